What follows belongs to an exercise in optimizing a design on an open flow for small area, a short achievable clock period and few clock cycles per item; a production flow would make more cautious choices. At most, simulation tests tie the RTL to the original design; equivalence was not proved. Order is by start time. A run may have started before the one above it ended, and the first run may already hold edits. The series may have gaps, and a smaller design here may also do less where the tests do not look. Only the layout flow was run in runs 4 to 8 and 11; the RTL was not checked for function there. Power figures rest on the tool's default switching activity, not on a simulated workload.

## design/flow/design.v

```verilog
module fxcore_div (
    input  wire        clk,
    input  wire        rst,
    input  wire        start,
    input  wire [47:0] dividend,
    input  wire [31:0] divisor,
    output reg         done,
    output wire [47:0] quotient,
    output wire [31:0] remainder
);
    reg [47:0] quo;
    reg [31:0] rem;
    reg [31:0] dvs;
    reg [5:0]  cnt;
    reg        busy;
    wire [32:0] shifted = {rem, quo[47]};
    wire [32:0] diff    = shifted - {1'b0, dvs};
    wire        fits    = ~diff[32];
    assign quotient  = quo;
    assign remainder = rem;
    always @(posedge clk) begin
        if (rst) begin
            busy <= 1'b0;
            done <= 1'b0;
            cnt  <= 6'd0;
            quo  <= 48'd0;
            rem  <= 32'd0;
            dvs  <= 32'd0;
        end else begin
            done <= 1'b0;
            if (start) begin
                quo  <= dividend;
                rem  <= 32'd0;
                dvs  <= divisor;
                cnt  <= 6'd0;
                busy <= 1'b1;
            end else if (busy) begin
                quo <= {quo[46:0], fits};
                rem <= fits ? diff[31:0] : shifted[31:0];
                cnt <= cnt + 6'd1;
                if (cnt == 6'd47) begin
                    busy <= 1'b0;
                    done <= 1'b1;
                end
            end
        end
    end
endmodule
module fxcore (
    input  wire        clk,
    input  wire        rst,
    input  wire        req,
    input  wire        we,
    input  wire [4:0]  addr,
    input  wire [31:0] wdata,
    output reg  [31:0] rdata,
    output reg         ack
);
    localparam [5:0] OP_FROMINT = 6'h01, OP_FADD   = 6'h02, OP_FSUB   = 6'h03,
                     OP_FMUL    = 6'h04, OP_FDIV   = 6'h05, OP_FROUND = 6'h06,
                     OP_FFLOOR  = 6'h07, OP_FCEIL  = 6'h08, OP_FFRAC  = 6'h09,
                     OP_FCLAMP  = 6'h0A, OP_FLERP  = 6'h0B, OP_FCMP   = 6'h0C,
                     OP_FSQRT   = 6'h0D, OP_ISQRT  = 6'h0E,
                     OP_RINT    = 6'h18, OP_RRANGE = 6'h19, OP_RBOOL  = 6'h1A,
                     OP_RFIX    = 6'h1B,
                     OP_VADD2   = 6'h20, OP_VADD3  = 6'h21, OP_VSUB2  = 6'h22,
                     OP_VSUB3   = 6'h23, OP_VSCALE2 = 6'h24, OP_VSCALE3 = 6'h25,
                     OP_VDIVS2  = 6'h26, OP_VDIVS3 = 6'h27, OP_VNEG2  = 6'h28,
                     OP_VNEG3   = 6'h29, OP_VDOT2  = 6'h2A, OP_VDOT3  = 6'h2B,
                     OP_VCROSS3 = 6'h2C, OP_VEQ2   = 6'h2D, OP_VEQ3   = 6'h2E,
                     OP_VLENSQ2 = 6'h30, OP_VLENSQ3 = 6'h31, OP_VLEN2 = 6'h32,
                     OP_VLEN3   = 6'h33, OP_VNORM2 = 6'h34, OP_VNORM3 = 6'h35,
                     OP_VDIST2  = 6'h36, OP_VDIST3 = 6'h37;
    localparam [4:0] A_CMD = 5'd16, A_STATUS = 5'd17, A_ERRCMD = 5'd18, A_SEED = 5'd19;
    localparam [31:0] RNG_A = 32'd1664525;
    localparam [31:0] RNG_C = 32'd1013904223;
    localparam [3:0] S_IDLE = 4'd0, S_EXEC = 4'd1, S_MUL = 4'd2, S_SQ = 4'd3,
                     S_SQL = 4'd4, S_SQW = 4'd5, S_DIVV = 4'd6, S_DIVW = 4'd7,
                     S_RNDW = 4'd8, S_FIN = 4'd9;
    function [8:0] op_class;
        input [5:0] op;
        begin
            case (op)
                OP_FROMINT, OP_FROUND, OP_FFLOOR, OP_FCEIL, OP_FFRAC,
                OP_FSQRT, OP_ISQRT, OP_RINT:
                    op_class = {1'b1, 2'd1, 2'd1, 2'd0, 2'd0};
                OP_FADD, OP_FSUB, OP_FMUL, OP_FDIV, OP_FCMP, OP_RRANGE:
                    op_class = {1'b1, 2'd1, 2'd1, 2'd1, 2'd0};
                OP_FCLAMP, OP_FLERP:
                    op_class = {1'b1, 2'd1, 2'd1, 2'd1, 2'd1};
                OP_RBOOL, OP_RFIX:
                    op_class = {1'b1, 2'd1, 2'd0, 2'd0, 2'd0};
                OP_VADD2, OP_VSUB2:
                    op_class = {1'b1, 2'd2, 2'd2, 2'd2, 2'd0};
                OP_VADD3, OP_VSUB3, OP_VCROSS3:
                    op_class = {1'b1, 2'd3, 2'd3, 2'd3, 2'd0};
                OP_VSCALE2, OP_VDIVS2:
                    op_class = {1'b1, 2'd2, 2'd2, 2'd1, 2'd0};
                OP_VSCALE3, OP_VDIVS3:
                    op_class = {1'b1, 2'd3, 2'd3, 2'd1, 2'd0};
                OP_VNEG2, OP_VNORM2:
                    op_class = {1'b1, 2'd2, 2'd2, 2'd0, 2'd0};
                OP_VNEG3, OP_VNORM3:
                    op_class = {1'b1, 2'd3, 2'd3, 2'd0, 2'd0};
                OP_VDOT2, OP_VEQ2, OP_VDIST2:
                    op_class = {1'b1, 2'd1, 2'd2, 2'd2, 2'd0};
                OP_VDOT3, OP_VEQ3, OP_VDIST3:
                    op_class = {1'b1, 2'd1, 2'd3, 2'd3, 2'd0};
                OP_VLENSQ2, OP_VLEN2:
                    op_class = {1'b1, 2'd1, 2'd2, 2'd0, 2'd0};
                OP_VLENSQ3, OP_VLEN3:
                    op_class = {1'b1, 2'd1, 2'd3, 2'd0, 2'd0};
                default:
                    op_class = 9'd0;
            endcase
        end
    endfunction
    function grp_ok;
        input [3:0] f;
        input [1:0] k;
        begin
            grp_ok = (k == 2'd0) || ({1'b0, f} + {3'd0, k} - 5'd1 <= 5'd15);
        end
    endfunction
    reg [31:0] R [0:15];
    reg [31:0] seed;
    reg        st_err, st_ovr;
    reg [3:0]  st_cause;
    reg [31:0] errcmd;
    reg [3:0]  state;
    reg [5:0]  op_r;
    reg [3:0]  rd_r;
    reg [1:0]  nres;           
    reg [31:0] A0, A1, A2, B0, B1, B2, C0;
    reg [31:0] res0, res1, res2;
    reg [31:0] acc;
    reg [2:0]  j;
    reg [31:0] dvsr;           
    reg [31:0] sqx;            
    reg [31:0] g;              
    reg [3:0]  it;             
    wire [5:0] c_op  = wdata[31:26];
    wire [3:0] c_rd  = wdata[25:22];
    wire [3:0] c_rs1 = wdata[21:18];
    wire [3:0] c_rs2 = wdata[17:14];
    wire [3:0] c_rs3 = wdata[13:10];
    wire [8:0] c_cls = op_class(c_op);
    wire [1:0] k_rd  = c_cls[7:6];
    wire [1:0] k_rs1 = c_cls[5:4];
    wire [1:0] k_rs2 = c_cls[3:2];
    wire [1:0] k_rs3 = c_cls[1:0];
    reg [3:0] c_cause;
    always @* begin
        if (!c_cls[8])
            c_cause = 4'd1;
        else if (wdata[9:0] != 10'd0)
            c_cause = 4'd2;
        else if ((k_rs1 == 2'd0 && c_rs1 != 4'd0) || (k_rs2 == 2'd0 && c_rs2 != 4'd0) ||
                 (k_rs3 == 2'd0 && c_rs3 != 4'd0))
            c_cause = 4'd3;
        else if (!grp_ok(c_rd, k_rd) || !grp_ok(c_rs1, k_rs1) || !grp_ok(c_rs2, k_rs2))
            c_cause = 4'd4;
        else
            c_cause = 4'd0;
    end
    wire [31:0] seed_nx = seed * RNG_A + RNG_C;
    wire [15:0] rnd_h   = seed_nx[31:16];
    wire [32:0] round_sum = {A0[31], A0} + 33'd32768;
    wire [32:0] round_sh  = $signed(round_sum) >>> 16;
    wire [31:0] floor_v   = $signed(A0) >>> 16;
    wire [31:0] ceil_v    = floor_v + {31'd0, (A0[15:0] != 16'd0)};
    wire [31:0] clamp_v   = ($signed(A0) < $signed(B0)) ? B0 :
                            ($signed(A0) > $signed(C0)) ? C0 : A0;
    wire [31:0] cmp_v     = ($signed(A0) < $signed(B0)) ? 32'hFFFFFFFF :
                            (A0 == B0) ? 32'd0 : 32'd1;
    wire [32:0] span      = {B0[31], B0} - {A0[31], A0};
    reg  [31:0] mx, my;
    reg  [2:0]  mul_steps;
    always @* begin
        mx = A0;
        my = B0;
        case (op_r)
            OP_FMUL:    begin mx = A0;      my = B0; end
            OP_FLERP:   begin mx = B0 - A0; my = C0; end
            OP_VSCALE2, OP_VSCALE3: begin
                mx = (j == 3'd0) ? A0 : (j == 3'd1) ? A1 : A2;
                my = B0;
            end
            OP_VDOT2, OP_VDOT3: begin
                mx = (j == 3'd0) ? A0 : (j == 3'd1) ? A1 : A2;
                my = (j == 3'd0) ? B0 : (j == 3'd1) ? B1 : B2;
            end
            OP_VCROSS3: begin
                case (j)
                    3'd0:    begin mx = A1; my = B2; end
                    3'd1:    begin mx = A2; my = B1; end
                    3'd2:    begin mx = A2; my = B0; end
                    3'd3:    begin mx = A0; my = B2; end
                    3'd4:    begin mx = A0; my = B1; end
                    default: begin mx = A1; my = B0; end
                endcase
            end
            default: begin   
                mx = (j == 3'd0) ? A0 : (j == 3'd1) ? A1 : A2;
                my = mx;
            end
        endcase
        case (op_r)
            OP_FMUL, OP_FLERP:                                   mul_steps = 3'd1;
            OP_VSCALE2, OP_VDOT2, OP_VLENSQ2, OP_VLEN2,
            OP_VNORM2, OP_VDIST2:                                mul_steps = 3'd2;
            OP_VCROSS3:                                          mul_steps = 3'd6;
            default:                                             mul_steps = 3'd3;
        endcase
    end
    wire [63:0] prod  = $signed(mx) * $signed(my);
    wire [31:0] mulf  = prod[47:16];
    wire [31:0] msum  = acc + mulf;
    wire [31:0] Aj     = (j == 3'd0) ? A0 : (j == 3'd1) ? A1 : A2;
    wire [31:0] Aj_mag = Aj[31] ? -Aj : Aj;
    wire [31:0] dv_mag = dvsr[31] ? -dvsr : dvsr;
    wire        is_isqrt = (op_r == OP_ISQRT);
    reg         div_start;
    reg  [47:0] div_dvd;
    reg  [31:0] div_dvs;
    wire        div_done;
    wire [47:0] div_q;
    wire [31:0] div_r;
    always @* begin
        div_start = 1'b0;
        div_dvd   = {Aj_mag, 16'd0};
        div_dvs   = dv_mag;
        case (state)
            S_EXEC: begin
                div_dvd = {32'd0, rnd_h};
                if (op_r == OP_RINT) begin
                    div_start = ~A0[31] && (A0 != 32'd0);
                    div_dvs   = A0;
                end else if (op_r == OP_RRANGE) begin
                    div_start = ~span[32] && (span != 33'd0);
                    div_dvs   = span[31:0];
                end
            end
            S_SQL: begin
                div_start = (it != 4'd8) && (g != 32'd0);
                div_dvd   = is_isqrt ? {16'd0, sqx} : {sqx, 16'd0};
                div_dvs   = g;
            end
            S_DIVV: begin
                div_start = 1'b1;
            end
            default: ;
        endcase
    end
    fxcore_div u_div (
        .clk(clk), .rst(rst),
        .start(div_start), .dividend(div_dvd), .divisor(div_dvs),
        .done(div_done), .quotient(div_q), .remainder(div_r)
    );
    wire [47:0] q_signed = (Aj[31] ^ dvsr[31]) ? -div_q : div_q;
    wire [32:0] newton   = {g[31], g} + {div_q[31], div_q[31:0]};
    wire [32:0] newton_h = $signed(newton) >>> 1;
    reg [31:0] rd_val;
    always @* begin
        if (!addr[4])
            rd_val = R[addr[3:0]];
        else case (addr)
            A_STATUS: rd_val = {24'd0, st_cause, 2'b00, st_ovr, st_err};
            A_ERRCMD: rd_val = errcmd;
            A_SEED:   rd_val = seed;
            default:  rd_val = 32'd0;
        endcase
    end
    integer i;
    always @(posedge clk) begin
        if (rst) begin
            for (i = 0; i < 16; i = i + 1) R[i] <= 32'd0;
            seed     <= 32'd0;
            st_err   <= 1'b0;
            st_ovr   <= 1'b0;
            st_cause <= 4'd0;
            errcmd   <= 32'd0;
            state    <= S_IDLE;
            ack      <= 1'b0;
            rdata    <= 32'd0;
            op_r     <= 6'd0;
            rd_r     <= 4'd0;
            nres     <= 2'd0;
            A0 <= 32'd0; A1 <= 32'd0; A2 <= 32'd0;
            B0 <= 32'd0; B1 <= 32'd0; B2 <= 32'd0; C0 <= 32'd0;
            res0 <= 32'd0; res1 <= 32'd0; res2 <= 32'd0;
            acc  <= 32'd0;
            j    <= 3'd0;
            dvsr <= 32'd0;
            sqx  <= 32'd0;
            g    <= 32'd0;
            it   <= 4'd0;
        end else begin
            ack <= 1'b0;
            case (state)
                S_IDLE: begin
                    if (req && !ack) begin
                        if (we && addr == A_CMD) begin
                            if (c_cause != 4'd0) begin
                                if (!st_err) begin
                                    st_err   <= 1'b1;
                                    st_cause <= c_cause;
                                    errcmd   <= wdata;
                                end else begin
                                    st_ovr <= 1'b1;
                                end
                                ack <= 1'b1;
                            end else begin
                                op_r  <= c_op;
                                rd_r  <= c_rd;
                                nres  <= k_rd;
                                A0    <= R[c_rs1];
                                A1    <= R[c_rs1 + 4'd1];
                                A2    <= R[c_rs1 + 4'd2];
                                B0    <= R[c_rs2];
                                B1    <= R[c_rs2 + 4'd1];
                                B2    <= R[c_rs2 + 4'd2];
                                C0    <= R[c_rs3];
                                state <= S_EXEC;
                            end
                        end else begin
                            ack <= 1'b1;
                            if (!we) begin
                                rdata <= rd_val;
                            end else if (!addr[4]) begin
                                R[addr[3:0]] <= wdata;
                            end else if (addr == A_STATUS) begin
                                if (wdata[0]) begin
                                    st_err   <= 1'b0;
                                    st_ovr   <= 1'b0;
                                    st_cause <= 4'd0;
                                    errcmd   <= 32'd0;
                                end
                            end else if (addr == A_SEED) begin
                                seed <= wdata;
                            end
                        end
                    end
                end
                S_EXEC: begin
                    j   <= 3'd0;
                    acc <= 32'd0;
                    state <= S_FIN;
                    case (op_r)
                        OP_FROMINT: res0 <= {A0[15:0], 16'd0};
                        OP_FADD:    res0 <= A0 + B0;
                        OP_FSUB:    res0 <= A0 - B0;
                        OP_FROUND:  res0 <= round_sh[31:0];
                        OP_FFLOOR:  res0 <= floor_v;
                        OP_FCEIL:   res0 <= ceil_v;
                        OP_FFRAC:   res0 <= {16'd0, A0[15:0]};
                        OP_FCLAMP:  res0 <= clamp_v;
                        OP_FCMP:    res0 <= cmp_v;
                        OP_RBOOL:   res0 <= {31'd0, rnd_h[0]};
                        OP_RFIX:    res0 <= {16'd0, rnd_h};
                        OP_VADD2, OP_VADD3: begin
                            res0 <= A0 + B0; res1 <= A1 + B1; res2 <= A2 + B2;
                        end
                        OP_VSUB2, OP_VSUB3: begin
                            res0 <= A0 - B0; res1 <= A1 - B1; res2 <= A2 - B2;
                        end
                        OP_VNEG2, OP_VNEG3: begin
                            res0 <= 32'd0 - A0; res1 <= 32'd0 - A1; res2 <= 32'd0 - A2;
                        end
                        OP_VEQ2:    res0 <= {31'd0, (A0 == B0) && (A1 == B1)};
                        OP_VEQ3:    res0 <= {31'd0, (A0 == B0) && (A1 == B1) && (A2 == B2)};
                        OP_FMUL, OP_FLERP, OP_VSCALE2, OP_VSCALE3, OP_VDOT2, OP_VDOT3,
                        OP_VCROSS3, OP_VLENSQ2, OP_VLENSQ3, OP_VLEN2, OP_VLEN3,
                        OP_VNORM2, OP_VNORM3:
                            state <= S_MUL;
                        OP_VDIST2, OP_VDIST3: begin
                            A0 <= A0 - B0; A1 <= A1 - B1; A2 <= A2 - B2;
                            state <= S_MUL;
                        end
                        OP_FDIV: begin
                            dvsr <= B0;
                            if (B0 == 32'd0) res0 <= 32'd0;
                            else             state <= S_DIVV;
                        end
                        OP_VDIVS2, OP_VDIVS3: begin
                            dvsr <= B0;
                            if (B0 == 32'd0) begin
                                res0 <= A0; res1 <= A1; res2 <= A2;
                            end else begin
                                state <= S_DIVV;
                            end
                        end
                        OP_FSQRT, OP_ISQRT: begin
                            sqx   <= A0;
                            state <= S_SQ;
                        end
                        OP_RINT: begin
                            if (div_start) state <= S_RNDW;
                            else           res0 <= 32'd0;
                        end
                        OP_RRANGE: begin
                            if (div_start) state <= S_RNDW;
                            else           res0 <= A0;
                        end
                        default: ;
                    endcase
                end
                S_MUL: begin
                    j <= j + 3'd1;
                    case (op_r)
                        OP_FMUL:  res0 <= mulf;
                        OP_FLERP: res0 <= A0 + mulf;
                        OP_VSCALE2, OP_VSCALE3: begin
                            if (j == 3'd0) res0 <= mulf;
                            if (j == 3'd1) res1 <= mulf;
                            if (j == 3'd2) res2 <= mulf;
                        end
                        OP_VCROSS3: begin
                            if (!j[0]) acc <= mulf;
                            if (j == 3'd1) res0 <= acc - mulf;
                            if (j == 3'd3) res1 <= acc - mulf;
                            if (j == 3'd5) res2 <= acc - mulf;
                        end
                        default: begin
                            acc  <= msum;
                            res0 <= msum;
                        end
                    endcase
                    if (j == mul_steps - 3'd1) begin
                        state <= S_FIN;
                        case (op_r)
                            OP_VLEN2, OP_VLEN3, OP_VNORM2, OP_VNORM3,
                            OP_VDIST2, OP_VDIST3: begin
                                sqx   <= msum;
                                state <= S_SQ;
                            end
                            default: ;
                        endcase
                    end
                end
                S_SQ: begin
                    it <= 4'd0;
                    if ($signed(sqx) <= 0) begin
                        g  <= 32'd0;
                        it <= 4'd8;
                    end else if (is_isqrt || sqx[31:16] != 16'd0) begin
                        g <= {1'b0, sqx[31:1]};
                    end else begin
                        g <= sqx;
                    end
                    state <= S_SQL;
                end
                S_SQL: begin
                    if (it == 4'd8) begin
                        res0  <= g;
                        state <= S_FIN;
                        if (op_r == OP_VNORM2 || op_r == OP_VNORM3) begin
                            j    <= 3'd0;
                            dvsr <= g;
                            if (g == 32'd0) begin
                                res0 <= A0; res1 <= A1; res2 <= A2;
                            end else begin
                                state <= S_DIVV;
                            end
                        end
                    end else if (g == 32'd0) begin
                        it <= it + 4'd1;
                    end else begin
                        state <= S_SQW;
                    end
                end
                S_SQW: begin
                    if (div_done) begin
                        g     <= newton_h[31:0];
                        it    <= it + 4'd1;
                        state <= S_SQL;
                    end
                end
                S_DIVV: begin
                    state <= S_DIVW;
                end
                S_DIVW: begin
                    if (div_done) begin
                        if (j == 3'd0) res0 <= q_signed[31:0];
                        if (j == 3'd1) res1 <= q_signed[31:0];
                        if (j == 3'd2) res2 <= q_signed[31:0];
                        j <= j + 3'd1;
                        if ({1'b0, j} == {1'b0, nres} - 3'd1) state <= S_FIN;
                        else                                   state <= S_DIVV;
                    end
                end
                S_RNDW: begin
                    if (div_done) begin
                        res0  <= (op_r == OP_RRANGE) ? A0 + div_r : div_r;
                        state <= S_FIN;
                    end
                end
                S_FIN: begin
                    R[rd_r] <= res0;
                    if (nres >= 2'd2) R[rd_r + 4'd1] <= res1;
                    if (nres == 2'd3) R[rd_r + 4'd2] <= res2;
                    if (op_r == OP_RINT || op_r == OP_RRANGE ||
                        op_r == OP_RBOOL || op_r == OP_RFIX)
                        seed <= seed_nx;
                    ack   <= 1'b1;
                    state <= S_IDLE;
                end
                default: state <= S_IDLE;
            endcase
        end
    end
endmodule
```

## design/flow/run.sh

```bash
#!/bin/bash
# synth_recipe.tcl (not shown) runs the flow's synth.tcl, then flattens the netlist and writes it again
# the make line also repeats each setting of config.mk as NAME=value (left out here)
make -C /OpenROAD-flow-scripts/flow DESIGN_CONFIG=/design/flow/config.mk WORK_HOME=/design/flow/orfs CLKGATE_MAP_FILE= SYNTH_SCRIPT=/design/flow/synth_recipe.tcl finish
```

## design/flow/config.mk

```make
export PLATFORM = sky130hd
export DESIGN_NAME = fxcore
export DESIGN_NICKNAME = fxcore
export VERILOG_FILES = /design/flow/design.v
export SDC_FILE = /design/flow/constraint.sdc
export NUM_CORES = 8
export LEC_CHECK = 0
export CAP_MARGIN = 20
export CORE_MARGIN = 2
export CORE_UTILIZATION = 40
export SLEW_MARGIN = 20
```

## design/flow/constraint.sdc

```tcl
create_clock -name core_clock -period 14.0 [get_ports {clk}]
set_input_delay 2.8000 -clock core_clock [delete_from_list [all_inputs] [get_ports {clk}]]
set_output_delay 2.8000 -clock core_clock [all_outputs]
set_load 0.01 [all_outputs]
```

==> results of run 1 <==
[state kept, by name, summed over array words and instances (netlist names), 32 cells and up]
register / flops
rdata: 32
res2: 32
A2: 32
A0: 32
acc: 32
u_div.rem: 32
seed: 32
B0: 32
C0: 32
sqx: 32
B1: 32
u_div.dvs: 32
g: 32
res1: 32
B2: 32
u_div.quo: 48
A1: 32
R: 512
dvsr: 32
res0: 32
errcmd: 32
[cell type report]
type,instances,area (um2)
fillers,37100,209000
multi-input cells,12800,114000
flip-flops and latches,1205,29300
repair buffers,1448,12200
well taps,5038,6300
inverters,1534,5760
clock buffers,223,4540
clock inverters,56,691
diodes,91,228
[kinds of logic after synthesis]
family                   after synthesis  synth area share, %
AND/OR/NAND/NOR                     4352                 12.4
buffers and inverters               3027                 7.44
flip-flops                          1205                 19.1
multiplexers                        1496                 19.1
AO/OA/AOI/OAI                       4562                 19.4
adder cells (fa/ha/maj)             1801                 19.5
XOR/XNOR                             539                 3.12
[how the worst max path moves through the flow]
| stage | to | from | slack [ns] |
|---|---|---|---|
| finish | res2[31]$_SDFFE_PP0P_ | op_r[1]$_SDFFE_PP0P_ | 0.36 |
| detailed placement | res2[31]$_SDFFE_PP0P_ | A0[2]$_SDFFE_PP0P_ | -0.52 |
| CTS | res2[31]$_SDFFE_PP0P_ | A0[2]$_SDFFE_PP0P_ | 0.008 |
| global route | res2[31]$_SDFFE_PP0P_ | A0[5]$_SDFFE_PP0P_ | -0.10 |
| floorplan | res0[31]$_SDFFE_PP0P_ | j[1]$_SDFFE_PP0P_ | 0.04 |
| global placement | res2[31]$_SDFFE_PP0P_ | A0[2]$_SDFFE_PP0P_ | -0.44 |
[per-layer routing]
layer,global-route usage [%],up-vias,wire [um]
li1,-,61900,-
met1,49.1,76500,285000
met2,59.7,13300,341000
met3,18.9,3925,130000
met4,37.7,64,95900
met5,1.11,-,756
[worst max-delay path: cells and delay by family, from the launching register on]
kind / cells / cell delay [ns]
compound gates: 21 / 4.08
xor+xnor: 3 / 0.60
fa+ha+maj: 10 / 4.20
buf+inv: 11 / 1.93
flops: 1 / 0.50
simple gates: 7 / 2.27
[where the power goes]
group / internal [mW] / leakage, nW / total (mW) / switching, mW
registers: 3.72 / 10.9 / 3.84 / 0.120
logic: 0.695 / 54.0 / 1.68 / 0.989
clock network: 2.51 / 2.54 / 4.39 / 1.87
total: 6.93 / 67.4 / 9.91 / 2.98
[Yosys cell counts (all sizes together) (322+ instances only)]
library cell / number / area [um2]
nor2: 1743 / 6540
inv: 1529 / 5740
nand2: 1468 / 5510
clkbuf: 1248 / 4690
o21ai: 1149 / 5750
mux4: 1140 / 25700
a21oi: 1053 / 5270
fa: 990 / 19800
ha: 811 / 10100
a22oi: 719 / 5400
dfxtp: 693 / 13900
edfxtp: 512 / 15400
xnor2: 374 / 3280
a211oi: 357 / 2690
mux2i: 322 / 3220
[what timing repair did]
action | 4_1_cts | 5_1_grt
resized for setup | 12 | 126
pin swaps | 3 | 32
setup buffers | 3 | 23
cloned | 0 | 0
setup endpoints to repair | 6 | 36
[through the flow]
step | setup slack (ns) | util (%) | setup TNS [ns] | instances | hold slack (ns)
finish | 0.355 | 45.4 | 0 | 22300 | 0.480
global route | -0.102 | 45.4 | -0.160 | 22300 | 0.498
CTS | 0.00788 | 45.1 | 0 | 22200 | 0.481
detailed placement | -0.524 | 43.7 | -1.30 | 21900 | 0.468
global placement | -0.445 | 43.7 | -1.06 | 21900 | 0.458
floorplan | 0.0449 | - | 0 | 17000 | 0.424
==> flow_metrics.tcl, run 1 <==
set metrics [dict create \
    endpoint_kind "flop" \
    ir_worst_vdd_uv 106 \
    cts.sinks 1205 \
    cts_buffer_depth 4 \
    grt_setup_unrepaired "yes" \
    drive_gt1_share_pct 18.6 \
    hold_depth 2 \
    cpPeakStageDelay_ns 0.77 \
    drtPass1Iterations 13 \
    start_kind "flop" \
    place_hpwl_um 631000 \
    hold_start "acc[11]$_SDFFE_PP0P_" \
    syn_to_final_growth_pct 13.1 \
    synthCells 17000 \
    worst-r2r-cell-count 52 \
    grt_usage_pct 42.7 \
    cts_tree "built" \
    gp_congestion 1.17 \
    grt_pass1_vias 147000 \
    clk_pin_slew_ns 0.05 \
    io_buffers 73 \
    die_area_um2 388000 \
    reg2reg_from "op_r[1]$_SDFFE_PP0P_" \
    cp_slowest_cell "a2111o_1" \
    antenna_found_initial 83 \
    slew_headroom_pct 5.57 \
    detail-route-antenna-nets 0 \
    wl_per_cell_um 38.2 \
    setup_viol 0 \
    crit_required_ns 14.85 \
    cp.arrival_ns 14.49 \
    die_w_um 623 \
    route.detailed.drc 0 \
    synth-async-reset-ratio_pct 0 \
    max_slew.worst_pin.slew_ns 1.39 \
    critical_path_class "flop to flop" \
    total_leakage_power_nw 67.4 \
    max_freq_mhz 73.3 \
    final_cell_area_um2 173000 \
    hold_end "acc[11]$_SDFFE_PP0P_" \
    via_per_inst 6.97 \
    via_count 156000 \
    holdBufCountCts 0 \
    period_needed_ns 13.64 \
    synthFlopType "dfxtp_1" \
    fin_skew_ns 0.119 \
    start_util_pct 40.1 \
    htree_levels 4 \
    synth_area_per_cell_um2 9.03 \
    synth.cell_area_um2 153000 \
    synth_nets 18800 \
    final_common_cell "nor2_1" \
    grt_overflow_total 0 \
    row_count 227 \
    synth_edf_count 512 \
    finalHoldViolCount 0 \
    drtIter0Drc 25600 \
    r2r_end "res2[31]$_SDFFE_PP0P_" \
    netlist-cell-type-count 107 \
    most-common-layout-cells "nor2_1 (1699), inv_1 (1524), nand2_1 (1444)" \
    yosysWarnings 2 \
    cp_max_fo 17 \
    placed_cell_area_um2 167000 \
    grt_pass1_wl_um 1170000 \
    period_share_pct 97.5 \
    hp-class "flop to flop" \
    drv_slew 0 \
    status "complete, no violations" \
    cts_buffers 160 \
    chipHeight_um 623 \
    clk_latency_ns 0.96 \
    wirelength_um 853000 \
    core_area_um2 382000 \
    r2r_slack_ns 0.36 \
    power_mw 9.91 \
    grt_max_degree 158 \
    maxCapViolCount 0 \
    ys_seq_elements 1205 \
    root_buffer "clkbuf_16" \
    ioPinCount 74 \
    powerDensity_nw_per_um2 57.1 \
    synth-seq-area-share_pct 19.1 \
    fin_nets 18900 \
]
Testbench counts, summed over its fixed seeds: cycles 199,015, cmds 3,200.
==> inputs of run 2 (changes only) <==
==> design/flow/design.v (replaced) <==
module fxcore_div (
    input  wire [31:0] r,
    input  wire [1:0]  b,
    input  wire [31:0] d,
    input  wire [33:0] d3,
    output wire [31:0] r_nx,
    output wire [1:0]  q
);
    wire [33:0] sh = {r, b};
    wire [34:0] t1 = {1'b0, sh} - {3'b0, d};
    wire [34:0] t2 = {1'b0, sh} - {2'b0, d, 1'b0};
    wire [34:0] t3 = {1'b0, sh} - {1'b0, d3};
    assign q    = !t3[34] ? 2'd3 : !t2[34] ? 2'd2 : !t1[34] ? 2'd1 : 2'd0;
    assign r_nx = !t3[34] ? t3[31:0] : !t2[34] ? t2[31:0] : !t1[34] ? t1[31:0] : sh[31:0];
endmodule
module fxcore (
    input  wire        clk,
    input  wire        rst,
    input  wire        req,
    input  wire        we,
    input  wire [4:0]  addr,
    input  wire [31:0] wdata,
    output reg  [31:0] rdata,
    output wire        ack
);
    localparam [5:0] OP_FROMINT = 6'h01, OP_FADD   = 6'h02, OP_FSUB   = 6'h03,
                     OP_FMUL    = 6'h04, OP_FDIV   = 6'h05, OP_FROUND = 6'h06,
                     OP_FFLOOR  = 6'h07, OP_FCEIL  = 6'h08, OP_FFRAC  = 6'h09,
                     OP_FCLAMP  = 6'h0A, OP_FLERP  = 6'h0B, OP_FCMP   = 6'h0C,
                     OP_FSQRT   = 6'h0D, OP_ISQRT  = 6'h0E,
                     OP_RINT    = 6'h18, OP_RRANGE = 6'h19, OP_RBOOL  = 6'h1A,
                     OP_RFIX    = 6'h1B,
                     OP_VADD2   = 6'h20, OP_VADD3  = 6'h21, OP_VSUB2  = 6'h22,
                     OP_VSUB3   = 6'h23, OP_VSCALE2 = 6'h24, OP_VSCALE3 = 6'h25,
                     OP_VDIVS2  = 6'h26, OP_VDIVS3 = 6'h27, OP_VNEG2  = 6'h28,
                     OP_VNEG3   = 6'h29, OP_VDOT2  = 6'h2A, OP_VDOT3  = 6'h2B,
                     OP_VCROSS3 = 6'h2C, OP_VEQ2   = 6'h2D, OP_VEQ3   = 6'h2E,
                     OP_VLENSQ2 = 6'h30, OP_VLENSQ3 = 6'h31, OP_VLEN2 = 6'h32,
                     OP_VLEN3   = 6'h33, OP_VNORM2 = 6'h34, OP_VNORM3 = 6'h35,
                     OP_VDIST2  = 6'h36, OP_VDIST3 = 6'h37;
    localparam [4:0] A_CMD = 5'd16, A_STATUS = 5'd17, A_ERRCMD = 5'd18, A_SEED = 5'd19;
    localparam [31:0] RNG_A = 32'd1664525;
    localparam [31:0] RNG_C = 32'd1013904223;
    localparam [3:0] S_IDLE = 4'd0, S_ERR = 4'd1, S_EX = 4'd2, S_QSET = 4'd3,
                     S_DIV = 4'd4, S_DFIX = 4'd5, S_SQS = 4'd6, S_NFIX = 4'd7,
                     S_WB0 = 4'd8, S_WB1 = 4'd9, S_COPY = 4'd10;
    function [8:0] op_class;
        input [5:0] op;
        begin
            case (op)
                OP_FROMINT, OP_FROUND, OP_FFLOOR, OP_FCEIL, OP_FFRAC,
                OP_FSQRT, OP_ISQRT, OP_RINT:
                    op_class = {1'b1, 2'd1, 2'd1, 2'd0, 2'd0};
                OP_FADD, OP_FSUB, OP_FMUL, OP_FDIV, OP_FCMP, OP_RRANGE:
                    op_class = {1'b1, 2'd1, 2'd1, 2'd1, 2'd0};
                OP_FCLAMP, OP_FLERP:
                    op_class = {1'b1, 2'd1, 2'd1, 2'd1, 2'd1};
                OP_RBOOL, OP_RFIX:
                    op_class = {1'b1, 2'd1, 2'd0, 2'd0, 2'd0};
                OP_VADD2, OP_VSUB2:
                    op_class = {1'b1, 2'd2, 2'd2, 2'd2, 2'd0};
                OP_VADD3, OP_VSUB3, OP_VCROSS3:
                    op_class = {1'b1, 2'd3, 2'd3, 2'd3, 2'd0};
                OP_VSCALE2, OP_VDIVS2:
                    op_class = {1'b1, 2'd2, 2'd2, 2'd1, 2'd0};
                OP_VSCALE3, OP_VDIVS3:
                    op_class = {1'b1, 2'd3, 2'd3, 2'd1, 2'd0};
                OP_VNEG2, OP_VNORM2:
                    op_class = {1'b1, 2'd2, 2'd2, 2'd0, 2'd0};
                OP_VNEG3, OP_VNORM3:
                    op_class = {1'b1, 2'd3, 2'd3, 2'd0, 2'd0};
                OP_VDOT2, OP_VEQ2, OP_VDIST2:
                    op_class = {1'b1, 2'd1, 2'd2, 2'd2, 2'd0};
                OP_VDOT3, OP_VEQ3, OP_VDIST3:
                    op_class = {1'b1, 2'd1, 2'd3, 2'd3, 2'd0};
                OP_VLENSQ2, OP_VLEN2:
                    op_class = {1'b1, 2'd1, 2'd2, 2'd0, 2'd0};
                OP_VLENSQ3, OP_VLEN3:
                    op_class = {1'b1, 2'd1, 2'd3, 2'd0, 2'd0};
                default:
                    op_class = 9'd0;
            endcase
        end
    endfunction
    function grp_ok;
        input [3:0] f;
        input [1:0] k;
        begin
            grp_ok = (k == 2'd0) || ({1'b0, f} + {3'd0, k} - 5'd1 <= 5'd15);
        end
    endfunction
    reg [31:0] R [0:15];
    reg [31:0] seed;
    reg        st_err, st_ovr;
    reg [3:0]  st_cause;
    reg [31:0] errcmd;
    reg [3:0]  state;
    reg [5:0]  op;
    reg [3:0]  rd, rs1, rs2, rs3;
    reg        n3;             
    reg [2:0]  st;             
    reg [1:0]  jn;             
    reg [2:0]  it;             
    reg [2:0]  cnt;            
    reg        flag;           
    reg        bsign;          
    reg        qsign;          
    reg        sqp;            
    reg [3:0]  ha, hb;         
    reg [31:0] OA, OB;         
    reg [31:0] T0, T1, ACC;
    reg [31:0] DR, D1;         
    reg [33:0] D3;             
    reg [47:0] DQ;             
    wire [5:0] c_op  = wdata[31:26];
    wire [3:0] c_rd  = wdata[25:22];
    wire [3:0] c_rs1 = wdata[21:18];
    wire [3:0] c_rs2 = wdata[17:14];
    wire [3:0] c_rs3 = wdata[13:10];
    wire [8:0] c_cls = op_class(c_op);
    wire [1:0] k_rd  = c_cls[7:6];
    wire [1:0] k_rs1 = c_cls[5:4];
    wire [1:0] k_rs2 = c_cls[3:2];
    wire [1:0] k_rs3 = c_cls[1:0];
    reg [3:0] c_cause;
    always @* begin
        if (!c_cls[8])
            c_cause = 4'd1;
        else if (wdata[9:0] != 10'd0)
            c_cause = 4'd2;
        else if ((k_rs1 == 2'd0 && c_rs1 != 4'd0) || (k_rs2 == 2'd0 && c_rs2 != 4'd0) ||
                 (k_rs3 == 2'd0 && c_rs3 != 4'd0))
            c_cause = 4'd3;
        else if (!grp_ok(c_rd, k_rd) || !grp_ok(c_rs1, k_rs1) || !grp_ok(c_rs2, k_rs2))
            c_cause = 4'd4;
        else
            c_cause = 4'd0;
    end
    wire c_n3 = (c_op == OP_VEQ3) || (c_op == OP_VCROSS3) ||
                (c_op != OP_VEQ2 && c_op[0]);
    wire idle = (state == S_IDLE);
    wire cmdw = req && we && (addr == A_CMD);
    wire c_b_rs1 = (c_op == OP_VNEG2) || (c_op == OP_VNEG3) ||
                   (c_op == OP_VLENSQ2) || (c_op == OP_VLENSQ3) ||
                   (c_op == OP_VLEN2) || (c_op == OP_VLEN3) ||
                   (c_op == OP_VNORM2) || (c_op == OP_VNORM3) ||
                   (c_op == OP_RINT) || (c_op == OP_RRANGE) || (c_op == OP_FLERP);
    wire c_a_rs2 = (c_op == OP_FLERP) || (c_op == OP_RRANGE);
    wire [3:0] pha = !idle ? ha : cmdw ? (c_a_rs2 ? c_rs2 : c_rs1) : addr[3:0];
    wire [3:0] phb = !idle ? hb : (c_b_rs1 ? c_rs1 : c_rs2);
    wire [31:0] PH = R[pha];
    wire [31:0] PB = R[phb];
    always @* begin
        if (!addr[4])
            rdata = PH;
        else case (addr)
            A_STATUS: rdata = {24'd0, st_cause, 2'b00, st_ovr, st_err};
            A_ERRCMD: rdata = errcmd;
            A_SEED:   rdata = seed;
            default:  rdata = 32'd0;
        endcase
    end
    reg [1:0] ax_sel;    
    reg [1:0] ay_sel;    
    reg       alu_sub, alu_cin;
    reg [1:0] mx_sel;    
    reg [1:0] my_sel;    
    reg [2:0] madd;      
    reg [3:0] res_sel;
    reg       w_en;
    reg [1:0] w_ofs;
    reg       t0_en, t1_en, acc_en;
    wire [31:0] floor_v = {{16{OA[31]}}, OA[31:16]};
    wire [31:0] AX = (ax_sel == 2'd0) ? OA : (ax_sel == 2'd1) ? 32'd0 : floor_v;
    wire [31:0] AY = (ay_sel == 2'd0) ? OB : (ay_sel == 2'd1) ? 32'd0 :
                     (ay_sel == 2'd2) ? DQ[31:0] : DR;
    wire [31:0] alu = AX + (AY ^ {32{alu_sub}}) + {31'd0, alu_sub | alu_cin};
    wire        a_eq = (alu == 32'd0);                       
    wire        a_lt = (OA[31] ^ OB[31]) ? OA[31] : alu[31];  
    wire [31:0] MX = (mx_sel == 2'd0) ? OA : (mx_sel == 2'd1) ? T0 : seed;
    wire [31:0] MY = (my_sel == 2'd0) ? OB : (my_sel == 2'd1) ? T0 : RNG_A;
    wire [31:0] add_hi = (madd == 3'd1) ? OA : (madd == 3'd2) ? ACC :
                         (madd == 3'd3) ? ~ACC : (madd == 3'd4) ? {16'd0, RNG_C[31:16]} : 32'd0;
    wire [15:0] add_lo = (madd == 3'd4) ? RNG_C[15:0] : 16'd0;
    wire [47:0] Z = $signed(MX) * $signed(MY) + $signed({add_hi, add_lo}) +
                    $signed({31'd0, madd == 3'd3, 16'd0});
    wire [31:0] mres = (madd == 3'd4) ? Z[31:0] : Z[47:16];
    wire [31:0] dr1, dr2, dr3;
    wire [1:0]  dq1, dq2, dq3;
    fxcore_div u_s1 (.r(DR),  .b(DQ[47:46]), .d(D1), .d3(D3), .r_nx(dr1), .q(dq1));
    fxcore_div u_s2 (.r(dr1), .b(DQ[45:44]), .d(D1), .d3(D3), .r_nx(dr2), .q(dq2));
    fxcore_div u_s3 (.r(dr2), .b(DQ[43:42]), .d(D1), .d3(D3), .r_nx(dr3), .q(dq3));
    reg  [31:0] dv;
    reg         dv_hi, dv_load;
    reg         dv_w48;
    wire [31:0] OA_abs = OA[31] ? (32'd0 - OA) : OA;
    wire        oa_fits = (D1[31:24] != 8'd0) || (OA_abs[31:8] < D1[23:0]);
    wire [47:0] dv48 = dv_hi ? {dv, 16'd0} : {16'd0, dv};
    wire        is_isqrt = (op == OP_ISQRT);
    wire        x_small  = (ACC[31:16] == 16'd0);
    wire [31:0] g0 = (!is_isqrt && x_small) ? ACC : {1'b0, ACC[31:1]};
    wire [31:0] q0 = is_isqrt ? ((ACC == 32'd3) ? 32'd3 : 32'd2) :
                     x_small ? 32'h00010000 :
                     32'h00020000 |
                     ((ACC[0] && ACC == 32'h00010001) ? 32'd2 :
                      (ACC[0] && ACC <= 32'h00020001) ? 32'd1 : 32'd0);
    wire        sq_zero  = ACC[31] || (ACC == 32'd0) || (is_isqrt && ACC == 32'd1);
    wire [31:0] n_x = (state == S_SQS) ? g0 : D1;
    wire [31:0] n_y = (state == S_SQS) ? q0 : {8'd0, DQ[23:0]};
    wire [32:0] nsum = {1'b0, n_x} + {1'b0, n_y};
    wire [31:0] gnew = nsum[32:1];
    wire        conv = ({8'd0, DQ[23:0]} >= D1);          
    wire        keep_g = conv && !it[0];                   
    wire        n_last = conv || (it == 3'd7);
    wire [31:0] sq_fin = keep_g ? D1 : gnew;
    reg         d_load;
    wire [31:0] d_in  = (state == S_EX) ? alu : gnew;
    wire [33:0] d3_in = {2'b0, d_in} + {1'b0, d_in, 1'b0};
    localparam [3:0] R_ALU = 4'd0, R_FROMINT = 4'd1, R_FFRAC = 4'd2, R_CMP = 4'd3,
                     R_CLAMP1 = 4'd4, R_CLAMP2 = 4'd5, R_EQ = 4'd6, R_MUL = 4'd7,
                     R_RBOOL = 4'd8, R_RFIX = 4'd9, R_ZERO = 4'd10, R_OA = 4'd11,
                     R_OB = 4'd12, R_T0 = 4'd13, R_T1 = 4'd14, R_SQ = 4'd15;
    reg [31:0] res;
    always @* begin
        case (res_sel)
            R_ALU:     res = alu;
            R_FROMINT: res = {OA[15:0], 16'd0};
            R_FFRAC:   res = {16'd0, OA[15:0]};
            R_CMP:     res = a_lt ? 32'hFFFFFFFF : a_eq ? 32'd0 : 32'd1;
            R_CLAMP1:  res = a_lt ? OB : OA;
            R_CLAMP2:  res = flag ? T0 : (!a_lt && !a_eq) ? OB : OA;
            R_EQ:      res = {31'd0, flag && a_eq};
            R_MUL:     res = mres;
            R_RBOOL:   res = {31'd0, Z[16]};
            R_RFIX:    res = {16'd0, Z[31:16]};
            R_ZERO:    res = 32'd0;
            R_OA:      res = OA;
            R_OB:      res = OB;
            R_T0:      res = T0;
            R_T1:      res = T1;
            default:   res = sq_fin;
        endcase
    end
    wire op_vec_div = (op == OP_VDIVS2) || (op == OP_VDIVS3) ||
                      (op == OP_VNORM2) || (op == OP_VNORM3);
    wire op_rng_div = (op == OP_RINT) || (op == OP_RRANGE);
    wire [1:0] nlast = n3 ? 2'd2 : 2'd1;      
    wire oa_zero = (OA == 32'd0);
    wire ob_zero = (OB == 32'd0);
    reg [3:0] state_nx;
    reg [2:0] st_nx;
    reg [1:0] jn_nx;
    reg [3:0] ha_nx, hb_nx;
    reg       done;            
    reg       flag_nx;
    reg       seed_en;
    reg       bsign_en, qsign_en;
    reg [2:0] it_nx, cnt_nx;
    function [1:0] xa;
        input [2:0] s;
        case (s)
            3'd1: xa = 2'd2; 3'd2: xa = 2'd1; 3'd3: xa = 2'd0;
            3'd4: xa = 2'd2; 3'd5: xa = 2'd1; default: xa = 2'd0;
        endcase
    endfunction
    function [1:0] xb;
        input [2:0] s;
        case (s)
            3'd1: xb = 2'd1; 3'd2: xb = 2'd2; 3'd3: xb = 2'd2;
            3'd4: xb = 2'd0; 3'd5: xb = 2'd0; default: xb = 2'd1;
        endcase
    endfunction
    always @* begin
        state_nx = state;
        st_nx    = st;
        jn_nx    = jn;
        ha_nx    = ha;
        hb_nx    = hb;
        it_nx    = it;
        cnt_nx   = cnt;
        flag_nx  = flag;
        done     = 1'b0;
        ax_sel   = 2'd0;
        ay_sel   = 2'd0;
        alu_sub  = 1'b0;
        alu_cin  = 1'b0;
        mx_sel   = 2'd0;
        my_sel   = 2'd0;
        madd     = 3'd0;
        res_sel  = R_ALU;
        w_en     = 1'b0;
        w_ofs    = 2'd0;
        t0_en    = 1'b0;
        t1_en    = 1'b0;
        acc_en   = 1'b0;
        seed_en  = 1'b0;
        bsign_en = 1'b0;
        qsign_en = 1'b0;
        d_load   = 1'b0;
        dv_load  = 1'b0;
        dv       = ACC;
        dv_hi    = !is_isqrt;
        dv_w48   = 1'b0;
        case (state)
            S_EX: begin
                st_nx = st + 3'd1;
                ha_nx = ha + 4'd1;
                hb_nx = hb + 4'd1;
                case (op)
                    OP_FROMINT: begin res_sel = R_FROMINT; w_en = 1'b1; done = 1'b1; end
                    OP_FFRAC:   begin res_sel = R_FFRAC;   w_en = 1'b1; done = 1'b1; end
                    OP_FFLOOR:  begin ax_sel = 2'd2; ay_sel = 2'd1; w_en = 1'b1; done = 1'b1; end
                    OP_FROUND:  begin ax_sel = 2'd2; ay_sel = 2'd1; alu_cin = OA[15];
                                      w_en = 1'b1; done = 1'b1; end
                    OP_FCEIL:   begin ax_sel = 2'd2; ay_sel = 2'd1; alu_cin = (OA[15:0] != 16'd0);
                                      w_en = 1'b1; done = 1'b1; end
                    OP_FADD:    begin w_en = 1'b1; done = 1'b1; end
                    OP_FSUB:    begin alu_sub = 1'b1; w_en = 1'b1; done = 1'b1; end
                    OP_FCMP:    begin alu_sub = 1'b1; res_sel = R_CMP; w_en = 1'b1; done = 1'b1; end
                    OP_FMUL:    begin res_sel = R_MUL; w_en = 1'b1; done = 1'b1; end
                    OP_FCLAMP: begin
                        alu_sub = 1'b1;
                        if (st == 3'd0) begin
                            res_sel = R_CLAMP1; t0_en = 1'b1; flag_nx = a_lt;
                        end else begin
                            res_sel = R_CLAMP2; w_en = 1'b1; done = 1'b1;
                        end
                    end
                    OP_FLERP: begin
                        if (st == 3'd0) begin
                            alu_sub = 1'b1; t0_en = 1'b1;      
                        end else begin
                            mx_sel = 2'd1; madd = 3'd1; res_sel = R_MUL;
                            w_en = 1'b1; done = 1'b1;
                        end
                    end
                    OP_FDIV, OP_VDIVS2, OP_VDIVS3: begin
                        ax_sel = 2'd1; alu_sub = OB[31];
                        ha_nx = ha;
                        bsign_en = 1'b1;
                        if (ob_zero) begin
                            if (op == OP_FDIV) begin
                                res_sel = R_ZERO; w_en = 1'b1; done = 1'b1;
                            end else begin
                                jn_nx = 2'd0; ha_nx = ha + 4'd1; state_nx = S_COPY;
                            end
                        end else begin
                            d_load = 1'b1; jn_nx = 2'd0; state_nx = S_QSET;
                        end
                    end
                    OP_RBOOL, OP_RFIX: begin
                        mx_sel = 2'd2; my_sel = 2'd2; madd = 3'd4; seed_en = 1'b1;
                        res_sel = (op == OP_RBOOL) ? R_RBOOL : R_RFIX;
                        w_en = 1'b1; done = 1'b1;
                    end
                    OP_RINT, OP_RRANGE: begin
                        mx_sel = 2'd2; my_sel = 2'd2; madd = 3'd4; seed_en = 1'b1;
                        ha_nx = ha;
                        if (op == OP_RINT) begin
                            ax_sel = 2'd1;                     
                            if (OB[31] || ob_zero) begin
                                res_sel = R_ZERO; w_en = 1'b1; done = 1'b1;
                            end else begin
                                d_load = 1'b1; state_nx = S_QSET;
                            end
                        end else begin
                            alu_sub = 1'b1;                    
                            if (a_lt || a_eq) begin
                                res_sel = R_OB; w_en = 1'b1; done = 1'b1;
                            end else begin
                                d_load = 1'b1; state_nx = S_QSET;
                            end
                        end
                    end
                    OP_VADD2, OP_VADD3, OP_VSUB2, OP_VSUB3, OP_VNEG2, OP_VNEG3,
                    OP_VSCALE2, OP_VSCALE3: begin
                        if (op == OP_VNEG2 || op == OP_VNEG3) ax_sel = 2'd1;
                        alu_sub = (op == OP_VSUB2) || (op == OP_VSUB3) ||
                                  (op == OP_VNEG2) || (op == OP_VNEG3);
                        if (op == OP_VSCALE2 || op == OP_VSCALE3) begin
                            res_sel = R_MUL; hb_nx = hb;
                        end
                        w_ofs = st[1:0];
                        if (st[1:0] == 2'd0) t0_en = 1'b1;
                        if (st[1:0] == 2'd1) t1_en = 1'b1;
                        if (st[1:0] == nlast) begin
                            t0_en = 1'b0; t1_en = 1'b0; w_en = 1'b1; state_nx = S_WB0;
                        end
                    end
                    OP_VEQ2, OP_VEQ3: begin
                        alu_sub = 1'b1; res_sel = R_EQ;
                        flag_nx = (st == 3'd0) ? a_eq : (flag && a_eq);
                        if (st == 3'd0) res_sel = R_EQ;
                        if (st[1:0] == nlast) begin
                            w_en = 1'b1; done = 1'b1;
                        end
                    end
                    OP_VDOT2, OP_VDOT3, OP_VLENSQ2, OP_VLENSQ3,
                    OP_VLEN2, OP_VLEN3, OP_VNORM2, OP_VNORM3: begin
                        madd = (st == 3'd0) ? 3'd0 : 3'd2;
                        acc_en = 1'b1; res_sel = R_MUL;
                        if (st[1:0] == nlast) begin
                            if (op == OP_VDOT2 || op == OP_VDOT3 ||
                                op == OP_VLENSQ2 || op == OP_VLENSQ3) begin
                                w_en = 1'b1; done = 1'b1;
                            end else begin
                                state_nx = S_SQS;
                                ha_nx = rs1; hb_nx = rs1;
                            end
                        end
                    end
                    OP_VDIST2, OP_VDIST3: begin
                        alu_sub = 1'b1; t0_en = 1'b1;         
                        mx_sel = 2'd1; my_sel = 2'd1;
                        madd = (st == 3'd1) ? 3'd0 : 3'd2;
                        acc_en = (st != 3'd0);
                        if (st[1:0] == nlast + 2'd1) state_nx = S_SQS;
                    end
                    OP_VCROSS3: begin
                        ha_nx = rs1 + {2'd0, xa(st + 3'd2)};
                        hb_nx = rs2 + {2'd0, xb(st + 3'd2)};
                        res_sel = R_MUL;
                        madd = (st == 3'd2 || st == 3'd4 || st == 3'd6) ? 3'd3 : 3'd0;
                        acc_en = (st == 3'd1 || st == 3'd3 || st == 3'd5);
                        t0_en = (st == 3'd2);
                        t1_en = (st == 3'd4);
                        if (st == 3'd6) begin
                            w_ofs = 2'd2; w_en = 1'b1; state_nx = S_WB0;
                        end
                    end
                    default: begin
                        done = 1'b1;
                    end
                endcase
            end
            S_QSET: begin
                if (op_rng_div) begin
                    dv_load = 1'b1; dv = {16'd0, seed[31:16]}; dv_hi = 1'b0;
                    cnt_nx = 3'd3;
                end else begin
                    dv_load = 1'b1; dv = OA_abs; dv_hi = 1'b1; dv_w48 = !oa_fits;
                    qsign_en = 1'b1; cnt_nx = oa_fits ? 3'd3 : 3'd7;
                    if (op_vec_div) ha_nx = ha + 4'd1;
                end
                state_nx = S_DIV;
            end
            S_DIV: begin
                cnt_nx = cnt - 3'd1;
                if (cnt == 3'd0)
                    state_nx = sqp ? S_NFIX : S_DFIX;
            end
            S_DFIX: begin
                if (op_rng_div) begin
                    ay_sel = 2'd3;
                    if (op == OP_RINT) ax_sel = 2'd1;      
                    w_en = 1'b1; done = 1'b1;
                end else begin
                    ax_sel = 2'd1; ay_sel = 2'd2; alu_sub = qsign;
                    if (op == OP_FDIV) begin
                        w_en = 1'b1; done = 1'b1;
                    end else begin
                        w_ofs = jn;
                        if (jn == nlast) begin
                            w_en = 1'b1; state_nx = S_WB0;
                        end else begin
                            if (jn == 2'd0) t0_en = 1'b1; else t1_en = 1'b1;
                            jn_nx = jn + 2'd1;
                            dv_load = 1'b1; dv = OA_abs; dv_hi = 1'b1; dv_w48 = !oa_fits;
                            qsign_en = 1'b1; cnt_nx = oa_fits ? 3'd3 : 3'd7;
                            ha_nx = ha + 4'd1;
                            state_nx = S_DIV;
                        end
                    end
                end
            end
            S_SQS: begin
                it_nx = 3'd1;
                if (sq_zero) begin
                    if (op == OP_VNORM2 || op == OP_VNORM3) begin
                        jn_nx = 2'd0; ha_nx = ha + 4'd1; state_nx = S_COPY;
                    end else begin
                        res_sel = R_ZERO; w_en = 1'b1; done = 1'b1;
                    end
                end else begin
                    d_load = 1'b1;
                    dv_load = 1'b1; cnt_nx = 3'd3;
                    state_nx = S_DIV;
                end
            end
            S_NFIX: begin
                it_nx = it + 3'd1;
                if (n_last) begin
                    if (!keep_g) d_load = 1'b1;
                    if (op == OP_VNORM2 || op == OP_VNORM3) begin
                        jn_nx = 2'd0; state_nx = S_QSET;
                    end else begin
                        res_sel = R_SQ; w_en = 1'b1; done = 1'b1;
                    end
                end else begin
                    d_load = 1'b1;
                    dv_load = 1'b1; cnt_nx = 3'd3;
                    state_nx = S_DIV;
                end
            end
            S_COPY: begin
                res_sel = R_OA;
                ha_nx = ha + 4'd1;
                w_ofs = jn;
                jn_nx = jn + 2'd1;
                if (jn == 2'd0) t0_en = 1'b1;
                if (jn == 2'd1) t1_en = 1'b1;
                if (jn == nlast) begin
                    t0_en = 1'b0; t1_en = 1'b0; w_en = 1'b1; state_nx = S_WB0;
                end
            end
            S_WB0: begin
                res_sel = R_T0; w_en = 1'b1; w_ofs = 2'd0;
                if (n3) state_nx = S_WB1;
                else    done = 1'b1;
            end
            S_WB1: begin
                res_sel = R_T1; w_en = 1'b1; w_ofs = 2'd1; done = 1'b1;
            end
            S_ERR: begin
                done = 1'b1;
            end
            default: ;
        endcase
        if (done) state_nx = S_IDLE;
    end
    assign ack = req && (idle ? !cmdw : done);
    wire        hw_en  = idle && req && we && !addr[4];
    wire        rf_en  = hw_en || (!idle && w_en);
    wire [3:0]  rf_sel = idle ? addr[3:0] : rd + {2'd0, w_ofs};
    wire [31:0] rf_d   = rst ? 32'd0 : idle ? wdata : res;
    genvar gi;
    generate
        for (gi = 0; gi < 16; gi = gi + 1) begin : g_rf
            always @(posedge clk)
                if (rst || (rf_en && rf_sel == gi)) R[gi] <= rf_d;
        end
    endgenerate
    always @(posedge clk) begin
        OA <= PH;
        OB <= PB;
        if (t0_en) T0 <= res;
        if (t1_en) T1 <= res;
        if (idle) ACC <= PH;
        else if (acc_en) ACC <= mres;
        if (d_load) begin
            D1 <= d_in;
            D3 <= d3_in;
        end
        if (bsign_en) bsign <= OB[31];
        if (qsign_en) qsign <= OA[31] ^ (bsign_en ? OB[31] : bsign);
        if (dv_load) begin
            DR <= dv_w48 ? 32'd0 : {8'd0, dv48[47:24]};
            DQ <= dv_w48 ? dv48 : {dv48[23:0], 24'd0};
        end else if (state == S_DIV) begin
            DR <= dr3;
            DQ <= {DQ[41:0], dq1, dq2, dq3};
        end
        st   <= st_nx;
        jn   <= jn_nx;
        ha   <= ha_nx;
        hb   <= hb_nx;
        it   <= it_nx;
        cnt  <= cnt_nx;
        flag <= flag_nx;
        if (state == S_SQS) sqp <= 1'b1;
        if (state == S_NFIX && n_last) sqp <= 1'b0;
        if (rst) begin
            state    <= S_IDLE;
            seed     <= 32'd0;
            st_err   <= 1'b0;
            st_ovr   <= 1'b0;
            st_cause <= 4'd0;
            errcmd   <= 32'd0;
        end else begin
            state <= state_nx;
            if (seed_en) seed <= Z[31:0];
            if (idle && req) begin
                if (cmdw) begin
                    if (c_cause != 4'd0) begin
                        if (!st_err) begin
                            st_err   <= 1'b1;
                            st_cause <= c_cause;
                            errcmd   <= wdata;
                        end else begin
                            st_ovr <= 1'b1;
                        end
                        state <= S_ERR;
                    end else begin
                        op    <= c_op;
                        rd    <= c_rd;
                        rs1   <= c_rs1;
                        rs2   <= c_rs2;
                        rs3   <= c_rs3;
                        n3    <= c_n3;
                        bsign <= 1'b0;
                        sqp   <= 1'b0;
                        st    <= 3'd0;
                        state <= (c_op == OP_FSQRT || c_op == OP_ISQRT) ? S_SQS : S_EX;
                        if (c_op == OP_FCLAMP || c_op == OP_FLERP) begin
                            ha <= c_rs1; hb <= c_rs3;
                        end else if (c_op == OP_VCROSS3) begin
                            ha <= c_rs1 + 4'd2; hb <= c_rs2 + 4'd1;
                        end else if (c_op == OP_FDIV || c_op == OP_VDIVS2 || c_op == OP_VDIVS3 ||
                                     c_op == OP_RINT || c_op == OP_RRANGE ||
                                     c_op == OP_FSQRT || c_op == OP_ISQRT) begin
                            ha <= c_rs1; hb <= c_rs2;
                        end else if (c_b_rs1) begin
                            ha <= c_rs1 + 4'd1; hb <= c_rs1 + 4'd1;
                        end else if (c_op == OP_VSCALE2 || c_op == OP_VSCALE3) begin
                            ha <= c_rs1 + 4'd1; hb <= c_rs2;
                        end else begin
                            ha <= c_rs1 + 4'd1; hb <= c_rs2 + 4'd1;
                        end
                    end
                end else if (we && addr == A_STATUS) begin
                    if (wdata[0]) begin
                        st_err   <= 1'b0;
                        st_ovr   <= 1'b0;
                        st_cause <= 4'd0;
                        errcmd   <= 32'd0;
                    end
                end else if (we && addr == A_SEED) begin
                    seed <= wdata;
                end
            end
        end
    end
endmodule
==> run 2 against run 1 <==
  * Non-clock buffer count down 795
  * Flip-flop and latch count is 273 lower
  * Sequential share of layout area grew 6.6 points
  * Maximum frequency increased by 0.16%
  * Core utilization fell by 0.48 points
  * Die area shrank 34%
==> flow_metrics.tcl, run 2 <==
set metrics [dict create \
    status "complete, no violations" \
    synth_area_leaders "edfxtp_1 (23%), fa_1 (18%), ha_1 (8.2%), nand2_1 (4.7%), inv_1 (4.4%)" \
    reg2reg_from "D1[5]$_DFFE_PP_" \
    place_hpwl_um 391000 \
    max_freq_mhz 73.4 \
    period_share_pct 97.3 \
    fill_cells 24300 \
    cts_tree "built" \
    cp_slowest_cell "o21ai_4" \
    r2r_slack_ns 0.38 \
    detail-route-antenna-nets 0 \
    yosysWarnings 2 \
    grt_setup_unrepaired "no" \
    slew_headroom_pct 12.5 \
    drive_gt1_share_pct 8.49 \
    top_regs "R (512), DQ (48), D3 (33)" \
    ys_top_cells_by_count "nand2_1 (1259), inv_1 (1172), nor2_1 (1025)" \
    wl_per_cell_um 34.0 \
    grt_pass1_wl_um 707000 \
    via_per_inst 6.53 \
    chipHeight_um 507 \
    drtPass1Iterations 7 \
    critical_path_class "flop to flop" \
    io_buffers 73 \
    ioPinCount 74 \
    crit_required_ns 14.45 \
    cp_max_fo 30 \
    start_kind "flop" \
    drv_slew 0 \
    grt_pass1_vias 93800 \
    netlist-cell-type-count 116 \
    synth_top_cell_by_area "edfxtp_1" \
    largest_register_ffs 512 \
    most-common-layout-cells "nand2_1 (1258), inv_1 (1171), nor2_1 (979)" \
    cts_buffers 104 \
    cts.sinks 932 \
    start_util_pct 40.2 \
    endpoint_kind "flop" \
    cp.arrival_ns 14.08 \
    synth-async-reset-ratio_pct 0 \
    synth_area_per_cell_um2 8.93 \
    fin_nets 13100 \
    hold_depth 2 \
    cts_setup_buffers 0 \
    route.detailed.drc 0 \
    grt_max_degree 88 \
    core_area_um2 251000 \
    maxCapViolCount 0 \
    tns_ns 0 \
    period_needed_ns 13.62 \
    crit_top_cell "a21oi_1" \
    cts_buffer_depth 3 \
    fin_skew_ns 0.116 \
    max_slew.worst_pin.slew_ns 1.30 \
    top_register "R" \
    gp_congestion 1.07 \
    cpPeakStageDelay_ns 0.79 \
    finalHoldViolCount 0 \
    via_count 97600 \
    grt_usage_pct 38.4 \
    die_area_um2 257000 \
    multi_input_comb_area_um2 68800 \
    clk_pin_slew_ns 0.06 \
    clk_latency_ns 0.82 \
    synth-seq-area-share_pct 26.2 \
    ff_latch_area_um2 26500 \
    drtIter0Drc 14600 \
    die_w_um 507 \
    final_common_cell "nand2_1" \
    row_count 184 \
    ys_seq_elements 932 \
    wirelength_um 508000 \
    setup_viol 0 \
    root_buffer "clkbuf_16" \
    synth_edf_count 782 \
    synth_nets 12900 \
    synthCells 11300 \
    hp-class "flop to flop" \
    syn_to_final_growth_pct 11.7 \
    grt_overflow_total 0 \
    worst-r2r-cell-count 48 \
    htree_levels 3 \
    hold_end "errcmd[28]$_SDFFE_PP0P_" \
    synth_most_common_cell "nand2_1" \
    hold_start "errcmd[28]$_SDFFE_PP0P_" \
    synthFlopType "edfxtp_1" \
    r2r_end "DR[28]$_SDFFCE_PP0P_" \
    antenna_found_initial 47 \
    synth.top_cell.area_share_pct 23.2 \
    synth.cell_area_um2 101000 \
]
==> run 2: cell count changes after synthesis, sizes merged, moves of 149 or more <==
cell / change
mux4: -1140
clkbuf: -746
nor2: -716
dfxtp: -543
o21ai: -543
a22oi: -369
inv: -357
a21oi: -318
edfxtp: +270
a211oi: -255
mux2i: -253
nand2: -208
buf: -156
ha: -149
==> run 2: how the worst max path moves through the flow <==
stage	from	endpoint	slack (ns)	depth (start not counted)
after floorplan	state[2]$_SDFF_PP0_	R[0][27]$_DFFE_PP_	1.42	42
after global placement	D1[0]$_DFFE_PP_	DR[23]$_DFFE_PP_	0.86	44
after detailed placement	D1[0]$_DFFE_PP_	DR[23]$_DFFE_PP_	0.72	47
after CTS	D1[0]$_DFFE_PP_	DR[28]$_SDFFCE_PP0P_	0.70	47
final	D1[5]$_DFFE_PP_	DR[28]$_SDFFCE_PP0P_	0.38	48
after global routing	D1[0]$_DFFE_PP_	DR[23]$_DFFE_PP_	0.02	45
==> run 2: kinds of logic (layout without fill, tap and decap cells) <==
logic type	count (synthesis)	after routing	share of synthesized area (%)
muxes	91	91	0.928
AOI/OAI and AO/OA	3175	3175	21.1
other	0	26	0
buffers and inverters	1768	2023	6.63
xor gates and xnor gates	466	466	4.06
adders and majority gates	1581	1581	26.4
and+or+nand+nor	3305	3305	14.7
DFF	932	932	26.2
==> run 2: per-layer routing <==
metal  track usage [%]  part of all wire [%]
met4              17.1                   5.4
met5              1.20                  0.11
met1              52.3                    40
met3              12.6                    14
met2              55.2                    41
==> run 2: what timing repair did <==
action / in CTS / in global routing
hold buffers: 0 / 0
setup endpoints to repair: 0 / 8
gates resized for setup: 0 / 2
==> run 2: cell type report <==
| cell class | instances | area share, % |
|---|---|---|
| antenna | 26 | 0.0576 |
| clock buffer | 123 | 2.44 |
| clock inverter | 70 | 0.821 |
| inverter | 1177 | 3.91 |
| multi-input combinational | 8618 | 60.9 |
| sequential | 932 | 23.5 |
| tap | 3348 | 3.71 |
| timing repair buffer | 653 | 4.70 |
==> run 2: critical path: cells and delay by family, from the launching register on <==
kind / cells / cell delay [ns]
compound gates: 27 / 8.42
fa+ha+maj: 3 / 0.84
buf+inv: 6 / 1.17
flops: 1 / 0.43
mux: 1 / 0.36
simple gates: 11 / 2.02
==> run 2: stage by stage <==
step	area, um2	std cells	setup WS (ns)	utilization [%]	hold slack (ns)
finish	113000	14900	0.377	44.9	0.457
global route	113000	14900	0.0189	44.9	0.481
CTS	113000	14900	0.703	44.9	0.460
floorplan	101000	11300	1.42	-	0.429
detailed placement	109000	14700	0.717	43.4	0.451
global placement	109000	14700	0.857	43.4	0.443
Testbench counts for the RTL of run 2, summed over its fixed seeds: cycles 34,583, cmds 3,200.
Power of run 2 is not shown: default switching activity piles up to over one toggle a cycle in this logic, so the estimate is an artifact.
==> inputs of run 3 (changes only) <==
--- a/design/flow/config.mk
+++ b/design/flow/config.mk
@@ -9,3 +9,4 @@
 export CORE_MARGIN = 2
 export CORE_UTILIZATION = 40
+export SETUP_SLACK_MARGIN = 4
 export SLEW_MARGIN = 20
==> run 3 against run 2 <==
  * Hold slack better by 0.0022 ns
  * Non-clock buffer count rose by 576
  * First-iteration DRC count grew 6.6%
  * Final cell count rose by 4.0%
  * Design area increased by 12%
  * Maximum frequency increased by 24%
  * Routed wire length rose by 7.2%
  * Critical path depth fell by 6
  * Highest routed layer unchanged
  * Critical endpoint is now R[11][31]$_DFFE_PP_
==> flow_metrics.tcl, run 3 <==
set metrics [dict create \
    core_area_um2 251000 \
    die_area_um2 257000 \
    cp.arrival_ns 11.52 \
    cts_tree "built" \
    netlist-cell-type-count 116 \
    synth_area_leaders "edfxtp_1 (23%), fa_1 (18%), ha_1 (8.2%), nand2_1 (4.7%), inv_1 (4.4%)" \
    top_regs "R (512), DQ (48), D3 (33)" \
    drtPass1Iterations 9 \
    ff_latch_area_um2 26500 \
    synth_edf_count 782 \
    period_share_pct 78.8 \
    drv_slew 0 \
    antenna_found_initial 56 \
    largest_register_ffs 512 \
    synth.cell_area_um2 101000 \
    max_slew.worst_pin.slew_ns 1.35 \
    die_w_um 507 \
    clk_latency_ns 0.81 \
    multi_input_comb_area_um2 75100 \
    grt_usage_pct 40.9 \
    ys_seq_elements 932 \
    status "complete, no violations" \
    chipHeight_um 507 \
    syn_to_final_growth_pct 24.7 \
    slew_headroom_pct 9.18 \
    gp_congestion 1.07 \
    utilization_pct 50.1 \
    wl_per_cell_um 35.1 \
    cts_buffer_depth 3 \
    cts_buffers 102 \
    clk_pin_slew_ns 0.07 \
    grt_setup_unrepaired "yes" \
    holdBufCountCts 0 \
    critical_path_class "flop to flop" \
    synthCells 11300 \
    whs_ns 0.459 \
    io_buffers 73 \
    synth_top_cell_by_area "edfxtp_1" \
    synth_area_per_cell_um2 8.93 \
    synth_nets 12900 \
    crit_required_ns 14.49 \
    ioPinCount 74 \
    period_needed_ns 11.03 \
    tns_ns 0 \
    most-common-layout-cells "nand2_1 (1206), inv_1 (1121), nor2_1 (918)" \
    maxCapViolCount 0 \
    wirelength_um 545000 \
    cts.sinks 932 \
    crit_top_cell "fa_1" \
    drive_gt1_share_pct 20.2 \
    max_freq_mhz 90.7 \
    top_register "R" \
    place_hpwl_um 395000 \
    finalHoldViolCount 0 \
    cp_max_fo 15 \
    route.detailed.drc 0 \
    cpPeakStageDelay_ns 0.58 \
    cp_slowest_cell "fa_2" \
    fin_nets 13700 \
    setup_viol 0 \
    synth.top_cell.area_share_pct 23.2 \
    grt_overflow_total 0 \
    synth-async-reset-ratio_pct 0 \
    yosysWarnings 2 \
    row_count 184 \
    drtIter0Drc 15500 \
    via_per_inst 6.59 \
    htree_levels 3 \
    synth-seq-area-share_pct 26.2 \
    via_count 102000 \
    endpoint_kind "flop" \
    final_common_cell "nand2_1" \
    synthFlopType "edfxtp_1" \
    dp.cells 14600 \
    start_util_pct 40.2 \
    root_buffer "clkbuf_16" \
    grt_max_degree 66 \
    fill_cells 23100 \
    hp-class "flop to flop" \
    detail-route-antenna-nets 0 \
    grt_pass1_vias 98500 \
    start_kind "flop" \
    synth_most_common_cell "nand2_1" \
    stdcell_count 15500 \
    grt_pass1_wl_um 748000 \
    fin_skew_ns 0.105 \
    ys_top_cells_by_count "nand2_1 (1259), inv_1 (1172), nor2_1 (1025)" \
]
[run 3: worst paths after layout]
check	from	depth (start not counted)	to	slack, ns
worst min-delay path	errcmd[31]$_SDFFE_PP0P_	2	errcmd[31]$_SDFFE_PP0P_	0.46
worst min register to register	errcmd[31]$_SDFFE_PP0P_	2	errcmd[31]$_SDFFE_PP0P_	0.46
worst max register to register	op[5]$_DFFE_PP_	42	R[11][31]$_DFFE_PP_	2.97
worst max-delay path	op[5]$_DFFE_PP_	42	R[11][31]$_DFFE_PP_	2.97
[run 3: timing repair]
action / in CTS / in global routing
gates cloned: 42 / 12
endpoints found under the setup margin: 1159 / 655
setup buffers: 490 / 146
pin swaps: 343 / 341
gates resized for setup: 1138 / 533
[run 3: stage by stage]
| step | setup WS, ns | cell area (um2) |
|---|---|---|
| floorplan | 4.00 | 102000 |
| global placement | 1.14 | 109000 |
| detailed placement | 1.10 | 109000 |
| CTS | 3.24 | 122000 |
| global route | 2.94 | 126000 |
| finish | 2.97 | 126000 |
[run 3: critical path: cells and delay by family (launching register included)]
kind / cells / cell delay (ns)
adder cells (fa/ha/maj): 9 / 4.27
AO/OA/AOI/OAI: 12 / 2.44
AND/OR/NAND/NOR: 9 / 1.77
buffers and inverters: 10 / 1.36
flip-flops: 1 / 0.43
XOR/XNOR: 1 / 0.20
multiplexers: 1 / 0.19
[run 3: layer usage]
metal | share of wire, % | global-route usage, %
met4 | 5.9 | 19.2
met5 | 0.16 | 0
met1 | 39 | 55.2
met3 | 15 | 15.9
met2 | 40 | 57.3
[run 3: logic make-up after synthesis]
logic type | share of synthesized area (%)
adders and majority gates | 26.4
xor gates and xnor gates | 4.06
AOI/OAI and AO/OA | 21.1
muxes | 0.928
DFF | 26.2
buffers and inverters | 6.63
and+or+nand+nor | 14.7
[run 3: cell type report]
| class | instances | share of cell area [%] |
|---|---|---|
| Antenna cell | 30 | 0.0595 |
| Clock buffer | 132 | 2.21 |
| Clock inverter | 61 | 0.580 |
| Inverter | 1177 | 3.57 |
| Multi-Input combinational cell | 8630 | 59.6 |
| Sequential cell | 932 | 21.0 |
| Tap cell | 3348 | 3.32 |
| Timing Repair Buffer | 1229 | 9.67 |
Power of run 3 is left out for the same reason.
==> inputs of run 4 (changes only) <==
--- a/design/flow/design.v
+++ b/design/flow/design.v
@@ -40,4 +40,7 @@
                      OP_VDIST2  = 6'h36, OP_VDIST3 = 6'h37;
     localparam [4:0] A_CMD = 5'd16, A_STATUS = 5'd17, A_ERRCMD = 5'd18, A_SEED = 5'd19;
+    localparam        DSTG  = 2;                  
+    localparam [3:0]  CW24  = 24 / (2 * DSTG) - 1;  
+    localparam [3:0]  CW48  = 48 / (2 * DSTG) - 1;  
     localparam [31:0] RNG_A = 32'd1664525;
     localparam [31:0] RNG_C = 32'd1013904223;
@@ -102,5 +105,5 @@
     reg [1:0]  jn;             
     reg [2:0]  it;             
-    reg [2:0]  cnt;            
+    reg [3:0]  cnt;            
     reg        flag;           
     reg        bsign;          
@@ -145,10 +148,13 @@
                    (c_op == OP_VLEN2) || (c_op == OP_VLEN3) ||
                    (c_op == OP_VNORM2) || (c_op == OP_VNORM3) ||
-                   (c_op == OP_RINT) || (c_op == OP_RRANGE) || (c_op == OP_FLERP);
-    wire c_a_rs2 = (c_op == OP_FLERP) || (c_op == OP_RRANGE);
+                   (c_op == OP_FLERP);
+    wire c_a_rs2 = (c_op == OP_FLERP);
+    wire c_rng   = (c_op == OP_RINT) || (c_op == OP_RRANGE) || (c_op == OP_RBOOL) || (c_op == OP_RFIX);
+    wire c_dist  = (c_op == OP_VDIST2) || (c_op == OP_VDIST3);
     wire [3:0] pha = !idle ? ha : cmdw ? (c_a_rs2 ? c_rs2 : c_rs1) : addr[3:0];
     wire [3:0] phb = !idle ? hb : (c_b_rs1 ? c_rs1 : c_rs2);
     wire [31:0] PH = R[pha];
     wire [31:0] PB = R[phb];
+    wire [31:0] PD = PH - PB;
     always @* begin
         if (!addr[4])
@@ -164,7 +170,8 @@
     reg [1:0] ay_sel;    
     reg       alu_sub, alu_cin;
-    reg [1:0] mx_sel;    
-    reg [1:0] my_sel;    
     reg [2:0] madd;      
+    reg [1:0] oa_sel;    
+    reg [1:0] ob_sel;    
+    reg       acc_ob;    
     reg [3:0] res_sel;
     reg       w_en;
@@ -178,17 +185,20 @@
     wire        a_eq = (alu == 32'd0);                       
     wire        a_lt = (OA[31] ^ OB[31]) ? OA[31] : alu[31];  
-    wire [31:0] MX = (mx_sel == 2'd0) ? OA : (mx_sel == 2'd1) ? T0 : seed;
-    wire [31:0] MY = (my_sel == 2'd0) ? OB : (my_sel == 2'd1) ? T0 : RNG_A;
-    wire [31:0] add_hi = (madd == 3'd1) ? OA : (madd == 3'd2) ? ACC :
+    wire [31:0] add_hi = (madd == 3'd2) ? ACC :
                          (madd == 3'd3) ? ~ACC : (madd == 3'd4) ? {16'd0, RNG_C[31:16]} : 32'd0;
     wire [15:0] add_lo = (madd == 3'd4) ? RNG_C[15:0] : 16'd0;
-    wire [47:0] Z = $signed(MX) * $signed(MY) + $signed({add_hi, add_lo}) +
+    wire [47:0] Z = $signed(OA) * $signed(OB) + $signed({add_hi, add_lo}) +
                     $signed({31'd0, madd == 3'd3, 16'd0});
     wire [31:0] mres = (madd == 3'd4) ? Z[31:0] : Z[47:16];
-    wire [31:0] dr1, dr2, dr3;
-    wire [1:0]  dq1, dq2, dq3;
-    fxcore_div u_s1 (.r(DR),  .b(DQ[47:46]), .d(D1), .d3(D3), .r_nx(dr1), .q(dq1));
-    fxcore_div u_s2 (.r(dr1), .b(DQ[45:44]), .d(D1), .d3(D3), .r_nx(dr2), .q(dq2));
-    fxcore_div u_s3 (.r(dr2), .b(DQ[43:42]), .d(D1), .d3(D3), .r_nx(dr3), .q(dq3));
+    wire [31:0]       drs [0:DSTG];
+    wire [2*DSTG-1:0] dqs;
+    assign drs[0] = DR;
+    genvar gs;
+    generate
+        for (gs = 0; gs < DSTG; gs = gs + 1) begin : g_div
+            fxcore_div u_s (.r(drs[gs]), .b(DQ[47-2*gs:46-2*gs]), .d(D1), .d3(D3),
+                            .r_nx(drs[gs+1]), .q(dqs[2*DSTG-1-2*gs:2*DSTG-2-2*gs]));
+        end
+    endgenerate
     reg  [31:0] dv;
     reg         dv_hi, dv_load;
@@ -256,5 +266,6 @@
     reg       seed_en;
     reg       bsign_en, qsign_en;
-    reg [2:0] it_nx, cnt_nx;
+    reg [2:0] it_nx;
+    reg [3:0] cnt_nx;
     function [1:0] xa;
         input [2:0] s;
@@ -285,7 +296,8 @@
         alu_sub  = 1'b0;
         alu_cin  = 1'b0;
-        mx_sel   = 2'd0;
-        my_sel   = 2'd0;
         madd     = 3'd0;
+        oa_sel   = 2'd0;
+        ob_sel   = 2'd0;
+        acc_ob   = 1'b0;
         res_sel  = R_ALU;
         w_en     = 1'b0;
@@ -302,4 +314,8 @@
         dv_hi    = !is_isqrt;
         dv_w48   = 1'b0;
+        if (idle) begin
+            oa_sel = c_rng ? 2'd2 : c_dist ? 2'd1 : 2'd0;
+            ob_sel = c_rng ? 2'd2 : c_dist ? 2'd1 : 2'd0;
+        end
         case (state)
             S_EX: begin
@@ -329,7 +345,8 @@
                     OP_FLERP: begin
                         if (st == 3'd0) begin
-                            alu_sub = 1'b1; t0_en = 1'b1;      
+                            alu_sub = 1'b1; ob_sel = 2'd3;     
+                            acc_ob = 1'b1;                     
                         end else begin
-                            mx_sel = 2'd1; madd = 3'd1; res_sel = R_MUL;
+                            madd = 3'd2; res_sel = R_MUL;
                             w_en = 1'b1; done = 1'b1;
                         end
@@ -350,12 +367,13 @@
                     end
                     OP_RBOOL, OP_RFIX: begin
-                        mx_sel = 2'd2; my_sel = 2'd2; madd = 3'd4; seed_en = 1'b1;
+                        madd = 3'd4; seed_en = 1'b1;
                         res_sel = (op == OP_RBOOL) ? R_RBOOL : R_RFIX;
                         w_en = 1'b1; done = 1'b1;
                     end
                     OP_RINT, OP_RRANGE: begin
-                        mx_sel = 2'd2; my_sel = 2'd2; madd = 3'd4; seed_en = 1'b1;
-                        ha_nx = ha;
-                        if (op == OP_RINT) begin
+                        ha_nx = rs1;
+                        if (st == 3'd0) begin
+                            madd = 3'd4; seed_en = 1'b1;       
+                        end else if (op == OP_RINT) begin
                             ax_sel = 2'd1;                     
                             if (OB[31] || ob_zero) begin
@@ -411,9 +429,8 @@
                     end
                     OP_VDIST2, OP_VDIST3: begin
-                        alu_sub = 1'b1; t0_en = 1'b1;         
-                        mx_sel = 2'd1; my_sel = 2'd1;
-                        madd = (st == 3'd1) ? 3'd0 : 3'd2;
-                        acc_en = (st != 3'd0);
-                        if (st[1:0] == nlast + 2'd1) state_nx = S_SQS;
+                        oa_sel = 2'd1; ob_sel = 2'd1;          
+                        madd = (st == 3'd0) ? 3'd0 : 3'd2;
+                        acc_en = 1'b1;
+                        if (st[1:0] == nlast) state_nx = S_SQS;
                     end
                     OP_VCROSS3: begin
@@ -437,8 +454,8 @@
                 if (op_rng_div) begin
                     dv_load = 1'b1; dv = {16'd0, seed[31:16]}; dv_hi = 1'b0;
-                    cnt_nx = 3'd3;
+                    cnt_nx = CW24;
                 end else begin
                     dv_load = 1'b1; dv = OA_abs; dv_hi = 1'b1; dv_w48 = !oa_fits;
-                    qsign_en = 1'b1; cnt_nx = oa_fits ? 3'd3 : 3'd7;
+                    qsign_en = 1'b1; cnt_nx = oa_fits ? CW24 : CW48;
                     if (op_vec_div) ha_nx = ha + 4'd1;
                 end
@@ -446,6 +463,6 @@
             end
             S_DIV: begin
-                cnt_nx = cnt - 3'd1;
-                if (cnt == 3'd0)
+                cnt_nx = cnt - 4'd1;
+                if (cnt == 4'd0)
                     state_nx = sqp ? S_NFIX : S_DFIX;
             end
@@ -467,5 +484,5 @@
                             jn_nx = jn + 2'd1;
                             dv_load = 1'b1; dv = OA_abs; dv_hi = 1'b1; dv_w48 = !oa_fits;
-                            qsign_en = 1'b1; cnt_nx = oa_fits ? 3'd3 : 3'd7;
+                            qsign_en = 1'b1; cnt_nx = oa_fits ? CW24 : CW48;
                             ha_nx = ha + 4'd1;
                             state_nx = S_DIV;
@@ -484,5 +501,5 @@
                 end else begin
                     d_load = 1'b1;
-                    dv_load = 1'b1; cnt_nx = 3'd3;
+                    dv_load = 1'b1; cnt_nx = CW24;
                     state_nx = S_DIV;
                 end
@@ -499,5 +516,5 @@
                 end else begin
                     d_load = 1'b1;
-                    dv_load = 1'b1; cnt_nx = 3'd3;
+                    dv_load = 1'b1; cnt_nx = CW24;
                     state_nx = S_DIV;
                 end
@@ -542,9 +559,10 @@
     endgenerate
     always @(posedge clk) begin
-        OA <= PH;
-        OB <= PB;
+        OA <= (oa_sel == 2'd0) ? PH : (oa_sel == 2'd1) ? PD : seed;
+        OB <= (ob_sel == 2'd0) ? PB : (ob_sel == 2'd1) ? PD : (ob_sel == 2'd2) ? RNG_A : alu;
         if (t0_en) T0 <= res;
         if (t1_en) T1 <= res;
         if (idle) ACC <= PH;
+        else if (acc_ob) ACC <= OB;
         else if (acc_en) ACC <= mres;
         if (d_load) begin
@@ -558,6 +576,6 @@
             DQ <= dv_w48 ? dv48 : {dv48[23:0], 24'd0};
         end else if (state == S_DIV) begin
-            DR <= dr3;
-            DQ <= {DQ[41:0], dq1, dq2, dq3};
+            DR <= drs[DSTG];
+            DQ <= {DQ[47-2*DSTG:0], dqs};
         end
         st   <= st_nx;
@@ -602,10 +620,15 @@
                         st    <= 3'd0;
                         state <= (c_op == OP_FSQRT || c_op == OP_ISQRT) ? S_SQS : S_EX;
-                        if (c_op == OP_FCLAMP || c_op == OP_FLERP) begin
+                        if (c_op == OP_FCLAMP) begin
                             ha <= c_rs1; hb <= c_rs3;
+                        end else if (c_op == OP_FLERP) begin
+                            ha <= c_rs3; hb <= c_rs3;
+                        end else if (c_op == OP_RRANGE) begin
+                            ha <= c_rs2; hb <= c_rs1;
+                        end else if (c_op == OP_RINT) begin
+                            ha <= c_rs1; hb <= c_rs1;
                         end else if (c_op == OP_VCROSS3) begin
                             ha <= c_rs1 + 4'd2; hb <= c_rs2 + 4'd1;
                         end else if (c_op == OP_FDIV || c_op == OP_VDIVS2 || c_op == OP_VDIVS3 ||
-                                     c_op == OP_RINT || c_op == OP_RRANGE ||
                                      c_op == OP_FSQRT || c_op == OP_ISQRT) begin
                             ha <= c_rs1; hb <= c_rs2;
--- a/design/flow/config.mk
+++ b/design/flow/config.mk
@@ -9,4 +9,4 @@
 export CORE_MARGIN = 2
 export CORE_UTILIZATION = 40
-export SETUP_SLACK_MARGIN = 4
+export SETUP_SLACK_MARGIN = 5
 export SLEW_MARGIN = 20
==> run 4 against run 3 <==
  * Still clean
  * Synthesized cell count decreased by 6.6%
  * Flip-flop and latch count increased by 1
  * Non-clock buffer count decreased by 285
  * Routed wire length decreased by 11%
  * Clock skew increased by 0.0089 ns
  * Area after synthesis decreased by 4.5%
  * Critical path depth unchanged
  * Register-to-register slack improved by 0.29 ns
  * Highest routed layer unchanged
==> flow_metrics.tcl, run 4 <==
set metrics [dict create \
    route.detailed.drc 0 \
    stdcell_count 14300 \
    synth-seq-area-share_pct 27.5 \
    io_buffers 73 \
    cts.sinks 933 \
    critical_path_class "flop to flop" \
    synth_area_leaders "edfxtp_1 (24%), fa_1 (19%), ha_1 (7.7%), nand2_1 (5.4%), inv_1 (4.5%)" \
    maxCapViolCount 0 \
    netlist-cell-type-count 105 \
    synth_comb_area_leader "adder cells" \
    antenna_found_initial 38 \
    synth.cell_area_um2 96500 \
    max_slew.worst_pin.slew_ns 1.42 \
    ys_top_cells_by_count "nand2_1 (1381), inv_1 (1153), fa_1 (915)" \
    grt_max_degree 58 \
    hp-class "flop to flop" \
    synthCells 10600 \
    drv_slew 0 \
    use_met3_pct 11.8 \
    wl_per_cell_um 34.0 \
    drive_gt1_share_pct 17.2 \
    tns_ns 0 \
    cp_slowest_cell "or4_4" \
    dp.cells 13500 \
    status "complete, no violations" \
    grt_overflow_total 0 \
    cp_max_fo 8 \
    start_util_pct 40.2 \
    via_count 93700 \
    via_per_inst 6.55 \
    fin_nets 12600 \
    clk_latency_ns 0.85 \
    grt_pass1_vias 89700 \
    grt_usage_pct 37.7 \
    core_area_um2 240000 \
    clk_pin_slew_ns 0.06 \
    ioPinCount 74 \
    synth.top_cell.area_share_pct 24.4 \
    grt.busiest_layer "met2" \
    top_regs "R (512), DQ (48), D3 (33)" \
    synth_nets 12100 \
    top_register "R" \
    die_w_um 495 \
    cts_tree "built" \
    start_kind "flop" \
    period_share_pct 76.6 \
    wirelength_um 486000 \
    grt_pass1_wl_um 663000 \
    crit_top_cell "fa_1" \
    row_count 180 \
    synth_xor_xnor_area_share_pct 3.72 \
    crit_required_ns 14.54 \
    synth_top_cell_by_area "edfxtp_1" \
    max_freq_mhz 93.2 \
    utilization_pct 48.7 \
    synth-simple-area-share_pct 14.8 \
    synth-async-reset-ratio_pct 0 \
    root_buffer "clkbuf_16" \
    period_needed_ns 10.73 \
    detail-route-antenna-nets 0 \
    grtUsageMet2_pct 55.7 \
    syn_to_final_growth_pct 21.2 \
    drtPass1Iterations 9 \
    synth_most_common_cell "nand2_1" \
    final_common_cell "nand2_1" \
    gp_congestion 1.12 \
    cts_buffers 104 \
    fill_cells 22100 \
    cts_buffer_depth 3 \
    synthAdderAreaFrac_pct 26.7 \
    finalHoldViolCount 0 \
    cpPeakStageDelay_ns 0.60 \
    synthFlopType "edfxtp_1" \
    synth_compound_area_share_pct 18.7 \
    fin_skew_ns 0.114 \
    largest_register_ffs 512 \
    endpoint_kind "flop" \
    setup_viol 0 \
    slew_headroom_pct 5.15 \
    place_hpwl_um 335000 \
    yosysWarnings 3 \
    holdBufCountCts 0 \
    chipHeight_um 495 \
    most-common-layout-cells "nand2_1 (1347), inv_1 (1097), fa_1 (908)" \
    synth_mux_area_share_pct 1.70 \
    grt_setup_unrepaired "yes" \
    ys_seq_elements 933 \
    die_area_um2 245000 \
    cp.arrival_ns 11.27 \
    synth_area_per_cell_um2 9.13 \
    synth_edf_count 783 \
    drtIter0Drc 15100 \
    htree_levels 3 \
    grtUsageMet1_pct 46.2 \
]
## run 4: changes by cell type after synthesis, sizes merged, moves of 66 or more
cell   previous run  this run
nor2           1027       585
and2             74       255
o21ai           606       473
nand2          1260      1382
a21oi           735       634
mux2i            69       147
xnor2           337       268
a22oi           350       417
ha              662       596
## run 4: cells by family (layout without fill, tap and decap cells)
logic type	count (synthesis)	after routing
fa+ha+maj	1511	1511
buf+inv	1777	2298
other cells	0	19
mux	161	161
xor+xnor	410	410
compound gates	2686	2692
flops	933	933
simple gates	3091	3093
## run 4: repair_timing
item,4_1_cts,5_1_grt
gates cloned,36,39
gates resized for setup,936,417
endpoints found under the setup margin,1370,1210
setup buffers,297,194
pin swaps,212,238
## run 4: path summary, 6_finish.rpt
kind	startpoint	end	slack, ns	cells past startpoint
max	op[4]$_DFFE_PP_	R[6][24]$_DFFE_PP_	3.27	42
min	seed[10]$_SDFF_PP0_	seed[10]$_SDFF_PP0_	0.51	2
max reg2reg	op[4]$_DFFE_PP_	R[6][24]$_DFFE_PP_	3.27	42
min reg2reg	seed[10]$_SDFF_PP0_	seed[10]$_SDFF_PP0_	0.51	2
## run 4: final cells by class
class / count / area (um2) / share of cell area, %
Multi-Input combinational cell: 7867 / 68000 / 58.2
Sequential cell: 933 / 26600 / 22.7
Timing Repair Buffer: 944 / 10300 / 8.79
Inverter: 1159 / 4500 / 3.85
Tap cell: 3185 / 3990 / 3.41
Clock buffer: 127 / 2750 / 2.35
Clock inverter: 68 / 769 / 0.658
Antenna cell: 19 / 47.5 / 0.0406
## run 4: worst max-delay path: cells and delay by family (launching register included)
family	cells	cell delay (ns)
fa+ha+maj	9	4.18
mux	1	0.18
simple gates	6	1.61
buf+inv	11	1.01
xor+xnor	1	0.10
flops	1	0.41
compound gates	14	2.98
## run 4: per-layer routing
| metal | up-vias | wire length [um] |
|---|---|---|
| met3 | 2316 | 66800 |
| met5 | - | 215 |
| met1 | 45900 | 168000 |
| met2 | 7632 | 201000 |
| met4 | 16 | 50200 |
| li1 | 37800 | - |
## run 4: metrics by stage
step | hold slack (ns) | area (um2) | setup WS (ns)
2_1_floorplan | 0.432 | 97100 | 3.70
3_3_place_gp | 0.482 | 102000 | 1.59
3_5_place_dp | 0.487 | 103000 | 1.61
4_1_cts | 0.500 | 113000 | 3.42
5_1_grt | 0.525 | 117000 | 3.10
6_report | 0.505 | 117000 | 3.27
Power of run 4 is left out for the same reason.
==> inputs of run 5 (changes only) <==
--- a/design/flow/design.v
+++ b/design/flow/design.v
@@ -172,5 +172,5 @@
     reg [2:0] madd;      
     reg [1:0] oa_sel;    
-    reg [1:0] ob_sel;    
+    reg [2:0] ob_sel;    
     reg       acc_ob;    
     reg [3:0] res_sel;
@@ -185,10 +185,17 @@
     wire        a_eq = (alu == 32'd0);                       
     wire        a_lt = (OA[31] ^ OB[31]) ? OA[31] : alu[31];  
-    wire [31:0] add_hi = (madd == 3'd2) ? ACC :
-                         (madd == 3'd3) ? ~ACC : (madd == 3'd4) ? {16'd0, RNG_C[31:16]} : 32'd0;
-    wire [15:0] add_lo = (madd == 3'd4) ? RNG_C[15:0] : 16'd0;
-    wire [47:0] Z = $signed(OA) * $signed(OB) + $signed({add_hi, add_lo}) +
-                    $signed({31'd0, madd == 3'd3, 16'd0});
-    wire [31:0] mres = (madd == 3'd4) ? Z[31:0] : Z[47:16];
+    reg         mph;                       
+    reg  [31:0] MT;                        
+    wire        rngm = (madd == 3'd4);
+    wire [16:0] m17  = mph ? {OB[31], OB[31:16]} : {1'b0, OB[15:0]};
+    wire [47:0] ma1  = mph ? (rngm ? {32'd0, MT[31:16]} : {16'd0, MT}) :
+                             (rngm ? {16'd0, RNG_C} : 48'd0);
+    wire [47:0] ma2  = !mph ? 48'd0 : (madd == 3'd2) ? {16'd0, ACC} :
+                       (madd == 3'd3) ? {16'd0, ~ACC} : 48'd0;
+    wire [47:0] Z    = $signed(OA) * $signed(m17) + $signed(ma1) + $signed(ma2) +
+                       $signed({47'd0, mph && madd == 3'd3});
+    wire [31:0] mt_in = rngm ? Z[31:0] : Z[47:16];
+    wire [31:0] mres  = Z[31:0];
+    wire [31:0] seed_nx = {Z[15:0], MT[15:0]};
     wire [31:0]       drs [0:DSTG];
     wire [2*DSTG-1:0] dqs;
@@ -203,8 +210,28 @@
     reg  [31:0] dv;
     reg         dv_hi, dv_load;
-    reg         dv_w48;
     wire [31:0] OA_abs = OA[31] ? (32'd0 - OA) : OA;
-    wire        oa_fits = (D1[31:24] != 8'd0) || (OA_abs[31:8] < D1[23:0]);
-    wire [47:0] dv48 = dv_hi ? {dv, 16'd0} : {16'd0, dv};
+    wire [31:0] wdd = d_load ? d_in : D1;
+    wire        f24 = (wdd[31:24] != 8'd0) || (dv[31:8] < wdd[23:0]);
+    wire        f20 = (wdd[31:28] != 4'd0) || (dv[31:4] < wdd[27:0]);
+    wire        f16 = (dv < wdd);
+    wire        f8  = (dv[31:24] == 8'd0) && ({dv[23:0], 8'd0} < wdd);
+    reg  [31:0] dr_ld;
+    reg  [47:0] dq_ld;
+    reg  [3:0]  wcnt;
+    always @* begin
+        if (!dv_hi) begin
+            dr_ld = {24'd0, dv[31:24]}; dq_ld = {dv[23:0], 24'd0}; wcnt = 4'd5;
+        end else if (f8) begin
+            dr_ld = {dv[23:0], 8'd0};   dq_ld = 48'd0;              wcnt = 4'd1;
+        end else if (f16) begin
+            dr_ld = dv;                 dq_ld = 48'd0;              wcnt = 4'd3;
+        end else if (f20) begin
+            dr_ld = {4'd0, dv[31:4]};   dq_ld = {dv[3:0], 44'd0};   wcnt = 4'd4;
+        end else if (f24) begin
+            dr_ld = {8'd0, dv[31:8]};   dq_ld = {dv[7:0], 40'd0};   wcnt = 4'd5;
+        end else begin
+            dr_ld = 32'd0;              dq_ld = {dv, 16'd0};        wcnt = 4'd11;
+        end
+    end
     wire        is_isqrt = (op == OP_ISQRT);
     wire        x_small  = (ACC[31:16] == 16'd0);
@@ -242,6 +269,6 @@
             R_EQ:      res = {31'd0, flag && a_eq};
             R_MUL:     res = mres;
-            R_RBOOL:   res = {31'd0, Z[16]};
-            R_RFIX:    res = {16'd0, Z[31:16]};
+            R_RBOOL:   res = {31'd0, Z[0]};
+            R_RFIX:    res = {16'd0, Z[15:0]};
             R_ZERO:    res = 32'd0;
             R_OA:      res = OA;
@@ -264,4 +291,5 @@
     reg       done;            
     reg       flag_nx;
+    reg       mph_nx;
     reg       seed_en;
     reg       bsign_en, qsign_en;
@@ -298,5 +326,5 @@
         madd     = 3'd0;
         oa_sel   = 2'd0;
-        ob_sel   = 2'd0;
+        ob_sel   = 3'd0;
         acc_ob   = 1'b0;
         res_sel  = R_ALU;
@@ -313,8 +341,7 @@
         dv       = ACC;
         dv_hi    = !is_isqrt;
-        dv_w48   = 1'b0;
         if (idle) begin
-            oa_sel = c_rng ? 2'd2 : c_dist ? 2'd1 : 2'd0;
-            ob_sel = c_rng ? 2'd2 : c_dist ? 2'd1 : 2'd0;
+            oa_sel = c_rng ? 2'd2 : (c_dist || c_op == OP_FLERP) ? 2'd1 : 2'd0;
+            ob_sel = c_rng ? 3'd2 : c_dist ? 3'd1 : 3'd0;
         end
         case (state)
@@ -345,5 +372,5 @@
                     OP_FLERP: begin
                         if (st == 3'd0) begin
-                            alu_sub = 1'b1; ob_sel = 2'd3;     
+                            oa_sel = 2'd3;                     
                             acc_ob = 1'b1;                     
                         end else begin
@@ -429,5 +456,5 @@
                     end
                     OP_VDIST2, OP_VDIST3: begin
-                        oa_sel = 2'd1; ob_sel = 2'd1;          
+                        oa_sel = 2'd1; ob_sel = 3'd1;          
                         madd = (st == 3'd0) ? 3'd0 : 3'd2;
                         acc_en = 1'b1;
@@ -437,5 +464,5 @@
                         ha_nx = rs1 + {2'd0, xa(st + 3'd2)};
                         hb_nx = rs2 + {2'd0, xb(st + 3'd2)};
-                        res_sel = R_MUL;
+                        if (st != 3'd0) res_sel = R_MUL;
                         madd = (st == 3'd2 || st == 3'd4 || st == 3'd6) ? 3'd3 : 3'd0;
                         acc_en = (st == 3'd1 || st == 3'd3 || st == 3'd5);
@@ -454,8 +481,8 @@
                 if (op_rng_div) begin
                     dv_load = 1'b1; dv = {16'd0, seed[31:16]}; dv_hi = 1'b0;
-                    cnt_nx = CW24;
+                    cnt_nx = wcnt;
                 end else begin
-                    dv_load = 1'b1; dv = OA_abs; dv_hi = 1'b1; dv_w48 = !oa_fits;
-                    qsign_en = 1'b1; cnt_nx = oa_fits ? CW24 : CW48;
+                    dv_load = 1'b1; dv = OA_abs; dv_hi = 1'b1; 
+                    qsign_en = 1'b1; cnt_nx = wcnt;
                     if (op_vec_div) ha_nx = ha + 4'd1;
                 end
@@ -483,6 +510,6 @@
                             if (jn == 2'd0) t0_en = 1'b1; else t1_en = 1'b1;
                             jn_nx = jn + 2'd1;
-                            dv_load = 1'b1; dv = OA_abs; dv_hi = 1'b1; dv_w48 = !oa_fits;
-                            qsign_en = 1'b1; cnt_nx = oa_fits ? CW24 : CW48;
+                            dv_load = 1'b1; dv = OA_abs; dv_hi = 1'b1; 
+                            qsign_en = 1'b1; cnt_nx = wcnt;
                             ha_nx = ha + 4'd1;
                             state_nx = S_DIV;
@@ -501,5 +528,5 @@
                 end else begin
                     d_load = 1'b1;
-                    dv_load = 1'b1; cnt_nx = CW24;
+                    dv_load = 1'b1; cnt_nx = wcnt;
                     state_nx = S_DIV;
                 end
@@ -516,5 +543,5 @@
                 end else begin
                     d_load = 1'b1;
-                    dv_load = 1'b1; cnt_nx = CW24;
+                    dv_load = 1'b1; cnt_nx = wcnt;
                     state_nx = S_DIV;
                 end
@@ -544,4 +571,23 @@
             default: ;
         endcase
+        mph_nx = 1'b0;
+        if (state == S_EX && (res_sel == R_MUL || acc_en || seed_en) && !mph) begin
+            mph_nx   = 1'b1;
+            oa_sel   = 2'd3;
+            ob_sel   = 3'd4;
+            st_nx    = st;
+            ha_nx    = ha;
+            hb_nx    = hb;
+            w_en     = 1'b0;
+            done     = 1'b0;
+            t0_en    = 1'b0;
+            t1_en    = 1'b0;
+            acc_en   = 1'b0;
+            acc_ob   = 1'b0;
+            seed_en  = 1'b0;
+            d_load   = 1'b0;
+            flag_nx  = flag;
+            state_nx = state;
+        end
         if (done) state_nx = S_IDLE;
     end
@@ -559,6 +605,10 @@
     endgenerate
     always @(posedge clk) begin
-        OA <= (oa_sel == 2'd0) ? PH : (oa_sel == 2'd1) ? PD : seed;
-        OB <= (ob_sel == 2'd0) ? PB : (ob_sel == 2'd1) ? PD : (ob_sel == 2'd2) ? RNG_A : alu;
+        if (oa_sel != 2'd3)
+            OA <= (oa_sel == 2'd0) ? PH : (oa_sel == 2'd1) ? PD : seed;
+        if (ob_sel != 3'd4)
+            OB <= (ob_sel == 3'd0) ? PB : (ob_sel == 3'd1) ? PD : (ob_sel == 3'd2) ? RNG_A : alu;
+        MT  <= mt_in;
+        mph <= mph_nx;
         if (t0_en) T0 <= res;
         if (t1_en) T1 <= res;
@@ -573,6 +623,6 @@
         if (qsign_en) qsign <= OA[31] ^ (bsign_en ? OB[31] : bsign);
         if (dv_load) begin
-            DR <= dv_w48 ? 32'd0 : {8'd0, dv48[47:24]};
-            DQ <= dv_w48 ? dv48 : {dv48[23:0], 24'd0};
+            DR <= dr_ld;
+            DQ <= dq_ld;
         end else if (state == S_DIV) begin
             DR <= drs[DSTG];
@@ -597,5 +647,5 @@
         end else begin
             state <= state_nx;
-            if (seed_en) seed <= Z[31:0];
+            if (seed_en) seed <= seed_nx;
             if (idle && req) begin
                 if (cmdw) begin
==> run 5 against run 4 <==
  * Routed wire length up 1.3%
  * Global-route usage rose by 2.0 points
  * Critical path depth shrank 17
  * Area after synthesis down 3.9%
  * Final cell count down 3.0%
  * Largest cell class unchanged
==> flow_metrics.tcl, run 5 <==
set metrics [dict create \
    top_register "R" \
    detail-route-antenna-nets 0 \
    most-common-layout-cells "nand2_1 (1201), inv_1 (818), edfxtp_1 (816)" \
    chipHeight_um 486 \
    synth.cell_area_um2 92700 \
    start_kind "flop" \
    synthCells 10300 \
    netlist-cell-type-count 100 \
    max_slew.worst_pin.slew_ns 1.33 \
    synth_most_common_cell "nand2_1" \
    clk_latency_ns 0.85 \
    endpoint_kind "primary output" \
    die_w_um 486 \
    via_per_inst 6.81 \
    core_area_um2 230000 \
    holdBufCountCts 0 \
    hp-class "flop to flop" \
    wirelength_um 492000 \
    cp_slowest_cell "or4_4" \
    drive_gt1_share_pct 16.9 \
    cp.arrival_ns 7.43 \
    hold_start "seed[14]$_SDFF_PP0_" \
    gp_congestion 1.09 \
    critical_path_class "flop to primary output" \
    antenna_found_initial 56 \
    synth_edf_count 816 \
    synthFlopType "edfxtp_1" \
    synth_top_cell_by_area "edfxtp_1" \
    finalHoldViolCount 0 \
    grt_overflow_total 0 \
    die_area_um2 236000 \
    grt_pass1_wl_um 672000 \
    synth-async-reset-ratio_pct 0 \
    reg2reg_from "OA[7]$_DFFE_PP_" \
    setup_viol 0 \
    tns_ns 0 \
    wl_per_cell_um 35.5 \
    ioPinCount 74 \
    whs_ns 0.506 \
    via_count 94500 \
    synth-seq-area-share_pct 29.7 \
    grt_usage_pct 39.7 \
    ys_top_cells_by_count "nand2_1 (1234), inv_1 (858), edfxtp_1 (816)" \
    dp.cells 13200 \
    drtIter0Drc 15200 \
    crit_required_ns 11.20 \
    cts_buffers 108 \
    cts.sinks 967 \
    crit_top_cell "or4_4" \
    drv_slew 0 \
    top_regs "R (512), DQ (48), D3 (34)" \
    period_needed_ns 10.23 \
    ys_seq_elements 967 \
    io_buffers 73 \
    synth_nets 11600 \
    start_util_pct 40.3 \
    row_count 176 \
    syn_to_final_growth_pct 20.0 \
    fin_skew_ns 0.112 \
    grt_setup_unrepaired "yes" \
    startpoint "OA[7]$_DFFE_PP_" \
    synth_area_per_cell_um2 8.99 \
    cp_max_fo 5 \
    stdcell_count 13900 \
    synth_area_leaders "edfxtp_1 (26%), fa_1 (13%), ha_1 (8.5%), nand2_1 (5.0%), inv_1 (3.5%)" \
    fin_nets 12000 \
    synth.top_cell.area_share_pct 26.4 \
    status "complete, no violations" \
    cpPeakStageDelay_ns 0.60 \
    htree_levels 3 \
    largest_register_ffs 512 \
    yosysWarnings 3 \
    cts_buffer_depth 3 \
    clk_pin_slew_ns 0.06 \
    period_share_pct 73.1 \
    grt_pass1_vias 88400 \
    grt_max_degree 72 \
    cts_tree "built" \
    drtPass1Iterations 10 \
    slew_headroom_pct 10.6 \
    root_buffer "clkbuf_16" \
    route.detailed.drc 0 \
    place_hpwl_um 347000 \
    final_common_cell "nand2_1" \
    maxCapViolCount 0 \
    max_freq_mhz 97.7 \
]
run 5: critical path, delay by kind of cell, from the launching register on:
kind | cells | cell delay [ns]
fa+ha+maj | 2 | 0.66
flops | 1 | 0.48
compound gates | 10 | 2.03
buf+inv | 2 | 0.19
simple gates | 10 | 3.01
xor+xnor | 1 | 0.25
run 5: layout make-up:
type | instances | area [um2]
fill | 21600 | 119000
clock inverter | 76 | 1090
inverter | 862 | 3300
tap | 3026 | 3790
multi-input combinational | 7909 | 64300
timing repair buffer | 876 | 8330
clock buffer | 130 | 2840
antenna | 34 | 85.1
sequential | 967 | 27500
run 5: metrics by stage:
step / cell area, um2 / utilization, % / setup WS, ns
after global placement: 98700 / 42.9 / 1.82
after detailed placement: 98800 / 42.9 / 1.69
after floorplan: 93000 / - / 4.98
after global routing: 111000 / 48.3 / 3.78
after CTS: 108000 / 47.0 / 4.03
final: 111000 / 48.3 / 3.77
run 5: layer usage:
layer  wire [um]  track usage, %  vias up
met5         707           0.776        -
met4       39400            23.3       47
met3       77700            16.8     2052
met2      189000            54.1     7874
met1      185000            52.0    46400
li1            -               -    38100
run 5: kinds of logic after synthesis:
kind of cell | count (synthesis) | synth area share [%]
buffers and inverters | 1457 | 5.92
multiplexers | 178 | 1.97
AO/OA/AOI/OAI | 2952 | 21.6
XOR/XNOR | 420 | 3.99
AND/OR/NAND/NOR | 3123 | 15.6
flip-flops | 967 | 29.7
adder cells (fa/ha/maj) | 1224 | 21.3
run 5: repair_timing:
action | 4_1_cts | 5_1_grt
gates cloned | 21 | 16
pin swaps | 203 | 159
endpoints found under the setup margin | 1301 | 653
setup buffers | 264 | 124
gates resized for setup | 808 | 383
run 5: final timing paths:
| path | end | cells after the start | slack, ns |
|---|---|---|---|
| setup reg to reg | DR[4]$_DFFE_PP_ | 43 | 3.83 |
| setup / recovery | ack | 25 | 3.77 |
| hold reg to reg | seed[14]$_SDFF_PP0_ | 2 | 0.51 |
| hold / removal | seed[14]$_SDFF_PP0_ | 2 | 0.51 |
Power of run 5 is left out for the same reason.
==> inputs of run 6 (changes only) <==
--- a/design/flow/design.v
+++ b/design/flow/design.v
@@ -102,4 +102,5 @@
     reg [3:0]  rd, rs1, rs2, rs3;
     reg        n3;             
+    reg        dw;             
     reg [2:0]  st;             
     reg [1:0]  jn;             
@@ -140,6 +141,12 @@
             c_cause = 4'd0;
     end
-    wire c_n3 = (c_op == OP_VEQ3) || (c_op == OP_VCROSS3) ||
-                (c_op != OP_VEQ2 && c_op[0]);
+    wire [3:0] c_d1 = c_rd - c_rs1;
+    wire [3:0] c_d2 = c_rd - c_rs2;
+    wire c_vb = (c_op == OP_VADD3) || (c_op == OP_VSUB3);
+    wire c_dw = (c_op != OP_VCROSS3) &&
+                !(c_n3 && (c_d1 == 4'd2 || (c_vb && c_d2 == 4'd2) ||
+                           ((c_op == OP_VSCALE3) && c_d2 == 4'd0)));
+    wire c_n3 = c_op[5] && ((c_op == OP_VEQ3) || (c_op == OP_VCROSS3) ||
+                            (c_op != OP_VEQ2 && c_op[0]));
     wire idle = (state == S_IDLE);
     wire cmdw = req && we && (addr == A_CMD);
@@ -152,5 +159,5 @@
     wire c_rng   = (c_op == OP_RINT) || (c_op == OP_RRANGE) || (c_op == OP_RBOOL) || (c_op == OP_RFIX);
     wire c_dist  = (c_op == OP_VDIST2) || (c_op == OP_VDIST3);
-    wire [3:0] pha = !idle ? ha : cmdw ? (c_a_rs2 ? c_rs2 : c_rs1) : addr[3:0];
+    wire [3:0] pha = !idle ? ha : (c_a_rs2 ? c_rs2 : c_rs1);
     wire [3:0] phb = !idle ? hb : (c_b_rs1 ? c_rs1 : c_rs2);
     wire [31:0] PH = R[pha];
@@ -159,5 +166,5 @@
     always @* begin
         if (!addr[4])
-            rdata = PH;
+            rdata = R[addr[3:0]];
         else case (addr)
             A_STATUS: rdata = {24'd0, st_cause, 2'b00, st_ovr, st_err};
@@ -211,9 +218,22 @@
     reg         dv_hi, dv_load;
     wire [31:0] OA_abs = OA[31] ? (32'd0 - OA) : OA;
+    function [5:0] bitlen;
+        input [31:0] v;
+        integer k;
+        begin
+            bitlen = 6'd0;
+            for (k = 0; k < 32; k = k + 1)
+                if (v[k]) bitlen = k + 1;
+        end
+    endfunction
+    reg  [5:0]  dv_bl;
     wire [31:0] wdd = d_load ? d_in : D1;
-    wire        f24 = (wdd[31:24] != 8'd0) || (dv[31:8] < wdd[23:0]);
-    wire        f20 = (wdd[31:28] != 4'd0) || (dv[31:4] < wdd[27:0]);
-    wire        f16 = (dv < wdd);
-    wire        f8  = (dv[31:24] == 8'd0) && ({dv[23:0], 8'd0} < wdd);
+    wire [5:0]  wd_bl = bitlen(wdd);
+    wire [5:0]  oa_bl = bitlen(OA ^ {32{OA[31]}}) + {5'd0, OA[31]};
+    wire [5:0]  ac_bl = bitlen(ACC);
+    wire        f24 = ({1'b0, dv_bl} <= {1'b0, wd_bl} + 7'd7);
+    wire        f20 = ({1'b0, dv_bl} <= {1'b0, wd_bl} + 7'd3);
+    wire        f16 = ({1'b0, dv_bl} + 7'd1 <= {1'b0, wd_bl});
+    wire        f8  = ({1'b0, dv_bl} + 7'd9 <= {1'b0, wd_bl});
     reg  [31:0] dr_ld;
     reg  [47:0] dq_ld;
@@ -340,4 +360,5 @@
         dv_load  = 1'b0;
         dv       = ACC;
+        dv_bl    = ac_bl;
         dv_hi    = !is_isqrt;
         if (idle) begin
@@ -412,5 +433,5 @@
                             alu_sub = 1'b1;                    
                             if (a_lt || a_eq) begin
-                                res_sel = R_OB; w_en = 1'b1; done = 1'b1;
+                                res_sel = R_OB; t0_en = 1'b1; state_nx = S_WB0;
                             end else begin
                                 d_load = 1'b1; state_nx = S_QSET;
@@ -427,8 +448,13 @@
                         end
                         w_ofs = st[1:0];
-                        if (st[1:0] == 2'd0) t0_en = 1'b1;
-                        if (st[1:0] == 2'd1) t1_en = 1'b1;
-                        if (st[1:0] == nlast) begin
-                            t0_en = 1'b0; t1_en = 1'b0; w_en = 1'b1; state_nx = S_WB0;
+                        if (dw) begin
+                            w_en = 1'b1;
+                            if (st[1:0] == nlast) done = 1'b1;
+                        end else begin
+                            if (st[1:0] == 2'd0) t0_en = 1'b1;
+                            if (st[1:0] == 2'd1) t1_en = 1'b1;
+                            if (st[1:0] == nlast) begin
+                                t0_en = 1'b0; t1_en = 1'b0; w_en = 1'b1; state_nx = S_WB0;
+                            end
                         end
                     end
@@ -483,5 +509,5 @@
                     cnt_nx = wcnt;
                 end else begin
-                    dv_load = 1'b1; dv = OA_abs; dv_hi = 1'b1; 
+                    dv_load = 1'b1; dv = OA_abs; dv_bl = oa_bl; dv_hi = 1'b1; 
                     qsign_en = 1'b1; cnt_nx = wcnt;
                     if (op_vec_div) ha_nx = ha + 4'd1;
@@ -506,9 +532,11 @@
                         w_ofs = jn;
                         if (jn == nlast) begin
-                            w_en = 1'b1; state_nx = S_WB0;
+                            w_en = 1'b1;
+                            if (dw) done = 1'b1; else state_nx = S_WB0;
                         end else begin
-                            if (jn == 2'd0) t0_en = 1'b1; else t1_en = 1'b1;
+                            if (dw) w_en = 1'b1;
+                            else if (jn == 2'd0) t0_en = 1'b1; else t1_en = 1'b1;
                             jn_nx = jn + 2'd1;
-                            dv_load = 1'b1; dv = OA_abs; dv_hi = 1'b1; 
+                            dv_load = 1'b1; dv = OA_abs; dv_bl = oa_bl; dv_hi = 1'b1; 
                             qsign_en = 1'b1; cnt_nx = wcnt;
                             ha_nx = ha + 4'd1;
@@ -552,8 +580,13 @@
                 w_ofs = jn;
                 jn_nx = jn + 2'd1;
-                if (jn == 2'd0) t0_en = 1'b1;
-                if (jn == 2'd1) t1_en = 1'b1;
-                if (jn == nlast) begin
-                    t0_en = 1'b0; t1_en = 1'b0; w_en = 1'b1; state_nx = S_WB0;
+                if (dw) begin
+                    w_en = 1'b1;
+                    if (jn == nlast) done = 1'b1;
+                end else begin
+                    if (jn == 2'd0) t0_en = 1'b1;
+                    if (jn == 2'd1) t1_en = 1'b1;
+                    if (jn == nlast) begin
+                        t0_en = 1'b0; t1_en = 1'b0; w_en = 1'b1; state_nx = S_WB0;
+                    end
                 end
             end
@@ -666,4 +699,5 @@
                         rs3   <= c_rs3;
                         n3    <= c_n3;
+                        dw    <= c_dw;
                         bsign <= 1'b0;
                         sqp   <= 1'b0;
==> run 6 against run 5 <==
  * Routed wire length up 7.2%
  * Global-route usage up 2.2 points
  * Non-clock buffer count up 63
  * Die area up 1.9%
  * Area after synthesis up 1.9%
  * Still clean
  * Hold slack worse by 0.012 ns
  * Highest routed layer unchanged
  * Register-to-register slack worse by 0.32 ns
  * Clock skew down 0.024 ns
  * Via count up 4.2%
  * Setup slack worse by 0.26 ns
  * Final cell count up 3.3%
  * First-iteration DRC count up 14%
==> flow_metrics.tcl, run 6 <==
set metrics [dict create \
    synth.top_cell.area_share_pct 26.0 \
    grt_pass1_vias 93000 \
    maxCapViolCount 0 \
    crit_required_ns 14.55 \
    endpoint_kind "flop" \
    detail-route-antenna-nets 0 \
    antenna_found_initial 51 \
    chipHeight_um 490 \
    period_needed_ns 10.49 \
    hp-class "flop to flop" \
    cts.sinks 968 \
    yosysWarnings 3 \
    cts_buffer_depth 3 \
    synth_most_common_cell "nand2_1" \
    cp_slowest_cell "edfxtp_1" \
    cts_buffers 112 \
    netlist-cell-type-count 112 \
    cp_max_fo 7 \
    grt_max_degree 67 \
    start_util_pct 40.2 \
    row_count 178 \
    wl_per_cell_um 36.8 \
    via_count 98500 \
    tns_ns 0 \
    utilization_pct 48.4 \
    setup_viol 0 \
    cpPeakStageDelay_ns 0.59 \
    clk_latency_ns 0.84 \
    synth_area_per_cell_um2 8.85 \
    synth-seq-area-share_pct 29.2 \
    synth-async-reset-ratio_pct 0 \
    syn_to_final_growth_pct 20.5 \
    cts_tree "built" \
    synth_edf_count 817 \
    top_regs "R (512), DQ (48), D3 (34)" \
    period_share_pct 75.0 \
    die_area_um2 240000 \
    top_register "R" \
    largest_register_ffs 512 \
    max_freq_mhz 95.3 \
    drv_slew 0 \
    drtPass1Iterations 8 \
    status "complete, no violations" \
    finalHoldViolCount 0 \
    root_buffer "clkbuf_16" \
    synth_nets 11900 \
    ioPinCount 74 \
    synthCells 10700 \
    holdBufCountCts 0 \
    die_w_um 490 \
    via_per_inst 6.86 \
    ys_seq_elements 968 \
    drive_gt1_share_pct 16.8 \
    critical_path_class "flop to flop" \
    slew_headroom_pct 6.95 \
    start_kind "flop" \
    fin_skew_ns 0.0881 \
    grt_overflow_total 0 \
    cp.arrival_ns 11.04 \
    grt_usage_pct 41.9 \
    synth_area_leaders "edfxtp_1 (26%), fa_1 (12%), ha_1 (7.4%), nand2_1 (4.6%), a22oi_1 (4.5%)" \
    gp_congestion 1.04 \
    io_buffers 73 \
    drtIter0Drc 17200 \
    wirelength_um 527000 \
    route.detailed.drc 0 \
    htree_levels 3 \
    grt_setup_unrepaired "yes" \
    synth_top_cell_by_area "edfxtp_1" \
    ys_top_cells_by_count "nand2_1 (1154), nor2_1 (859), edfxtp_1 (817)" \
    most-common-layout-cells "nand2_1 (1115), edfxtp_1 (817), inv_1 (789)" \
    synthFlopType "edfxtp_1" \
    fin_nets 12300 \
    place_hpwl_um 373000 \
    final_common_cell "nand2_1" \
    synth.cell_area_um2 94500 \
    max_slew.worst_pin.slew_ns 1.40 \
    clk_pin_slew_ns 0.06 \
    core_area_um2 235000 \
    grt_pass1_wl_um 720000 \
]
## run 6: changes by cell type in the layout (fill, tap and decap cells not counted), sizes merged, moves of 38 or more
cell           change
nand2             -82
a21o              -81
a22oi            +275
clkdlybuf4s50     +42
nand2b            -38
a21oi             +71
nor3              +67
a22o              -41
nor2             +157
a221o             +38
o22ai             -42
ha                -76
buf               +46
## run 6: repair_timing
| item | in CTS | in global routing |
|---|---|---|
| pin swaps | 246 | 268 |
| cloned | 13 | 14 |
| endpoints found under the setup margin | 1464 | 1160 |
| setup buffers | 261 | 171 |
| hold endpoints to repair | 0 | 0 |
| gates resized for setup | 656 | 430 |
## run 6: final cells by class
cell class	count	area [um2]
inverter	816	3110
tap	3150	3940
antenna	29	72.6
clock inverter	71	805
timing repair buffer	939	8980
fill	22100	121000
multi-input combinational	8229	66400
sequential	968	27600
clock buffer	140	2980
timing repair inverter	2	12.5
## run 6: routing by layer
layer / vias to the layer above / share of wire (%) / track usage (%)
li1: 39800 / - / -
met1: 48700 / 38 / 55.5
met2: 8093 / 40 / 57.5
met3: 1906 / 16 / 17.6
met4: 56 / 6.7 / 22.3
met5: - / 0.067 / 0
## run 6: worst max-delay path, delay by kind of cell (launching register included)
kind | cells | cell delay, ns
AOI/OAI and AO/OA | 14 | 3.29
xor gates and xnor gates | 1 | 0.17
adders and majority gates | 4 | 1.27
buffers and inverters | 5 | 0.42
DFF | 1 | 0.59
muxes | 1 | 0.31
and+or+nand+nor | 17 | 4.13
## run 6: logic make-up after synthesis
| kind of cell | count (synthesis) | share of synthesized area [%] |
|---|---|---|
| xor+xnor | 421 | 3.91 |
| simple gates | 3277 | 16.0 |
| fa+ha+maj | 1147 | 19.9 |
| flops | 968 | 29.2 |
| mux | 199 | 2.18 |
| compound gates | 3180 | 22.9 |
| buf+inv | 1493 | 5.97 |
## run 6: metrics by stage
step | cells | instance area, um2 | hold slack [ns] | worst slack, ns
final | 14300 | 114000 | 0.493 | 3.51
after global routing | 14300 | 114000 | 0.521 | 3.38
after CTS | 14100 | 110000 | 0.493 | 3.50
after detailed placement | 13600 | 101000 | 0.482 | 1.61
after global placement | 13600 | 101000 | 0.474 | 1.66
after floorplan | 10700 | 95100 | 0.458 | 4.71
## run 6: path summary, 6_finish.rpt
path | to | cells past startpoint | slack, ns | startpoint
max | DR[15]$_DFFE_PP_ | 42 | 3.51 | OA[12]$_DFFE_PP_
min | bsign$_DFF_P_ | 2 | 0.49 | bsign$_DFF_P_
max reg2reg | DR[15]$_DFFE_PP_ | 42 | 3.51 | OA[12]$_DFFE_PP_
min reg2reg | bsign$_DFF_P_ | 2 | 0.49 | bsign$_DFF_P_
Power of run 6 is left out for the same reason.
==> inputs of run 7 (changes only) <==
--- a/design/flow/design.v
+++ b/design/flow/design.v
@@ -159,5 +159,5 @@
     wire c_rng   = (c_op == OP_RINT) || (c_op == OP_RRANGE) || (c_op == OP_RBOOL) || (c_op == OP_RFIX);
     wire c_dist  = (c_op == OP_VDIST2) || (c_op == OP_VDIST3);
-    wire [3:0] pha = !idle ? ha : (c_a_rs2 ? c_rs2 : c_rs1);
+    wire [3:0] pha = !idle ? ha : we ? (c_a_rs2 ? c_rs2 : c_rs1) : addr[3:0];
     wire [3:0] phb = !idle ? hb : (c_b_rs1 ? c_rs1 : c_rs2);
     wire [31:0] PH = R[pha];
@@ -166,5 +166,5 @@
     always @* begin
         if (!addr[4])
-            rdata = R[addr[3:0]];
+            rdata = PH;
         else case (addr)
             A_STATUS: rdata = {24'd0, st_cause, 2'b00, st_ovr, st_err};
@@ -312,4 +312,14 @@
     reg       flag_nx;
     reg       mph_nx;
+    wire      mstep = (op == OP_FMUL) || (op == OP_FLERP && st != 3'd0) ||
+                      (op == OP_VSCALE2) || (op == OP_VSCALE3) ||
+                      (op == OP_VDOT2) || (op == OP_VDOT3) ||
+                      (op == OP_VLENSQ2) || (op == OP_VLENSQ3) ||
+                      (op == OP_VLEN2) || (op == OP_VLEN3) ||
+                      (op == OP_VNORM2) || (op == OP_VNORM3) ||
+                      (op == OP_VDIST2) || (op == OP_VDIST3) ||
+                      (op == OP_VCROSS3 && st != 3'd0) ||
+                      ((op == OP_RBOOL || op == OP_RFIX || op == OP_RINT || op == OP_RRANGE) &&
+                       st == 3'd0);
     reg       seed_en;
     reg       bsign_en, qsign_en;
@@ -605,5 +615,5 @@
         endcase
         mph_nx = 1'b0;
-        if (state == S_EX && (res_sel == R_MUL || acc_en || seed_en) && !mph) begin
+        if (state == S_EX && mstep && !mph) begin
             mph_nx   = 1'b1;
             oa_sel   = 2'd3;
==> run 7 against run 6 <==
  * Critical endpoint is now DR[10]$_DFFE_PP_
  * Setup slack lost 0.038 ns
  * Design area shrank 1.7%
  * Final cell count shrank 1.8%
  * Critical path depth grew 3
  * Die area shrank 1.2%
  * Highest routed layer unchanged
==> flow_metrics.tcl, run 7 <==
set metrics [dict create \
    synth-async-reset-ratio_pct 0 \
    start_util_pct 40.2 \
    route.detailed.drc 0 \
    worst-path-buf-inv 6 \
    io_buffers 73 \
    maxCapViolCount 0 \
    drtIter0Drc 16100 \
    cp_slowest_cell "or4bb_4" \
    yosysWarnings 3 \
    cts_buffer_depth 3 \
    synth_area_leaders "edfxtp_1 (26%), fa_1 (13%), ha_1 (7.4%), nand2_1 (5.2%), a21oi_1 (3.8%)" \
    grt_overflow_total 0 \
    place_hpwl_um 356000 \
    synth_area_per_cell_um2 8.89 \
    core_area_um2 232000 \
    max_slew.worst_pin.slew_ns 1.32 \
    finalHoldViolCount 0 \
    drv_slew 0 \
    via_count 95300 \
    top_register "R" \
    top_regs "R (512), DQ (48), D3 (34)" \
    setup_viol 0 \
    setup_slack_ns 3.47 \
    cp.arrival_ns 11.10 \
    holdBufCountCts 0 \
    syn_to_final_growth_pct 19.9 \
    status "complete, no violations" \
    drtPass1Iterations 10 \
    final_cell_area_um2 112000 \
    tns_ns 0 \
    ioPinCount 74 \
    fill_cells 21700 \
    row_count 177 \
    start_kind "flop" \
    wl_per_cell_um 35.4 \
    synth.top_cell.area_share_pct 26.3 \
    detail-route-antenna-nets 0 \
    grt_pass1_wl_um 681000 \
    cts_buffers 110 \
    stdcell_count 14100 \
    path_delay_family "simple AND/OR/NAND/NOR gates" \
    antenna_found_initial 45 \
    clk_latency_ns 0.87 \
    fin_skew_ns 0.127 \
    cp_max_fo 7 \
    dp.cells 13400 \
    synth_edf_count 817 \
    grt_usage_pct 40.2 \
    synthCells 10500 \
    slew_headroom_pct 11.5 \
    gp_congestion 1.08 \
    cts_tree "built" \
    fin_nets 12100 \
    max_freq_mhz 94.9 \
    critical_path_class "flop to flop" \
    grt_pass1_vias 89900 \
    period_share_pct 75.2 \
    netlist-cell-type-count 125 \
    cpPeakStageDelay_ns 0.59 \
    synthFlopType "edfxtp_1" \
    grt_max_degree 106 \
    cts.sinks 968 \
    hp-class "flop to flop" \
    synth_most_common_cell "nand2_1" \
    synth.cell_area_um2 93400 \
    htree_levels 3 \
    largest_register_ffs 512 \
    die_w_um 487 \
    crit_required_ns 14.56 \
    period_needed_ns 10.53 \
    grt_setup_unrepaired "yes" \
    ys_seq_elements 968 \
    root_buffer "clkbuf_16" \
    die_area_um2 237000 \
    drive_gt1_share_pct 17.3 \
    synth_nets 11700 \
    placed_cell_area_um2 99600 \
    final_common_cell "nand2_1" \
    crit_top_cell "nor4_4" \
    pre_cts_ws_ns 1.36 \
    chipHeight_um 487 \
    wirelength_um 499000 \
    synth-seq-area-share_pct 29.5 \
    endpoint_kind "flop" \
    clk_pin_slew_ns 0.06 \
    synth_top_cell_by_area "edfxtp_1" \
    most-common-layout-cells "nand2_1 (1252), edfxtp_1 (817), inv_1 (803)" \
    via_per_inst 6.76 \
    ys_top_cells_by_count "nand2_1 (1300), inv_1 (834), edfxtp_1 (817)" \
]
==> run 7: timing repair <==
item	in CTS	in global routing
setup endpoints to repair	816	679
gates cloned	15	12
pin swaps	158	270
setup buffers	269	152
gates resized for setup	667	469
==> run 7: tightest hold or removal path: stages, from the launching register on <==
cell,delay (ns)
dfxtp_1,0.33
a22oi_1,0.08
nor2_1,0.08
==> run 7: area by class of cell <==
class	count	area, um2	share of cell area (%)
clock inverters	73	1140	1.01
repair buffers	944	8690	7.76
inverters	840	3220	2.87
multi-input cells	8063	64600	57.7
clock buffers	135	2910	2.60
well taps	3043	3810	3.40
diodes	21	52.6	0.0469
flip-flops and latches	968	27600	24.6
repair inverters	1	8.76	0.00782
==> run 7: cells by family (layout without fill, tap and decap cells) <==
group | Yosys count | after routing | synth area share [%]
muxes | 228 | 228 | 2.52
other | 0 | 21 | 0
xor gates and xnor gates | 427 | 427 | 4.01
and+or+nand+nor | 3263 | 3270 | 16.2
AOI/OAI and AO/OA | 2993 | 2993 | 21.5
DFF | 968 | 968 | 29.5
buffers and inverters | 1486 | 1993 | 6.09
adders and majority gates | 1145 | 1145 | 20.1
==> run 7: worst paths after layout <==
| kind | startpoint | endpoint | slack, ns | depth (start not counted) |
|---|---|---|---|---|
| worst max register to register | OA[4]$_DFFE_PP_ | DR[10]$_DFFE_PP_ | 3.47 | 45 |
| worst min-delay path | errcmd[28]$_SDFFE_PP0P_ | errcmd[28]$_SDFFE_PP0P_ | 0.52 | 2 |
| worst max-delay path | OA[4]$_DFFE_PP_ | DR[10]$_DFFE_PP_ | 3.47 | 45 |
| worst min register to register | errcmd[28]$_SDFFE_PP0P_ | errcmd[28]$_SDFFE_PP0P_ | 0.52 | 2 |
==> run 7: per-stage QoR <==
step / util [%] / hold WS, ns
after floorplan: - / 0.432
after global placement: 42.8 / 0.485
after detailed placement: 42.9 / 0.499
after CTS: 46.8 / 0.508
after global routing: 48.2 / 0.526
final: 48.2 / 0.516
==> run 7: metal layers <==
metal  up-vias  share of wire (%)  track usage (%)
met3      1830                 16             15.9
met1     46700                 37             52.9
li1      38700                  -                -
met5         -               0.17             2.00
met2      7980                 39             55.3
met4        32                7.4             23.3
Power of run 7 is left out for the same reason.
==> inputs of run 8 (changes only) <==
--- a/design/flow/design.v
+++ b/design/flow/design.v
@@ -8,9 +8,49 @@
 );
     wire [33:0] sh = {r, b};
-    wire [34:0] t1 = {1'b0, sh} - {3'b0, d};
-    wire [34:0] t2 = {1'b0, sh} - {2'b0, d, 1'b0};
-    wire [34:0] t3 = {1'b0, sh} - {1'b0, d3};
-    assign q    = !t3[34] ? 2'd3 : !t2[34] ? 2'd2 : !t1[34] ? 2'd1 : 2'd0;
-    assign r_nx = !t3[34] ? t3[31:0] : !t2[34] ? t2[31:0] : !t1[34] ? t1[31:0] : sh[31:0];
+    wire [33:0] t1, t2, t3;
+    wire        c1, c2, c3;      
+    fxcore_bkadd #(34) a1 (.a(sh), .b(~{2'b0, d}),       .cin(1'b1), .s(t1), .co(c1));
+    fxcore_bkadd #(34) a2 (.a(sh), .b(~{1'b0, d, 1'b0}), .cin(1'b1), .s(t2), .co(c2));
+    fxcore_bkadd #(34) a3 (.a(sh), .b(~d3),              .cin(1'b1), .s(t3), .co(c3));
+    assign q    = c3 ? 2'd3 : c2 ? 2'd2 : c1 ? 2'd1 : 2'd0;
+    assign r_nx = c3 ? t3[31:0] : c2 ? t2[31:0] : c1 ? t1[31:0] : sh[31:0];
+endmodule
+module fxcore_bkadd #(parameter W = 35) (input [W-1:0] a, input [W-1:0] b, input cin,
+                                  output [W-1:0] s, output co);
+    localparam L = $clog2(W);
+    wire [W:0] g0, p0;
+    assign g0 = {a & b, cin};
+    assign p0 = {a ^ b, 1'b0};
+    localparam N = W + 1;
+    wire [(2*L+1)*N-1:0] G, P;
+    assign G[N-1:0] = g0; assign P[N-1:0] = p0;
+    genvar l, i;
+    generate
+        for (l = 0; l < L; l = l + 1) begin : up
+            for (i = 0; i <= W; i = i + 1) begin : b
+                if (((i + 1) % (2 << l)) == 0) begin : c
+                    assign G[(l+1)*N+(i)] = G[(l)*N+(i)] | (P[(l)*N+(i)] & G[(l)*N+(i - (1 << l))]);
+                    assign P[(l+1)*N+(i)] = P[(l)*N+(i)] & P[(l)*N+(i - (1 << l))];
+                end else begin : n
+                    assign G[(l+1)*N+(i)] = G[(l)*N+(i)];
+                    assign P[(l+1)*N+(i)] = P[(l)*N+(i)];
+                end
+            end
+        end
+        for (l = L - 1; l >= 1; l = l - 1) begin : dn
+            for (i = 0; i <= W; i = i + 1) begin : b
+                if (((i + 1) % (1 << l)) == ((1 << l) >> 1) && i >= (1 << l)) begin : c
+                    assign G[(2*L-l)*N+(i)] = G[(2*L-l-1)*N+(i)] | (P[(2*L-l-1)*N+(i)] & G[(2*L-l-1)*N+(i - ((1 << l) >> 1))]);
+                    assign P[(2*L-l)*N+(i)] = P[(2*L-l-1)*N+(i)] & P[(2*L-l-1)*N+(i - ((1 << l) >> 1))];
+                end else begin : n
+                    assign G[(2*L-l)*N+(i)] = G[(2*L-l-1)*N+(i)];
+                    assign P[(2*L-l)*N+(i)] = P[(2*L-l-1)*N+(i)];
+                end
+            end
+        end
+    endgenerate
+    wire [W:0] c = G[(2*L-1)*N +: N];
+    assign s  = p0[W:1] ^ c[W-1:0];
+    assign co = c[W];
 endmodule
 module fxcore (
==> run 8 against run 7 <==
  * Hold slack lost 0.031 ns
  * Global-route usage decreased by 1.2 points
  * Critical path type unchanged
  * Non-clock buffer count increased by 37
  * Core utilization grew 1.3 points
  * Routed wire length down 4.5%
  * Via count is 3.6% lower
  * Die area fell by 1.7%
  * Highest routed layer unchanged
  * Maximum frequency up 6.9%
  * Largest cell class unchanged
  * Final cell count down 3.1%
  * Sequential share of layout area decreased by 0.15 points
==> flow_metrics.tcl, run 8 <==
set metrics [dict create \
    status "complete, no violations" \
    synth-seq-area-share_pct 30.0 \
    crit_top_cell "buf_6" \
    synth-async-reset-ratio_pct 0 \
    endpoint_kind "flop" \
    critical_path_class "flop to flop" \
    netlist-cell-type-count 111 \
    top_regs "R (512), DQ (48), D3 (34)" \
    start_util_pct 40.3 \
    grt_pass1_vias 87500 \
    antenna_found_initial 41 \
    htree_levels 3 \
    synth_edf_count 817 \
    finalHoldViolCount 0 \
    cts_buffer_depth 3 \
    setup_slack_ns 4.14 \
    drtPass1Iterations 10 \
    grt_pass1_wl_um 657000 \
    max_freq_mhz 101 \
    chipHeight_um 483 \
    clk_latency_ns 0.90 \
    tns_ns 0 \
    wirelength_um 476000 \
    via_count 91800 \
    holdBufCountCts 0 \
    ys_seq_elements 968 \
    grt_overflow_total 0 \
    grt_max_degree 85 \
    maxCapViolCount 0 \
    grt_setup_unrepaired "yes" \
    synth_nets 11300 \
    top_register "R" \
    synth_area_leaders "edfxtp_1 (27%), fa_1 (15%), ha_1 (7.6%), nand2_1 (4.6%), a21oi_1 (3.4%)" \
    grt_usage_pct 39.0 \
    synthCells 10100 \
    m1WireLength_um 173000 \
    synth_top_cell_by_area "edfxtp_1" \
    yosysWarnings 3 \
    ioPinCount 74 \
    cp_max_fo 8 \
    clk_pin_slew_ns 0.07 \
    wl_met2_um 190000 \
    gp_congestion 1.07 \
    drive_gt1_share_pct 19.7 \
    period_share_pct 70.4 \
    ys_top_cells_by_count "nand2_1 (1129), edfxtp_1 (817), inv_1 (803)" \
    wl_per_cell_um 34.9 \
    synth_area_per_cell_um2 9.14 \
    highest_layer "met5" \
    via_per_inst 6.72 \
    syn_to_final_growth_pct 22.7 \
    cts_tree "built" \
    drv_slew 0 \
    detail-route-antenna-nets 0 \
    utilization_pct 49.5 \
    row_count 175 \
    whs_ns 0.485 \
    largest_register_ffs 512 \
    most-common-layout-cells "nand2_1 (1084), edfxtp_1 (817), inv_1 (756)" \
    crit_required_ns 14.58 \
    hp-class "flop to flop" \
    route.detailed.drc 0 \
    place_hpwl_um 324000 \
    drtIter0Drc 14600 \
    max_slew.worst_pin.slew_ns 1.40 \
    period_needed_ns 9.86 \
    route.met3.wl_um 73400 \
    synth_most_common_cell "nand2_1" \
    synthFlopType "edfxtp_1" \
    synth.cell_area_um2 91800 \
    setup_viol 0 \
    final_common_cell "nand2_1" \
    core_area_um2 228000 \
    cts.sinks 968 \
    io_buffers 73 \
    synth.top_cell.area_share_pct 26.7 \
    fin_nets 11800 \
    slew_headroom_pct 6.48 \
    die_area_um2 233000 \
    fin_skew_ns 0.125 \
    cp_slowest_cell "xnor2_1" \
    cp.arrival_ns 10.44 \
    die_w_um 483 \
    cts_buffers 111 \
    cpPeakStageDelay_ns 0.64 \
    root_buffer "clkbuf_16" \
    pre_cts_ws_ns 1.56 \
    start_kind "flop" \
]
[run 8: worst max-delay path, delay by kind of cell, from the launching register on]
| kind | cells | cell delay [ns] |
|---|---|---|
| compound gates | 14 | 3.01 |
| simple gates | 13 | 2.81 |
| buf+inv | 13 | 1.82 |
| fa+ha+maj | 3 | 0.85 |
| xor+xnor | 1 | 0.64 |
| flops | 1 | 0.44 |
[run 8: cells by family after synthesis]
family,synth area share [%]
AND/OR/NAND/NOR,14.9
AO/OA/AOI/OAI,20.9
buffers and inverters,6.00
adder cells (fa/ha/maj),22.2
flip-flops,30.0
XOR/XNOR,3.62
multiplexers,2.38
[run 8: area by class of cell]
type	count	area, um2
Clock inverter	64	866
Inverter	810	3090
Timing Repair Buffer	981	9580
Clock buffer	146	3000
Antenna cell	36	90.1
Tap cell	3009	3760
Sequential cell	968	27600
Multi-Input combinational cell	7644	64700
Fill cell	21000	115000
[run 8: per-layer routing]
| layer | track usage (%) | vias to the layer above |
|---|---|---|
| met5 | 0 | - |
| met4 | 25.6 | 32 |
| met3 | 15.8 | 1984 |
| met2 | 54.5 | 7560 |
| met1 | 49.3 | 45100 |
| li1 | - | 37200 |
[run 8: path summary, 6_finish.rpt]
check / startpoint / endpoint / slack (ns) / cells past startpoint
max: op[1]$_DFFE_PP_ / DR[2]$_DFFE_PP_ / 4.14 / 44
min: st_cause[0]$_SDFFE_PP0P_ / st_cause[0]$_SDFFE_PP0P_ / 0.48 / 2
max reg2reg: op[1]$_DFFE_PP_ / DR[2]$_DFFE_PP_ / 4.14 / 44
min reg2reg: st_cause[0]$_SDFFE_PP0P_ / st_cause[0]$_SDFFE_PP0P_ / 0.48 / 2
[run 8: metrics by stage]
stage	cell area [um2]	instances
after CTS	109000	13500
after global routing	113000	13600
after global placement	97500	12800
final	113000	13700
after floorplan	92300	10100
after detailed placement	97500	12800
[run 8: repair_timing]
item | in CTS | in global routing
setup endpoints to repair | 804 | 610
gates cloned | 45 | 17
pin swaps | 256 | 284
gates resized for setup | 872 | 565
setup buffers | 357 | 152
Power of run 8 is left out for the same reason.
==> inputs of run 9 (changes only) <==
--- a/design/flow/design.v
+++ b/design/flow/design.v
@@ -18,5 +18,5 @@
 module fxcore_bkadd #(parameter W = 35) (input [W-1:0] a, input [W-1:0] b, input cin,
                                   output [W-1:0] s, output co);
-    localparam L = $clog2(W);
+    localparam L = (W > 32) ? 6 : (W > 16) ? 5 : (W > 8) ? 4 : 3;    
     wire [W:0] g0, p0;
     assign g0 = {a & b, cin};
@@ -268,5 +268,5 @@
     endfunction
     reg  [5:0]  dv_bl;
-    wire [31:0] wdd = d_load ? d_in : D1;
+    wire [31:0] wdd;
     wire [5:0]  wd_bl = bitlen(wdd);
     wire [5:0]  oa_bl = bitlen(OA ^ {32{OA[31]}}) + {5'd0, OA[31]};
@@ -307,4 +307,5 @@
     wire [32:0] nsum = {1'b0, n_x} + {1'b0, n_y};
     wire [31:0] gnew = nsum[32:1];
+    assign wdd = (state == S_SQS || state == S_NFIX) ? gnew : D1;
     wire        conv = ({8'd0, DQ[23:0]} >= D1);          
     wire        keep_g = conv && !it[0];                   
@@ -557,8 +558,7 @@
                 if (op_rng_div) begin
                     dv_load = 1'b1; dv = {16'd0, seed[31:16]}; dv_hi = 1'b0;
-                    cnt_nx = wcnt;
                 end else begin
                     dv_load = 1'b1; dv = OA_abs; dv_bl = oa_bl; dv_hi = 1'b1; 
-                    qsign_en = 1'b1; cnt_nx = wcnt;
+                    qsign_en = 1'b1;
                     if (op_vec_div) ha_nx = ha + 4'd1;
                 end
@@ -589,5 +589,5 @@
                             jn_nx = jn + 2'd1;
                             dv_load = 1'b1; dv = OA_abs; dv_bl = oa_bl; dv_hi = 1'b1; 
-                            qsign_en = 1'b1; cnt_nx = wcnt;
+                            qsign_en = 1'b1;
                             ha_nx = ha + 4'd1;
                             state_nx = S_DIV;
@@ -606,5 +606,5 @@
                 end else begin
                     d_load = 1'b1;
-                    dv_load = 1'b1; cnt_nx = wcnt;
+                    dv_load = 1'b1;
                     state_nx = S_DIV;
                 end
@@ -621,5 +621,5 @@
                 end else begin
                     d_load = 1'b1;
-                    dv_load = 1'b1; cnt_nx = wcnt;
+                    dv_load = 1'b1;
                     state_nx = S_DIV;
                 end
@@ -717,5 +717,5 @@
         hb   <= hb_nx;
         it   <= it_nx;
-        cnt  <= cnt_nx;
+        cnt  <= dv_load ? wcnt : cnt_nx;
         flag <= flag_nx;
         if (state == S_SQS) sqp <= 1'b1;
==> run 9 against run 8 <==
  * Final cell count shrank 2.6%
  * Critical path depth down 16
  * Synthesized cell count down 1.8%
  * Still clean
  * Global-route usage decreased by 1.1 points
  * Critical endpoint is now R[15][17]$_DFFE_PP_
==> flow_metrics.tcl, run 9 <==
set metrics [dict create \
    status "complete, no violations" \
    largest_register_ffs 512 \
    gp_congestion 1.05 \
    max_freq_mhz 109 \
    drv_slew 0 \
    synth.top_cell.area_share_pct 28.0 \
    endpoint_kind "flop" \
    hold_end "seed[0]$_SDFF_PP0_" \
    die_w_um 481 \
    crit_required_ns 14.66 \
    route.detailed.drc 0 \
    final_common_cell "nand2_1" \
    via_per_inst 6.56 \
    io_buffers 73 \
    synthFlopType "edfxtp_1" \
    clk_pin_slew_ns 0.06 \
    ys_seq_elements 967 \
    ys_top_cells_by_count "nand2_1 (1223), edfxtp_1 (848), inv_1 (790)" \
    start_kind "flop" \
    cts_buffers 111 \
    dp.cells 12700 \
    yosysWarnings 3 \
    holdBufCountCts 0 \
    synth-async-reset-ratio_pct 0 \
    top_register "R" \
    cpPeakStageDelay_ns 0.54 \
    chipHeight_um 481 \
    cts_buffer_depth 3 \
    cts.sinks 967 \
    max_slew.worst_pin.slew_ns 1.31 \
    wl_per_cell_um 34.0 \
    row_count 175 \
    synth_edf_count 848 \
    drive_gt1_share_pct 16.3 \
    period_needed_ns 9.18 \
    maxCapViolCount 0 \
    finalHoldViolCount 0 \
    clk_latency_ns 0.85 \
    drtPass1Iterations 8 \
    via_count 87200 \
    root_buffer "clkbuf_16" \
    r2r_slack_ns 4.82 \
    grt_pass1_wl_um 630000 \
    drtIter0Drc 11900 \
    grt_pass1_vias 84300 \
    hold_start "seed[0]$_SDFF_PP0_" \
    cp_slowest_cell "ha_1" \
    r2r_end "R[15][17]$_DFFE_PP_" \
    antenna_found_initial 25 \
    hold_depth 2 \
    stdcell_count 13300 \
    fin_skew_ns 0.0998 \
    cp_max_fo 27 \
    start_util_pct 40.1 \
    fin_nets 11400 \
    hp-class "flop to flop" \
    synth_most_common_cell "nand2_1" \
    synth-seq-area-share_pct 30.6 \
    synth_nets 11100 \
    worst-r2r-cell-count 28 \
    worst-path-buf-inv 5 \
    path_delay_family "compound AO/OA/AOI/OAI gates" \
    cts_tree "built" \
    htree_levels 3 \
    ioPinCount 74 \
    crit_top_cell "buf_4" \
    reg2reg_from "op[1]$_DFFE_PP_" \
    most-common-layout-cells "nand2_1 (1181), edfxtp_1 (848), inv_1 (754)" \
    wirelength_um 452000 \
    synthCells 9871 \
    grt_usage_pct 37.8 \
    slew_headroom_pct 11.4 \
    critical_path_class "flop to flop" \
    top_regs "R (512), DQ (48), D3 (33)" \
    tns_ns 0 \
    synth_area_leaders "edfxtp_1 (28%), fa_1 (15%), ha_1 (7.6%), nand2_1 (5.0%), inv_1 (3.3%)" \
    grt_setup_unrepaired "yes" \
    netlist-cell-type-count 114 \
    grt_overflow_total 0 \
    setup_viol 0 \
    die_area_um2 231000 \
    syn_to_final_growth_pct 18.4 \
    cp.arrival_ns 9.84 \
    grt_max_degree 66 \
    synth_top_cell_by_area "edfxtp_1" \
    detail-route-antenna-nets 0 \
    synth.cell_area_um2 91000 \
    period_share_pct 65.6 \
    core_area_um2 227000 \
    synth_area_per_cell_um2 9.22 \
    place_hpwl_um 326000 \
]
==> run 9: cell types whose count changed in the layout (fill, tap and decap cells not counted), sizes merged, moves of 31 or more <==
cell	previous run	this run
nor2	711	661
a21oi	630	576
a22oi	398	343
buf	906	723
nand2	1131	1225
a221oi	121	192
edfxtp	817	848
dfxtp	151	119
==> run 9: logic make-up after synthesis <==
| group | share of synthesized area, % |
|---|---|
| and+or+nand+nor | 15.0 |
| adders and majority gates | 22.4 |
| AOI/OAI and AO/OA | 20.3 |
| buffers and inverters | 5.86 |
| DFF | 30.6 |
| muxes | 2.18 |
| xor gates and xnor gates | 3.67 |
==> run 9: metal layers <==
layer | up-vias | part of all wire (%) | GRT usage [%]
met3 | 1664 | 12 | 10.7
met5 | - | 0.025 | 0
met4 | 16 | 8.0 | 24.3
li1 | 36100 | - | -
met1 | 43200 | 37 | 47.9
met2 | 6170 | 43 | 56.6
==> run 9: cell type report <==
cell class	count	area [um2]
fillers	21400	119000
multi-input cells	7501	61800
flip-flops and latches	967	27900
repair buffers	784	7190
well taps	3009	3760
inverters	803	3100
clock buffers	134	2920
clock inverters	75	1030
diodes	24	60.1
==> run 9: worst max path at each step <==
stage	to	from	cells after the start
after detailed placement	OB[30]$_DFFE_PP_	wdata[27]	31
final	R[15][17]$_DFFE_PP_	op[1]$_DFFE_PP_	28
after floorplan	DR[23]$_DFFE_PP_	ACC[30]$_DFFE_PP_	42
after CTS	rdata[17]	wdata[28]	18
after global routing	DR[21]$_DFFE_PP_	ACC[13]$_DFFE_PP_	42
after global placement	OB[30]$_DFFE_PP_	wdata[27]	31
==> run 9: stage by stage <==
stage               hold slack (ns)  util, %  setup WS (ns)  area, um2
floorplan                     0.432        -           5.00      91000
global placement              0.474     42.7           1.55      96900
detailed placement            0.488     42.7           1.58      96900
CTS                           0.499     46.1           5.00     105000
global route                  0.523     47.5           4.74     108000
finish                        0.508     47.5           4.82     108000
==> run 9: tightest hold or removal path, stage by stage, from the launching register on <==
cell and delay, ns:
dfxtp_1 0.33, nand2_1 0.06, a311oi_1 0.07
==> run 9: repair_timing <==
action                                 in CTS  in global routing
resized for setup                         596                388
setup buffers                             162                141
gates cloned                                9                 13
setup endpoints to repair                 883                715
pin swaps                                  96                165
endpoints found under the hold margin       0                  0
Testbench counts for the RTL of run 9, summed over its fixed seeds: cycles 40,509, cmds 3,200.
Power of run 9 is left out for the same reason.
==> inputs of run 10 (changes only) <==
--- a/design/flow/config.mk
+++ b/design/flow/config.mk
@@ -9,4 +9,4 @@
 export CORE_MARGIN = 2
 export CORE_UTILIZATION = 40
-export SETUP_SLACK_MARGIN = 5
+export SETUP_SLACK_MARGIN = 4
 export SLEW_MARGIN = 20
==> run 10 against run 9 <==
  * Via count down 0.91%
  * Global-route usage down 1.0 points
  * Critical path depth down 1
  * Clock skew down 0.023 ns
  * Hold slack worse by 0.0095 ns
  * Still clean on timing, DRC and antenna
  * Setup slack worse by 0.97 ns
  * Critical endpoint is now R[3][13]$_DFFE_PP_
  * Design area down 4.2%
  * Synthesized cell count unchanged
  * Core utilization down 2.0 points
  * Sequential share of layout area up 1.1 points
  * Flip-flop and latch count unchanged
  * Routed wire length down 3.2%
==> flow_metrics.tcl, run 10 <==
set metrics [dict create \
    r2r_end "R[3][13]$_DFFE_PP_" \
    netlist-cell-type-count 114 \
    fin_nets 11200 \
    synth_edf_count 848 \
    tns_ns 0 \
    stdcell_count 13100 \
    start_kind "flop" \
    max_slew.worst_pin.slew_ns 1.35 \
    start_util_pct 40.1 \
    drtIter0Drc 13300 \
    critical_path_class "flop to flop" \
    syn_to_final_growth_pct 13.4 \
    grt_pass1_vias 82900 \
    synth-async-reset-ratio_pct 0 \
    die_w_um 481 \
    row_count 175 \
    cp.arrival_ns 10.67 \
    wirelength_um 437000 \
    synth_nets 11100 \
    root_buffer "clkbuf_16" \
    wl_per_cell_um 33.4 \
    synth.top_cell.area_share_pct 28.0 \
    cts.sinks 967 \
    synth_top_cell_by_area "edfxtp_1" \
    htree_levels 3 \
    pre_cts_ws_ns 1.74 \
    endpoint_kind "flop" \
    period_share_pct 72.5 \
    hold_end "st_cause[2]$_SDFFE_PP0P_" \
    grt_overflow_total 0 \
    route.detailed.drc 0 \
    dp.cells 12700 \
    synth_area_leaders "edfxtp_1 (28%), fa_1 (15%), ha_1 (7.6%), nand2_1 (5.0%), inv_1 (3.3%)" \
    setup_viol 0 \
    via_count 86400 \
    final_common_cell "nand2_1" \
    crit_required_ns 14.52 \
    ys_top_cells_by_count "nand2_1 (1223), edfxtp_1 (848), inv_1 (790)" \
    place_hpwl_um 320000 \
    cp_max_fo 31 \
    drtPass1Iterations 11 \
    via_per_inst 6.60 \
    worst-r2r-cell-count 27 \
    ys_seq_elements 967 \
    detail-route-antenna-nets 0 \
    holdBufCountCts 0 \
    antenna_found_initial 31 \
    status "complete, no violations" \
    hp-class "flop to flop" \
    chipHeight_um 481 \
    clk_latency_ns 0.84 \
    cts_tree "built" \
    reg2reg_from "op[5]$_DFFE_PP_" \
    period_needed_ns 10.15 \
    ioPinCount 74 \
    hold_start "st_cause[2]$_SDFFE_PP0P_" \
    largest_register_ffs 512 \
    drv_slew 0 \
    grt_usage_pct 36.8 \
    core_area_um2 227000 \
    finalHoldViolCount 0 \
    most-common-layout-cells "nand2_1 (1194), edfxtp_1 (848), inv_1 (781)" \
    synthCells 9871 \
    synthFlopType "edfxtp_1" \
    synth.cell_area_um2 91000 \
    fin_skew_ns 0.0767 \
    top_regs "R (512), DQ (48), D3 (33)" \
    io_buffers 73 \
    r2r_slack_ns 3.85 \
    max_freq_mhz 98.5 \
    setup_slack_ns 3.85 \
    cts_buffer_depth 3 \
    fill_cells 21700 \
    slew_headroom_pct 9.12 \
    hold_depth 2 \
    clk_pin_slew_ns 0.06 \
    synth_area_per_cell_um2 9.22 \
    synth-seq-area-share_pct 30.6 \
    synth_most_common_cell "nand2_1" \
    utilization_pct 45.5 \
    top_register "R" \
    grt_pass1_wl_um 615000 \
    grt_max_degree 100 \
    gp_congestion 1.07 \
    cts_buffers 109 \
    yosysWarnings 3 \
    die_area_um2 231000 \
    drive_gt1_share_pct 11.5 \
    maxCapViolCount 0 \
    grt_setup_unrepaired "yes" \
]
[run 10: cell counts after synthesis]
Identical to the previous run, type by type.
[run 10: how the worst max path moves through the flow]
stage / start / endpoint / slack [ns] / cells after the start
2_1_floorplan: op[1]$_DFFE_PP_ / R[0][29]$_DFFE_PP_ / 4.78 / 39
3_3_place_gp: wdata[27] / OA[31]$_DFFE_PP_ / 1.82 / 32
5_1_grt: state[0]$_SDFF_PP0_ / R[15][29]$_DFFE_PP_ / 3.71 / 40
4_1_cts: wdata[28] / rdata[17] / 3.96 / 16
3_5_place_dp: wdata[27] / OA[31]$_DFFE_PP_ / 1.74 / 32
6_report: op[5]$_DFFE_PP_ / R[3][13]$_DFFE_PP_ / 3.85 / 27
[run 10: cell families (layout without fill, tap and decap cells)]
group,Yosys count,in the layout,share of synthesized area (%)
AO/OA/AOI/OAI,2721,2721,20.3
flip-flops,967,967,30.6
other,0,13,0
AND/OR/NAND/NOR,2973,2975,15.0
buffers and inverters,1408,1605,5.86
multiplexers,192,192,2.18
adder cells (fa/ha/maj),1229,1229,22.4
XOR/XNOR,381,381,3.67
[run 10: area by class of cell]
type / instances / area, um2 / share of cell area (%)
Multi-Input combinational cell: 7498 / 59700 / 57.9
Sequential cell: 967 / 27900 / 27.0
Timing Repair Buffer: 597 / 5000 / 4.85
Tap cell: 3009 / 3760 / 3.65
Inverter: 803 / 3040 / 2.94
Clock buffer: 133 / 2900 / 2.81
Clock inverter: 72 / 885 / 0.857
Antenna cell: 13 / 32.5 / 0.0315
[run 10: timing repair]
item / in CTS / in global routing
gates resized for setup: 143 / 123
pin swaps: 27 / 27
endpoints found under the setup margin: 606 / 657
gates cloned: 2 / 2
setup buffers: 78 / 64
[run 10: through the flow]
stage	hold slack [ns]	cell area, um2
floorplan	0.432	91000
global placement	0.477	96800
detailed placement	0.479	96800
CTS	0.493	102000
global route	0.515	103000
finish	0.499	103000
[run 10: critical path, stage by stage (launching register included)]
cell	delay (ns)
edfxtp_1	0.35
buf_4	0.25
clkinvlp_4	0.18
nand2_1	0.11
nor3_2	0.57
buf_4	0.35
buf_4	0.36
nand2_1	0.16
a21oi_1	0.61
a21oi_1	0.13
xnor2_1	0.17
ha_1	0.59
o21ai_0	0.25
o21ai_0	0.64
o211ai_1	0.37
a211oi_1	0.57
nand3b_1	0.21
and2_1	0.27
o32a_1	0.43
nand3_1	0.27
a21oi_2	0.25
o211ai_2	0.11
buf_4	0.22
o31ai_2	0.67
a221oi_1	0.21
a31oi_1	0.61
nand2_1	0.26
a21oi_4	0.61
[run 10: metal layers]
layer	vias up	global-route usage (%)	share of wire [%]
li1	35700	-	-
met1	42400	47.5	38
met2	6621	53.8	41
met3	1701	11.7	13
met4	20	22.1	7.7
met5	-	0	0.062
Power of run 10 is left out for the same reason.
==> inputs of run 11 (changes only) <==
--- a/design/flow/design.v
+++ b/design/flow/design.v
@@ -235,13 +235,16 @@
     reg  [31:0] MT;                        
     wire        rngm = (madd == 3'd4);
-    wire [16:0] m17  = mph ? {OB[31], OB[31:16]} : {1'b0, OB[15:0]};
+    reg         ob_short;                  
+    reg         ob_zero;                   
+    wire [16:0] m17  = mph ? {OB[31], OB[31:16]} : {ob_short & OB[16], OB[15:0]};
     wire [47:0] ma1  = mph ? (rngm ? {32'd0, MT[31:16]} : {16'd0, MT}) :
                              (rngm ? {16'd0, RNG_C} : 48'd0);
-    wire [47:0] ma2  = !mph ? 48'd0 : (madd == 3'd2) ? {16'd0, ACC} :
-                       (madd == 3'd3) ? {16'd0, ~ACC} : 48'd0;
+    wire [31:0] macc = (madd == 3'd2) ? ACC : (madd == 3'd3) ? ~ACC : 32'd0;
+    wire [47:0] ma2  = mph ? {16'd0, macc} : ob_short ? {macc, 16'd0} : 48'd0;
     wire [47:0] Z    = $signed(OA) * $signed(m17) + $signed(ma1) + $signed(ma2) +
-                       $signed({47'd0, mph && madd == 3'd3});
+                       $signed({31'd0, !mph && ob_short && madd == 3'd3, 15'd0,
+                                mph && madd == 3'd3});
     wire [31:0] mt_in = rngm ? Z[31:0] : Z[47:16];
-    wire [31:0] mres  = Z[31:0];
+    wire [31:0] mres  = mph ? Z[31:0] : Z[47:16];
     wire [31:0] seed_nx = {Z[15:0], MT[15:0]};
     wire [31:0]       drs [0:DSTG];
@@ -345,5 +348,4 @@
     wire [1:0] nlast = n3 ? 2'd2 : 2'd1;      
     wire oa_zero = (OA == 32'd0);
-    wire ob_zero = (OB == 32'd0);
     reg [3:0] state_nx;
     reg [2:0] st_nx;
@@ -353,4 +355,5 @@
     reg       flag_nx;
     reg       mph_nx;
+    wire [31:0] ob_in = (ob_sel == 3'd0) ? PB : (ob_sel == 3'd1) ? PD : (ob_sel == 3'd2) ? RNG_A : alu;
     wire      mstep = (op == OP_FMUL) || (op == OP_FLERP && st != 3'd0) ||
                       (op == OP_VSCALE2) || (op == OP_VSCALE3) ||
@@ -655,5 +658,5 @@
         endcase
         mph_nx = 1'b0;
-        if (state == S_EX && mstep && !mph) begin
+        if (state == S_EX && mstep && !mph && !ob_short) begin
             mph_nx   = 1'b1;
             oa_sel   = 2'd3;
@@ -690,6 +693,9 @@
         if (oa_sel != 2'd3)
             OA <= (oa_sel == 2'd0) ? PH : (oa_sel == 2'd1) ? PD : seed;
-        if (ob_sel != 3'd4)
-            OB <= (ob_sel == 3'd0) ? PB : (ob_sel == 3'd1) ? PD : (ob_sel == 3'd2) ? RNG_A : alu;
+        if (ob_sel != 3'd4) begin
+            OB       <= ob_in;
+            ob_short <= (ob_in[31:16] == {16{ob_in[16]}});
+            ob_zero  <= (ob_in == 32'd0);
+        end
         MT  <= mt_in;
         mph <= mph_nx;
--- a/design/flow/config.mk
+++ b/design/flow/config.mk
@@ -6,7 +6,8 @@
 export NUM_CORES = 8
 export LEC_CHECK = 0
+export ABC_AREA = 1
 export CAP_MARGIN = 20
 export CORE_MARGIN = 2
 export CORE_UTILIZATION = 40
-export SETUP_SLACK_MARGIN = 4
+export SETUP_SLACK_MARGIN = 5
 export SLEW_MARGIN = 20
==> run 11 against run 10 <==
  * Design area rose by 11%
  * Register-to-register slack improved by 0.82 ns
  * Area after synthesis rose by 2.8%
  * Maximum frequency rose by 8.8%
  * Sequential share of layout area fell by 2.5 points
  * Critical path depth rose by 17
  * Routed wire length rose by 22%
  * Final cell count rose by 17%
==> flow_metrics.tcl, run 11 <==
set metrics [dict create \
    status "complete, no violations" \
    cp_max_fo 14 \
    cts_buffer_depth 3 \
    wl_per_cell_um 35.0 \
    root_buffer "clkbuf_16" \
    via_count 96600 \
    dp.cells 14600 \
    ys_seq_elements 969 \
    yosysWarnings 3 \
    detail-route-antenna-nets 0 \
    antenna_found_initial 61 \
    cts_buffers 115 \
    synth-seq-area-share_pct 29.8 \
    wirelength_um 535000 \
    tns_ns 0 \
    final_cell_area_um2 114000 \
    crit_required_ns 14.59 \
    placed_cell_area_um2 99600 \
    gp_congestion 1.14 \
    top_register "R" \
    start_kind "flop" \
    max_slew.worst_pin.slew_ns 1.39 \
    grt_usage_pct 43.4 \
    slew_headroom_pct 6.57 \
    cpPeakStageDelay_ns 1.07 \
    r2r_slack_ns 4.67 \
    cts.sinks 969 \
    final_common_cell "nand2_1" \
    endpoint_kind "flop" \
    via_per_inst 6.31 \
    cp_slowest_cell "o21ai_0" \
    synthCells 11600 \
    maxCapViolCount 0 \
    io_buffers 73 \
    cp.arrival_ns 9.92 \
    chipHeight_um 488 \
    synth_edf_count 850 \
    cts_tree "built" \
    drive_gt1_share_pct 17.5 \
    largest_register_ffs 512 \
    core_area_um2 233000 \
    worst-r2r-cell-count 44 \
    synth-async-reset-ratio_pct 0 \
    critical_path_class "flop to flop" \
    hold_depth 2 \
    die_area_um2 238000 \
    htree_levels 3 \
    synth_most_common_cell "nand2_1" \
    fin_skew_ns 0.0980 \
    die_w_um 488 \
    drtPass1Iterations 9 \
    fin_nets 13400 \
    period_needed_ns 9.33 \
    startpoint "op[2]$_DFFE_PP_" \
    period_share_pct 66.6 \
    netlist-cell-type-count 85 \
    synthFlopType "edfxtp_1" \
    clk_latency_ns 0.85 \
    stdcell_count 15300 \
    synth_top_cell_by_area "edfxtp_1" \
    finalHoldViolCount 0 \
    synth.cell_area_um2 93600 \
    ioPinCount 74 \
    clk_pin_slew_ns 0.07 \
    drv_slew 0 \
    drtIter0Drc 14300 \
    setup_viol 0 \
    ys_top_cells_by_count "nand2_1 (2562), inv_1 (1712), o21ai_0 (941)" \
    row_count 177 \
    grt_overflow_total 0 \
    route.detailed.drc 0 \
    grt_setup_unrepaired "yes" \
    grt_max_degree 70 \
    setup_slack_ns 4.67 \
    start_util_pct 40.2 \
    crit_top_cell "nand2_2" \
    synth_area_per_cell_um2 8.08 \
    reg2reg_from "op[2]$_DFFE_PP_" \
    max_freq_mhz 107 \
    syn_to_final_growth_pct 21.9 \
    hp-class "flop to flop" \
    holdBufCountCts 0 \
    synth_area_leaders "edfxtp_1 (27%), fa_1 (15%), nand2_1 (10%), ha_1 (7.6%), inv_1 (6.9%)" \
    hold_start "st_ovr$_SDFFE_PP0P_" \
    pre_cts_ws_ns 1.81 \
    synth.top_cell.area_share_pct 27.3 \
    most-common-layout-cells "nand2_1 (2398), inv_1 (1620), edfxtp_1 (850)" \
    top_regs "R (512), DQ (48), D3 (33)" \
    grt_pass1_vias 90200 \
    synth_nets 12900 \
    grt_pass1_wl_um 722000 \
    place_hpwl_um 397000 \
]
[run 11: changes by cell type in the layout (fill, tap and decap cells not counted), sizes merged, moves of 132 or more]
cell   delta
o21ai   +472
a21o    -135
buf     +362
mux2i   -132
a22oi   -321
nor2    +169
nor2b   -133
inv     +940
nand2  +1360
nand3   +151
[run 11: cell type report]
class / count / area, um2
fill: 22400 / 118000
inverter: 1812 / 7110
clock buffer: 137 / 3040
tap: 3043 / 3810
timing repair inverter: 4 / 27.5
clock inverter: 74 / 991
multi-input combinational: 8287 / 62200
timing repair buffer: 946 / 8920
sequential: 969 / 27900
antenna: 27 / 67.6
[run 11: worst max-delay path: cells and delay by family (launching register included)]
| kind | cells | cell delay [ns] |
|---|---|---|
| AO/OA/AOI/OAI | 7 | 2.15 |
| XOR/XNOR | 1 | 0.17 |
| adder cells (fa/ha/maj) | 6 | 2.82 |
| buffers and inverters | 12 | 1.49 |
| flip-flops | 1 | 0.52 |
| AND/OR/NAND/NOR | 18 | 1.89 |
[run 11: per-layer routing]
layer / wire (um) / GRT usage, % / up-vias
li1: - / - / 39900
met1: 204000 / 56.7 / 47800
met2: 217000 / 61.7 / 7114
met3: 75300 / 15.7 / 1688
met4: 39000 / 24.8 / 50
met5: 304 / 0 / -
[run 11: logic make-up after synthesis]
family / synth area share, %
and+or+nand+nor: 17.9
AOI/OAI and AO/OA: 16.7
buffers and inverters: 9.51
adders and majority gates: 22.5
DFF: 29.8
xor gates and xnor gates: 3.36
muxes: 0.214
[run 11: path summary, 6_finish.rpt]
path,to
hold reg to reg,st_ovr$_SDFFE_PP0P_
setup / recovery,R[11][31]$_DFFE_PP_
setup reg to reg,R[11][31]$_DFFE_PP_
hold / removal,st_ovr$_SDFFE_PP0P_
[run 11: repair_timing]
| action | in CTS | in global routing |
|---|---|---|
| gates cloned | 18 | 15 |
| endpoints found under the setup margin | 894 | 708 |
| pin swaps | 158 | 268 |
| setup buffers | 214 | 212 |
| resized for setup | 951 | 756 |
[run 11: per-stage QoR]
step / hold slack, ns / util, %
3_3_place_gp: 0.453 / 42.8
3_5_place_dp: 0.456 / 42.8
6_report: 0.465 / 49.0
2_1_floorplan: 0.428 / -
4_1_cts: 0.466 / 46.9
5_1_grt: 0.481 / 49.0
Power of run 11 is left out for the same reason.
==> inputs of run 12 (changes only) <==
==> design/flow/design.v: back to that of run 9 <==
--- a/design/flow/config.mk
+++ b/design/flow/config.mk
@@ -6,8 +6,7 @@
 export NUM_CORES = 8
 export LEC_CHECK = 0
-export ABC_AREA = 1
 export CAP_MARGIN = 20
 export CORE_MARGIN = 2
-export CORE_UTILIZATION = 40
+export CORE_UTILIZATION = 60
 export SETUP_SLACK_MARGIN = 5
 export SLEW_MARGIN = 20
==> run 12 against run 11 <==
  * Now fails the layout checks on capacitance limit, slew limit
  * Global-route usage is 11 points higher
  * Register-to-register slack better by 0.11 ns
  * Maximum frequency grew 1.2%
  * Critical path depth down 13
  * Die area fell by 35%
  * Non-clock buffer count down 202
  * Sequential share of layout area up 2.0 points
  * Flip-flop and latch count down 2
  * Synthesized cell count is 15% lower
  * Critical path type unchanged
==> flow_metrics.tcl, run 12 <==
set metrics [dict create \
    detail-route-antenna-nets 0 \
    htree_levels 3 \
    grt.busiest_layer "met2" \
    crit_required_ns 14.53 \
    start_kind "flop" \
    route.detailed.drc 0 \
    use_met3_pct 21.8 \
    synth_mux_area_share_pct 2.18 \
    clk_latency_ns 0.83 \
    final_common_cell "nand2_1" \
    grt_usage_pct 54.9 \
    synth_area_per_cell_um2 9.22 \
    max_freq_mhz 109 \
    synth_edf_count 848 \
    period_share_pct 65.8 \
    drv_slew 13 \
    synth_xor_xnor_area_share_pct 3.67 \
    synthFlopType "edfxtp_1" \
    cp.arrival_ns 9.74 \
    die_area_um2 155000 \
    via_per_inst 7.39 \
    fin_nets 11400 \
    final_cell_area_um2 105000 \
    grt_overflow_total 0 \
    yosysWarnings 3 \
    synth-async-reset-ratio_pct 0 \
    cts_buffers 106 \
    violatedChecks "capacitance limit, slew limit" \
    maxCapViolCount 1 \
    synth-seq-area-share_pct 30.6 \
    cp_slowest_cell "nor3_1" \
    cpPeakStageDelay_ns 1.10 \
    ioPinCount 74 \
    path_delay_family "compound AO/OA/AOI/OAI gates" \
    synth-simple-area-share_pct 15.0 \
    syn_to_final_growth_pct 15.8 \
    synth_top_cell_by_area "edfxtp_1" \
    core_area_um2 150000 \
    period_needed_ns 9.21 \
    grt_pass1_vias 86800 \
    ys_seq_elements 967 \
    drive_gt1_share_pct 15.1 \
    synth_compound_area_share_pct 20.3 \
    synthCells 9871 \
    gp_congestion 1.16 \
    antenna_found_initial 33 \
    max_slew.worst_pin.slew_ns 1.62 \
    largest_register_ffs 512 \
    grtUsageMet2_pct 78.9 \
    grt_max_degree 69 \
    cts_tree "built" \
    via_count 90700 \
    grtUsageMet1_pct 64.2 \
    worst-path-buf-inv 4 \
    netlist-cell-type-count 114 \
    place_hpwl_um 307000 \
    row_count 142 \
    synth.top_cell.area_share_pct 28.0 \
    drtPass1Iterations 12 \
    endpoint_kind "flop" \
    synth_nets 11100 \
    hp-class "flop to flop" \
    cp_max_fo 36 \
    wl_per_cell_um 35.9 \
    pre_cts_ws_ns 1.84 \
    placed_cell_area_um2 95200 \
    slew_headroom_pct -8.40 \
    top_regs "R (512), DQ (48), D3 (33)" \
    cts.sinks 967 \
    ys_top_cells_by_count "nand2_1 (1223), edfxtp_1 (848), inv_1 (790)" \
    top_register "R" \
    start_util_pct 60.6 \
    wirelength_um 440000 \
    setup_slack_ns 4.79 \
    critical_path_class "flop to flop" \
    crit_top_cell "buf_4" \
    status "complete, but fails checks" \
    grt_pass1_wl_um 616000 \
    drtIter0Drc 15700 \
    setup_viol 0 \
    chipHeight_um 393 \
    grt_setup_unrepaired "yes" \
    die_w_um 393 \
    io_buffers 73 \
    clk_pin_slew_ns 0.07 \
    synth.cell_area_um2 91000 \
    root_buffer "clkbuf_16" \
    most-common-layout-cells "nand2_1 (1179), edfxtp_1 (848), inv_1 (752)" \
    synth_most_common_cell "nand2_1" \
    synth_area_leaders "edfxtp_1 (28%), fa_1 (15%), ha_1 (7.6%), nand2_1 (5.0%), inv_1 (3.3%)" \
    tns_ns 0 \
    finalHoldViolCount 0 \
    synth_comb_area_leader "adder cells" \
    fin_skew_ns 0.0797 \
    cts_buffer_depth 3 \
    synthAdderAreaFrac_pct 22.4 \
]
## run 12: cell count changes in the layout (fill, tap and decap cells not counted), moves of 134 or more
cell	delta
nand2_1	-1219
inv_1	-868
o21ai_0	-362
a22oi_1	+324
nor2_1	-142
a21o_1	+134
## run 12: cell families after synthesis
logic type | count (synthesis)
AND/OR/NAND/NOR | 2973
XOR/XNOR | 381
AO/OA/AOI/OAI | 2721
multiplexers | 192
flip-flops | 967
buffers and inverters | 1408
adder cells (fa/ha/maj) | 1229
## run 12: area by class of cell
type | instances | area, um2
Antenna cell | 28 | 70.1
Clock buffer | 123 | 2720
Clock inverter | 74 | 897
Fill cell | 11100 | 44900
Inverter | 803 | 3080
Multi-Input combinational cell | 7510 | 61500
Sequential cell | 967 | 27900
Tap cell | 2016 | 2520
Timing Repair Buffer | 744 | 6790
## run 12: routing by layer
metal	share of wire [%]	wire length, um
met3	16	71000
met5	0.030	132
met2	41	179000
met1	32	140000
met4	11	50300
## run 12: final timing paths
kind / cells past startpoint / start / slack [ns] / end
worst min register to register: 2 / st_cause[0]$_SDFFE_PP0P_ / 0.47 / st_cause[0]$_SDFFE_PP0P_
worst min-delay path: 2 / st_cause[0]$_SDFFE_PP0P_ / 0.47 / st_cause[0]$_SDFFE_PP0P_
worst max register to register: 31 / state[0]$_SDFF_PP0_ / 4.79 / DQ[47]$_DFFE_PP_
worst max-delay path: 31 / state[0]$_SDFF_PP0_ / 4.79 / DQ[47]$_DFFE_PP_
## run 12: metrics by stage
stage               util, %  std cells  hold WS, ns
floorplan                 -       9871        0.432
global placement       63.4      11700        0.444
detailed placement     63.4      11700        0.460
CTS                    68.1      12100        0.469
global route           70.1      12200        0.504
finish                 70.1      12300        0.469
## run 12: repair_timing
action,CTS,global route
setup buffers,159,148
pin swaps,84,146
setup endpoints to repair,896,807
gates resized for setup,528,345
hold buffers,0,0
cloned,14,16
## run 12: tightest hold or removal path: stages, from the launching register on
cell	delay (ns)
dfxtp_1	0.31
nand2_1	0.05
a21oi_1	0.06
Testbench counts for the RTL of run 12, summed over its fixed seeds: cycles 40,509, cmds 3,200.
Power of run 12 is left out for the same reason.
==> inputs of run 13 (changes only) <==
--- a/design/flow/config.mk
+++ b/design/flow/config.mk
@@ -8,5 +8,5 @@
 export CAP_MARGIN = 20
 export CORE_MARGIN = 2
-export CORE_UTILIZATION = 60
+export CORE_UTILIZATION = 50
 export SETUP_SLACK_MARGIN = 5
 export SLEW_MARGIN = 20
==> run 13 against run 12 <==
  * Now clean on timing, DRC and antenna
  * Maximum frequency rose by 1.4%
  * Design area rose by 1.2%
  * First-iteration DRC count fell by 9.2%
  * Sequential share of layout area fell by 0.31 points
  * Largest cell class unchanged
  * Hold slack got worse by 0.0070 ns
  * Critical path depth fell by 12
  * Routed wire length rose by 3.9%
  * Final cell count rose by 3.4%
==> flow_metrics.tcl, run 13 <==
set metrics [dict create \
    setup_viol 0 \
    most-common-layout-cells "nand2_1 (1186), edfxtp_1 (848), inv_1 (747)" \
    r2r_end "R[12][6]$_DFFE_PP_" \
    tns_ns 0 \
    yosysWarnings 3 \
    detail-route-antenna-nets 0 \
    io_buffers 73 \
    slew_headroom_pct 12.6 \
    synth_area_leaders "edfxtp_1 (28%), fa_1 (15%), ha_1 (7.6%), nand2_1 (5.0%), inv_1 (3.3%)" \
    synth.cell_area_um2 91000 \
    synth-async-reset-ratio_pct 0 \
    die_w_um 431 \
    synth_most_common_cell "nand2_1" \
    cpPeakStageDelay_ns 0.34 \
    clk_pin_slew_ns 0.07 \
    fin_skew_ns 0.0515 \
    max_freq_mhz 110 \
    maxCapViolCount 0 \
    grt_pass1_wl_um 637000 \
    netlist-cell-type-count 114 \
    startpoint "wdata[27]" \
    grt_usage_pct 48.1 \
    crit_required_ns 11.20 \
    cts.sinks 967 \
    htree_levels 3 \
    cts_tree "built" \
    finalHoldViolCount 0 \
    status "complete, no violations" \
    drtIter0Drc 14300 \
    row_count 156 \
    max_slew.worst_pin.slew_ns 1.30 \
    chipHeight_um 431 \
    wl_per_cell_um 36.1 \
    synth_nets 11100 \
    synth-seq-area-share_pct 30.6 \
    grt_setup_unrepaired "yes" \
    ioPinCount 74 \
    cts_buffers 112 \
    synthCells 9871 \
    r2r_slack_ns 4.93 \
    place_hpwl_um 324000 \
    worst-r2r-cell-count 29 \
    top_regs "R (512), DQ (48), D3 (33)" \
    ys_top_cells_by_count "nand2_1 (1223), edfxtp_1 (848), inv_1 (790)" \
    drive_gt1_share_pct 15.9 \
    via_count 89000 \
    start_util_pct 50.4 \
    synth.top_cell.area_share_pct 28.0 \
    cts_buffer_depth 3 \
    antenna_found_initial 37 \
    drv_slew 0 \
    via_per_inst 7.02 \
    period_share_pct 64.9 \
    grt_overflow_total 0 \
    synth_edf_count 848 \
    critical_path.cell_chain "dlygate4sd2_1 > buf_6 > clkinv_8 > nor2_4 > nand3_4 > mux2i_1 > a211oi_2 > a21oi_4 > or2_4 > nor2_4 > buf_12 > buf_8 > buf_6 > a22oi_1 > nand4_1 > o22a_1 > inv_4 > o22ai_2 > clkdlybuf4s15_2" \
    synthFlopType "edfxtp_1" \
    endpoint "rdata[25]" \
    endpoint_kind "primary output" \
    ys_seq_elements 967 \
    synth_area_per_cell_um2 9.22 \
    cp_max_fo 11 \
    grt_max_degree 69 \
    synth_top_cell_by_area "edfxtp_1" \
    clk_latency_ns 0.82 \
    drtPass1Iterations 10 \
    cp_slowest_cell "a211oi_2" \
    largest_register_ffs 512 \
    utilization_pct 59.0 \
    syn_to_final_growth_pct 17.2 \
    grt_pass1_vias 85500 \
    root_buffer "clkbuf_16" \
    gp_congestion 1.14 \
    die_area_um2 185000 \
    top_register "R" \
    core_area_um2 181000 \
    start_kind "input pin" \
    hp-class "flop to flop" \
    period_needed_ns 9.09 \
    reg2reg_from "op[3]$_DFFE_PP_" \
    critical_path_class "input pin to primary output" \
    fin_nets 11500 \
    cp.arrival_ns 6.29 \
    wirelength_um 458000 \
    final_common_cell "nand2_1" \
    route.detailed.drc 0 \
]
run 13: cell counts after synthesis:
No cell type changed its count.
run 13: critical path: cells and delay by family:
family / cells / cell delay, ns
buffers and inverters: 8 / 1.37
AOI/OAI and AO/OA: 5 / 1.01
and+or+nand+nor: 5 / 0.87
muxes: 1 / 0.17
run 13: worst min path at each step:
stage / start / slack [ns] / cells after the start / to
2_1_floorplan: st_cause[0]$_SDFFE_PP0P_ / 0.43 / 2 / st_cause[0]$_SDFFE_PP0P_
3_3_place_gp: st_cause[0]$_SDFFE_PP0P_ / 0.45 / 2 / st_cause[0]$_SDFFE_PP0P_
3_5_place_dp: st_cause[0]$_SDFFE_PP0P_ / 0.45 / 2 / st_cause[0]$_SDFFE_PP0P_
4_1_cts: st_cause[0]$_SDFFE_PP0P_ / 0.46 / 2 / st_cause[0]$_SDFFE_PP0P_
5_1_grt: st_cause[0]$_SDFFE_PP0P_ / 0.48 / 2 / st_cause[0]$_SDFFE_PP0P_
6_report: st_cause[0]$_SDFFE_PP0P_ / 0.46 / 2 / st_cause[0]$_SDFFE_PP0P_
run 13: per-stage QoR:
stage	area (um2)	hold slack, ns	setup WS (ns)	std cells
after detailed placement	95900	0.449	2.29	12100
after global routing	107000	0.479	4.87	12700
after global placement	95900	0.446	1.78	12100
final	107000	0.462	4.91	12700
after floorplan	91000	0.432	5.00	9871
after CTS	104000	0.459	4.96	12500
run 13: final cells by class:
class / count / area, um2
fillers: 15700 / 74100
inverters: 803 / 3120
diodes: 20 / 50.0
multi-input cells: 7507 / 61600
repair buffers: 805 / 7280
well taps: 2370 / 2970
clock inverters: 79 / 943
flip-flops and latches: 967 / 27900
clock buffers: 133 / 2880
run 13: cells by family after synthesis:
logic type                 share of synthesized area, %
adders and majority gates                          22.4
buffers and inverters                              5.86
xor gates and xnor gates                           3.67
muxes                                              2.18
DFF                                                30.6
AOI/OAI and AO/OA                                  20.3
and+or+nand+nor                                    15.0
run 13: repair_timing:
item / in CTS / in global routing
endpoints found under the setup margin: 881 / 699
cloned: 9 / 10
setup buffers: 225 / 128
hold buffers: 0 / 0
gates resized for setup: 649 / 271
pin swaps: 119 / 113
run 13: per-layer routing:
layer / wire length, um / global-route usage [%] / vias to the layer above
met5: 252 / 0.234 / -
met4: 46500 / 38.1 / 30
met3: 61800 / 16.1 / 2178
met2: 192000 / 71.0 / 7291
met1: 157000 / 57.4 / 43400
li1: - / - / 36200
Power of run 13 is left out for the same reason.
==> inputs of run 14 (changes only) <==
--- a/design/flow/config.mk
+++ b/design/flow/config.mk
@@ -6,7 +6,7 @@
 export NUM_CORES = 8
 export LEC_CHECK = 0
-export CAP_MARGIN = 20
+export CAP_MARGIN = 10
 export CORE_MARGIN = 2
 export CORE_UTILIZATION = 50
 export SETUP_SLACK_MARGIN = 5
-export SLEW_MARGIN = 20
+export SLEW_MARGIN = 10
==> run 14 against run 13 <==
  * Now fails the layout checks on slew limit
  * Clock-buffer cell count is 9 higher
  * Non-clock buffer count up 17
  * Core utilization increased by 0.11 points
  * Critical endpoint is now R[15][17]$_DFFE_PP_
==> flow_metrics.tcl, run 14 <==
set metrics [dict create \
    status "complete, but fails checks" \
    violatedChecks "slew limit" \
    cp_slowest_cell "a21oi_1" \
    netlist-cell-type-count 114 \
    synth_most_common_cell "nand2_1" \
    max_freq_mhz 109 \
    antenna_found_initial 35 \
    fin_skew_ns 0.0436 \
    detail-route-antenna-nets 0 \
    endpoint_kind "flop" \
    synth-async-reset-ratio_pct 0 \
    hp-class "flop to flop" \
    cts_buffer_depth 3 \
    die_w_um 431 \
    period_needed_ns 9.14 \
    ys_top_cells_by_count "nand2_1 (1223), edfxtp_1 (848), inv_1 (790)" \
    synth.cell_area_um2 91000 \
    grt_max_degree 69 \
    clk_pin_slew_ns 0.07 \
    htree_levels 3 \
    cts.sinks 967 \
    cpPeakStageDelay_ns 0.76 \
    max_slew.worst_pin.slew_ns 1.57 \
    cts_tree "built" \
    die_area_um2 185000 \
    path_delay_family "compound AO/OA/AOI/OAI gates" \
    r2r_slack_ns 4.86 \
    via_per_inst 7.00 \
    hold_start "st_cause[0]$_SDFFE_PP0P_" \
    fin_nets 11500 \
    drtPass1Iterations 10 \
    use_met3_pct 15.7 \
    drive_gt1_share_pct 16.0 \
    cp.arrival_ns 9.60 \
    synth_area_per_cell_um2 9.22 \
    reg2reg_from "op[1]$_DFFE_PP_" \
    grt_setup_unrepaired "yes" \
    critical_path_class "flop to flop" \
    grt_usage_pct 47.9 \
    drv_slew 4 \
    slew_headroom_pct -4.69 \
    chipHeight_um 431 \
    top_register "R" \
    clk_latency_ns 0.82 \
    crit_top_cell "buf_6" \
    synth_edf_count 848 \
    route.detailed.drc 0 \
    cts_buffers 108 \
    cp_max_fo 33 \
    worst-path-buf-inv 4 \
    synthCells 9871 \
    final_common_cell "nand2_1" \
    most-common-layout-cells "nand2_1 (1186), edfxtp_1 (848), inv_1 (751)" \
    top_regs "R (512), DQ (48), D3 (33)" \
    synth-seq-area-share_pct 30.6 \
    finalHoldViolCount 0 \
    start_util_pct 50.4 \
    yosysWarnings 3 \
    setup_viol 0 \
    syn_to_final_growth_pct 17.4 \
    via_count 88900 \
    grtUsageMet1_pct 57.4 \
    grtUsageMet2_pct 70.4 \
    wl_per_cell_um 36.0 \
    grt_pass1_vias 84900 \
    largest_register_ffs 512 \
    synthFlopType "edfxtp_1" \
    period_share_pct 65.3 \
    gp_congestion 1.14 \
    core_area_um2 181000 \
    maxCapViolCount 0 \
    crit_required_ns 14.46 \
    place_hpwl_um 324000 \
    synth_top_cell_by_area "edfxtp_1" \
    grt_pass1_wl_um 634000 \
    synth.top_cell.area_share_pct 28.0 \
    io_buffers 73 \
    grt_overflow_total 0 \
    start_kind "flop" \
    ys_seq_elements 967 \
    fill_cells 15700 \
    grt.busiest_layer "met2" \
    drtIter0Drc 14400 \
    wirelength_um 457000 \
    startpoint "op[1]$_DFFE_PP_" \
    synth_area_leaders "edfxtp_1 (28%), fa_1 (15%), ha_1 (7.6%), nand2_1 (5.0%), inv_1 (3.3%)" \
    row_count 156 \
    ioPinCount 74 \
    synth_nets 11100 \
    tns_ns 0 \
    root_buffer "clkbuf_16" \
]
[run 14: changes by cell type in the layout (fill, tap and decap cells not counted), sizes merged, moves of 4 or more]
cell,before,now
clkinv,61,53
clkbuf,147,151
bufinv,14,9
diode,20,26
clkdlybuf4s15,9,1
clkinvlp,23,17
buf,743,772
[run 14: area by class of cell]
cell class,count,area [um2],share of cell area (%)
diodes,26,65.1,0.0609
well taps,2370,2970,2.77
clock inverters,60,631,0.590
flip-flops and latches,967,27900,26.1
inverters,803,3130,2.93
repair buffers,822,7590,7.10
clock buffers,142,2960,2.77
multi-input cells,7509,61700,57.7
[run 14: worst paths after layout]
check,endpoint,cells past startpoint
worst max-delay path,R[15][17]$_DFFE_PP_,27
worst min register to register,st_cause[0]$_SDFFE_PP0P_,2
worst min-delay path,st_cause[0]$_SDFFE_PP0P_,2
worst max register to register,R[15][17]$_DFFE_PP_,27
[run 14: tightest hold or removal path, cell delays in order, from the launching register on]
cell and delay [ns]:
dfxtp_1 0.32, nand2_1 0.05, a21oi_1 0.05
[run 14: metal layers]
layer	wire, um	vias to the layer above
met3	62100	2257
met2	190000	7309
met1	156000	43100
met5	324	-
met4	48400	32
li1	-	36200
[run 14: repair_timing]
| item | in CTS | in global routing |
|---|---|---|
| resized for setup | 672 | 308 |
| pin swaps | 126 | 133 |
| setup buffers | 234 | 138 |
| gates cloned | 9 | 13 |
| hold buffers | 0 | 0 |
| endpoints found under the hold margin | 0 | 0 |
| setup endpoints to repair | 882 | 681 |
[run 14: kinds of logic after synthesis]
logic type                 share of synthesized area, %
AOI/OAI and AO/OA                                  20.3
xor gates and xnor gates                           3.67
muxes                                              2.18
buffers and inverters                              5.86
and+or+nand+nor                                    15.0
adders and majority gates                          22.4
DFF                                                30.6
[run 14: through the flow]
stage / util, % / hold slack [ns] / area [um2] / worst slack (ns) / std cells
2_1_floorplan: - / 0.432 / 91000 / 5.00 / 9871
3_3_place_gp: 53.0 / 0.446 / 95900 / 1.78 / 12100
3_5_place_dp: 53.0 / 0.449 / 95900 / 2.28 / 12100
4_1_cts: 57.6 / 0.458 / 104000 / 4.95 / 12500
5_1_grt: 59.1 / 0.478 / 107000 / 4.83 / 12700
6_report: 59.1 / 0.465 / 107000 / 4.86 / 12700
Power of run 14 is left out for the same reason.
==> inputs of run 15 (changes only) <==
--- a/design/flow/design.v
+++ b/design/flow/design.v
@@ -281,5 +281,5 @@
     always @* begin
         if (!dv_hi) begin
-            dr_ld = {24'd0, dv[31:24]}; dq_ld = {dv[23:0], 24'd0}; wcnt = 4'd5;
+            dr_ld = {16'd0, dv[31:16]}; dq_ld = {dv[15:0], 32'd0}; wcnt = 4'd3;
         end else if (f8) begin
             dr_ld = {dv[23:0], 8'd0};   dq_ld = 48'd0;              wcnt = 4'd1;
--- a/design/flow/config.mk
+++ b/design/flow/config.mk
@@ -6,7 +6,7 @@
 export NUM_CORES = 8
 export LEC_CHECK = 0
-export CAP_MARGIN = 10
+export CAP_MARGIN = 20
 export CORE_MARGIN = 2
 export CORE_UTILIZATION = 50
 export SETUP_SLACK_MARGIN = 5
-export SLEW_MARGIN = 10
+export SLEW_MARGIN = 20
==> run 15 against run 14 <==
  * The run now finishes clean
  * Setup slack worse by 1.4 ns
  * Critical endpoint is now ack
  * Via count up 1.1%
  * Design area up 0.64%
  * Routed wire length up 2.4%
  * Area after synthesis up 0.37%
  * Critical path type is now flop to primary output
==> flow_metrics.tcl, run 15 <==
set metrics [dict create \
    most-common-layout-cells "nand2_1 (1058), edfxtp_1 (848), inv_1 (755)" \
    wirelength_um 468000 \
    fin_nets 11400 \
    holdBufCountCts 0 \
    netlist-cell-type-count 115 \
    core_area_um2 181000 \
    synth_most_common_cell "nand2_1" \
    top_regs "R (512), DQ (48), D3 (33)" \
    clk_latency_ns 0.84 \
    root_buffer "clkbuf_16" \
    synthCells 9882 \
    drtIter0Drc 13000 \
    row_count 156 \
    ys_seq_elements 967 \
    setup_viol 0 \
    grt_overflow_total 0 \
    chipHeight_um 431 \
    status "complete, no violations" \
    synth_area_leaders "edfxtp_1 (28%), fa_1 (15%), ha_1 (7.6%), nand2_1 (4.4%), inv_1 (3.2%)" \
    synth.top_cell.area_share_pct 27.9 \
    die_w_um 431 \
    largest_register_ffs 512 \
    drv_slew 0 \
    cts_tree "built" \
    synth_nets 11200 \
    detail-route-antenna-nets 0 \
    die_area_um2 186000 \
    period_needed_ns 10.51 \
    wl_per_cell_um 37.0 \
    finalHoldViolCount 0 \
    grt_usage_pct 49.1 \
    grt_setup_unrepaired "yes" \
    ioPinCount 74 \
    max_freq_mhz 95.1 \
    cp_slowest_cell "or4_4" \
    drtPass1Iterations 10 \
    tns_ns 0 \
    antenna_found_initial 44 \
    critical_path_class "flop to primary output" \
    route.detailed.drc 0 \
    synth_top_cell_by_area "edfxtp_1" \
    final_common_cell "nand2_1" \
    worst-path-buf-inv 2 \
    top_register "R" \
    cp_max_fo 5 \
    path_delay_family "simple AND/OR/NAND/NOR gates" \
    period_share_pct 75.1 \
    drive_gt1_share_pct 16.1 \
    startpoint "OA[4]$_DFFE_PP_" \
    synth-seq-area-share_pct 30.5 \
    synth.cell_area_um2 91400 \
    via_per_inst 7.09 \
    fin_skew_ns 0.0593 \
    synthFlopType "edfxtp_1" \
    cts_buffer_depth 3 \
    cp.arrival_ns 7.71 \
    synth-async-reset-ratio_pct 0 \
    grt_pass1_wl_um 648000 \
    max_slew.worst_pin.slew_ns 1.37 \
    start_kind "flop" \
    synth_edf_count 848 \
    maxCapViolCount 0 \
    gp_congestion 1.13 \
    io_buffers 73 \
    syn_to_final_growth_pct 17.7 \
    crit_required_ns 11.20 \
    cpPeakStageDelay_ns 0.61 \
    cts.sinks 967 \
    via_count 89900 \
    start_util_pct 50.4 \
    ys_top_cells_by_count "nand2_1 (1072), edfxtp_1 (848), inv_1 (787)" \
    endpoint_kind "primary output" \
    clk_pin_slew_ns 0.07 \
    synth_area_per_cell_um2 9.24 \
    hp-class "flop to flop" \
    grt_max_degree 66 \
    place_hpwl_um 325000 \
    htree_levels 3 \
    reg2reg_from "OA[4]$_DFFE_PP_" \
    cts_buffers 111 \
    r2r_slack_ns 3.88 \
    slew_headroom_pct 7.45 \
    yosysWarnings 3 \
    hold_start "st_ovr$_SDFFE_PP0P_" \
    grt_pass1_vias 85300 \
]
run 15: cell types whose count changed after synthesis, moves of 21 or more:
cell      previous run  this run
mux2i_1            152       114
a31oi_1             61        98
nor3_1             165       133
nand2b_1            90       124
or2_2               61        40
nand2_1           1223      1072
a221oi_1           191       140
a22oi_1            343       393
nor2_1             658       739
o21a_1              58        85
clkbuf_1           530       557
o221ai_1            14        37
run 15: final timing paths:
kind / to / cells after the start
hold / removal: st_ovr$_SDFFE_PP0P_ / 2
setup / recovery: ack / 26
setup reg to reg: R[7][16]$_DFFE_PP_ / 28
hold reg to reg: st_ovr$_SDFFE_PP0P_ / 2
run 15: what timing repair did:
item                                    4_1_cts  5_1_grt
gates cloned                                 20        8
pin swaps                                   140      158
setup buffers                               210      138
resized for setup                           660      346
endpoints found under the hold margin         0        0
endpoints found under the setup margin      773      666
run 15: per-stage QoR:
| stage | hold slack, ns | std cells | area [um2] | setup slack [ns] | utilization, % |
|---|---|---|---|---|---|
| after floorplan | 0.441 | 9882 | 91500 | 4.91 | - |
| final | 0.489 | 12700 | 108000 | 3.49 | 59.4 |
| after global routing | 0.519 | 12700 | 107000 | 3.39 | 59.3 |
| after global placement | 0.463 | 12100 | 96200 | 2.15 | 53.1 |
| after detailed placement | 0.474 | 12100 | 96300 | 2.06 | 53.2 |
| after CTS | 0.488 | 12500 | 105000 | 3.57 | 57.9 |
run 15: layout make-up:
| cell class | count | area, um2 |
|---|---|---|
| tap | 2370 | 2970 |
| sequential | 967 | 27900 |
| multi-input combinational | 7514 | 62500 |
| antenna | 29 | 72.6 |
| inverter | 798 | 3040 |
| clock buffer | 132 | 2890 |
| clock inverter | 79 | 1040 |
| timing repair buffer | 787 | 7140 |
| fill | 15700 | 73600 |
run 15: layer usage:
metal,vias to the layer above,wire [um],track usage (%)
met5,-,227,0
met4,34,50800,40.3
met1,43800,161000,58.8
met3,2242,63700,17.0
met2,7350,193000,71.3
li1,36400,-,-
run 15: worst reg2reg max path: cells and delay by family (launching register included):
family	cells	cell delay [ns]
AOI/OAI and AO/OA	11	4.28
and+or+nand+nor	11	3.12
adders and majority gates	2	0.81
buffers and inverters	3	0.74
xor gates and xnor gates	1	0.43
DFF	1	0.39
run 15: cells by family (layout without fill, tap and decap cells):
group,after synthesis,count (layout),synth area share (%)
and+or+nand+nor,2921,2924,14.8
other,0,29,0
xor gates and xnor gates,376,376,3.60
muxes,144,144,1.62
DFF,967,967,30.5
buffers and inverters,1416,1796,5.85
AOI/OAI and AO/OA,2829,2841,21.3
adders and majority gates,1229,1229,22.4
Testbench counts for the RTL of run 15, summed over its fixed seeds: cycles 40,237, cmds 3,200.
Power of run 15 is left out for the same reason.
==> inputs of run 16 (changes only) <==
--- a/design/flow/config.mk
+++ b/design/flow/config.mk
@@ -8,5 +8,5 @@
 export CAP_MARGIN = 20
 export CORE_MARGIN = 2
-export CORE_UTILIZATION = 50
+export CORE_UTILIZATION = 55
 export SETUP_SLACK_MARGIN = 5
 export SLEW_MARGIN = 20
==> run 16 against run 15 <==
  * Still clean
  * Non-clock buffer count is 5 higher
  * Sequential share of layout area increased by 0.12 points
  * Via count increased by 3.2%
  * Critical path depth shrank 3
  * Clock-buffer cell count decreased by 1
  * Largest cell class unchanged
==> flow_metrics.tcl, run 16 <==
set metrics [dict create \
    status "complete, no violations" \
    via_per_inst 7.43 \
    cp_max_fo 31 \
    drv_slew 0 \
    grt_pass1_wl_um 652000 \
    hp-class "flop to flop" \
    ioPinCount 74 \
    cts_tree "built" \
    synth-seq-area-share_pct 30.5 \
    period_share_pct 78.5 \
    maxCapViolCount 0 \
    htree_levels 3 \
    cts_buffer_depth 3 \
    antenna_found_initial 48 \
    grt_max_degree 75 \
    crit_required_ns 11.20 \
    top_regs "R (512), DQ (48), D3 (33)" \
    drtPass1Iterations 20 \
    synth_area_per_cell_um2 9.24 \
    fin_skew_ns 0.0792 \
    yosysWarnings 3 \
    via_count 92800 \
    gp_congestion 1.10 \
    endpoint_kind "primary output" \
    io_buffers 73 \
    chipHeight_um 412 \
    root_buffer "clkbuf_16" \
    start_kind "flop" \
    synthCells 9882 \
    setup_viol 0 \
    wl_per_cell_um 38.0 \
    synth.cell_area_um2 91400 \
    grt_setup_unrepaired "yes" \
    max_slew.worst_pin.slew_ns 1.34 \
    period_needed_ns 10.99 \
    drive_gt1_share_pct 15.8 \
    row_count 149 \
    detail-route-antenna-nets 0 \
    die_w_um 412 \
    finalHoldViolCount 0 \
    ys_top_cells_by_count "nand2_1 (1072), edfxtp_1 (848), inv_1 (787)" \
    holdBufCountCts 0 \
    most-common-layout-cells "nand2_1 (1058), edfxtp_1 (848), inv_1 (752)" \
    synth_nets 11200 \
    ys_seq_elements 967 \
    synth_edf_count 848 \
    syn_to_final_growth_pct 17.2 \
    critical_path_class "flop to primary output" \
    drtIter0Drc 15800 \
    clk_pin_slew_ns 0.06 \
    core_area_um2 165000 \
    route.detailed.drc 0 \
    netlist-cell-type-count 115 \
    start_util_pct 55.4 \
    top_register "R" \
    slew_headroom_pct 9.60 \
    grt_usage_pct 54.3 \
    placed_cell_area_um2 96000 \
    synth_most_common_cell "nand2_1" \
    grt_overflow_total 0 \
    fin_nets 11400 \
    final_cell_area_um2 107000 \
    die_area_um2 169000 \
    clk_latency_ns 0.83 \
    grt_pass1_vias 88300 \
    place_hpwl_um 326000 \
    tns_ns 0 \
    final_common_cell "nand2_1" \
    synth.top_cell.area_share_pct 27.9 \
    largest_register_ffs 512 \
    synth_area_leaders "edfxtp_1 (28%), fa_1 (15%), ha_1 (7.6%), nand2_1 (4.4%), inv_1 (3.2%)" \
    max_freq_mhz 91.0 \
    cp.arrival_ns 8.19 \
    synth_top_cell_by_area "edfxtp_1" \
    synth-async-reset-ratio_pct 0 \
    synthFlopType "edfxtp_1" \
    cts_buffers 106 \
    cts.sinks 967 \
    wirelength_um 474000 \
]
[run 16: cell counts after synthesis]
Identical to the previous run, type by type.
[run 16: routing by layer]
layer / vias to the layer above / part of all wire [%] / global-route usage (%)
li1: 36400 / - / -
met1: 44300 / 32 / 61.6
met2: 8933 / 40 / 76.6
met3: 3115 / 16 / 24.2
met4: 36 / 12 / 49.1
met5: - / 0.088 / 1.58
[run 16: final timing paths]
kind                                                from                  endpoint  slack (ns)  cells past startpoint
worst max-delay path                     op[3]$_DFFE_PP_                       ack        3.01                     23
worst min-delay path            st_cause[2]$_SDFFE_PP0P_  st_cause[2]$_SDFFE_PP0P_        0.48                      2
worst max register to register       state[3]$_SDFF_PP0_            MT[30]$_DFF_P_        4.13                     34
worst min register to register  st_cause[2]$_SDFFE_PP0P_  st_cause[2]$_SDFFE_PP0P_        0.48                      2
[run 16: what timing repair did]
action	in CTS	in global routing
pin swaps	134	163
cloned	19	10
setup endpoints to repair	875	686
gates resized for setup	629	371
setup buffers	216	148
endpoints found under the hold margin	0	0
[run 16: cells by family (layout without fill, tap and decap cells)]
logic type | after synthesis | count (layout) | synth area share, %
AO/OA/AOI/OAI | 2829 | 2833 | 21.3
AND/OR/NAND/NOR | 2921 | 2930 | 14.8
flip-flops | 967 | 967 | 30.5
other | 0 | 35 | 0
XOR/XNOR | 376 | 376 | 3.60
adder cells (fa/ha/maj) | 1229 | 1229 | 22.4
multiplexers | 144 | 144 | 1.62
buffers and inverters | 1416 | 1791 | 5.85
[run 16: layout make-up]
type,count,area [um2]
antenna,35,87.6
clock buffer,131,2790
clock inverter,70,768
fill,13000,57900
inverter,798,3060
multi-input combinational,7512,62400
sequential,967,27900
tap,2189,2740
timing repair buffer,792,7330
[run 16: critical path, stage by stage, from the launching register on]
cell and delay [ns]:
edfxtp_1 0.40, buf_4 0.16, or4bb_4 0.61, nor2_4 0.36, buf_12 0.25, nand2_1 0.12
a21oi_1 0.90, a31oi_1 0.12, xnor2_1 0.19, ha_1 0.38, and3_1 0.19, o41a_1 0.22
a21oi_4 0.06, o311ai_1 0.43, o31ai_2 0.18, a31o_2 0.31, a31oi_2 1.06, nand2_2 0.29
o2111ai_4 0.30, o2111ai_4 0.15, a21boi_4 0.29, a21oi_4 0.12, a21boi_2 0.14, buf_2 0.13
[run 16: through the flow]
step                      std cells  hold slack, ns  utilization [%]  setup WS [ns]
final                         12500           0.476             64.9           3.01
after detailed placement      11900           0.474             58.2           1.92
after floorplan                9882           0.441                -           4.91
after CTS                     12300           0.481             63.0           3.48
after global routing          12500           0.495             64.8           3.21
after global placement        11900           0.471             58.1           1.81
Power of run 16 is left out for the same reason.
==> inputs of run 17 (changes only) <==
--- a/design/flow/design.v
+++ b/design/flow/design.v
@@ -281,5 +281,5 @@
     always @* begin
         if (!dv_hi) begin
-            dr_ld = {16'd0, dv[31:16]}; dq_ld = {dv[15:0], 32'd0}; wcnt = 4'd3;
+            dr_ld = {24'd0, dv[31:24]}; dq_ld = {dv[23:0], 24'd0}; wcnt = 4'd5;
         end else if (f8) begin
             dr_ld = {dv[23:0], 8'd0};   dq_ld = 48'd0;              wcnt = 4'd1;
==> run 17 against run 16 <==
  * Die area fell by 0.36%
  * Critical path type is now flop to flop
  * Setup slack gained 1.9 ns
  * Clock-buffer cell count down 8
  * Still clean
  * Final cell count shrank 0.40%
  * Maximum frequency is 20% higher
  * Largest cell class unchanged
  * Critical endpoint is now R[15][21]$_DFFE_PP_
  * Global-route usage down 3.2 points
==> flow_metrics.tcl, run 17 <==
set metrics [dict create \
    status "complete, no violations" \
    ioPinCount 74 \
    drtIter0Drc 14300 \
    synthFlopType "edfxtp_1" \
    io_buffers 73 \
    cpPeakStageDelay_ns 0.63 \
    via_count 89500 \
    row_count 149 \
    endpoint_kind "flop" \
    gp_congestion 1.11 \
    synth_top_cell_by_area "edfxtp_1" \
    synth-async-reset-ratio_pct 0 \
    yosysWarnings 3 \
    cts.sinks 967 \
    cp_slowest_cell "or4_4" \
    maxCapViolCount 0 \
    drtPass1Iterations 17 \
    setup_viol 0 \
    hold_start "st_cause[0]$_SDFFE_PP0P_" \
    route.detailed.drc 0 \
    whs_ns 0.456 \
    final_common_cell "nand2_1" \
    crit_required_ns 14.49 \
    drive_gt1_share_pct 15.6 \
    top_regs "R (512), DQ (48), D3 (33)" \
    grt_pass1_wl_um 618000 \
    grt_max_degree 99 \
    cts_buffers 109 \
    stdcell_count 12400 \
    path_delay_family "simple AND/OR/NAND/NOR gates" \
    cp.arrival_ns 9.62 \
    reg2reg_from "OA[11]$_DFFE_PP_" \
    final_cell_area_um2 106000 \
    fin_skew_ns 0.0609 \
    dp.cells 11900 \
    synth_area_leaders "edfxtp_1 (28%), fa_1 (15%), ha_1 (7.6%), nand2_1 (5.0%), inv_1 (3.3%)" \
    cts_tree "built" \
    tns_ns 0 \
    fin_nets 11400 \
    cts_buffer_depth 3 \
    grt_overflow_total 0 \
    core_area_um2 165000 \
    synth.top_cell.area_share_pct 28.0 \
    critical_path_class "flop to flop" \
    via_per_inst 7.19 \
    ys_seq_elements 967 \
    root_buffer "clkbuf_16" \
    start_kind "flop" \
    largest_register_ffs 512 \
    max_slew.worst_pin.slew_ns 1.25 \
    hp-class "flop to flop" \
    drv_slew 0 \
    clk_latency_ns 0.81 \
    synthCells 9871 \
    grt_pass1_vias 85400 \
    chipHeight_um 411 \
    synth-seq-area-share_pct 30.6 \
    cp_max_fo 21 \
    holdBufCountCts 0 \
    finalHoldViolCount 0 \
    htree_levels 3 \
    start_util_pct 55.3 \
    netlist-cell-type-count 114 \
    synth.cell_area_um2 91000 \
    clk_pin_slew_ns 0.06 \
    place_hpwl_um 312000 \
    startpoint "OA[11]$_DFFE_PP_" \
    slew_headroom_pct 15.8 \
    wirelength_um 443000 \
    worst-path-buf-inv 2 \
    ys_top_cells_by_count "nand2_1 (1223), edfxtp_1 (848), inv_1 (790)" \
    synth_nets 11100 \
    max_freq_mhz 110 \
    die_area_um2 169000 \
    synth_area_per_cell_um2 9.22 \
    grt_usage_pct 51.1 \
    synth_most_common_cell "nand2_1" \
    wl_per_cell_um 35.6 \
    grt_setup_unrepaired "yes" \
    detail-route-antenna-nets 0 \
    placed_cell_area_um2 95600 \
    period_needed_ns 9.12 \
    top_register "R" \
    period_share_pct 65.2 \
    synth_edf_count 848 \
    r2r_slack_ns 4.88 \
    syn_to_final_growth_pct 16.3 \
    die_w_um 411 \
    antenna_found_initial 34 \
    most-common-layout-cells "nand2_1 (1186), edfxtp_1 (848), inv_1 (752)" \
]
==> run 17: per-stage QoR <==
stage                     utilization (%)  setup WS [ns]
after floorplan                         -           5.00
after global placement               58.0           2.10
after detailed placement             58.1           1.98
after CTS                            62.4           4.99
after global routing                 64.2           4.80
final                                64.3           4.88
==> run 17: kinds of logic after synthesis <==
| kind of cell | synth area share (%) |
|---|---|
| xor gates and xnor gates | 3.67 |
| muxes | 2.18 |
| AOI/OAI and AO/OA | 20.3 |
| adders and majority gates | 22.4 |
| DFF | 30.6 |
| and+or+nand+nor | 15.0 |
| buffers and inverters | 5.86 |
==> run 17: worst min-delay path, stage by stage (launching register included) <==
cell and delay [ns]:
dfxtp_1 0.31, nand2_1 0.05, a21oi_1 0.05
==> run 17: what timing repair did <==
item / in CTS / in global routing
setup buffers: 155 / 154
resized for setup: 550 / 369
gates cloned: 11 / 8
pin swaps: 89 / 148
endpoints found under the setup margin: 827 / 690
==> run 17: path summary, 6_finish.rpt <==
| path | cells past startpoint | endpoint |
|---|---|---|
| hold reg to reg | 2 | st_cause[0]$_SDFFE_PP0P_ |
| hold / removal | 2 | st_cause[0]$_SDFFE_PP0P_ |
| setup / recovery | 25 | R[15][21]$_DFFE_PP_ |
| setup reg to reg | 25 | R[15][21]$_DFFE_PP_ |
==> run 17: per-layer routing <==
metal	share of wire [%]	routed length [um]	up-vias	GRT usage, %
met1	33	147000	43100	60.8
met4	11	47400	28	42.6
li1	-	-	36000	-
met5	0.056	249	-	0
met2	42	184000	8000	73.9
met3	14	63800	2363	18.2
==> run 17: cell type report <==
| cell class | instances | area [um2] |
|---|---|---|
| Antenna cell | 30 | 75.1 |
| Clock buffer | 123 | 2780 |
| Clock inverter | 78 | 1010 |
| Fill cell | 13500 | 58800 |
| Inverter | 803 | 3080 |
| Multi-Input combinational cell | 7502 | 61500 |
| Sequential cell | 967 | 27900 |
| Tap cell | 2189 | 2740 |
| Timing Repair Buffer | 752 | 6760 |
Testbench counts for the RTL of run 17, summed over its fixed seeds: cycles 40,509, cmds 3,200.
Power of run 17 is left out for the same reason.
==> inputs of run 18 (changes only) <==
--- a/design/flow/config.mk
+++ b/design/flow/config.mk
@@ -8,5 +8,5 @@
 export CAP_MARGIN = 20
 export CORE_MARGIN = 2
-export CORE_UTILIZATION = 55
+export CORE_UTILIZATION = 45
 export SETUP_SLACK_MARGIN = 5
 export SLEW_MARGIN = 20
==> run 18 against run 17 <==
  * Area after synthesis unchanged
  * Final cell count increased by 4.2%
  * Routed wire length decreased by 1.3%
  * Sequential share of layout area decreased by 0.28 points
  * Via count decreased by 2.5%
  * Still clean on timing, DRC and antenna
  * Hold slack improved by 0.013 ns
==> flow_metrics.tcl, run 18 <==
set metrics [dict create \
    ys_seq_elements 967 \
    fin_skew_ns 0.0888 \
    route.detailed.drc 0 \
    stdcell_count 13000 \
    most-common-layout-cells "nand2_1 (1181), edfxtp_1 (848), inv_1 (746)" \
    crit_required_ns 14.53 \
    slew_headroom_pct 12.8 \
    dp.cells 12400 \
    synth_nets 11100 \
    synth.cell_area_um2 91000 \
    top_register "R" \
    gp_congestion 1.07 \
    start_util_pct 45.1 \
    chipHeight_um 454 \
    wl_per_cell_um 33.7 \
    drtPass1Iterations 10 \
    syn_to_final_growth_pct 17.5 \
    synth_edf_count 848 \
    detail-route-antenna-nets 0 \
    final_common_cell "nand2_1" \
    wirelength_um 437000 \
    netlist-cell-type-count 114 \
    status "complete, no violations" \
    hp-class "flop to flop" \
    setup_slack_ns 4.97 \
    htree_levels 3 \
    place_hpwl_um 309000 \
    worst-path-buf-inv 6 \
    clk_pin_slew_ns 0.07 \
    critical_path_class "flop to flop" \
    grt_overflow_total 0 \
    finalHoldViolCount 0 \
    synthCells 9871 \
    period_share_pct 64.5 \
    via_per_inst 6.73 \
    max_slew.worst_pin.slew_ns 1.29 \
    antenna_found_initial 29 \
    cpPeakStageDelay_ns 0.91 \
    synth_area_leaders "edfxtp_1 (28%), fa_1 (15%), ha_1 (7.6%), nand2_1 (5.0%), inv_1 (3.3%)" \
    period_needed_ns 9.03 \
    cts_buffers 108 \
    root_buffer "clkbuf_16" \
    synth-seq-area-share_pct 30.6 \
    cts_tree "built" \
    synth_top_cell_by_area "edfxtp_1" \
    max_freq_mhz 111 \
    die_area_um2 206000 \
    ioPinCount 74 \
    grt_usage_pct 41.1 \
    cts_buffer_depth 3 \
    cts.sinks 967 \
    clk_latency_ns 0.83 \
    synth-async-reset-ratio_pct 0 \
    cp.arrival_ns 9.56 \
    grt_pass1_wl_um 609000 \
    synth.top_cell.area_share_pct 28.0 \
    cp_max_fo 37 \
    drv_slew 0 \
    fill_cells 18200 \
    start_kind "flop" \
    grt_pass1_vias 82900 \
    synthFlopType "edfxtp_1" \
    die_w_um 454 \
    ys_top_cells_by_count "nand2_1 (1223), edfxtp_1 (848), inv_1 (790)" \
    holdBufCountCts 0 \
    synth_most_common_cell "nand2_1" \
    row_count 165 \
    core_area_um2 202000 \
    pre_cts_ws_ns 1.73 \
    largest_register_ffs 512 \
    grt_max_degree 99 \
    drtIter0Drc 12700 \
    via_count 87200 \
    top_regs "R (512), DQ (48), D3 (33)" \
    maxCapViolCount 0 \
    setup_viol 0 \
    synth_area_per_cell_um2 9.22 \
    yosysWarnings 3 \
    drive_gt1_share_pct 16.2 \
    path_delay_family "compound AO/OA/AOI/OAI gates" \
    cp_slowest_cell "o211ai_1" \
    fin_nets 11500 \
    grt_setup_unrepaired "yes" \
    io_buffers 73 \
    endpoint_kind "flop" \
    tns_ns 0 \
]
run 18: final cells by class:
cell class / instances / area (um2) / area share [%]
flip-flops and latches: 967 / 27900 / 26.1
repair buffers: 799 / 7180 / 6.71
clock inverters: 77 / 990 / 0.926
inverters: 803 / 3100 / 2.90
well taps: 2672 / 3340 / 3.13
multi-input cells: 7504 / 61600 / 57.6
diodes: 21 / 52.6 / 0.0491
clock buffers: 125 / 2790 / 2.61
run 18: worst paths after layout:
kind | slack [ns] | depth (start not counted) | start | to
worst max-delay path | 4.97 | 28 | state[2]$_SDFF_PP0_ | R[7][4]$_DFFE_PP_
worst min-delay path | 0.47 | 2 | st_cause[0]$_SDFFE_PP0P_ | st_cause[0]$_SDFFE_PP0P_
worst max register to register | 4.97 | 28 | state[2]$_SDFF_PP0_ | R[7][4]$_DFFE_PP_
worst min register to register | 0.47 | 2 | st_cause[0]$_SDFFE_PP0P_ | st_cause[0]$_SDFFE_PP0P_
run 18: layer usage:
metal	track usage (%)	wire length [um]	vias up
met5	0	240	-
met4	30.2	41600	26
met3	12.6	53600	1890
met2	62.1	187000	6416
met1	49.6	154000	42800
li1	-	-	36100
run 18: worst register-to-register path: cells and delay by family (launching register included):
kind                       cells  cell delay, ns
xor gates and xnor gates       1            0.16
buffers and inverters          6            1.41
adders and majority gates      1            0.57
AOI/OAI and AO/OA             10            3.36
DFF                            1            0.53
and+or+nand+nor               10            2.72
run 18: logic make-up (layout without fill, tap and decap cells):
| logic type | Yosys count | count (layout) | share of synthesized area (%) |
|---|---|---|---|
| simple gates | 2973 | 2976 | 15.0 |
| flops | 967 | 967 | 30.6 |
| buf+inv | 1408 | 1804 | 5.86 |
| mux | 192 | 192 | 2.18 |
| fa+ha+maj | 1229 | 1229 | 22.4 |
| compound gates | 2721 | 2726 | 20.3 |
| other cells | 0 | 21 | 0 |
| xor+xnor | 381 | 381 | 3.67 |
run 18: timing repair:
item	4_1_cts	5_1_grt
setup buffers	181	173
gates resized for setup	645	315
gates cloned	10	11
pin swaps	101	131
setup endpoints to repair	884	702
run 18: metrics by stage:
step                utilization [%]  hold WS [ns]  area [um2]
floorplan                         -         0.432       91000
global placement               47.7         0.446       96200
detailed placement             47.7         0.456       96200
CTS                            51.5         0.466      104000
global route                   53.0         0.497      107000
finish                         53.0         0.469      107000
Power of run 18 is left out for the same reason.

## separate check: timing with driven ports
No port has a modelled driver above. Below, the same layouts with a new extraction and two added sets of constraints. Step 1: set_driving_cell puts a clkbuf_16 on clk and a buf_2 on each other input, an assumption about the parent block. Step 2 times the ports against the registers' clock, not the clock port: input delays grow and output delays shrink by t, the midpoint of the rising clock arrivals with the driver on. Slacks: no drivers / after step 1 / after step 2; pairs: no drivers / after step 1.
| run | shift t [ns] | setup WS [ns] | latest minus earliest clock arrival (ns) | slew at the worst register clock pin (ns) |
|---|---|---|---|---|
| run 1 | 1.022 | 0.355 / 0.355 / 0.355 | 0.122 / 0.121 | 0.07 / 0.07 |
| run 2 | 0.833 | 0.377 / 0.377 / 0.377 | 0.117 / 0.116 | 0.07 / 0.07 |
| run 3 | 0.843 | 2.975 / 2.975 / 2.975 | 0.105 / 0.105 | 0.07 / 0.07 |
| run 4 | 0.897 | 3.269 / 3.269 / 3.269 | 0.115 / 0.114 | 0.08 / 0.08 |
| run 5 | 0.885 | 3.767 / 3.675 / 3.827 | 0.111 / 0.111 | 0.07 / 0.07 |
| run 6 | 0.879 | 3.506 / 3.490 / 3.506 | 0.089 / 0.089 | 0.08 / 0.08 |
| run 7 | 0.901 | 3.468 / 3.468 / 3.468 | 0.127 / 0.127 | 0.07 / 0.07 |
| run 8 | 0.930 | 4.143 / 4.143 / 4.078 | 0.125 / 0.125 | 0.07 / 0.07 |
| run 9 | 0.885 | 4.817 / 4.817 / 4.405 | 0.099 / 0.100 | 0.07 / 0.07 |
| run 10 | 0.881 | 3.851 / 3.851 / 3.343 | 0.077 / 0.076 | 0.08 / 0.08 |
| run 11 | 0.893 | 4.672 / 4.672 / 4.266 | 0.099 / 0.099 | 0.08 / 0.08 |
| run 12 | 0.873 | 4.785 / 4.785 / 4.324 | 0.080 / 0.080 | 0.08 / 0.08 |
| run 13 | 0.887 | 4.914 / 4.881 / 4.385 | 0.051 / 0.051 | 0.07 / 0.07 |
| run 14 | 0.890 | 4.861 / 4.861 / 4.476 | 0.044 / 0.044 | 0.07 / 0.07 |
| run 15 | 0.907 | 3.486 / 3.392 / 3.877 | 0.059 / 0.059 | 0.07 / 0.07 |
| run 16 | 0.885 | 3.010 / 2.914 / 3.800 | 0.080 / 0.079 | 0.07 / 0.07 |
| run 17 | 0.863 | 4.876 / 4.876 / 4.378 | 0.061 / 0.061 | 0.08 / 0.08 |
| run 18 | 0.891 | 4.966 / 4.966 / 4.444 | 0.089 / 0.089 | 0.07 / 0.07 |
The setup slack of run 13, which loses most, moves by -0.033 ns with the drivers and by -0.529 ns with both steps.
